This design comes from an exercise in tuning for a short achievable clock period and few clock cycles per item on the open sky130 flow, not from production work. At most, simulation tests tie the RTL to the original design; equivalence was not proved. Order is by start time. A run may have started before the one above it ended, and the first run may already hold edits. The series may have gaps, and a smaller design here may also do less where the tests do not look. For runs 3 to 6, 10 and 11, only the layout was checked, not whether the RTL still works.

File: flow/config.mk
export PLATFORM = sky130hd
export DESIGN_NAME = most_rbc
export DESIGN_NICKNAME = most_rbc
export VERILOG_FILES = /design/flow/design.v
export SDC_FILE = /design/flow/constraint.sdc
export NUM_CORES = 4
export LEC_CHECK = 0
export CAP_MARGIN = 20
export CORE_MARGIN = 2
export CORE_UTILIZATION = 40
export SLEW_MARGIN = 20
File: flow/design.v
module most_rbc (
    input  wire        clk,
    input  wire        rst,
    input  wire        req_valid,
    input  wire        req_op,             
    input  wire [1:0]  req_half,           
    input  wire [31:0] req_frames,         
    input  wire [31:0] req_ring_frames,    
    input  wire [31:0] req_period_frames,  
    input  wire [7:0]  req_width,          
    input  wire        req_endian,         
    input  wire [15:0] req_channels,       
    output reg         rsp_valid,
    output reg         rsp_err,
    output reg         rsp_pe,
    output reg  [31:0] rsp_bufpos,
    output reg  [31:0] rsp_perpos,
    output wire [1:0]  ring_half,
    output wire        ring_rd_en,
    output wire [31:0] ring_rd_addr,
    input  wire [7:0]  ring_rd_data,
    output wire        ring_wr_en,
    output wire [31:0] ring_wr_addr,
    output wire [7:0]  ring_wr_data,
    output wire        unit_rd_en,
    output wire [31:0] unit_rd_addr,
    input  wire [7:0]  unit_rd_data,
    output wire        unit_wr_en,
    output wire [31:0] unit_wr_addr,
    output wire [7:0]  unit_wr_data
);
    localparam CODEC_COPY   = 2'd0;
    localparam CODEC_SWAP16 = 2'd1;
    localparam CODEC_SWAP24 = 2'd2;
    localparam CODEC_SWAP32 = 2'd3;
    localparam S_IDLE  = 3'd0;
    localparam S_SETUP = 3'd1;
    localparam S_RD    = 3'd2;
    localparam S_WR    = 3'd3;
    localparam S_FIN   = 3'd4;
    reg [31:0] ring_frames   [0:3];
    reg [31:0] period_frames [0:3];
    reg [17:0] frame_bytes   [0:3];
    reg [1:0]  codec         [0:3];
    reg        codec_valid   [0:3];
    reg [31:0] bufpos        [0:3];
    reg [31:0] perpos        [0:3];
    reg [2:0]  state;
    reg [1:0]  half;
    reg [31:0] nframes;
    reg [31:0] frames_left;
    reg [17:0] byte_in_frame;
    reg [1:0]  gidx;           
    reg [31:0] ring_grp;       
    reg [31:0] unit_grp;       
    reg [31:0] ring_bytes;     
    wire        dir_tx  = half[0];
    wire [1:0]  cur_codec = codec[half];
    wire [1:0]  glast   = cur_codec;             
    wire [1:0]  gperm   = glast - gidx;          
    reg        prep_ok;
    reg [1:0]  prep_codec;
    reg [2:0]  prep_sample_bytes;
    always @(*) begin
        prep_ok = 1'b1;
        prep_codec = CODEC_COPY;
        prep_sample_bytes = 3'd1;
        case (req_width)
            8'd8:  begin prep_codec = CODEC_COPY;   prep_sample_bytes = 3'd1; end
            8'd16: begin prep_codec = CODEC_SWAP16; prep_sample_bytes = 3'd2; end
            8'd24: begin prep_codec = CODEC_SWAP24; prep_sample_bytes = 3'd3; end
            8'd32: begin prep_codec = CODEC_SWAP32; prep_sample_bytes = 3'd4; end
            default: prep_ok = 1'b0;
        endcase
        if (req_endian)
            prep_codec = CODEC_COPY;
        if (req_channels == 16'd0 || req_ring_frames == 32'd0 || req_period_frames == 32'd0)
            prep_ok = 1'b0;
    end
    wire [32:0] bp_sum  = {1'b0, bufpos[half]} + {1'b0, nframes};
    wire [32:0] pp_sum  = {1'b0, perpos[half]} + {1'b0, nframes};
    wire        bp_wrap = bp_sum >= {1'b0, ring_frames[half]};
    wire        pp_wrap = pp_sum >= {1'b0, period_frames[half]};
    wire [31:0] bp_next = bp_wrap ? bp_sum[31:0] - ring_frames[half] : bp_sum[31:0];
    wire [31:0] pp_next = pp_wrap ? pp_sum[31:0] - period_frames[half] : pp_sum[31:0];
    wire [31:0] ring_lin  = ring_grp + {30'd0, gidx};
    wire [31:0] ring_perm = ring_grp + {30'd0, gperm};
    wire [31:0] unit_lin  = unit_grp + {30'd0, gidx};
    wire [31:0] unit_perm = unit_grp + {30'd0, gperm};
    assign ring_half    = half;
    assign ring_rd_en   = (state == S_RD) && dir_tx;
    assign ring_rd_addr = ring_lin;
    assign unit_rd_en   = (state == S_RD) && !dir_tx;
    assign unit_rd_addr = unit_lin;
    assign ring_wr_en   = (state == S_WR) && !dir_tx;
    assign ring_wr_addr = ring_perm;
    assign ring_wr_data = unit_rd_data;
    assign unit_wr_en   = (state == S_WR) && dir_tx;
    assign unit_wr_addr = unit_perm;
    assign unit_wr_data = ring_rd_data;
    wire [31:0] ring_grp_inc = ring_grp + {30'd0, glast} + 32'd1;
    integer i;
    always @(posedge clk) begin
        if (rst) begin
            state       <= S_IDLE;
            half        <= 2'd0;
            nframes     <= 32'd0;
            frames_left <= 32'd0;
            byte_in_frame <= 18'd0;
            gidx        <= 2'd0;
            ring_grp    <= 32'd0;
            unit_grp    <= 32'd0;
            ring_bytes  <= 32'd0;
            rsp_valid   <= 1'b0;
            rsp_err     <= 1'b0;
            rsp_pe      <= 1'b0;
            rsp_bufpos  <= 32'd0;
            rsp_perpos  <= 32'd0;
            for (i = 0; i < 4; i = i + 1) begin
                ring_frames[i]   <= 32'd0;
                period_frames[i] <= 32'd0;
                frame_bytes[i]   <= 18'd0;
                codec[i]         <= CODEC_COPY;
                codec_valid[i]   <= 1'b0;
                bufpos[i]        <= 32'd0;
                perpos[i]        <= 32'd0;
            end
        end else begin
            rsp_valid <= 1'b0;
            case (state)
                S_IDLE: begin
                    if (req_valid) begin
                        half <= req_half;
                        if (!req_op) begin
                            ring_frames[req_half]   <= req_ring_frames;
                            period_frames[req_half] <= req_period_frames;
                            frame_bytes[req_half]   <= prep_ok ? prep_sample_bytes * req_channels : 18'd0;
                            codec[req_half]         <= prep_ok ? prep_codec : CODEC_COPY;
                            codec_valid[req_half]   <= prep_ok;
                            bufpos[req_half]        <= 32'd0;
                            perpos[req_half]        <= 32'd0;
                            rsp_valid  <= 1'b1;
                            rsp_err    <= !prep_ok;
                            rsp_pe     <= 1'b0;
                            rsp_bufpos <= 32'd0;
                            rsp_perpos <= 32'd0;
                        end else if (!codec_valid[req_half] ||
                                     req_frames > ring_frames[req_half] ||
                                     req_frames > period_frames[req_half]) begin
                            rsp_valid  <= 1'b1;
                            rsp_err    <= 1'b1;
                            rsp_pe     <= 1'b0;
                            rsp_bufpos <= bufpos[req_half];
                            rsp_perpos <= perpos[req_half];
                        end else if (req_frames == 32'd0) begin
                            rsp_valid  <= 1'b1;
                            rsp_err    <= 1'b0;
                            rsp_pe     <= 1'b0;
                            rsp_bufpos <= bufpos[req_half];
                            rsp_perpos <= perpos[req_half];
                        end else begin
                            nframes <= req_frames;
                            state   <= S_SETUP;
                        end
                    end
                end
                S_SETUP: begin
                    ring_grp      <= bufpos[half] * {14'd0, frame_bytes[half]};
                    ring_bytes    <= ring_frames[half] * {14'd0, frame_bytes[half]};
                    unit_grp      <= 32'd0;
                    gidx          <= 2'd0;
                    byte_in_frame <= 18'd0;
                    frames_left   <= nframes;
                    state         <= S_RD;
                end
                S_RD: begin
                    state <= S_WR;
                end
                S_WR: begin
                    if (gidx == glast) begin
                        gidx     <= 2'd0;
                        ring_grp <= (ring_grp_inc == ring_bytes) ? 32'd0 : ring_grp_inc;
                        unit_grp <= unit_grp + {30'd0, glast} + 32'd1;
                    end else begin
                        gidx <= gidx + 2'd1;
                    end
                    state <= S_RD;
                    if (byte_in_frame == frame_bytes[half] - 18'd1) begin
                        byte_in_frame <= 18'd0;
                        frames_left   <= frames_left - 32'd1;
                        if (frames_left == 32'd1)
                            state <= S_FIN;
                    end else begin
                        byte_in_frame <= byte_in_frame + 18'd1;
                    end
                end
                S_FIN: begin
                    bufpos[half] <= bp_next;
                    perpos[half] <= pp_next;
                    rsp_valid    <= 1'b1;
                    rsp_err      <= 1'b0;
                    rsp_pe       <= pp_wrap;
                    rsp_bufpos   <= bp_next;
                    rsp_perpos   <= pp_next;
                    state        <= S_IDLE;
                end
                default: state <= S_IDLE;
            endcase
        end
    end
endmodule
File: flow/run.sh
#!/bin/bash
# synth_recipe.tcl (not shown) runs the flow's synth.tcl, then flattens the netlist and writes it again
# the make line also repeats each setting of config.mk as NAME=value (left out here)
make -C /OpenROAD-flow-scripts/flow DESIGN_CONFIG=/design/flow/config.mk WORK_HOME=/design/flow/orfs CLKGATE_MAP_FILE= SYNTH_SCRIPT=/design/flow/synth_recipe.tcl finish
File: flow/constraint.sdc
create_clock -name core_clock -period 10.0 [get_ports {clk}]
set_input_delay 2.0000 -clock core_clock [delete_from_list [all_inputs] [get_ports {clk}]]
set_output_delay 2.0000 -clock core_clock [all_outputs]
set_load 0.01 [all_outputs]
==> results by group, run 1 <==
Status
  • Status: finished clean

Yosys
  • Number of standard cells after synthesis: 8,183
  • Netlist Area Pre-Place: about 79,000 µm²
  • Average cell area after synthesis: around 9.6 µm²
  • Unique cell type count in the Yosys netlist: 96
  • Share of flip-flops with an asynchronous set or reset after synthesis: 0%
  • Sequential share of the synthesized area: roughly 29%
  • Net Count, Synth: between 9,000 and 10,000
  • Count of flip-flops with a built-in enable after synthesis: around 600
  • Top flip-flop cell by instance count after synthesis: sky130_fd_sc_hd__edfxtp_1
  • Number of register bits inferred by synthesis: 850
  • Yosys warning total: 1

Place
  • Post-Place Worst Slack: ~1300 ps
  • HPWL after detailed placement: ~200,000 µm
  • Routability Congestion: a little under 1
  • Number of port buffers: 327

CTS
  • Inserted Clock Buffers: between 90 and 100
  • Resized Gates After CTS: 0
  • Number of H-tree levels: 3
  • Clock insertion delay at the later pin of the skew report: roughly 800 ps
  • Hold-fix buffers, CTS: 0
  • Clock transition at the register clock pins on the worst setup and hold paths after CTS: roughly 60 ps
  • Post-CTS Setup Bufs: 0
  • Clock sink count: 850
  • Root Buffer: sky130_fd_sc_hd__clkbuf_16
  • CTS tree: built
  • Clock Tree Buf Depth: 3

Route
  • Antenna Nets Post-Route: 0
  • Count of vias placed by the detailed router: approximately 63,000
  • Detailed router's first-iteration violation count: just under 6,000
  • Vias per cell: 5.70
  • Total iterations of the first detailed-routing run: 7
  • Total Routed Length: between 200,000 and 300,000 µm
  • DR WL/cell: approximately 25 µm
  • Number of remaining DRC errors: 0

Timing
  • Max-slew violation count: 0
  • Final critical-path setup slack: between 1000 and 1500 ps
  • Max Clk Rate: between 0.1 and 0.15 GHz
  • Tightest slew margin relative to the limit: between 10% and 20%
  • Worst Tran Pin Value: around 1200 ps
  • Post-Route Setup TNS: 0 ps
  • RSZ-0062 raised after global routing: false
  • Final Cycle Share: about nine tenths
  • Setup clock skew after layout: between 90 and 100 ps
  • Min Clock Period, post-route: between 8000 and 9000 ps
  • Final count of negative-setup-slack endpoints: 0
  • Final hold violation count: 0

Floorplan
  • Floorplan die area: around 200,000 µm²
  • Placement Rows: 162
  • Die Ht: between 400 and 500 µm
  • Count of boundary I/O pins: 360
  • Horizontal extent of the die: roughly 450 µm
  • Core Region: slightly below 200,000 µm²
  • Initial cell density of the core: 40.3%

Global route
  • Leftover overflow at the end of global routing: 0
  • Global-route wire length before repair: about 410,000 µm
  • Via count of the first global-routing pass: approximately 64,000
  • Antenna violations before repair: 12
  • Maximum number of pins on one net before global-route repair: 75
  • Global routing usage summed across all routing layers: around 27%

Layout
  • Most common cell after layout, fill and taps aside: sky130_fd_sc_hd__inv_1
  • Final #Nets: about 9,500
  • Commonest cells after routing, fill and taps aside: 1,096 x sky130_fd_sc_hd__inv_1, 978 x sky130_fd_sc_hd__nand2_1, 754 x sky130_fd_sc_hd__nor2_1, 691 x sky130_fd_sc_hd__fa_1, 596 x sky130_fd_sc_hd__edfxtp_1
  • Fraction of final layout cells with drive strength greater than 1: 8.07%
  • Signed area change from the synthesized netlist to the final layout: 11.8%

Run
  • Max capacitance violation total: 0

Critical path
  • Critical Path Sink Type: flip-flop
  • Crit Path Category: reg -> reg
  • CP Buf/Inv Count: 2
  • Slowest CP cell: sky130_fd_sc_hd__or2_2
  • Arrival time at the worst endpoint: about 9400 ps
  • Nature of the critical path startpoint: flip-flop
  • CP Max Fanout: 35
  • Cell class contributing the biggest share of worst-path delay: compound AO/OA/AOI/OAI gates
  • Required time of the critical path: around 11,000 ps
  • Worst path max stage delay: slightly below 900 ps

Min path
  • Path class of the lowest-slack min-delay path: reg -> reg
[layer usage]
layer	vias to the layer above	GRT usage (%)	routed length (µm)
li1	27600	-	-
met1	31700	34.3	108000
met2	2804	45.4	129000
met3	624	4.84	22400
met4	16	13.0	14800
met5	-	0	115
[worst reg2reg max path, cell delays in order, from the launching register on]
cell,delay (ps)
sky130_fd_sc_hd__dfxtp_4,630
sky130_fd_sc_hd__mux2_2,400
sky130_fd_sc_hd__o21ai_1,160
sky130_fd_sc_hd__buf_4,240
sky130_fd_sc_hd__clkinv_1,450
sky130_fd_sc_hd__ha_1,450
sky130_fd_sc_hd__fa_1,460
sky130_fd_sc_hd__a211o_1,350
sky130_fd_sc_hd__a211oi_1,230
sky130_fd_sc_hd__o21bai_1,140
sky130_fd_sc_hd__a211o_1,400
sky130_fd_sc_hd__a21oi_1,330
sky130_fd_sc_hd__o21ai_0,190
sky130_fd_sc_hd__o41ai_1,330
sky130_fd_sc_hd__xnor2_1,170
sky130_fd_sc_hd__ha_1,460
sky130_fd_sc_hd__nand3_1,160
sky130_fd_sc_hd__nor2_1,230
sky130_fd_sc_hd__nand2_1,130
sky130_fd_sc_hd__nor4_1,350
sky130_fd_sc_hd__a311oi_1,100
sky130_fd_sc_hd__o2111ai_1,310
sky130_fd_sc_hd__or2_2,870
sky130_fd_sc_hd__mux2i_1,730
sky130_fd_sc_hd__a2bb2oi_1,270
sky130_fd_sc_hd__a21oi_1,110
[flip-flops by register name, indices dropped and copies added, names as in the netlist, 4 cells and up, named ones only]
name and count:
codec 8, period_frames 128, codec_valid 4, nframes 32
ring_frames 128, byte_in_frame 18, ring_bytes 32, frames_left 32
unit_grp 32, frame_bytes 72, rsp_bufpos 32, ring_grp 32
bufpos 128, rsp_perpos 32, perpos 128
[synth_stat cells, drive strengths merged (39+ instances only)]
library cell / instances / share of area (%)
a211oi: 39 / 0.37
a21o: 86 / 0.82
a21oi: 314 / 2.0
and2: 377 / 3.0
and3: 80 / 0.64
buf: 114 / 0.76
clkbuf: 341 / 1.6
dfxtp: 254 / 6.5
edfxtp: 596 / 23
fa: 691 / 18
ha: 360 / 5.7
inv: 1098 / 5.2
mux2i: 103 / 1.3
mux4: 260 / 7.5
nand2: 988 / 4.7
nand2b: 40 / 0.32
nand3: 127 / 0.82
nand4: 73 / 0.59
nor2: 760 / 3.6
nor2b: 53 / 0.42
nor3: 121 / 0.77
nor4: 77 / 0.71
o21a: 50 / 0.48
o21ai: 236 / 1.5
o22ai: 41 / 0.33
xnor2: 309 / 3.4
xor2: 153 / 1.7
[cell families (layout without fill, tap and decap cells)]
| kind of cell | after synthesis | in the layout | share of synthesized area [%] |
|---|---|---|---|
| simple gates | 2811 | 2811 | 16.7 |
| buf+inv | 1566 | 1751 | 7.70 |
| fa+ha+maj | 1051 | 1051 | 23.4 |
| compound gates | 1047 | 1047 | 8.48 |
| flops | 850 | 850 | 29.3 |
| xor+xnor | 465 | 465 | 5.24 |
| mux | 393 | 393 | 9.21 |
| other cells | 0 | 5 | 0 |
[through the flow]
step                      hold WS (ps)  cells  area (µm²)  util (%)
after detailed placement           462  10800       84400      43.3
final                              469  11000       87800      45.0
after global routing               489  11000       87800      45.0
after CTS                          472  11000       87700      45.0
after floorplan                    443   8183       78500         -
after global placement             455  10800       84400      43.3
[path summary, 6_finish.rpt]
kind	endpoint	slack (ps)	start	cells after the start
max	rsp_bufpos[5]	1170	flip-flop	25
min	ring_bytes[0]	470	ring_bytes[0]	2
max reg2reg	rsp_bufpos[5]	1170	flip-flop	25
min reg2reg	ring_bytes[0]	470	ring_bytes[0]	2
[cell type report]
class | instances | area [µm²]
clock inverter | 41 | 488
sequential | 850 | 23000
fill | 18700 | 107000
inverter | 1111 | 4170
timing repair buffer | 457 | 4330
tap | 2624 | 3280
antenna | 5 | 12.5
clock buffer | 142 | 2850
multi-input combinational | 5767 | 49700
Testbench counts, summed over its fixed seeds: cycles 3,146,768, bytes 1,567,162.
Power of run 1 is not shown: the default activity estimate is doubtful for this run.
==> inputs of run 2 (changes only) <==
==> flow/design.v (replaced) <==
module most_rbc (
    input  wire        clk,
    input  wire        rst,
    input  wire        req_valid,
    input  wire        req_op,             
    input  wire [1:0]  req_half,           
    input  wire [31:0] req_frames,         
    input  wire [31:0] req_ring_frames,    
    input  wire [31:0] req_period_frames,  
    input  wire [7:0]  req_width,          
    input  wire        req_endian,         
    input  wire [15:0] req_channels,       
    output reg         rsp_valid,
    output reg         rsp_err,
    output reg         rsp_pe,
    output reg  [31:0] rsp_bufpos,
    output reg  [31:0] rsp_perpos,
    output wire [1:0]  ring_half,
    output wire        ring_rd_en,
    output wire [31:0] ring_rd_addr,
    input  wire [7:0]  ring_rd_data,
    output wire        ring_wr_en,
    output wire [31:0] ring_wr_addr,
    output wire [7:0]  ring_wr_data,
    output wire        unit_rd_en,
    output wire [31:0] unit_rd_addr,
    input  wire [7:0]  unit_rd_data,
    output wire        unit_wr_en,
    output wire [31:0] unit_wr_addr,
    output wire [7:0]  unit_wr_data
);
    reg        h_ok    [0:3];    
    reg [31:0] h_rf    [0:3];    
    reg [31:0] h_pf    [0:3];    
    reg [31:0] h_rfm2  [0:3];    
    reg [31:0] h_pfm2  [0:3];    
    reg        h_rf1   [0:3];    
    reg        h_pf1   [0:3];    
    reg [17:0] h_fbm1  [0:3];    
    reg        h_fb1   [0:3];    
    reg [1:0]  h_glast [0:3];    
    reg [31:0] h_bp    [0:3];    
    reg [31:0] h_pp    [0:3];    
    reg [31:0] h_bpb   [0:3];    
    reg        h_bpl   [0:3];    
    reg        h_ppl   [0:3];    
    reg        busy;
    reg        q_valid;
    reg        q_op;
    reg [1:0]  q_half;
    reg [31:0] q_n;
    reg [31:0] q_rf;
    reg [31:0] q_pf;
    reg [7:0]  q_width;
    reg        q_endian;
    reg [15:0] q_ch;
    reg        p_valid;
    reg [1:0]  p_half;
    reg        p_ok;
    reg [1:0]  p_glast;
    reg [17:0] p_fb;
    reg [31:0] p_rf, p_pf, p_rfm2, p_pfm2;
    reg        p_rf1, p_pf1;
    reg        active;       
    reg        dir_tx;
    reg [1:0]  c_half;
    reg [31:0] ra;           
    reg [31:0] ua;           
    reg [17:0] bcnt;         
    reg        frame_last;   
    reg [31:0] bp;           
    reg        bp_last;      
    reg [31:0] pp;           
    reg        pp_last;      
    reg        pe_acc;       
    reg [31:0] fl;           
    reg        fl_last;      
    reg [1:0]  k;            
    reg [2:0]  off;          
    reg [31:0] c_rfm2, c_pfm2;
    reg        c_rf1, c_pf1;
    reg [17:0] c_fbm1;
    reg        c_fb1;
    reg [1:0]  c_glast;
    reg        s1_valid, s1_last;
    reg [31:0] s1_addr;
    reg        s2_last;
    reg        ring_rd_en_q, unit_rd_en_q;
    reg        ring_wr_en_q, unit_wr_en_q;
    reg [31:0] wa;
    reg [7:0]  ring_data_q, unit_data_q;
    assign ring_half    = c_half;
    assign ring_rd_en   = ring_rd_en_q;
    assign ring_rd_addr = ra;
    assign unit_rd_en   = unit_rd_en_q;
    assign unit_rd_addr = ua;
    assign ring_wr_en   = ring_wr_en_q;
    assign ring_wr_addr = wa;
    assign ring_wr_data = unit_data_q;
    assign unit_wr_en   = unit_wr_en_q;
    assign unit_wr_addr = wa;
    assign unit_wr_data = ring_data_q;
    reg        prep_ok;
    reg [1:0]  prep_glast;
    reg [17:0] prep_fb;
    always @(*) begin
        prep_ok    = 1'b1;
        prep_glast = 2'd0;
        prep_fb    = {2'd0, q_ch};
        case (q_width)
            8'd8:  begin prep_glast = 2'd0; prep_fb = {2'd0, q_ch}; end
            8'd16: begin prep_glast = 2'd1; prep_fb = {1'b0, q_ch, 1'b0}; end
            8'd24: begin prep_glast = 2'd2; prep_fb = {1'b0, q_ch, 1'b0} + {2'd0, q_ch}; end
            8'd32: begin prep_glast = 2'd3; prep_fb = {q_ch, 2'b00}; end
            default: prep_ok = 1'b0;
        endcase
        if (q_endian)
            prep_glast = 2'd0;
        if (q_ch == 16'd0 || q_rf == 32'd0 || q_pf == 32'd0)
            prep_ok = 1'b0;
    end
    wire [3:0] gt_rf, gt_pf;
    genvar gi;
    generate
        for (gi = 0; gi < 4; gi = gi + 1) begin : g_cmp
            assign gt_rf[gi] = q_n > h_rf[gi];
            assign gt_pf[gi] = q_n > h_pf[gi];
        end
    endgenerate
    wire copy_refused = !h_ok[q_half] || gt_rf[q_half] || gt_pf[q_half];
    wire copy_zero    = q_n == 32'd0;
    wire byte_last = frame_last && fl_last;
    integer i;
    always @(posedge clk) begin
        if (rst) begin
            busy         <= 1'b0;
            q_valid      <= 1'b0;
            p_valid      <= 1'b0;
            active       <= 1'b0;
            s1_valid     <= 1'b0;
            s1_last      <= 1'b0;
            s2_last      <= 1'b0;
            ring_rd_en_q <= 1'b0;
            unit_rd_en_q <= 1'b0;
            ring_wr_en_q <= 1'b0;
            unit_wr_en_q <= 1'b0;
            rsp_valid    <= 1'b0;
            for (i = 0; i < 4; i = i + 1) begin
                h_ok[i] <= 1'b0;
                h_bp[i] <= 32'd0;
                h_pp[i] <= 32'd0;
            end
        end else begin
            rsp_valid <= 1'b0;
            q_valid   <= req_valid && !busy;
            if (req_valid && !busy)
                busy <= 1'b1;
            p_valid <= q_valid && !q_op;
            if (q_valid && q_op) begin
                if (copy_refused || copy_zero) begin
                    rsp_valid <= 1'b1;
                    busy      <= 1'b0;
                end else begin
                    active       <= 1'b1;
                    ring_rd_en_q <= q_half[0];
                    unit_rd_en_q <= !q_half[0];
                end
            end
            if (p_valid) begin
                h_ok[p_half]    <= p_ok;
                h_bp[p_half]    <= 32'd0;
                h_pp[p_half]    <= 32'd0;
                rsp_valid       <= 1'b1;
                busy            <= 1'b0;
            end
            if (active && byte_last) begin
                active       <= 1'b0;
                ring_rd_en_q <= 1'b0;
                unit_rd_en_q <= 1'b0;
            end
            s1_valid     <= active;
            s1_last      <= active && byte_last;
            ring_wr_en_q <= s1_valid && !dir_tx;
            unit_wr_en_q <= s1_valid && dir_tx;
            s2_last      <= s1_last;
            if (s1_last) begin
                h_bp[c_half] <= bp;
                h_pp[c_half] <= pp;
            end
            if (s2_last) begin
                rsp_valid <= 1'b1;
                busy      <= 1'b0;
            end
        end
    end
    always @(posedge clk) begin
        q_op     <= req_op;
        q_half   <= req_half;
        q_n      <= req_frames;
        q_rf     <= req_ring_frames;
        q_pf     <= req_period_frames;
        q_width  <= req_width;
        q_endian <= req_endian;
        q_ch     <= req_channels;
        p_half  <= q_half;
        p_ok    <= prep_ok;
        p_glast <= prep_glast;
        p_fb    <= prep_fb;
        p_rf    <= q_rf;
        p_pf    <= q_pf;
        p_rfm2  <= q_rf - 32'd2;
        p_pfm2  <= q_pf - 32'd2;
        p_rf1   <= q_rf == 32'd1;
        p_pf1   <= q_pf == 32'd1;
        if (p_valid) begin
            h_rf[p_half]    <= p_rf;
            h_pf[p_half]    <= p_pf;
            h_rfm2[p_half]  <= p_rfm2;
            h_pfm2[p_half]  <= p_pfm2;
            h_rf1[p_half]   <= p_rf1;
            h_pf1[p_half]   <= p_pf1;
            h_fbm1[p_half]  <= p_fb - 18'd1;
            h_fb1[p_half]   <= p_fb == 18'd1;
            h_glast[p_half] <= p_glast;
            h_bpb[p_half]   <= 32'd0;
            h_bpl[p_half]   <= p_rf1;
            h_ppl[p_half]   <= p_pf1;
        end
        if (s1_last) begin
            h_bpb[c_half] <= ra;
            h_bpl[c_half] <= bp_last;
            h_ppl[c_half] <= pp_last;
        end
        if (q_valid && q_op) begin
            rsp_err    <= copy_refused;
            rsp_pe     <= 1'b0;
            rsp_bufpos <= h_bp[q_half];
            rsp_perpos <= h_pp[q_half];
        end
        if (p_valid) begin
            rsp_err    <= !p_ok;
            rsp_pe     <= 1'b0;
            rsp_bufpos <= 32'd0;
            rsp_perpos <= 32'd0;
        end
        if (s2_last) begin
            rsp_err    <= 1'b0;
            rsp_pe     <= pe_acc;
            rsp_bufpos <= bp;
            rsp_perpos <= pp;
        end
        if (q_valid) begin
            dir_tx     <= q_half[0];
            c_half     <= q_half;
            ra         <= h_bpb[q_half];
            ua         <= 32'd0;
            bcnt       <= h_fbm1[q_half];
            frame_last <= h_fb1[q_half];
            bp         <= h_bp[q_half];
            bp_last    <= h_bpl[q_half];
            pp         <= h_pp[q_half];
            pp_last    <= h_ppl[q_half];
            pe_acc     <= 1'b0;
            fl         <= q_n;
            fl_last    <= q_n == 32'd1;
            k          <= 2'd0;
            off        <= {1'b0, h_glast[q_half]};
            c_rfm2     <= h_rfm2[q_half];
            c_pfm2     <= h_pfm2[q_half];
            c_rf1      <= h_rf1[q_half];
            c_pf1      <= h_pf1[q_half];
            c_fbm1     <= h_fbm1[q_half];
            c_fb1      <= h_fb1[q_half];
            c_glast    <= h_glast[q_half];
        end else if (active) begin
            ua <= ua + 32'd1;
            ra <= (frame_last && bp_last) ? 32'd0 : ra + 32'd1;
            if (k == c_glast) begin
                k   <= 2'd0;
                off <= {1'b0, c_glast};
            end else begin
                k   <= k + 2'd1;
                off <= off - 3'd2;
            end
            if (frame_last) begin
                bcnt       <= c_fbm1;
                frame_last <= c_fb1;
                bp         <= bp_last ? 32'd0 : bp + 32'd1;
                bp_last    <= bp_last ? c_rf1 : (bp == c_rfm2);
                pp         <= pp_last ? 32'd0 : pp + 32'd1;
                pp_last    <= pp_last ? c_pf1 : (pp == c_pfm2);
                if (pp_last)
                    pe_acc <= 1'b1;
                fl         <= fl - 32'd1;
                fl_last    <= fl == 32'd2;
            end else begin
                bcnt       <= bcnt - 18'd1;
                frame_last <= bcnt == 18'd1;
            end
        end
        s1_addr     <= (dir_tx ? ua : ra) + {{29{off[2]}}, off};
        wa          <= s1_addr;
        ring_data_q <= ring_rd_data;
        unit_data_q <= unit_rd_data;
    end
endmodule
==> run 2 against run 1 <==
Compared with the run above: die area fell by 7.7%; count of clock-buffer cells in the layout is 118 higher; critical path depth fell by 22; critical path type is now reg -> out; largest cell class is now registers; highest routed layer unchanged.
==> results by group, run 2 <==
Global route
  • Busiest grt layer: met2
  • Global routing met3 resource utilization: around 2.7%
  • Maximum number of pins on one net before global-route repair: roughly 100
  • Global-route wire length before repair: approximately 260,000 µm
  • Fraction of met1 tracks used by global routing: roughly a quarter
  • Leftover overflow at the end of global routing: 0
  • Global routing usage summed across all routing layers: a little under a fifth
  • M2 GR Usage: between 30% and 40%
  • Antenna violations before repair: 9
  • Via count of the first global-routing pass: approximately 42,000

Yosys
  • Share of the synthesized netlist area taken by xor and xnor gates: 4.02%
  • Number of standard cells after synthesis: 5,163
  • Count of flip-flops with a built-in enable after synthesis: approximately 1,300
  • Unique cell type count in the Yosys netlist: 80
  • Share of the synthesized area in compound gates (AO/OA/AOI/OAI): about 5.7%
  • Fraction of the mapped netlist area in adder cells: 5.64%
  • Yosys warning total: 1
  • Netlist Area Pre-Place: 72,400 µm²
  • Sequential share of the synthesized area: between 60% and 70%
  • Combinational family with the most area after synthesis: simple AND/OR/NAND/NOR gates
  • Mux share of post-synthesis cell area: between 6 and 7%
  • Leading post-synthesis cells by cell area: sky130_fd_sc_hd__edfxtp_1 54%, sky130_fd_sc_hd__dfxtp_1 11%, sky130_fd_sc_hd__mux4_2 5.8%, sky130_fd_sc_hd__ha_1 5.6%, sky130_fd_sc_hd__and2_1 3.3%
  • Post-synth top area share: a little over half
  • Net Count, Synth: between 5,000 and 6,000
  • Leading cell type by number of instances after synthesis: sky130_fd_sc_hd__edfxtp_1
  • Share of flip-flops with an asynchronous set or reset after synthesis: 0%
  • Cell type with the largest total area after synthesis: sky130_fd_sc_hd__edfxtp_1
  • Number of register bits inferred by synthesis: 1,702
  • Most frequent cells after synthesis: 1,298 x sky130_fd_sc_hd__edfxtp_1, 404 x sky130_fd_sc_hd__dfxtp_1, 376 x sky130_fd_sc_hd__and2_1
  • Post-synthesis share of cell area spent on and, or, nand and nor gates: 9.90%
  • Top flip-flop cell by instance count after synthesis: sky130_fd_sc_hd__edfxtp_1
  • Average cell area after synthesis: approximately 14 µm²

Floorplan
  • Core Region: 180,000 µm²
  • Horizontal extent of the die: around 430 µm
  • Count of boundary I/O pins: 360
  • Placement Rows: roughly 160
  • Die Ht: approximately 430 µm
  • Floorplan die area: between 150,000 and 200,000 µm²
  • Initial cell density of the core: approximately 40%

Critical path
  • Slowest CP cell: sky130_fd_sc_hd__clkdlybuf4s50_1
  • CP Max Fanout: 34
  • Critical Path Sink Type: output pin
  • Crit Path Category: reg -> out
  • CP Buf/Inv Count: 3
  • Cell class contributing the biggest share of worst-path delay: buffers and inverters
  • Required time of the critical path: 8000 ps
  • Nature of the critical path startpoint: flip-flop
  • Arrival time at the worst endpoint: 2520 ps
  • Cells traversed along the worst timing path: buf_4, buf_4, clkdlybuf4s50_1
  • Worst path max stage delay: roughly 590 ps
  • Most repeated library cell on the critical path: sky130_fd_sc_hd__buf_4

Timing
  • Max-slew violation count: 0
  • Final Cycle Share: between 40% and 50%
  • Worst Tran Pin Value: 1100 ps
  • Final hold violation count: 0
  • Post-Route Setup TNS: 0 ps
  • Max Clk Rate: between 0.2 and 0.25 GHz
  • Tightest slew margin relative to the limit: about 27%
  • Worst Hold Slack: slightly above 300 ps
  • Min Clock Period, post-route: ~4500 ps
  • Final count of negative-setup-slack endpoints: 0
  • Setup clock skew after layout: about 37 ps
  • RSZ-0062 raised after global routing: false

Route
  • Antenna Nets Post-Route: 0
  • Number of remaining DRC errors: 0
  • Total iterations of the first detailed-routing run: 7
  • Count of vias placed by the detailed router: approximately 42,000
  • Vias per cell: around 5.2
  • Total Routed Length: about 180,000 µm
  • Detailed router's first-iteration violation count: around 3,200
  • DR WL/cell: 21.9 µm

Place
  • Number of port buffers: ~360
  • Routability Congestion: between 0.8 and 0.9
  • HPWL after detailed placement: between 100,000 and 150,000 µm

CTS
  • CTS tree: built
  • Root Buffer: sky130_fd_sc_hd__clkbuf_16
  • Number of H-tree levels: 4
  • Post-CTS Setup Bufs: 0
  • Resized Gates After CTS: 0
  • Hold-fix buffers, CTS: 0
  • Inserted Clock Buffers: between 150 and 200
  • Clock transition at the register clock pins on the worst setup and hold paths after CTS: about 60 ps
  • Clock sink count: 1,702
  • Clock insertion delay at the later pin of the skew report: ~820 ps
  • Clock Tree Buf Depth: 3

Layout
  • Fraction of final layout cells with drive strength greater than 1: between 10% and 20%
  • Signed area change from the synthesized netlist to the final layout: 16.7%
  • Most common cell after layout, fill and taps aside: sky130_fd_sc_hd__edfxtp_1
  • Commonest cells after routing, fill and taps aside: 1,298 x sky130_fd_sc_hd__edfxtp_1, 400 x sky130_fd_sc_hd__dfxtp_1, 376 x sky130_fd_sc_hd__and2_1, 359 x sky130_fd_sc_hd__clkdlybuf4s50_1, 324 x sky130_fd_sc_hd__inv_1
  • Final #Nets: approximately 6,000

Status
  • Status: finished clean

Min path
  • Path class of the lowest-slack min-delay path: reg -> reg

Run
  • Max capacitance violation total: 0
==> run 2: cell types whose count changed after synthesis, moves of 159 or more <==
cell | before | now
sky130_fd_sc_hd__xnor2_1 | 309 | 150
sky130_fd_sc_hd__fa_1 | 691 | 2
sky130_fd_sc_hd__edfxtp_1 | 596 | 1298
sky130_fd_sc_hd__nor2_1 | 760 | 196
sky130_fd_sc_hd__a21oi_1 | 313 | 123
sky130_fd_sc_hd__inv_1 | 1096 | 325
sky130_fd_sc_hd__nand2_1 | 987 | 284
==> run 2: kinds of logic after synthesis <==
group                      count (synthesis)
muxes                                    235
buffers and inverters                    587
DFF                                     1702
xor gates and xnor gates                 332
AOI/OAI and AO/OA                        640
and+or+nand+nor                         1342
adders and majority gates                325
==> run 2: layout make-up <==
| type | count | area [µm²] |
|---|---|---|
| multi-input combinational | 2874 | 23100 |
| tap | 2370 | 2970 |
| fill | 15800 | 95900 |
| timing repair buffer | 418 | 4070 |
| antenna | 1 | 2.50 |
| clock buffer | 260 | 5200 |
| inverter | 325 | 1220 |
| clock inverter | 84 | 843 |
| sequential | 1702 | 47100 |
==> run 2: stage by stage <==
| stage | std cells | utilization, % | area (µm²) | setup slack (ps) |
|---|---|---|---|---|
| finish | 8034 | 46.8 | 84400 | 5480 |
| floorplan | 5163 | - | 72400 | 858 |
| global route | 8033 | 46.8 | 84400 | 5340 |
| detailed placement | 7689 | 43.5 | 78400 | 4880 |
| CTS | 8033 | 46.8 | 84400 | 5350 |
| global placement | 7687 | 43.5 | 78400 | 4820 |
==> run 2: metal layers <==
metal / vias up / part of all wire (%)
met5: - / 0.015
met4: 4 / 3.0
met3: 261 / 4.5
met2: 1004 / 47
met1: 20900 / 45
li1: 19600 / -
==> run 2: worst paths after layout <==
| path | from | cells past startpoint | slack [ps] | endpoint |
|---|---|---|---|---|
| worst max-delay path | c_half[0] | 3 | 5480 | ring_half[0] |
| worst min-delay path | s1_addr[7] | 0 | 310 | wa[7] |
| worst max register to register | q_n[1] | 10 | 5830 | busy |
| worst min register to register | s1_addr[7] | 0 | 310 | wa[7] |
Testbench counts for the RTL of run 2, summed over its fixed seeds: cycles 1,583,080, bytes 1,567,162.
Power of run 2 is not shown: the default activity estimate is doubtful for this run.
==> inputs of run 3 (changes only) <==
--- a/flow/design.v
+++ b/flow/design.v
@@ -33,10 +33,5 @@
     reg [31:0] h_rf    [0:3];    
     reg [31:0] h_pf    [0:3];    
-    reg [31:0] h_rfm2  [0:3];    
-    reg [31:0] h_pfm2  [0:3];    
-    reg        h_rf1   [0:3];    
-    reg        h_pf1   [0:3];    
     reg [17:0] h_fbm1  [0:3];    
-    reg        h_fb1   [0:3];    
     reg [1:0]  h_glast [0:3];    
     reg [31:0] h_bp    [0:3];    
@@ -45,4 +40,5 @@
     reg        h_bpl   [0:3];    
     reg        h_ppl   [0:3];    
+    reg        rst_q;
     reg        busy;
     reg        q_valid;
@@ -55,14 +51,8 @@
     reg        q_endian;
     reg [15:0] q_ch;
-    reg        p_valid;
-    reg [1:0]  p_half;
-    reg        p_ok;
-    reg [1:0]  p_glast;
-    reg [17:0] p_fb;
-    reg [31:0] p_rf, p_pf, p_rfm2, p_pfm2;
-    reg        p_rf1, p_pf1;
     reg        active;       
     reg        dir_tx;
     reg [1:0]  c_half;
+    reg [1:0]  rhalf;        
     reg [31:0] ra;           
     reg [31:0] ua;           
@@ -90,5 +80,5 @@
     reg [31:0] wa;
     reg [7:0]  ring_data_q, unit_data_q;
-    assign ring_half    = c_half;
+    assign ring_half    = rhalf;
     assign ring_rd_en   = ring_rd_en_q;
     assign ring_rd_addr = ra;
@@ -101,16 +91,17 @@
     assign unit_wr_addr = wa;
     assign unit_wr_data = ring_data_q;
+    wire [15:0] ch_m1 = q_ch - 16'd1;
     reg        prep_ok;
     reg [1:0]  prep_glast;
-    reg [17:0] prep_fb;
+    reg [17:0] prep_fbm1;    
     always @(*) begin
         prep_ok    = 1'b1;
         prep_glast = 2'd0;
-        prep_fb    = {2'd0, q_ch};
+        prep_fbm1  = {2'd0, ch_m1};
         case (q_width)
-            8'd8:  begin prep_glast = 2'd0; prep_fb = {2'd0, q_ch}; end
-            8'd16: begin prep_glast = 2'd1; prep_fb = {1'b0, q_ch, 1'b0}; end
-            8'd24: begin prep_glast = 2'd2; prep_fb = {1'b0, q_ch, 1'b0} + {2'd0, q_ch}; end
-            8'd32: begin prep_glast = 2'd3; prep_fb = {q_ch, 2'b00}; end
+            8'd8:  begin prep_glast = 2'd0; prep_fbm1 = {2'd0, ch_m1}; end
+            8'd16: begin prep_glast = 2'd1; prep_fbm1 = {1'b0, ch_m1, 1'b1}; end
+            8'd24: begin prep_glast = 2'd2; prep_fbm1 = {1'b0, q_ch, 1'b0} + {2'd0, ch_m1}; end
+            8'd32: begin prep_glast = 2'd3; prep_fbm1 = {ch_m1, 2'b11}; end
             default: prep_ok = 1'b0;
         endcase
@@ -130,11 +121,11 @@
     wire copy_refused = !h_ok[q_half] || gt_rf[q_half] || gt_pf[q_half];
     wire copy_zero    = q_n == 32'd0;
+    wire copy_go      = q_valid && q_op && !copy_refused && !copy_zero;
+    wire prep_go      = q_valid && !q_op;
     wire byte_last = frame_last && fl_last;
-    integer i;
     always @(posedge clk) begin
         if (rst) begin
             busy         <= 1'b0;
             q_valid      <= 1'b0;
-            p_valid      <= 1'b0;
             active       <= 1'b0;
             s1_valid     <= 1'b0;
@@ -146,33 +137,16 @@
             unit_wr_en_q <= 1'b0;
             rsp_valid    <= 1'b0;
-            for (i = 0; i < 4; i = i + 1) begin
-                h_ok[i] <= 1'b0;
-                h_bp[i] <= 32'd0;
-                h_pp[i] <= 32'd0;
-            end
         end else begin
-            rsp_valid <= 1'b0;
             q_valid   <= req_valid && !busy;
             if (req_valid && !busy)
                 busy <= 1'b1;
-            p_valid <= q_valid && !q_op;
-            if (q_valid && q_op) begin
-                if (copy_refused || copy_zero) begin
-                    rsp_valid <= 1'b1;
-                    busy      <= 1'b0;
-                end else begin
-                    active       <= 1'b1;
-                    ring_rd_en_q <= q_half[0];
-                    unit_rd_en_q <= !q_half[0];
-                end
-            end
-            if (p_valid) begin
-                h_ok[p_half]    <= p_ok;
-                h_bp[p_half]    <= 32'd0;
-                h_pp[p_half]    <= 32'd0;
-                rsp_valid       <= 1'b1;
-                busy            <= 1'b0;
-            end
-            if (active && byte_last) begin
+            if ((q_valid && !copy_go) || s2_last)
+                busy <= 1'b0;
+            rsp_valid <= (q_valid && !copy_go) || s2_last;
+            if (copy_go) begin
+                active       <= 1'b1;
+                ring_rd_en_q <= q_half[0];
+                unit_rd_en_q <= !q_half[0];
+            end else if (active && byte_last) begin
                 active       <= 1'b0;
                 ring_rd_en_q <= 1'b0;
@@ -184,11 +158,24 @@
             unit_wr_en_q <= s1_valid && dir_tx;
             s2_last      <= s1_last;
+        end
+    end
+    integer i;
+    always @(posedge clk) begin
+        rst_q <= rst;
+        if (rst_q) begin
+            for (i = 0; i < 4; i = i + 1) begin
+                h_ok[i] <= 1'b0;
+                h_bp[i] <= 32'd0;
+                h_pp[i] <= 32'd0;
+            end
+        end else begin
+            if (prep_go) begin
+                h_ok[q_half] <= prep_ok;
+                h_bp[q_half] <= 32'd0;
+                h_pp[q_half] <= 32'd0;
+            end
             if (s1_last) begin
                 h_bp[c_half] <= bp;
                 h_pp[c_half] <= pp;
-            end
-            if (s2_last) begin
-                rsp_valid <= 1'b1;
-                busy      <= 1'b0;
             end
         end
@@ -203,27 +190,12 @@
         q_endian <= req_endian;
         q_ch     <= req_channels;
-        p_half  <= q_half;
-        p_ok    <= prep_ok;
-        p_glast <= prep_glast;
-        p_fb    <= prep_fb;
-        p_rf    <= q_rf;
-        p_pf    <= q_pf;
-        p_rfm2  <= q_rf - 32'd2;
-        p_pfm2  <= q_pf - 32'd2;
-        p_rf1   <= q_rf == 32'd1;
-        p_pf1   <= q_pf == 32'd1;
-        if (p_valid) begin
-            h_rf[p_half]    <= p_rf;
-            h_pf[p_half]    <= p_pf;
-            h_rfm2[p_half]  <= p_rfm2;
-            h_pfm2[p_half]  <= p_pfm2;
-            h_rf1[p_half]   <= p_rf1;
-            h_pf1[p_half]   <= p_pf1;
-            h_fbm1[p_half]  <= p_fb - 18'd1;
-            h_fb1[p_half]   <= p_fb == 18'd1;
-            h_glast[p_half] <= p_glast;
-            h_bpb[p_half]   <= 32'd0;
-            h_bpl[p_half]   <= p_rf1;
-            h_ppl[p_half]   <= p_pf1;
+        if (prep_go) begin
+            h_rf[q_half]    <= q_rf;
+            h_pf[q_half]    <= q_pf;
+            h_fbm1[q_half]  <= prep_fbm1;
+            h_glast[q_half] <= prep_glast;
+            h_bpb[q_half]   <= 32'd0;
+            h_bpl[q_half]   <= q_rf == 32'd1;
+            h_ppl[q_half]   <= q_pf == 32'd1;
         end
         if (s1_last) begin
@@ -232,15 +204,9 @@
             h_ppl[c_half] <= pp_last;
         end
-        if (q_valid && q_op) begin
-            rsp_err    <= copy_refused;
+        if (q_valid) begin
+            rsp_err    <= q_op ? copy_refused : !prep_ok;
             rsp_pe     <= 1'b0;
-            rsp_bufpos <= h_bp[q_half];
-            rsp_perpos <= h_pp[q_half];
-        end
-        if (p_valid) begin
-            rsp_err    <= !p_ok;
-            rsp_pe     <= 1'b0;
-            rsp_bufpos <= 32'd0;
-            rsp_perpos <= 32'd0;
+            rsp_bufpos <= q_op ? h_bp[q_half] : 32'd0;
+            rsp_perpos <= q_op ? h_pp[q_half] : 32'd0;
         end
         if (s2_last) begin
@@ -250,4 +216,6 @@
             rsp_perpos <= pp;
         end
+        if (q_valid && q_op)
+            rhalf <= q_half;
         if (q_valid) begin
             dir_tx     <= q_half[0];
@@ -256,5 +224,5 @@
             ua         <= 32'd0;
             bcnt       <= h_fbm1[q_half];
-            frame_last <= h_fb1[q_half];
+            frame_last <= h_fbm1[q_half] == 18'd0;
             bp         <= h_bp[q_half];
             bp_last    <= h_bpl[q_half];
@@ -266,10 +234,10 @@
             k          <= 2'd0;
             off        <= {1'b0, h_glast[q_half]};
-            c_rfm2     <= h_rfm2[q_half];
-            c_pfm2     <= h_pfm2[q_half];
-            c_rf1      <= h_rf1[q_half];
-            c_pf1      <= h_pf1[q_half];
+            c_rfm2     <= h_rf[q_half] - 32'd2;
+            c_pfm2     <= h_pf[q_half] - 32'd2;
+            c_rf1      <= h_rf[q_half] == 32'd1;
+            c_pf1      <= h_pf[q_half] == 32'd1;
             c_fbm1     <= h_fbm1[q_half];
-            c_fb1      <= h_fb1[q_half];
+            c_fb1      <= h_fbm1[q_half] == 18'd0;
             c_glast    <= h_glast[q_half];
         end else if (active) begin
==> flow/flow/run.sh (new file) <==
#!/bin/bash
set -uo pipefail
bash standard.sh SETUP_SLACK_MARGIN=6.0 finish > standard.log 2>&1
==> flow/standard.sh (new file) <==
#!/bin/bash
# synth_recipe.tcl (not shown) runs the flow's synth.tcl, then flattens the netlist and writes it again
# the make line also repeats each setting of config.mk as NAME=value (left out here)
make -C /OpenROAD-flow-scripts/flow DESIGN_CONFIG=/design/flow/config.mk WORK_HOME=/design/flow/orfs CLKGATE_MAP_FILE= SYNTH_SCRIPT=/design/flow/synth_recipe.tcl "${@:-finish}"
removed: flow/run.sh
==> run 3 against run 2 <==
Compared with the run above: clock skew down 3.7 ps; synthesized cell count down 8.2%; hold slack better by 17 ps; first-iteration DRC count rose by 6.4%; register-to-register slack better by 400 ps; sequential cell count down 409; critical path depth fell by 2.
==> results by group, run 3 <==
Route
  • Vias per cell: ~5.4
  • Count of vias placed by the detailed router: around 39,000
  • Number of remaining DRC errors: 0
  • Antenna Nets Post-Route: 0
  • DR WL/cell: between 20 and 25 µm
  • Detailed router's first-iteration violation count: about 3,400
  • Total iterations of the first detailed-routing run: 6
  • Total Routed Length: ~170,000 µm

Yosys
  • Count of flip-flops with a built-in enable after synthesis: about 1,000
  • Net Count, Synth: just over 5,000
  • Number of standard cells after synthesis: ~4,700
  • Sequential share of the synthesized area: approximately 59%
  • Cell type with the largest total area after synthesis: sky130_fd_sc_hd__edfxtp_1
  • Top flip-flop cell by instance count after synthesis: sky130_fd_sc_hd__edfxtp_1
  • Unique cell type count in the Yosys netlist: 80
  • Most frequent cells after synthesis: 1,040 x sky130_fd_sc_hd__edfxtp_1, 385 x sky130_fd_sc_hd__and2_1, 311 x sky130_fd_sc_hd__ha_1
  • Leading post-synthesis cells by cell area: sky130_fd_sc_hd__edfxtp_1 51%, sky130_fd_sc_hd__dfxtp_1 8.2%, sky130_fd_sc_hd__mux4_2 6.7%, sky130_fd_sc_hd__ha_1 6.3%, sky130_fd_sc_hd__and2_1 3.9%
  • Leading cell type by number of instances after synthesis: sky130_fd_sc_hd__edfxtp_1
  • Share of flip-flops with an asynchronous set or reset after synthesis: 0%
  • Number of register bits inferred by synthesis: 1,293
  • Netlist Area Pre-Place: roughly 60,000 µm²
  • Post-synth top area share: approximately half
  • Yosys warning total: 1
  • Average cell area after synthesis: approximately 13 µm²

Status
  • Status: finished clean

Place
  • HPWL after detailed placement: between 100,000 and 150,000 µm
  • Routability Congestion: just under 0.9
  • Number of placed cells counting well taps: roughly 7,000
  • Number of port buffers: about 360

Layout
  • Final #Nets: ~5,500
  • Layout Utilization: 47.4%
  • Most common cell after layout, fill and taps aside: sky130_fd_sc_hd__edfxtp_1
  • Signed area change from the synthesized netlist to the final layout: 17.5%
  • Non-filler instance count after layout: a little over 7,000
  • Fraction of final layout cells with drive strength greater than 1: a little under an eighth
  • Commonest cells after routing, fill and taps aside: 1,040 x sky130_fd_sc_hd__edfxtp_1, 385 x sky130_fd_sc_hd__and2_1, 358 x sky130_fd_sc_hd__clkdlybuf4s50_1, 310 x sky130_fd_sc_hd__ha_1, 308 x sky130_fd_sc_hd__nand2_1
  • Final-layout fill cell count: about 13,000

Timing
  • Max-slew violation count: 0
  • Final hold violation count: 0
  • Post-Route Setup TNS: 0 ps
  • Worst Tran Pin Value: between 1000 and 1500 ps
  • Min Clock Period, post-route: 3920 ps
  • Setup clock skew after layout: around 34 ps
  • Final count of negative-setup-slack endpoints: 0
  • Max Clk Rate: approximately 0.26 GHz
  • Final Cycle Share: approximately 39%
  • Tightest slew margin relative to the limit: 28.0%
  • RSZ-0062 raised after global routing: false

Floorplan
  • Initial cell density of the core: about two fifths
  • Count of boundary I/O pins: 360
  • Floorplan die area: between 150,000 and 200,000 µm²
  • Core Region: approximately 150,000 µm²
  • Horizontal extent of the die: just under 400 µm
  • Die Ht: between 300 and 400 µm
  • Placement Rows: ~140

Run
  • Max capacitance violation total: 0

Critical path
  • Cell class contributing the biggest share of worst-path delay: buffers and inverters
  • Arrival time at the worst endpoint: 1920 ps
  • Crit Path Category: reg -> out
  • Critical Path Sink Type: output pin
  • Nature of the critical path startpoint: flip-flop
  • Required time of the critical path: 8000 ps
  • Slowest CP cell: sky130_fd_sc_hd__clkdlybuf4s50_1
  • Worst path max stage delay: 630 ps
  • CP Max Fanout: 7
  • CP Buf/Inv Count: 1
  • Cells traversed along the worst timing path: clkdlybuf4s50_1

CTS
  • Number of H-tree levels: 4
  • Root Buffer: sky130_fd_sc_hd__clkbuf_16
  • Clock sink count: 1,293
  • Clock transition at the register clock pins on the worst setup and hold paths after CTS: roughly 60 ps
  • Inserted Clock Buffers: around 150
  • CTS tree: built
  • Clock insertion delay at the later pin of the skew report: 790 ps
  • Clock Tree Buf Depth: 3

Global route
  • Maximum number of pins on one net before global-route repair: 79
  • Via count of the first global-routing pass: approximately 39,000
  • Global routing usage summed across all routing layers: 21.3%
  • Global-route wire length before repair: 252,000 µm
  • Leftover overflow at the end of global routing: 0
  • Antenna violations before repair: 7

Min path
  • Path class of the lowest-slack min-delay path: reg -> reg
## run 3: changes by cell type in the layout (fill, tap and decap cells not counted), moves of 14 or more
cell	before	now
sky130_fd_sc_hd__edfxtp_1	1298	1040
sky130_fd_sc_hd__dfxtp_1	400	247
sky130_fd_sc_hd__clkbuf_16	190	153
sky130_fd_sc_hd__a21oi_1	123	149
sky130_fd_sc_hd__clkbuf_1	52	26
sky130_fd_sc_hd__nand2_1	283	308
sky130_fd_sc_hd__buf_4	54	76
sky130_fd_sc_hd__nor3_1	72	52
sky130_fd_sc_hd__nand3_1	88	69
sky130_fd_sc_hd__inv_1	324	307
sky130_fd_sc_hd__o21a_1	25	9
sky130_fd_sc_hd__nand4_1	78	92
## run 3: through the flow
step           hold WS [ps]  setup WS, ps  instance area (µm²)
2_1_floorplan           310          5890                61500
3_3_place_gp            316          5840                66800
3_5_place_dp            314          5760                66800
4_1_cts                 327          6000                72000
5_1_grt                 332          5990                72200
6_report                325          6080                72200
## run 3: layout make-up
type / count / area (µm²) / area share (%)
antenna: 2 / 5.00 / 0.00694
clock buffer: 190 / 4060 / 5.62
clock inverter: 80 / 806 / 1.12
inverter: 307 / 1150 / 1.60
multi-input combinational: 2876 / 22900 / 31.8
sequential: 1293 / 36300 / 50.3
tap: 2030 / 2540 / 3.52
timing repair buffer: 443 / 4370 / 6.05
## run 3: cells by family (layout without fill, tap and decap cells)
group                    count (synthesis)  in the layout  synth area share, %
AO/OA/AOI/OAI                          628            628                 6.39
XOR/XNOR                               341            341                 4.86
adder cells (fa/ha/maj)                312            312                 6.37
buffers and inverters                  570           1020                 3.85
flip-flops                            1293           1293                 59.1
multiplexers                           229            229                 7.55
other                                    0              2                    0
AND/OR/NAND/NOR                       1366           1366                 11.9
## run 3: worst paths after layout
check | from | end | slack, ps | depth (start not counted)
worst max register to register | c_half[0] | s1_addr[30] | 6230 | 14
worst min-delay path | s1_addr[14] | wa[14] | 320 | 0
worst max-delay path | ua[1] | unit_rd_addr[1] | 6080 | 1
worst min register to register | s1_addr[14] | wa[14] | 320 | 0
## run 3: timing repair
item	CTS	global route
endpoints found under the setup margin	71	52
pin swaps	1	1
setup buffers	32	2
gates resized for setup	13	20
cloned	1	0
hold buffers	0	0
## run 3: layer usage
layer  routed length (µm)  share of wire, %  track usage, %  vias up
met5                   26             0.015               0        -
met1                74600                44            29.7    19400
met3                10700               6.4            3.65      234
met2                78600                47            34.1     1228
li1                     -                 -               -    18000
met4                 4120               2.5            6.20        4
Power of run 3 is not shown: the default activity estimate is doubtful for this run.
==> inputs of run 4 (changes only) <==
==> flow/flow/run.sh (replaced) <==
#!/bin/bash
# Standard layout with three changes to how it is made (SDC unchanged):
# timing repair keeps a setup margin beyond the design's, cell sizing may
# change a cell's footprint, and ports are buffered with buf_4 cells.
# Full make output goes to standard.log here.
set -uo pipefail
bash standard.sh SETUP_SLACK_MARGIN=7.0 MATCH_CELL_FOOTPRINT=0 \
  "BUFFER_PORTS_ARGS=-buffer_cell sky130_fd_sc_hd__buf_4" finish > standard.log 2>&1
--- a/flow/config.mk
+++ b/flow/config.mk
@@ -8,4 +8,5 @@
 export CAP_MARGIN = 20
 export CORE_MARGIN = 2
-export CORE_UTILIZATION = 40
+export CORE_UTILIZATION = 55
+export GPL_TIMING_DRIVEN = 0
 export SLEW_MARGIN = 20
==> run 4 against run 3 <==
Compared with the run above: core utilization up 22 points; via count is 8.0% higher; non-clock buffer count is 493 higher; final cell count is 0.76% lower; hold slack improved by 0.62 ps; count of clock-buffer cells in the layout fell by 8.
==> results by group, run 4 <==
Global route
  • Via count of the first global-routing pass: 40,900
  • Maximum number of pins on one net before global-route repair: 60
  • Global-route wire length before repair: 262,000 µm
  • Global routing usage summed across all routing layers: 30.8%
  • Antenna violations before repair: 9
  • Leftover overflow at the end of global routing: 0

Layout
  • Multi-input gate area in the final layout: roughly 25,000 µm²
  • Total area of sequential cells: 36,600 µm²
  • Final-layout fill cell count: about 8,000
  • Non-filler instance count after layout: a little over 7,000
  • Most common cell after layout, fill and taps aside: sky130_fd_sc_hd__edfxtp_1
  • Commonest cells after routing, fill and taps aside: 1,040 x sky130_fd_sc_hd__edfxtp_1, 405 x sky130_fd_sc_hd__buf_4, 383 x sky130_fd_sc_hd__and2_1, 300 x sky130_fd_sc_hd__inv_1, 298 x sky130_fd_sc_hd__nand2_1
  • Final #Nets: around 6,000
  • Signed area change from the synthesized netlist to the final layout: 25.9%
  • Fraction of final layout cells with drive strength greater than 1: approximately 28%
  • Layout Utilization: roughly 70%

Yosys
  • Average cell area after synthesis: 13.0 µm²
  • Unique cell type count in the Yosys netlist: 80
  • Cell type with the largest total area after synthesis: sky130_fd_sc_hd__edfxtp_1
  • Leading cell type by number of instances after synthesis: sky130_fd_sc_hd__edfxtp_1
  • Number of register bits inferred by synthesis: 1,293
  • Leading post-synthesis cells by cell area: sky130_fd_sc_hd__edfxtp_1 51%, sky130_fd_sc_hd__dfxtp_1 8.2%, sky130_fd_sc_hd__mux4_2 6.7%, sky130_fd_sc_hd__ha_1 6.3%, sky130_fd_sc_hd__and2_1 3.9%
  • Most frequent cells after synthesis: 1,040 x sky130_fd_sc_hd__edfxtp_1, 385 x sky130_fd_sc_hd__and2_1, 311 x sky130_fd_sc_hd__ha_1
  • Share of the synthesized netlist area taken by xor and xnor gates: under 10%
  • Netlist Area Pre-Place: 61,400 µm²
  • Count of flip-flops with a built-in enable after synthesis: between 1,000 and 1,500
  • Sequential share of the synthesized area: between 50% and 60%
  • Net Count, Synth: 5,194
  • Post-synth top area share: 50.9%
  • Share of the synthesized area in compound gates (AO/OA/AOI/OAI): approximately 6.4%
  • Combinational family with the most area after synthesis: simple AND/OR/NAND/NOR gates
  • Number of standard cells after synthesis: around 4,700
  • Mux share of post-synthesis cell area: under 10%
  • Yosys warning total: 1
  • Post-synthesis share of cell area spent on and, or, nand and nor gates: roughly an eighth
  • Top flip-flop cell by instance count after synthesis: sky130_fd_sc_hd__edfxtp_1
  • Share of flip-flops with an asynchronous set or reset after synthesis: 0%
  • Fraction of the mapped netlist area in adder cells: under 10%

Status
  • Status: finished clean

Critical path
  • CP Max Fanout: 4
  • Worst path max stage delay: approximately 420 ps
  • Cell depth of the worst flop-to-flop path: 16
  • Crit Path Category: reg -> reg
  • Arrival time at the worst endpoint: ~4300 ps
  • Nature of the critical path startpoint: flip-flop
  • Most repeated library cell on the critical path: sky130_fd_sc_hd__buf_12
  • Slowest CP cell: sky130_fd_sc_hd__edfxtp_1
  • Cells traversed along the worst timing path: buf_8, buf_12, buf_12, mux2_4, ha_4, inv_2, fa_2, nor2b_4, o31a_1, o211ai_1, a21boi_2, a221oi_2, o21a_2, o21ai_2, o41ai_2, xnor2_1
  • Critical Path Sink Type: flip-flop
  • Required time of the critical path: about 11,000 ps

CTS
  • Root Buffer: sky130_fd_sc_hd__clkbuf_16
  • Clock transition at the register clock pins on the worst setup and hold paths after CTS: roughly 60 ps
  • Number of H-tree levels: 4
  • Clock Tree Buf Depth: 3
  • Clock insertion delay at the later pin of the skew report: 760 ps
  • Inserted Clock Buffers: between 100 and 150
  • CTS tree: built
  • Clock sink count: approximately 1,300

Min path
  • Hold depth: 0
  • Path class of the lowest-slack min-delay path: reg -> reg

Timing
  • Final hold violation count: 0
  • Worst Hold Slack: between 300 and 400 ps
  • Post-Route Setup TNS: 0 ps
  • Worst Tran Pin Value: 1280 ps
  • Max-slew violation count: 0
  • Min Clock Period, post-route: 3630 ps
  • RSZ-0062 raised after global routing: true
  • Tightest slew margin relative to the limit: 13.8%
  • Final Cycle Share: 36.3%
  • Setup clock skew after layout: about 23 ps
  • Final count of negative-setup-slack endpoints: 0
  • Max Clk Rate: around 0.28 GHz

Route
  • Total iterations of the first detailed-routing run: 6
  • Number of remaining DRC errors: 0
  • Count of vias placed by the detailed router: roughly 42,000
  • Total Routed Length: 178,000 µm
  • Detailed router's first-iteration violation count: around 4,300
  • DR WL/cell: 24.9 µm
  • Antenna Nets Post-Route: 0
  • Vias per cell: 5.86

Place
  • Number of placed cells counting well taps: 6,616
  • Routability Congestion: 0.909
  • HPWL after detailed placement: between 100,000 and 150,000 µm
  • Number of port buffers: 359

Floorplan
  • Floorplan die area: around 110,000 µm²
  • Horizontal extent of the die: 338 µm
  • Die Ht: around 340 µm
  • Count of boundary I/O pins: 360
  • Core Region: 111,000 µm²
  • Initial cell density of the core: 55.5%
  • Placement Rows: 122

Run
  • Max capacitance violation total: 0
==> run 4: cell counts after synthesis <==
No cell type changed its count.
==> run 4: cell families after synthesis <==
| group | count (synthesis) |
|---|---|
| adders and majority gates | 312 |
| DFF | 1293 |
| AOI/OAI and AO/OA | 628 |
| xor gates and xnor gates | 341 |
| and+or+nand+nor | 1366 |
| muxes | 229 |
| buffers and inverters | 570 |
==> run 4: layer usage <==
layer  track usage [%]  part of all wire [%]  up-vias
met2              48.2                    46     1804
li1                  -                     -    19000
met4              10.6                   3.3        0
met3              4.58                   7.7      296
met5                 0                     0        -
met1              44.1                    43    20900
==> run 4: layout make-up <==
type                    instances  share of cell area (%)
clock inverters                72                   0.981
plain buffers                 263                    2.53
well taps                    1488                    2.41
clock buffers                 182                    4.99
multi-input cells            2887                    31.7
repair buffers                673                    8.51
flip-flops and latches       1293                    47.4
diodes                          1                 0.00324
inverters                     307                    1.50
==> run 4: per-stage QoR <==
stage / cell area (µm²) / worst slack (ps)
2_1_floorplan: 61800 / 5880
3_3_place_gp: 66300 / 3290
3_5_place_dp: 67100 / 5330
4_1_cts: 75900 / 6480
5_1_grt: 77300 / 6290
6_report: 77300 / 6370
==> run 4: path summary, 6_finish.rpt <==
path / to / startpoint / slack [ps]
setup / recovery: s1_addr[30] / c_half[0] / 6370
hold / removal: wa[26] / s1_addr[26] / 330
setup reg to reg: s1_addr[30] / c_half[0] / 6370
hold reg to reg: wa[26] / s1_addr[26] / 330
==> run 4: critical path: cells and delay by family, from the launching register on <==
kind	cells	cell delay [ps]
AND/OR/NAND/NOR	1	50
multiplexers	1	300
buffers and inverters	4	460
AO/OA/AOI/OAI	7	1690
XOR/XNOR	1	220
flip-flops	1	420
adder cells (fa/ha/maj)	2	390
==> run 4: what timing repair did <==
item | in CTS | in global routing
resized for setup | 765 | 196
pin swaps | 96 | 81
setup endpoints to repair | 1274 | 498
setup buffers | 207 | 74
hold buffers | 0 | 0
cloned | 12 | 2
Power of run 4 is not shown: the default activity estimate is doubtful for this run.
==> inputs of run 5 (changes only) <==
--- a/flow/config.mk
+++ b/flow/config.mk
@@ -8,5 +8,4 @@
 export CAP_MARGIN = 20
 export CORE_MARGIN = 2
-export CORE_UTILIZATION = 55
-export GPL_TIMING_DRIVEN = 0
+export CORE_UTILIZATION = 40
 export SLEW_MARGIN = 20
==> run 5 against run 4 <==
Compared with the run above: global-route usage is 8.7 points lower; highest routed layer is now met5; clock skew is 6.6 ps higher; sequential share of layout area is 0.78 points higher; non-clock buffer count is 260 lower; register-to-register slack better by 280 ps; area after synthesis stayed put.
==> results by group, run 5 <==
Status
  • Status: finished clean

Timing
  • Final hold violation count: 0
  • RSZ-0062 raised after global routing: true
  • Post-Route Setup TNS: 0 ps
  • Setup clock skew after layout: ~30 ps
  • Final count of negative-setup-slack endpoints: 0
  • Max-slew violation count: 0
  • Min Clock Period, post-route: between 3000 and 4000 ps
  • Tightest slew margin relative to the limit: approximately a third
  • Worst Tran Pin Value: slightly above 1000 ps
  • Max Clk Rate: between 0.2 and 0.3 GHz
  • Final Cycle Share: 34.9%

CTS
  • Hold-fix buffers, CTS: 0
  • Clock insertion delay at the later pin of the skew report: roughly 790 ps
  • Clock sink count: roughly 1,300
  • Clock transition at the register clock pins on the worst setup and hold paths after CTS: 60 ps
  • Number of H-tree levels: 4
  • Inserted Clock Buffers: approximately 140
  • Root Buffer: sky130_fd_sc_hd__clkbuf_16
  • CTS tree: built
  • Clock Tree Buf Depth: 3

Global route
  • Global-route wire length before repair: approximately 260,000 µm
  • Antenna violations before repair: 6
  • Leftover overflow at the end of global routing: 0
  • Global routing usage summed across all routing layers: about 22%
  • Maximum number of pins on one net before global-route repair: approximately 190
  • Via count of the first global-routing pass: roughly 40,000

Critical path
  • Endpoint of the lowest-slack register-to-register path: s1_addr[31]
  • CP Max Fanout: 7
  • Slowest CP cell: sky130_fd_sc_hd__edfxtp_1
  • Critical Path Sink Type: output pin
  • Arrival time at the worst endpoint: between 1000 and 1500 ps
  • Required time of the critical path: about 8000 ps
  • Crit Path Category: reg -> out
  • CP Buf/Inv Count: 1
  • Cell class contributing the biggest share of worst-path delay: flip-flops
  • Cells traversed along the worst timing path: buf_6
  • Worst path depth: 1
  • Worst setup slack for register-to-register paths: 6650 ps
  • Cell depth of the worst flop-to-flop path: 15
  • Worst path max stage delay: about 520 ps
  • R2R Path Start: c_half[0]
  • Nature of the critical path startpoint: flip-flop

Yosys
  • Leading cell type by number of instances after synthesis: sky130_fd_sc_hd__edfxtp_1
  • Leading post-synthesis cells by cell area: sky130_fd_sc_hd__edfxtp_1 51%, sky130_fd_sc_hd__dfxtp_1 8.2%, sky130_fd_sc_hd__mux4_2 6.7%, sky130_fd_sc_hd__ha_1 6.3%, sky130_fd_sc_hd__and2_1 3.9%
  • Average cell area after synthesis: ~13 µm²
  • Share of flip-flops with an asynchronous set or reset after synthesis: 0%
  • Netlist Area Pre-Place: a little over 60,000 µm²
  • Yosys warning total: 1
  • Cell type with the largest total area after synthesis: sky130_fd_sc_hd__edfxtp_1
  • Top flip-flop cell by instance count after synthesis: sky130_fd_sc_hd__edfxtp_1
  • Most frequent cells after synthesis: 1,040 x sky130_fd_sc_hd__edfxtp_1, 385 x sky130_fd_sc_hd__and2_1, 311 x sky130_fd_sc_hd__ha_1
  • Post-synth top area share: between 50 and 60%
  • Sequential share of the synthesized area: about three fifths
  • Combinational family with the most area after synthesis: simple AND/OR/NAND/NOR gates
  • Mux share of post-synthesis cell area: between 7 and 8%
  • Fraction of the mapped netlist area in adder cells: between 6 and 7%
  • Count of flip-flops with a built-in enable after synthesis: 1,040
  • Unique cell type count in the Yosys netlist: 80
  • Share of the synthesized netlist area taken by xor and xnor gates: 4.86%
  • Number of standard cells after synthesis: roughly 4,700
  • Share of the synthesized area in compound gates (AO/OA/AOI/OAI): roughly 6.4%
  • Post-synthesis share of cell area spent on and, or, nand and nor gates: 11.9%
  • Net Count, Synth: slightly above 5,000
  • Number of register bits inferred by synthesis: between 1,000 and 1,500

Min path
  • Path class of the lowest-slack min-delay path: reg -> reg
  • Worst-case hold path end point: wa[29]
  • Startpoint of the tightest hold check path: s1_addr[29]
  • Hold depth: 0

Route
  • Total iterations of the first detailed-routing run: 5
  • Total Routed Length: roughly 180,000 µm
  • Detailed router's first-iteration violation count: 3,699
  • Antenna Nets Post-Route: 0
  • Count of vias placed by the detailed router: 40,400
  • Vias per cell: about 5.4
  • DR WL/cell: around 24 µm
  • Number of remaining DRC errors: 0

Place
  • Number of port buffers: roughly 360
  • HPWL after detailed placement: ~110,000 µm
  • Routability Congestion: approximately 0.90

Layout
  • Count of antenna diodes in the layout: 0
  • Fraction of final layout cells with drive strength greater than 1: between 20 and 30%
  • Final #Nets: 5,755
  • Commonest cells after routing, fill and taps aside: 1,040 x sky130_fd_sc_hd__edfxtp_1, 400 x sky130_fd_sc_hd__buf_4, 383 x sky130_fd_sc_hd__and2_1, 299 x sky130_fd_sc_hd__nand2_1, 298 x sky130_fd_sc_hd__inv_1
  • Signed area change from the synthesized netlist to the final layout: 23.9%
  • Most common cell after layout, fill and taps aside: sky130_fd_sc_hd__edfxtp_1
  • Layout Utilization: 50.0%

Floorplan
  • Floorplan die area: approximately 160,000 µm²
  • Die Ht: about 400 µm
  • Initial cell density of the core: ~40%
  • Core Region: between 150,000 and 200,000 µm²
  • Count of boundary I/O pins: 360
  • Horizontal extent of the die: approximately 400 µm
  • Placement Rows: between 100 and 150

Run
  • Max capacitance violation total: 0
-- run 5: cell counts after synthesis --
Identical to the previous run, type by type.
-- run 5: worst max-delay path by stage --
stage,startpoint,endpoint,slack (ps)
CTS,ra[28],ring_rd_addr[28],6440
finish,ra[28],ring_rd_addr[28],6510
floorplan,q_half[0],h_bp[0][0],5880
global route,ra[28],ring_rd_addr[28],6460
detailed placement,q_half[0],c_pfm2[27],5500
global placement,q_half[0],c_pfm2[27],5510
-- run 5: cell type report --
class	instances	area (µm²)
fill	13000	76200
sequential	1293	36600
multi-input combinational	2878	24600
timing repair buffer	676	6430
clock buffer	214	4290
tap	2030	2540
inverter	307	1160
clock inverter	49	469
-- run 5: per-layer routing --
layer	vias to the layer above	GRT usage [%]	routed length, µm
li1	18400	-	-
met1	20400	30.7	77400
met2	1374	35.6	83200
met3	254	3.37	11200
met4	2	6.91	4760
met5	-	0	10
-- run 5: cells by family after synthesis --
family,Yosys count
buffers and inverters,570
XOR/XNOR,341
flip-flops,1293
AO/OA/AOI/OAI,628
adder cells (fa/ha/maj),312
AND/OR/NAND/NOR,1366
multiplexers,229
-- run 5: repair_timing --
item | in CTS | in global routing
setup buffers | 193 | 71
cloned | 12 | 1
pin swaps | 75 | 76
resized for setup | 594 | 165
endpoints found under the setup margin | 1172 | 525
-- run 5: metrics by stage --
stage	cells	setup slack, ps	hold WS [ps]	instance area [µm²]
after global placement	6907	5510	311	66100
after floorplan	4739	5880	310	61800
after global routing	7447	6460	327	76100
final	7447	6510	322	76100
after CTS	7375	6440	315	74800
after detailed placement	6907	5500	312	66100
Power of run 5 is not shown: the default activity estimate is doubtful for this run.
==> inputs of run 6 (changes only) <==
--- a/flow/design.v
+++ b/flow/design.v
@@ -38,4 +38,5 @@
     reg [31:0] h_pp    [0:3];    
     reg [31:0] h_bpb   [0:3];    
+    reg [31:0] h_pab   [0:3];    
     reg        h_bpl   [0:3];    
     reg        h_ppl   [0:3];    
@@ -51,4 +52,13 @@
     reg        q_endian;
     reg [15:0] q_ch;
+    reg        p_valid;
+    reg [1:0]  p_half;
+    reg        p_ok;
+    reg [1:0]  p_glast;
+    reg [1:0]  p_wsel;       
+    reg [15:0] p_chm1;       
+    reg [16:0] p_ch2;        
+    reg [31:0] p_rf, p_pf;
+    reg        p_rf1, p_pf1;
     reg        active;       
     reg        dir_tx;
@@ -57,4 +67,5 @@
     reg [31:0] ra;           
     reg [31:0] ua;           
+    reg [31:0] pa;           
     reg [17:0] bcnt;         
     reg        frame_last;   
@@ -67,5 +78,4 @@
     reg        fl_last;      
     reg [1:0]  k;            
-    reg [2:0]  off;          
     reg [31:0] c_rfm2, c_pfm2;
     reg        c_rf1, c_pf1;
@@ -73,4 +83,5 @@
     reg        c_fb1;
     reg [1:0]  c_glast;
+    reg [2:0]  c_gstep;      
     reg        s1_valid, s1_last;
     reg [31:0] s1_addr;
@@ -91,17 +102,16 @@
     assign unit_wr_addr = wa;
     assign unit_wr_data = ring_data_q;
-    wire [15:0] ch_m1 = q_ch - 16'd1;
     reg        prep_ok;
     reg [1:0]  prep_glast;
-    reg [17:0] prep_fbm1;    
+    reg [1:0]  prep_wsel;
     always @(*) begin
         prep_ok    = 1'b1;
         prep_glast = 2'd0;
-        prep_fbm1  = {2'd0, ch_m1};
+        prep_wsel  = 2'd0;
         case (q_width)
-            8'd8:  begin prep_glast = 2'd0; prep_fbm1 = {2'd0, ch_m1}; end
-            8'd16: begin prep_glast = 2'd1; prep_fbm1 = {1'b0, ch_m1, 1'b1}; end
-            8'd24: begin prep_glast = 2'd2; prep_fbm1 = {1'b0, q_ch, 1'b0} + {2'd0, ch_m1}; end
-            8'd32: begin prep_glast = 2'd3; prep_fbm1 = {ch_m1, 2'b11}; end
+            8'd8:  begin prep_glast = 2'd0; prep_wsel = 2'd0; end
+            8'd16: begin prep_glast = 2'd1; prep_wsel = 2'd1; end
+            8'd24: begin prep_glast = 2'd2; prep_wsel = 2'd2; end
+            8'd32: begin prep_glast = 2'd3; prep_wsel = 2'd3; end
             default: prep_ok = 1'b0;
         endcase
@@ -111,4 +121,13 @@
             prep_ok = 1'b0;
     end
+    reg [17:0] p_fbm1;
+    always @(*) begin
+        case (p_wsel)
+            2'd0:    p_fbm1 = {2'd0, p_chm1};
+            2'd1:    p_fbm1 = {1'b0, p_chm1, 1'b1};
+            2'd2:    p_fbm1 = {1'b0, p_ch2} + {2'd0, p_chm1};
+            default: p_fbm1 = {p_chm1, 2'b11};
+        endcase
+    end
     wire [3:0] gt_rf, gt_pf;
     genvar gi;
@@ -122,10 +141,13 @@
     wire copy_zero    = q_n == 32'd0;
     wire copy_go      = q_valid && q_op && !copy_refused && !copy_zero;
-    wire prep_go      = q_valid && !q_op;
+    wire rsp_now      = (q_valid && q_op && !copy_go) || p_valid || s2_last;
     wire byte_last = frame_last && fl_last;
+    wire wrap      = frame_last && bp_last;    
+    wire grp_last  = k == c_glast;
     always @(posedge clk) begin
         if (rst) begin
             busy         <= 1'b0;
             q_valid      <= 1'b0;
+            p_valid      <= 1'b0;
             active       <= 1'b0;
             s1_valid     <= 1'b0;
@@ -139,9 +161,10 @@
         end else begin
             q_valid   <= req_valid && !busy;
+            p_valid   <= q_valid && !q_op;
             if (req_valid && !busy)
                 busy <= 1'b1;
-            if ((q_valid && !copy_go) || s2_last)
+            if (rsp_now)
                 busy <= 1'b0;
-            rsp_valid <= (q_valid && !copy_go) || s2_last;
+            rsp_valid <= rsp_now;
             if (copy_go) begin
                 active       <= 1'b1;
@@ -170,8 +193,8 @@
             end
         end else begin
-            if (prep_go) begin
-                h_ok[q_half] <= prep_ok;
-                h_bp[q_half] <= 32'd0;
-                h_pp[q_half] <= 32'd0;
+            if (p_valid) begin
+                h_ok[p_half] <= p_ok;
+                h_bp[p_half] <= 32'd0;
+                h_pp[p_half] <= 32'd0;
             end
             if (s1_last) begin
@@ -190,37 +213,52 @@
         q_endian <= req_endian;
         q_ch     <= req_channels;
-        if (prep_go) begin
-            h_rf[q_half]    <= q_rf;
-            h_pf[q_half]    <= q_pf;
-            h_fbm1[q_half]  <= prep_fbm1;
-            h_glast[q_half] <= prep_glast;
-            h_bpb[q_half]   <= 32'd0;
-            h_bpl[q_half]   <= q_rf == 32'd1;
-            h_ppl[q_half]   <= q_pf == 32'd1;
+        p_half  <= q_half;
+        p_ok    <= prep_ok;
+        p_glast <= prep_glast;
+        p_wsel  <= prep_wsel;
+        p_chm1  <= q_ch - 16'd1;
+        p_ch2   <= {q_ch, 1'b0};
+        p_rf    <= q_rf;
+        p_pf    <= q_pf;
+        p_rf1   <= q_rf == 32'd1;
+        p_pf1   <= q_pf == 32'd1;
+        if (p_valid) begin
+            h_rf[p_half]    <= p_rf;
+            h_pf[p_half]    <= p_pf;
+            h_fbm1[p_half]  <= p_fbm1;
+            h_glast[p_half] <= p_glast;
+            h_bpb[p_half]   <= 32'd0;
+            h_pab[p_half]   <= {30'd0, p_glast};
+            h_bpl[p_half]   <= p_rf1;
+            h_ppl[p_half]   <= p_pf1;
         end
         if (s1_last) begin
             h_bpb[c_half] <= ra;
+            h_pab[c_half] <= pa;
             h_bpl[c_half] <= bp_last;
             h_ppl[c_half] <= pp_last;
         end
-        if (q_valid) begin
-            rsp_err    <= q_op ? copy_refused : !prep_ok;
-            rsp_pe     <= 1'b0;
-            rsp_bufpos <= q_op ? h_bp[q_half] : 32'd0;
-            rsp_perpos <= q_op ? h_pp[q_half] : 32'd0;
-        end
-        if (s2_last) begin
-            rsp_err    <= 1'b0;
-            rsp_pe     <= pe_acc;
-            rsp_bufpos <= bp;
-            rsp_perpos <= pp;
-        end
-        if (q_valid && q_op)
-            rhalf <= q_half;
+        rsp_err    <= s2_last ? 1'b0 : p_valid ? !p_ok : copy_refused;
+        rsp_pe     <= s2_last && pe_acc;
+        rsp_bufpos <= s2_last ? bp : p_valid ? 32'd0 : h_bp[q_half];
+        rsp_perpos <= s2_last ? pp : p_valid ? 32'd0 : h_pp[q_half];
+        rhalf <= q_valid ? q_half : c_half;
+        if (active) begin
+            ua <= ua + 32'd1;
+            ra <= wrap ? 32'd0 : ra + 32'd1;
+            if (!grp_last)
+                pa <= pa - 32'd1;
+            else if (wrap && !dir_tx)
+                pa <= {30'd0, c_glast};
+            else
+                pa <= pa + {29'd0, c_gstep};
+        end else begin
+            ua <= 32'd0;
+            ra <= h_bpb[q_half];
+            pa <= q_half[0] ? {30'd0, h_glast[q_half]} : h_pab[q_half];
+        end
         if (q_valid) begin
             dir_tx     <= q_half[0];
             c_half     <= q_half;
-            ra         <= h_bpb[q_half];
-            ua         <= 32'd0;
             bcnt       <= h_fbm1[q_half];
             frame_last <= h_fbm1[q_half] == 18'd0;
@@ -233,5 +271,4 @@
             fl_last    <= q_n == 32'd1;
             k          <= 2'd0;
-            off        <= {1'b0, h_glast[q_half]};
             c_rfm2     <= h_rf[q_half] - 32'd2;
             c_pfm2     <= h_pf[q_half] - 32'd2;
@@ -241,14 +278,7 @@
             c_fb1      <= h_fbm1[q_half] == 18'd0;
             c_glast    <= h_glast[q_half];
+            c_gstep    <= {h_glast[q_half], 1'b1};
         end else if (active) begin
-            ua <= ua + 32'd1;
-            ra <= (frame_last && bp_last) ? 32'd0 : ra + 32'd1;
-            if (k == c_glast) begin
-                k   <= 2'd0;
-                off <= {1'b0, c_glast};
-            end else begin
-                k   <= k + 2'd1;
-                off <= off - 3'd2;
-            end
+            k <= grp_last ? 2'd0 : k + 2'd1;
             if (frame_last) begin
                 bcnt       <= c_fbm1;
@@ -267,5 +297,5 @@
             end
         end
-        s1_addr     <= (dir_tx ? ua : ra) + {{29{off[2]}}, off};
+        s1_addr     <= pa;
         wa          <= s1_addr;
         ring_data_q <= ring_rd_data;
==> run 6 against run 5 <==
Compared with the run above: largest cell class unchanged; sequential share of layout area is 2.4 points higher; count of clock-buffer cells in the layout is 13 higher; worst setup slack better by 15 ps; wire length is 1.5% higher; via count is 2.6% higher; final cell count is 5.2% higher; hold slack better by 1.5 ps; sequential cell count is 197 higher; clock skew is 10 ps higher; synthesized cell count is 6.5% higher; critical path depth is 1 higher.
==> results by group, run 6 <==
Global route
  • Global-route wire length before repair: ~270,000 µm
  • Global routing usage summed across all routing layers: 21.0%
  • Leftover overflow at the end of global routing: 0
  • Via count of the first global-routing pass: roughly 40,000
  • Maximum number of pins on one net before global-route repair: 136
  • Antenna violations before repair: 7

Timing
  • Setup clock skew after layout: between 30 and 40 ps
  • Max Clk Rate: between 0.2 and 0.3 GHz
  • Final critical-path setup slack: between 6000 and 7000 ps
  • Final Cycle Share: between 30% and 40%
  • RSZ-0062 raised after global routing: true
  • Post-Route Setup TNS: 0 ps
  • Worst Tran Pin Value: around 1100 ps
  • Final count of negative-setup-slack endpoints: 0
  • Max-slew violation count: 0
  • Min Clock Period, post-route: 3470 ps
  • Tightest slew margin relative to the limit: a little over a quarter
  • Final hold violation count: 0

Place
  • Placement-stage cell area: roughly 70,000 µm²
  • HPWL after detailed placement: between 100,000 and 150,000 µm
  • Number of placed cells counting well taps: between 7,000 and 8,000
  • Number of port buffers: roughly 360
  • Post-Place Worst Slack: between 5000 and 6000 ps
  • Routability Congestion: between 0.8 and 0.9

Yosys
  • Sequential share of the synthesized area: between 60% and 70%
  • Cell type with the largest total area after synthesis: sky130_fd_sc_hd__edfxtp_1
  • Top flip-flop cell by instance count after synthesis: sky130_fd_sc_hd__edfxtp_1
  • Net Count, Synth: approximately 5,500
  • Average cell area after synthesis: approximately 13 µm²
  • Netlist Area Pre-Place: about 66,000 µm²
  • Most frequent cells after synthesis: 1,003 x sky130_fd_sc_hd__edfxtp_1, 487 x sky130_fd_sc_hd__dfxtp_1, 474 x sky130_fd_sc_hd__and2_1
  • Leading cell type by number of instances after synthesis: sky130_fd_sc_hd__edfxtp_1
  • Post-synth top area share: between 40% and 50%
  • Number of standard cells after synthesis: a little over 5,000
  • Number of register bits inferred by synthesis: around 1,500
  • Count of flip-flops with a built-in enable after synthesis: 1,003
  • Unique cell type count in the Yosys netlist: between 90 and 100
  • Yosys warning total: 1
  • Leading post-synthesis cells by cell area: sky130_fd_sc_hd__edfxtp_1 46%, sky130_fd_sc_hd__dfxtp_1 15%, sky130_fd_sc_hd__mux4_2 6.8%, sky130_fd_sc_hd__ha_1 5.4%, sky130_fd_sc_hd__and2_1 4.5%
  • Share of flip-flops with an asynchronous set or reset after synthesis: 0%

Critical path
  • Cell depth of the worst flop-to-flop path: 10
  • Nature of the critical path startpoint: flip-flop
  • Endpoint of the lowest-slack register-to-register path: c_rfm2[30]
  • R2R Path Start: q_half[1]
  • Required time of the critical path: ~8000 ps
  • Worst setup slack for register-to-register paths: slightly below 7000 ps
  • Arrival time at the worst endpoint: 1470 ps
  • Critical Path Sink Type: output pin
  • Crit Path Category: reg -> out
  • CP Max Fanout: 2

Floorplan
  • Initial cell density of the core: between 40% and 50%
  • Horizontal extent of the die: between 400 and 500 µm
  • Floorplan die area: roughly 170,000 µm²
  • Core Region: about 160,000 µm²
  • Placement Rows: around 150
  • Die Ht: around 400 µm
  • Count of boundary I/O pins: between 300 and 400

CTS
  • CTS tree: built
  • Clock sink count: between 1,000 and 1,500
  • Clock insertion delay at the later pin of the skew report: approximately 800 ps
  • Number of H-tree levels: 4
  • Root Buffer: sky130_fd_sc_hd__clkbuf_16
  • Inserted Clock Buffers: approximately 160
  • Hold-fix buffers, CTS: 0
  • Clock transition at the register clock pins on the worst setup and hold paths after CTS: approximately 60 ps
  • Clock Tree Buf Depth: 3

Layout
  • Most common cell after layout, fill and taps aside: sky130_fd_sc_hd__edfxtp_1
  • Final-layout fill cell count: 14,200
  • Final #Nets: 5,949
  • Non-filler instance count after layout: ~7,800
  • Fraction of final layout cells with drive strength greater than 1: about 26%
  • Fin area: ~80,000 µm²
  • Signed area change from the synthesized netlist to the final layout: 21.4%
  • Commonest cells after routing, fill and taps aside: 1,003 x sky130_fd_sc_hd__edfxtp_1, 474 x sky130_fd_sc_hd__and2_1, 341 x sky130_fd_sc_hd__buf_4, 324 x sky130_fd_sc_hd__inv_1, 285 x sky130_fd_sc_hd__nand2_1

Route
  • Vias per cell: 5.30
  • Count of vias placed by the detailed router: 41,500
  • Detailed router's first-iteration violation count: 3,535
  • Antenna Nets Post-Route: 0
  • Total Routed Length: approximately 180,000 µm
  • Total iterations of the first detailed-routing run: 5
  • Number of remaining DRC errors: 0
  • DR WL/cell: 22.9 µm

Min path
  • Hold depth: 0
  • Path class of the lowest-slack min-delay path: reg -> reg
  • Worst-case hold path end point: wa[11]
  • Startpoint of the tightest hold check path: s1_addr[11]

Status
  • Status: finished clean

Run
  • Max capacitance violation total: 0
[run 6: per-layer routing]
layer,vias to the layer above,global-route usage [%],routed length (µm)
li1,19200,-,-
met3,241,3.22,10500
met4,2,6.66,5150
met2,1259,33.3,82900
met1,20800,29.5,80700
met5,-,0,11
[run 6: final cells by class]
type,count,area (µm²),share of cell area (%)
clock buffer,227,4690,5.87
multi-input combinational,2933,24200,30.3
clock inverter,75,860,1.08
timing repair buffer,600,5750,7.20
sequential,1490,40400,50.5
antenna,3,7.51,0.00940
tap,2175,2720,3.41
inverter,332,1260,1.58
[run 6: how the worst max path moves through the flow]
stage | from | cells after the start | end
after detailed placement | q_half[0] | 11 | c_rfm2[31]
after CTS | rhalf[0] | 2 | ring_half[0]
after global placement | q_half[0] | 11 | c_rfm2[31]
after floorplan | p_valid | 3 | h_bpb[0][0]
after global routing | rhalf[0] | 2 | ring_half[0]
final | rhalf[0] | 2 | ring_half[0]
[run 6: cells by family (layout without fill, tap and decap cells)]
| family | Yosys count | in the layout | synth area share [%] |
|---|---|---|---|
| AOI/OAI and AO/OA | 597 | 597 | 5.74 |
| xor gates and xnor gates | 332 | 332 | 4.43 |
| adders and majority gates | 287 | 287 | 5.48 |
| buffers and inverters | 623 | 1234 | 3.92 |
| DFF | 1490 | 1490 | 60.6 |
| muxes | 250 | 250 | 7.60 |
| other | 0 | 3 | 0 |
| and+or+nand+nor | 1466 | 1467 | 12.3 |
[run 6: metrics by stage]
step           hold slack, ps  util (%)
6_report                  324      49.0
5_1_grt                   328      49.0
4_1_cts                   327      48.3
3_5_place_dp              313      43.1
3_3_place_gp              312      43.1
2_1_floorplan             310         -
[run 6: worst max-delay path, stage by stage, from the launching register on]
cell and delay, ps:
sky130_fd_sc_hd__edfxtp_1 400, sky130_fd_sc_hd__buf_6 150, sky130_fd_sc_hd__buf_6 120
[run 6: repair_timing]
action                                  CTS  global route
setup buffers                           128            62
cloned                                    8             1
pin swaps                                44            37
gates resized for setup                 590           118
endpoints found under the setup margin  662           388
Power of run 6 is not shown: the default activity estimate is doubtful for this run.
==> inputs of run 7 (changes only) <==
--- a/flow/design.v
+++ b/flow/design.v
@@ -38,5 +38,5 @@
     reg [31:0] h_pp    [0:3];    
     reg [31:0] h_bpb   [0:3];    
-    reg [31:0] h_pab   [0:3];    
+    reg [31:0] h_pab   [0:1];    
     reg        h_bpl   [0:3];    
     reg        h_ppl   [0:3];    
@@ -229,5 +229,6 @@
             h_glast[p_half] <= p_glast;
             h_bpb[p_half]   <= 32'd0;
-            h_pab[p_half]   <= {30'd0, p_glast};
+            if (!p_half[0])
+                h_pab[p_half[1]] <= {30'd0, p_glast};
             h_bpl[p_half]   <= p_rf1;
             h_ppl[p_half]   <= p_pf1;
@@ -235,5 +236,6 @@
         if (s1_last) begin
             h_bpb[c_half] <= ra;
-            h_pab[c_half] <= pa;
+            if (!dir_tx)
+                h_pab[c_half[1]] <= pa;
             h_bpl[c_half] <= bp_last;
             h_ppl[c_half] <= pp_last;
@@ -243,5 +245,5 @@
         rsp_bufpos <= s2_last ? bp : p_valid ? 32'd0 : h_bp[q_half];
         rsp_perpos <= s2_last ? pp : p_valid ? 32'd0 : h_pp[q_half];
-        rhalf <= q_valid ? q_half : c_half;
+        rhalf <= (q_valid && q_op) ? q_half : c_half;
         if (active) begin
             ua <= ua + 32'd1;
@@ -256,5 +258,5 @@
             ua <= 32'd0;
             ra <= h_bpb[q_half];
-            pa <= q_half[0] ? {30'd0, h_glast[q_half]} : h_pab[q_half];
+            pa <= q_half[0] ? {30'd0, h_glast[q_half]} : h_pab[q_half[1]];
         end
         if (q_valid) begin
--- a/flow/config.mk
+++ b/flow/config.mk
@@ -8,4 +8,4 @@
 export CAP_MARGIN = 20
 export CORE_MARGIN = 2
-export CORE_UTILIZATION = 40
+export CORE_UTILIZATION = 60
 export SLEW_MARGIN = 20
==> run 7 against run 6 <==
Compared with the run above: still clean on timing, DRC and antenna; hold slack better by 0.77 ps; via count increased by 1.6%; final cell count down 10%; worst setup slack better by 200 ps; count of clock-buffer cells in the layout is 5 lower; critical endpoint is now ring_rd_en.
==> results by group, run 7 <==
Layout
  • Fraction of final layout cells with drive strength greater than 1: between 20% and 30%
  • Most common cell after layout, fill and taps aside: sky130_fd_sc_hd__edfxtp_1
  • Final #Nets: roughly 6,000
  • Commonest cells after routing, fill and taps aside: 1,003 x sky130_fd_sc_hd__edfxtp_1, 450 x sky130_fd_sc_hd__and2_1, 333 x sky130_fd_sc_hd__buf_4, 322 x sky130_fd_sc_hd__inv_1, 283 x sky130_fd_sc_hd__nand2_1
  • Signed area change from the synthesized netlist to the final layout: 19.4%

Yosys
  • Net Count, Synth: ~5,500
  • Number of standard cells after synthesis: 5,039
  • Netlist Area Pre-Place: about 66,000 µm²
  • Post-synthesis share of cell area spent on and, or, nand and nor gates: between 10% and 20%
  • Fraction of the mapped netlist area in adder cells: around 5.5%
  • Share of the synthesized area in compound gates (AO/OA/AOI/OAI): around 5.7%
  • Leading cell type by number of instances after synthesis: sky130_fd_sc_hd__edfxtp_1
  • Sequential share of the synthesized area: 60.6%
  • Top flip-flop cell by instance count after synthesis: sky130_fd_sc_hd__edfxtp_1
  • Share of the synthesized netlist area taken by xor and xnor gates: between 4 and 5%
  • Yosys warning total: 1
  • Share of flip-flops with an asynchronous set or reset after synthesis: 0%
  • Number of register bits inferred by synthesis: about 1,500
  • Average cell area after synthesis: about 13 µm²
  • Unique cell type count in the Yosys netlist: between 80 and 90
  • Most frequent cells after synthesis: 1,003 x sky130_fd_sc_hd__edfxtp_1, 489 x sky130_fd_sc_hd__dfxtp_1, 452 x sky130_fd_sc_hd__and2_1
  • Count of flip-flops with a built-in enable after synthesis: 1,003
  • Combinational family with the most area after synthesis: simple AND/OR/NAND/NOR gates
  • Mux share of post-synthesis cell area: ~7.7%
  • Leading post-synthesis cells by cell area: sky130_fd_sc_hd__edfxtp_1 46%, sky130_fd_sc_hd__dfxtp_1 15%, sky130_fd_sc_hd__mux4_2 6.7%, sky130_fd_sc_hd__ha_1 5.4%, sky130_fd_sc_hd__and2_1 4.3%
  • Post-synth top area share: a little under half
  • Cell type with the largest total area after synthesis: sky130_fd_sc_hd__edfxtp_1

Global route
  • Leftover overflow at the end of global routing: 0
  • Global routing usage summed across all routing layers: a little under a third
  • Antenna violations before repair: 2
  • Via count of the first global-routing pass: about 42,000
  • Global-route wire length before repair: 258,000 µm
  • Maximum number of pins on one net before global-route repair: about 140

Place
  • HPWL after detailed placement: about 110,000 µm
  • Number of port buffers: 359
  • Routability Congestion: approximately 0.94

CTS
  • Hold-fix buffers, CTS: 0
  • Clock sink count: around 1,500
  • Clock transition at the register clock pins on the worst setup and hold paths after CTS: ~60 ps
  • Clock insertion delay at the later pin of the skew report: between 700 and 800 ps
  • CTS tree: built
  • Number of H-tree levels: 4
  • Clock Tree Buf Depth: 3
  • Inserted Clock Buffers: about 160
  • Root Buffer: sky130_fd_sc_hd__clkbuf_16

Floorplan
  • Horizontal extent of the die: between 300 and 400 µm
  • Count of boundary I/O pins: between 300 and 400
  • Floorplan die area: ~110,000 µm²
  • Die Ht: 335 µm
  • Initial cell density of the core: approximately three fifths
  • Core Region: approximately 110,000 µm²
  • Placement Rows: about 120

Timing
  • RSZ-0062 raised after global routing: true
  • Min Clock Period, post-route: 3270 ps
  • Setup clock skew after layout: ~23 ps
  • Final Cycle Share: about a third
  • Worst Tran Pin Value: about 1100 ps
  • Final count of negative-setup-slack endpoints: 0
  • Tightest slew margin relative to the limit: a little over a quarter
  • Max Clk Rate: 0.306 GHz
  • Post-Route Setup TNS: 0 ps
  • Max-slew violation count: 0
  • Final hold violation count: 0

Route
  • Antenna Nets Post-Route: 0
  • Number of remaining DRC errors: 0
  • Total Routed Length: roughly 170,000 µm
  • Total iterations of the first detailed-routing run: 7
  • Count of vias placed by the detailed router: approximately 42,000
  • DR WL/cell: between 20 and 25 µm
  • Vias per cell: between 5 and 6
  • Detailed router's first-iteration violation count: between 3,000 and 4,000

Critical path
  • Required time of the critical path: ~8000 ps
  • Worst path max stage delay: 380 ps
  • CP Buf/Inv Count: 1
  • Arrival time at the worst endpoint: roughly 1300 ps
  • Slowest CP cell: sky130_fd_sc_hd__dfxtp_4
  • Cells traversed along the worst timing path: buf_6
  • Crit Path Category: reg -> out
  • Cell class contributing the biggest share of worst-path delay: flip-flops
  • Critical Path Sink Type: output pin
  • Nature of the critical path startpoint: flip-flop
  • CP Max Fanout: 2

Status
  • Status: finished clean

Min path
  • Path class of the lowest-slack min-delay path: reg -> reg

Run
  • Max capacitance violation total: 0
-- run 7: changes by cell type after synthesis, moves of 8 or more --
cell / delta
sky130_fd_sc_hd__o22ai_1: +9
sky130_fd_sc_hd__nor3_1: +26
sky130_fd_sc_hd__and2_1: -22
sky130_fd_sc_hd__clkbuf_1: -15
sky130_fd_sc_hd__a221oi_1: +8
sky130_fd_sc_hd__buf_2: +8
-- run 7: kinds of logic (layout without fill, tap and decap cells) --
family,after synthesis,in the layout
DFF,1492,1492
and+or+nand+nor,1469,1469
buffers and inverters,612,1208
AOI/OAI and AO/OA,592,592
xor gates and xnor gates,334,334
adders and majority gates,287,287
muxes,253,253
other,0,3
-- run 7: per-layer routing --
layer	part of all wire, %	vias up	track usage (%)
met5	0	-	0
li1	-	19200	-
met1	42	21100	42.8
met2	47	1582	49.0
met4	3.1	0	9.84
met3	7.4	268	5.08
-- run 7: final cells by class --
cell class,count,area (µm²)
clock buffers,222,4580
flip-flops and latches,1492,40400
well taps,1414,1770
diodes,3,7.51
clock inverters,67,607
inverters,328,1240
repair buffers,591,5660
multi-input cells,2935,24400
fillers,7373,30200
-- run 7: through the flow --
step	area [µm²]	utilization, %	setup WS (ps)	hold WS, ps	cells
after floorplan	65900	-	5910	310	5039
final	78600	72.2	6730	324	7052
after detailed placement	69600	63.9	5060	312	6579
after CTS	77400	71.1	6700	326	6987
after global routing	78600	72.2	6710	326	7049
after global placement	69600	63.9	5140	310	6579
-- run 7: what timing repair did --
| action | in CTS | in global routing |
|---|---|---|
| setup endpoints to repair | 520 | 339 |
| gates resized for setup | 550 | 169 |
| setup buffers | 114 | 61 |
| pin swaps | 24 | 54 |
| gates cloned | 5 | 1 |
-- run 7: final timing paths --
check,slack [ps],start,depth (start not counted),endpoint
worst max-delay path,6730,ring_rd_en_q,1,ring_rd_en
worst min-delay path,320,s1_addr[13],0,wa[13]
worst max register to register,6890,q_half[0],11,c_pfm2[26]
worst min register to register,320,s1_addr[13],0,wa[13]
-- run 7: worst reg2reg max path: cells and delay by family, from the launching register on --
family                 cells  cell delay, ps
AND/OR/NAND/NOR            7            1480
multiplexers               1             560
flip-flops                 1             420
buffers and inverters      2             280
XOR/XNOR                   1             120
Testbench counts for the RTL of run 7, summed over its fixed seeds: cycles 1,583,080, bytes 1,567,162.
Power of run 7 is not shown: the default activity estimate is doubtful for this run.
==> inputs of run 8 (changes only) <==
--- a/flow/config.mk
+++ b/flow/config.mk
@@ -9,3 +9,5 @@
 export CORE_MARGIN = 2
 export CORE_UTILIZATION = 60
+export CTS_CLUSTER_DIAMETER = 60
+export CTS_CLUSTER_SIZE = 20
 export SLEW_MARGIN = 20
==> run 8 against run 7 <==
Compared with the run above: design area shrank 0.99%; wire length decreased by 0.28%; first-iteration DRC count grew 5.4%; worst setup slack gained 22 ps; fmax increased by 0.67%; clock skew is 4.4 ps higher; register-to-register slack got worse by 30 ps; final cell count is 0.72% lower; still clean on timing, DRC and antenna; count of clock-buffer cells in the layout shrank 80; critical path depth is the same; core utilization down 0.71 points.
==> results by group, run 8 <==
Min path
  • Path class of the lowest-slack min-delay path: reg -> reg
  • Startpoint of the tightest hold check path: s1_addr[5]

Yosys
  • Share of flip-flops with an asynchronous set or reset after synthesis: 0%
  • Top flip-flop cell by instance count after synthesis: sky130_fd_sc_hd__edfxtp_1
  • Sequential share of the synthesized area: 60.6%
  • Post-synth top area share: between 40% and 50%
  • Netlist Area Pre-Place: between 60,000 and 70,000 µm²
  • Unique cell type count in the Yosys netlist: 87
  • Leading cell type by number of instances after synthesis: sky130_fd_sc_hd__edfxtp_1
  • Most frequent cells after synthesis: 1,003 x sky130_fd_sc_hd__edfxtp_1, 489 x sky130_fd_sc_hd__dfxtp_1, 452 x sky130_fd_sc_hd__and2_1
  • Count of flip-flops with a built-in enable after synthesis: about 1,000
  • Cell type with the largest total area after synthesis: sky130_fd_sc_hd__edfxtp_1
  • Number of standard cells after synthesis: 5,039
  • Leading post-synthesis cells by cell area: sky130_fd_sc_hd__edfxtp_1 46%, sky130_fd_sc_hd__dfxtp_1 15%, sky130_fd_sc_hd__mux4_2 6.7%, sky130_fd_sc_hd__ha_1 5.4%, sky130_fd_sc_hd__and2_1 4.3%
  • Yosys warning total: 1
  • Number of register bits inferred by synthesis: about 1,500
  • Average cell area after synthesis: approximately 13 µm²
  • Net Count, Synth: between 5,000 and 6,000

CTS
  • Inserted Clock Buffers: roughly 120
  • Number of H-tree levels: 3
  • Clock transition at the register clock pins on the worst setup and hold paths after CTS: ~80 ps
  • Clock Tree Buf Depth: 3
  • CTS tree: built
  • Hold-fix buffers, CTS: 0
  • Clock sink count: about 1,500
  • Root Buffer: sky130_fd_sc_hd__clkbuf_16
  • Clock insertion delay at the later pin of the skew report: ~740 ps

Status
  • Status: finished clean

Timing
  • Tightest slew margin relative to the limit: between 20% and 30%
  • RSZ-0062 raised after global routing: true
  • Worst Tran Pin Value: about 1100 ps
  • Post-Route Setup TNS: 0 ps
  • Final count of negative-setup-slack endpoints: 0
  • Max Clk Rate: 0.308 GHz
  • Min Clock Period, post-route: roughly 3200 ps
  • Final critical-path setup slack: a little under 7000 ps
  • Final Cycle Share: 32.5%
  • Final hold violation count: 0
  • Setup clock skew after layout: roughly 28 ps
  • Max-slew violation count: 0

Place
  • Post-Place Worst Slack: slightly above 5000 ps
  • Number of port buffers: approximately 360
  • HPWL after detailed placement: around 110,000 µm
  • Routability Congestion: around 0.94

Global route
  • Maximum number of pins on one net before global-route repair: between 100 and 150
  • Via count of the first global-routing pass: 41,400
  • Leftover overflow at the end of global routing: 0
  • Global routing usage summed across all routing layers: between 30% and 40%
  • Antenna violations before repair: 2
  • Global-route wire length before repair: around 260,000 µm

Critical path
  • CP Buf/Inv Count: 1
  • Worst path depth: 1
  • Cell depth of the worst flop-to-flop path: 12
  • Worst setup slack for register-to-register paths: between 6000 and 7000 ps
  • Slowest CP cell: sky130_fd_sc_hd__dfxtp_4
  • Required time of the critical path: 8000 ps
  • Endpoint of the lowest-slack register-to-register path: c_rfm2[31]
  • Critical Path Sink Type: output pin
  • CP Max Fanout: 1
  • Cells traversed along the worst timing path: buf_6
  • Start point of the critical path: rsp_err
  • Crit Path Category: reg -> out
  • Worst path max stage delay: about 400 ps
  • Nature of the critical path startpoint: flip-flop
  • End point of the critical path: rsp_err
  • R2R Path Start: q_half[0]
  • Cell class contributing the biggest share of worst-path delay: flip-flops
  • Arrival time at the worst endpoint: around 1300 ps

Floorplan
  • Placement Rows: 121
  • Die Ht: between 300 and 400 µm
  • Floorplan die area: around 110,000 µm²
  • Initial cell density of the core: roughly three fifths
  • Horizontal extent of the die: around 340 µm
  • Count of boundary I/O pins: 360
  • Core Region: roughly 110,000 µm²

Layout
  • Final #Nets: between 5,000 and 6,000
  • Fraction of final layout cells with drive strength greater than 1: around 26%
  • Final-layout fill cell count: ~7,400
  • Most common cell after layout, fill and taps aside: sky130_fd_sc_hd__edfxtp_1
  • Signed area change from the synthesized netlist to the final layout: 18.2%
  • Layout Utilization: a little under three quarters
  • Commonest cells after routing, fill and taps aside: 1,003 x sky130_fd_sc_hd__edfxtp_1, 450 x sky130_fd_sc_hd__and2_1, 337 x sky130_fd_sc_hd__buf_4, 323 x sky130_fd_sc_hd__inv_1, 282 x sky130_fd_sc_hd__nand2_1

Route
  • Count of vias placed by the detailed router: 42,100
  • Number of remaining DRC errors: 0
  • DR WL/cell: 24.5 µm
  • Vias per cell: 6.01
  • Total Routed Length: 172,000 µm
  • Total iterations of the first detailed-routing run: 7
  • Detailed router's first-iteration violation count: between 4,000 and 5,000
  • Antenna Nets Post-Route: 0

Run
  • Max capacitance violation total: 0
run 8: cell count changes in the layout (fill, tap and decap cells not counted), sizes merged:
cell / previous run / this run
clkinv: 43 / 35
clkinvlp: 7 / 8
bufinv: 8 / 5
inv: 337 / 370
clkbuf: 228 / 149
buf: 585 / 590
run 8: final cells by class:
cell class,count,area [µm²],area share (%)
diodes,3,7.51,0.00964
clock inverters,90,1040,1.34
clock buffers,142,3240,4.17
inverters,328,1240,1.59
multi-input cells,2935,24400,31.4
well taps,1414,1770,2.27
flip-flops and latches,1492,40400,51.9
repair buffers,597,5750,7.39
run 8: worst register-to-register path: cells and delay by family (launching register included):
kind	cells	cell delay, ps
buffers and inverters	4	520
xor gates and xnor gates	1	80
and+or+nand+nor	6	1280
muxes	1	570
DFF	1	430
run 8: worst min-delay path by stage:
stage / end / depth (start not counted)
CTS: wa[5] / 0
finish: wa[5] / 0
detailed placement: wa[5] / 0
global route: wa[5] / 0
global placement: wa[11] / 0
floorplan: wa[0] / 0
run 8: kinds of logic (layout without fill, tap and decap cells):
logic type,Yosys count,in the layout,synth area share (%)
buffers and inverters,612,1157,3.89
adders and majority gates,287,287,5.48
and+or+nand+nor,1469,1469,12.2
DFF,1492,1492,60.6
xor gates and xnor gates,334,334,4.44
other,0,3,0
muxes,253,253,7.65
AOI/OAI and AO/OA,592,592,5.70
run 8: per-layer routing:
metal | GRT usage [%] | wire length, µm | vias to the layer above
met1 | 43.0 | 72400 | 21000
met3 | 4.19 | 12800 | 289
met4 | 9.99 | 5710 | 0
li1 | - | - | 19200
met2 | 48.6 | 80700 | 1600
met5 | 0 | 0 | -
run 8: per-stage QoR:
stage | instances | hold slack, ps | cell area [µm²]
finish | 7001 | 318 | 77900
global route | 6998 | 318 | 77900
CTS | 6943 | 319 | 76600
detailed placement | 6579 | 312 | 69600
global placement | 6579 | 310 | 69600
floorplan | 5039 | 310 | 65900
run 8: timing repair:
item,CTS,global route
setup buffers,127,54
pin swaps,27,55
gates resized for setup,548,180
endpoints found under the setup margin,520,353
cloned,5,1
Power of run 8 is not shown: the default activity estimate is doubtful for this run.
==> inputs of run 9 (changes only) <==
--- a/flow/config.mk
+++ b/flow/config.mk
@@ -8,5 +8,5 @@
 export CAP_MARGIN = 20
 export CORE_MARGIN = 2
-export CORE_UTILIZATION = 60
+export CORE_UTILIZATION = 70
 export CTS_CLUSTER_DIAMETER = 60
 export CTS_CLUSTER_SIZE = 20
==> run 9 against run 8 <==
Compared with the run above: still clean on timing, DRC and antenna; non-clock buffer count up 17; sequential share of layout area is 0.45 points higher; final cell count fell by 2.4%; first-iteration DRC count increased by 28%; clock skew down 8.2 ps; area after synthesis unchanged; via count is 3.6% higher; hold slack better by 11 ps; core utilization is 11 points higher.
==> results by group, run 9 <==
Floorplan
  • Horizontal extent of the die: slightly above 300 µm
  • Initial cell density of the core: just over 70%
  • Core Region: between 90,000 and 100,000 µm²
  • Placement Rows: roughly 110
  • Count of boundary I/O pins: 360
  • Die Ht: between 300 and 400 µm
  • Floorplan die area: 96,600 µm²

Timing
  • Worst Hold Slack: 329 ps
  • RSZ-0062 raised after global routing: true
  • Final hold violation count: 0
  • Setup clock skew after layout: 19.4 ps
  • Max-slew violation count: 0
  • Final count of negative-setup-slack endpoints: 0
  • Post-Route Setup TNS: 0 ps
  • Worst Tran Pin Value: 1220 ps
  • Final Cycle Share: approximately a third
  • Tightest slew margin relative to the limit: 18.4%
  • Min Clock Period, post-route: ~3200 ps
  • Max Clk Rate: about 0.31 GHz

Critical path
  • Cell depth of the worst flop-to-flop path: 12
  • Start point of the critical path: rsp_err
  • CP Buf/Inv Count: 1
  • Required time of the critical path: ~8000 ps
  • Crit Path Category: reg -> out
  • Worst setup slack for register-to-register paths: around 6900 ps
  • Critical Path Sink Type: output pin
  • Worst path depth: 1
  • CP Max Fanout: 1
  • R2R Path Start: q_half[0]
  • Worst path max stage delay: ~400 ps
  • Cells traversed along the worst timing path: buf_6
  • Cell class contributing the biggest share of worst-path delay: flip-flops
  • Arrival time at the worst endpoint: 1230 ps
  • Endpoint of the lowest-slack register-to-register path: c_pfm2[27]
  • Slowest CP cell: sky130_fd_sc_hd__dfxtp_4
  • Nature of the critical path startpoint: flip-flop

Route
  • Count of vias placed by the detailed router: ~44,000
  • Number of remaining DRC errors: 0
  • Vias per cell: 6.38
  • Total Routed Length: 173,000 µm
  • DR WL/cell: between 20 and 30 µm
  • Total iterations of the first detailed-routing run: 8
  • Antenna Nets Post-Route: 0
  • Detailed router's first-iteration violation count: slightly above 5,000

Layout
  • Signed area change from the synthesized netlist to the final layout: 17.2%
  • Fraction of final layout cells with drive strength greater than 1: approximately a quarter
  • Final-layout fill cell count: approximately 4,900
  • Final #Nets: about 5,900
  • Most common cell after layout, fill and taps aside: sky130_fd_sc_hd__edfxtp_1
  • Count of antenna diodes in the layout: 0
  • Commonest cells after routing, fill and taps aside: 1,003 x sky130_fd_sc_hd__edfxtp_1, 451 x sky130_fd_sc_hd__and2_1, 355 x sky130_fd_sc_hd__buf_4, 322 x sky130_fd_sc_hd__inv_1, 281 x sky130_fd_sc_hd__nand2_1
  • Non-filler instance count after layout: around 6,800

Global route
  • Via count of the first global-routing pass: between 40,000 and 50,000
  • Maximum number of pins on one net before global-route repair: 82
  • Leftover overflow at the end of global routing: 0
  • Global routing usage summed across all routing layers: about a third
  • Antenna violations before repair: 0
  • Global-route wire length before repair: 256,000 µm

Yosys
  • Number of register bits inferred by synthesis: 1,492
  • Average cell area after synthesis: about 13 µm²
  • Share of flip-flops with an asynchronous set or reset after synthesis: 0%
  • Post-synth top area share: 45.7%
  • Leading cell type by number of instances after synthesis: sky130_fd_sc_hd__edfxtp_1
  • Leading post-synthesis cells by cell area: sky130_fd_sc_hd__edfxtp_1 46%, sky130_fd_sc_hd__dfxtp_1 15%, sky130_fd_sc_hd__mux4_2 6.7%, sky130_fd_sc_hd__ha_1 5.4%, sky130_fd_sc_hd__and2_1 4.3%
  • Top flip-flop cell by instance count after synthesis: sky130_fd_sc_hd__edfxtp_1
  • Most frequent cells after synthesis: 1,003 x sky130_fd_sc_hd__edfxtp_1, 489 x sky130_fd_sc_hd__dfxtp_1, 452 x sky130_fd_sc_hd__and2_1
  • Cell type with the largest total area after synthesis: sky130_fd_sc_hd__edfxtp_1
  • Sequential share of the synthesized area: between 60% and 70%
  • Yosys warning total: 1
  • Count of flip-flops with a built-in enable after synthesis: 1,003
  • Number of standard cells after synthesis: roughly 5,000
  • Netlist Area Pre-Place: around 66,000 µm²
  • Unique cell type count in the Yosys netlist: 87
  • Net Count, Synth: 5,469

Min path
  • Worst-case hold path end point: wa[16]
  • Hold depth: 0
  • Path class of the lowest-slack min-delay path: reg -> reg
  • Startpoint of the tightest hold check path: s1_addr[16]

CTS
  • Clock Tree Buf Depth: 3
  • Inserted Clock Buffers: around 110
  • Clock insertion delay at the later pin of the skew report: 730 ps
  • Number of H-tree levels: 3
  • Clock sink count: ~1,500
  • CTS tree: built
  • Clock transition at the register clock pins on the worst setup and hold paths after CTS: roughly 80 ps
  • Root Buffer: sky130_fd_sc_hd__clkbuf_16

Place
  • HPWL after detailed placement: 104,000 µm
  • Number of placed cells counting well taps: approximately 6,400
  • Routability Congestion: about 0.94
  • Number of port buffers: 359

Run
  • Max capacitance violation total: 0

Status
  • Status: finished clean
[run 9: metrics by stage]
step           area (µm²)  setup slack (ps)  utilization [%]
5_1_grt             77200              6750             82.7
4_1_cts             75600              6740             81.0
3_5_place_dp        69300              5600             74.3
2_1_floorplan       65900              5910                -
6_report            77200              6770             82.7
3_3_place_gp        69300              5760             74.3
[run 9: layer usage]
| layer | vias up | routed length, µm | track usage (%) |
|---|---|---|---|
| li1 | 19200 | - | - |
| met1 | 21500 | 64900 | 47.7 |
| met2 | 2575 | 82400 | 55.8 |
| met3 | 391 | 19300 | 7.42 |
| met4 | 0 | 6400 | 12.5 |
| met5 | - | 0 | 0 |
[run 9: what timing repair did]
item	4_1_cts	5_1_grt
hold buffers	0	0
setup endpoints to repair	599	449
gates resized for setup	537	177
setup buffers	114	88
pin swaps	20	65
cloned	11	3
[run 9: kinds of logic (layout without fill, tap and decap cells)]
logic type | count (synthesis) | in the layout | share of synthesized area, %
AO/OA/AOI/OAI | 592 | 592 | 5.70
XOR/XNOR | 334 | 334 | 4.44
adder cells (fa/ha/maj) | 287 | 287 | 5.48
buffers and inverters | 612 | 1149 | 3.89
flip-flops | 1492 | 1492 | 60.6
multiplexers | 253 | 253 | 7.65
AND/OR/NAND/NOR | 1469 | 1472 | 12.2
[run 9: worst max path at each step]
stage	slack (ps)	to
floorplan	5910	h_bp[0][0]
global placement	5760	c_pfm2[28]
detailed placement	5600	c_pfm2[28]
CTS	6740	ring_rd_addr[7]
global route	6750	rsp_err
finish	6770	rsp_err
[run 9: final cells by class]
class | count | area (µm²) | share of cell area (%)
clock buffer | 136 | 2930 | 3.80
clock inverter | 70 | 676 | 0.876
inverter | 328 | 1240 | 1.61
multi-input combinational | 2938 | 24500 | 31.7
sequential | 1492 | 40400 | 52.3
tap | 1254 | 1570 | 2.03
timing repair buffer | 614 | 5870 | 7.60
timing repair inverter | 1 | 7.51 | 0.00973
Power of run 9 is not shown: the default activity estimate is doubtful for this run.
==> inputs of run 10 (changes only) <==
--- a/flow/design.v
+++ b/flow/design.v
@@ -38,5 +38,4 @@
     reg [31:0] h_pp    [0:3];    
     reg [31:0] h_bpb   [0:3];    
-    reg [31:0] h_pab   [0:1];    
     reg        h_bpl   [0:3];    
     reg        h_ppl   [0:3];    
@@ -55,10 +54,7 @@
     reg [1:0]  p_half;
     reg        p_ok;
-    reg [1:0]  p_glast;
     reg [1:0]  p_wsel;       
     reg [15:0] p_chm1;       
     reg [16:0] p_ch2;        
-    reg [31:0] p_rf, p_pf;
-    reg        p_rf1, p_pf1;
     reg        active;       
     reg        dir_tx;
@@ -141,4 +137,5 @@
     wire copy_zero    = q_n == 32'd0;
     wire copy_go      = q_valid && q_op && !copy_refused && !copy_zero;
+    wire prep_go      = q_valid && !q_op;
     wire rsp_now      = (q_valid && q_op && !copy_go) || p_valid || s2_last;
     wire byte_last = frame_last && fl_last;
@@ -193,8 +190,8 @@
             end
         end else begin
-            if (p_valid) begin
-                h_ok[p_half] <= p_ok;
-                h_bp[p_half] <= 32'd0;
-                h_pp[p_half] <= 32'd0;
+            if (prep_go) begin
+                h_ok[q_half] <= prep_ok;
+                h_bp[q_half] <= 32'd0;
+                h_pp[q_half] <= 32'd0;
             end
             if (s1_last) begin
@@ -215,27 +212,19 @@
         p_half  <= q_half;
         p_ok    <= prep_ok;
-        p_glast <= prep_glast;
         p_wsel  <= prep_wsel;
         p_chm1  <= q_ch - 16'd1;
         p_ch2   <= {q_ch, 1'b0};
-        p_rf    <= q_rf;
-        p_pf    <= q_pf;
-        p_rf1   <= q_rf == 32'd1;
-        p_pf1   <= q_pf == 32'd1;
-        if (p_valid) begin
-            h_rf[p_half]    <= p_rf;
-            h_pf[p_half]    <= p_pf;
-            h_fbm1[p_half]  <= p_fbm1;
-            h_glast[p_half] <= p_glast;
-            h_bpb[p_half]   <= 32'd0;
-            if (!p_half[0])
-                h_pab[p_half[1]] <= {30'd0, p_glast};
-            h_bpl[p_half]   <= p_rf1;
-            h_ppl[p_half]   <= p_pf1;
+        if (prep_go) begin
+            h_rf[q_half]    <= q_rf;
+            h_pf[q_half]    <= q_pf;
+            h_glast[q_half] <= prep_glast;
+            h_bpb[q_half]   <= 32'd0;
+            h_bpl[q_half]   <= q_rf == 32'd1;
+            h_ppl[q_half]   <= q_pf == 32'd1;
         end
+        if (p_valid)
+            h_fbm1[p_half]  <= p_fbm1;
         if (s1_last) begin
             h_bpb[c_half] <= ra;
-            if (!dir_tx)
-                h_pab[c_half[1]] <= pa;
             h_bpl[c_half] <= bp_last;
             h_ppl[c_half] <= pp_last;
@@ -258,5 +247,5 @@
             ua <= 32'd0;
             ra <= h_bpb[q_half];
-            pa <= q_half[0] ? {30'd0, h_glast[q_half]} : h_pab[q_half[1]];
+            pa <= (q_half[0] ? 32'd0 : h_bpb[q_half]) + {30'd0, h_glast[q_half]};
         end
         if (q_valid) begin
--- a/flow/config.mk
+++ b/flow/config.mk
@@ -9,5 +9,5 @@
 export CORE_MARGIN = 2
 export CORE_UTILIZATION = 70
-export CTS_CLUSTER_DIAMETER = 60
-export CTS_CLUSTER_SIZE = 20
+export CTS_CLUSTER_DIAMETER = 40
+export CTS_CLUSTER_SIZE = 12
 export SLEW_MARGIN = 20
==> run 10 against run 9 <==
Compared with the run above: sequential share of layout area decreased by 3.9 points; wire length increased by 5.4%; final cell count is 0.31% higher; worst setup slack worse by 150 ps.
==> results by group, run 10 <==
Status
  • Status: finished clean

Min path
  • Startpoint of the tightest hold check path: s1_addr[19]
  • Path class of the lowest-slack min-delay path: reg -> reg

Yosys
  • Share of the synthesized area in compound gates (AO/OA/AOI/OAI): 6.37%
  • Number of register bits inferred by synthesis: 1,360
  • Number of standard cells after synthesis: 4,963
  • Leading post-synthesis cells by cell area: sky130_fd_sc_hd__edfxtp_1 45%, sky130_fd_sc_hd__dfxtp_1 13%, sky130_fd_sc_hd__mux4_2 6.5%, sky130_fd_sc_hd__ha_1 5.7%, sky130_fd_sc_hd__and2_1 4.1%
  • Combinational family with the most area after synthesis: simple AND/OR/NAND/NOR gates
  • Mux share of post-synthesis cell area: between 7 and 8%
  • Average cell area after synthesis: between 10 and 15 µm²
  • Share of flip-flops with an asynchronous set or reset after synthesis: 0%
  • Leading cell type by number of instances after synthesis: sky130_fd_sc_hd__edfxtp_1
  • Top flip-flop cell by instance count after synthesis: sky130_fd_sc_hd__edfxtp_1
  • Sequential share of the synthesized area: 58.1%
  • Yosys warning total: 1
  • Post-synth top area share: 44.8%
  • Fraction of the mapped netlist area in adder cells: ~5.8%
  • Count of flip-flops with a built-in enable after synthesis: between 900 and 1,000
  • Post-synthesis share of cell area spent on and, or, nand and nor gates: between 10% and 20%
  • Unique cell type count in the Yosys netlist: 100
  • Most frequent cells after synthesis: 939 x sky130_fd_sc_hd__edfxtp_1, 421 x sky130_fd_sc_hd__dfxtp_1, 411 x sky130_fd_sc_hd__and2_1
  • Share of the synthesized netlist area taken by xor and xnor gates: 4.74%
  • Net Count, Synth: roughly 5,400
  • Cell type with the largest total area after synthesis: sky130_fd_sc_hd__edfxtp_1
  • Netlist Area Pre-Place: around 63,000 µm²

Floorplan
  • Die Ht: roughly 300 µm
  • Floorplan die area: between 90,000 and 100,000 µm²
  • Placement Rows: 110
  • Horizontal extent of the die: around 300 µm
  • Initial cell density of the core: 70.3%
  • Count of boundary I/O pins: between 300 and 400
  • Core Region: approximately 90,000 µm²

Timing
  • Min Clock Period, post-route: ~3400 ps
  • Worst Hold Slack: roughly 310 ps
  • Final Cycle Share: 33.9%
  • Tightest slew margin relative to the limit: roughly 22%
  • Setup clock skew after layout: 26.7 ps
  • Final count of negative-setup-slack endpoints: 0
  • Worst Tran Pin Value: between 1000 and 1500 ps
  • Max Clk Rate: 0.295 GHz
  • RSZ-0062 raised after global routing: true
  • Max-slew violation count: 0
  • Post-Route Setup TNS: 0 ps
  • Final hold violation count: 0

Critical path
  • R2R Path Start: q_half[0]
  • Start point of the critical path: q_half[0]
  • CP Max Fanout: 21
  • Critical Path Sink Type: flip-flop
  • Cell class contributing the biggest share of worst-path delay: simple AND/OR/NAND/NOR gates
  • Arrival time at the worst endpoint: 3980 ps
  • CP Buf/Inv Count: 3
  • Nature of the critical path startpoint: flip-flop
  • Crit Path Category: reg -> reg
  • Worst path max stage delay: between 400 and 500 ps
  • Cells traversed along the worst timing path: buf_4, buf_12, buf_16, mux4_1, nand3_2, or4_4, nor4b_4, nand4_4, nor3_2, xor2_1, o221ai_1
  • Required time of the critical path: roughly 11,000 ps
  • Slowest CP cell: sky130_fd_sc_hd__or4_4

Global route
  • Leftover overflow at the end of global routing: 0
  • Antenna violations before repair: 3
  • Via count of the first global-routing pass: approximately 44,000
  • Global routing usage summed across all routing layers: 38.3%
  • Global-route wire length before repair: about 270,000 µm
  • Maximum number of pins on one net before global-route repair: approximately 100

Layout
  • Layout Utilization: roughly 85%
  • Final-layout fill cell count: roughly 4,300
  • Most common cell after layout, fill and taps aside: sky130_fd_sc_hd__edfxtp_1
  • Fin area: about 77,000 µm²
  • Commonest cells after routing, fill and taps aside: 939 x sky130_fd_sc_hd__edfxtp_1, 409 x sky130_fd_sc_hd__and2_1, 392 x sky130_fd_sc_hd__buf_4, 321 x sky130_fd_sc_hd__inv_1, 298 x sky130_fd_sc_hd__nand2_1
  • Fraction of final layout cells with drive strength greater than 1: 27.5%
  • Signed area change from the synthesized netlist to the final layout: 21.5%
  • Final #Nets: approximately 6,000

Route
  • Vias per cell: approximately 6.5
  • Total Routed Length: between 150,000 and 200,000 µm
  • Routed length on met1: just under 70,000 µm
  • Top sig layer: met4
  • Total iterations of the first detailed-routing run: 8
  • Detailed router's first-iteration violation count: between 5,000 and 6,000
  • Count of vias placed by the detailed router: 44,700
  • DR WL/cell: 26.6 µm
  • Total met2 wirelength after detailed routing: between 80,000 and 90,000 µm
  • Metal3 WL: 21,700 µm
  • Number of remaining DRC errors: 0
  • Antenna Nets Post-Route: 0

Place
  • Placement-stage cell area: ~66,000 µm²
  • HPWL after detailed placement: around 110,000 µm
  • Number of port buffers: 359
  • Routability Congestion: ~0.94

CTS
  • Clock sink count: about 1,400
  • Root Buffer: sky130_fd_sc_hd__clkbuf_16
  • Inserted Clock Buffers: roughly 170
  • Clock Tree Buf Depth: 3
  • Clock transition at the register clock pins on the worst setup and hold paths after CTS: about 60 ps
  • CTS tree: built
  • Number of H-tree levels: 4
  • Clock insertion delay at the later pin of the skew report: between 700 and 800 ps

Run
  • Max capacitance violation total: 0
-- run 10: cell count changes in the layout (fill, tap and decap cells not counted), moves of 14 or more --
cell,change
sky130_fd_sc_hd__clkbuf_1,+27
sky130_fd_sc_hd__a21oi_1,+22
sky130_fd_sc_hd__clkbuf_16,+63
sky130_fd_sc_hd__nor2_1,+35
sky130_fd_sc_hd__dfxtp_1,-67
sky130_fd_sc_hd__edfxtp_1,-64
sky130_fd_sc_hd__nand2_1,+17
sky130_fd_sc_hd__mux2i_1,-14
sky130_fd_sc_hd__buf_4,+37
sky130_fd_sc_hd__and2_1,-42
-- run 10: final cells by class --
type / instances / area, µm² / area share, %
sequential: 1360 / 37100 / 48.5
multi-input combinational: 3003 / 24700 / 32.3
timing repair buffer: 676 / 6600 / 8.62
clock buffer: 229 / 4600 / 6.01
tap: 1176 / 1470 / 1.92
inverter: 329 / 1240 / 1.62
clock inverter: 79 / 827 / 1.08
antenna: 2 / 5.00 / 0.00654
-- run 10: cells by family after synthesis --
logic type,count (synthesis)
AND/OR/NAND/NOR,1503
flip-flops,1360
AO/OA/AOI/OAI,634
buffers and inverters,602
XOR/XNOR,340
adder cells (fa/ha/maj),290
multiplexers,234
-- run 10: per-layer routing --
metal	global-route usage (%)	up-vias
met1	52.2	21700
met5	0	-
met2	59.5	3063
met4	16.6	0
li1	-	19300
met3	9.19	594
-- run 10: worst paths after layout --
kind            end  slack [ps]  cells past startpoint
max          pa[23]        6610                     11
max reg2reg  pa[23]        6610                     11
min reg2reg  wa[19]         310                      0
min          wa[19]         310                      0
-- run 10: stage by stage --
stage | cells | setup slack, ps
after floorplan | 4963 | 5770
after CTS | 6756 | 6700
final | 6854 | 6610
after global placement | 6268 | 5340
after detailed placement | 6269 | 5170
after global routing | 6852 | 6490
-- run 10: what timing repair did --
item                                    in CTS  in global routing
gates resized for setup                    554                161
pin swaps                                   36                 52
gates cloned                                15                  1
endpoints found under the setup margin    1016                457
setup buffers                              164                 95
hold buffers                                 0                  0
Power of run 10 is not shown: the default activity estimate is doubtful for this run.
==> inputs of run 11 (changes only) <==
--- a/flow/config.mk
+++ b/flow/config.mk
@@ -9,5 +9,5 @@
 export CORE_MARGIN = 2
 export CORE_UTILIZATION = 70
-export CTS_CLUSTER_DIAMETER = 40
-export CTS_CLUSTER_SIZE = 12
+export CTS_CLUSTER_DIAMETER = 60
+export CTS_CLUSTER_SIZE = 20
 export SLEW_MARGIN = 20
==> run 11 against run 10 <==
Compared with the run above: area after synthesis did not move; worst setup slack improved by 76 ps; wire length fell by 5.2%; critical path depth rose by 1; hold slack improved by 1.0 ps; via count fell by 3.5%; fmax rose by 2.3%; register-to-register slack improved by 80 ps; synthesized cell count did not move; count of clock-buffer cells in the layout fell by 100; design area fell by 3.5%; largest cell class unchanged.
==> results by group, run 11 <==
Yosys
  • Net Count, Synth: ~5,400
  • Count of flip-flops with a built-in enable after synthesis: 939
  • Fraction of the mapped netlist area in adder cells: slightly below 6%
  • Share of the synthesized area in compound gates (AO/OA/AOI/OAI): around 6.4%
  • Unique cell type count in the Yosys netlist: 100
  • Leading post-synthesis cells by cell area: sky130_fd_sc_hd__edfxtp_1 45%, sky130_fd_sc_hd__dfxtp_1 13%, sky130_fd_sc_hd__mux4_2 6.5%, sky130_fd_sc_hd__ha_1 5.7%, sky130_fd_sc_hd__and2_1 4.1%
  • Number of register bits inferred by synthesis: roughly 1,400
  • Post-synthesis share of cell area spent on and, or, nand and nor gates: roughly an eighth
  • Post-synth top area share: ~45%
  • Share of the synthesized netlist area taken by xor and xnor gates: around 4.7%
  • Leading cell type by number of instances after synthesis: sky130_fd_sc_hd__edfxtp_1
  • Mux share of post-synthesis cell area: 7.65%
  • Combinational family with the most area after synthesis: simple AND/OR/NAND/NOR gates
  • Number of standard cells after synthesis: about 5,000
  • Top flip-flop cell by instance count after synthesis: sky130_fd_sc_hd__edfxtp_1
  • Cell type with the largest total area after synthesis: sky130_fd_sc_hd__edfxtp_1
  • Share of flip-flops with an asynchronous set or reset after synthesis: 0%
  • Yosys warning total: 1
  • Average cell area after synthesis: between 10 and 15 µm²
  • Netlist Area Pre-Place: 63,000 µm²
  • Most frequent cells after synthesis: 939 x sky130_fd_sc_hd__edfxtp_1, 421 x sky130_fd_sc_hd__dfxtp_1, 411 x sky130_fd_sc_hd__and2_1
  • Sequential share of the synthesized area: roughly three fifths

Critical path
  • Crit Path Category: reg -> reg
  • CP Max Fanout: 9
  • Required time of the critical path: around 10,000 ps
  • Arrival time at the worst endpoint: 3770 ps
  • Nature of the critical path startpoint: flip-flop
  • Critical Path Sink Type: flip-flop

Global route
  • Leftover overflow at the end of global routing: 0
  • Global-route wire length before repair: ~260,000 µm
  • Maximum number of pins on one net before global-route repair: ~100
  • Via count of the first global-routing pass: between 40,000 and 50,000
  • Global routing usage summed across all routing layers: a little over a third
  • Antenna violations before repair: 1

Route
  • Vias per cell: between 6 and 7
  • DR WL/cell: 25.8 µm
  • Count of vias placed by the detailed router: between 40,000 and 50,000
  • Number of remaining DRC errors: 0
  • Total iterations of the first detailed-routing run: 6
  • Total Routed Length: 173,000 µm
  • Antenna Nets Post-Route: 0
  • Detailed router's first-iteration violation count: between 5,000 and 6,000

Layout
  • Most common cell after layout, fill and taps aside: sky130_fd_sc_hd__edfxtp_1
  • Fin area: 73,800 µm²
  • Final #Nets: around 6,000
  • Signed area change from the synthesized netlist to the final layout: 17.2%
  • Fraction of final layout cells with drive strength greater than 1: between 20% and 30%
  • Commonest cells after routing, fill and taps aside: 939 x sky130_fd_sc_hd__edfxtp_1, 409 x sky130_fd_sc_hd__and2_1, 375 x sky130_fd_sc_hd__buf_4, 321 x sky130_fd_sc_hd__inv_1, 307 x sky130_fd_sc_hd__nand2_1

Timing
  • Final count of negative-setup-slack endpoints: 0
  • Final hold violation count: 0
  • Final Cycle Share: around 33%
  • Tightest slew margin relative to the limit: 15.7%
  • Post-Route Setup TNS: 0 ps
  • Min Clock Period, post-route: ~3300 ps
  • Max-slew violation count: 0
  • Worst Tran Pin Value: approximately 1300 ps
  • RSZ-0062 raised after global routing: true
  • Max Clk Rate: roughly 0.30 GHz
  • Setup clock skew after layout: around 44 ps

Floorplan
  • Initial cell density of the core: between 70% and 80%
  • Placement Rows: 110
  • Count of boundary I/O pins: 360
  • Core Region: 89,600 µm²
  • Horizontal extent of the die: just over 300 µm
  • Floorplan die area: 92,400 µm²
  • Die Ht: 304 µm

CTS
  • CTS tree: built
  • Clock transition at the register clock pins on the worst setup and hold paths after CTS: about 80 ps
  • Number of H-tree levels: 3
  • Clock insertion delay at the later pin of the skew report: 730 ps
  • Root Buffer: sky130_fd_sc_hd__clkbuf_16
  • Clock Tree Buf Depth: 3
  • Clock sink count: 1,360
  • Inserted Clock Buffers: 101

Min path
  • Path class of the lowest-slack min-delay path: reg -> reg

Run
  • Max capacitance violation total: 0

Place
  • HPWL after detailed placement: about 110,000 µm
  • Routability Congestion: ~0.94
  • Number of port buffers: about 360
  • Placement-stage cell area: between 60,000 and 70,000 µm²

Status
  • Status: finished clean
==> run 11: cell counts after synthesis <==
Identical to the previous run, type by type.
==> run 11: kinds of logic after synthesis <==
logic type,count (synthesis)
XOR/XNOR,340
AO/OA/AOI/OAI,634
multiplexers,234
buffers and inverters,602
AND/OR/NAND/NOR,1503
adder cells (fa/ha/maj),290
flip-flops,1360
==> run 11: layer usage <==
metal | routed length (µm) | GRT usage (%)
met1 | 66500 | 52.0
met2 | 79900 | 56.7
met3 | 19300 | 6.68
met4 | 7140 | 14.3
met5 | 0 | 0
==> run 11: per-stage QoR <==
step                      hold WS (ps)  cells  worst slack (ps)  utilization [%]
final                              309   6696              6690             82.4
after global placement             312   6268              5340             74.1
after floorplan                    310   4963              5770                -
after global routing               325   6695              6580             82.4
after detailed placement           312   6269              5170             74.1
after CTS                          316   6616              6750             81.3
==> run 11: final cells by class <==
type                    count  area, µm²
repair buffers            636       6120
clock inverters            62        678
well taps                1176       1470
flip-flops and latches   1360      37100
clock buffers             129       2780
fillers                  4873      15800
multi-input cells        3003      24500
diodes                      1       2.50
inverters                 329       1240
==> run 11: critical path: stages, from the launching register on <==
cell                        delay (ps)
sky130_fd_sc_hd__dfxtp_4           410
sky130_fd_sc_hd__buf_4             160
sky130_fd_sc_hd__buf_12            140
sky130_fd_sc_hd__buf_6             130
sky130_fd_sc_hd__clkbuf_16         170
sky130_fd_sc_hd__buf_4             150
sky130_fd_sc_hd__mux4_2            340
sky130_fd_sc_hd__or3_4             380
sky130_fd_sc_hd__nor4_4            380
sky130_fd_sc_hd__and2_4            230
sky130_fd_sc_hd__nand2_4            90
sky130_fd_sc_hd__or3_4             340
sky130_fd_sc_hd__xnor2_2           130
==> run 11: what timing repair did <==
item	4_1_cts	5_1_grt
hold endpoints to repair	0	0
gates cloned	13	1
pin swaps	28	41
setup buffers	143	78
resized for setup	545	110
setup endpoints to repair	1016	359
hold buffers	0	0
==> run 11: path summary, 6_finish.rpt <==
kind | startpoint | to | slack [ps] | cells after the start
max | q_half[0] | c_rfm2[22] | 6690 | 12
min | s1_addr[19] | wa[19] | 310 | 0
max reg2reg | q_half[0] | c_rfm2[22] | 6690 | 12
min reg2reg | s1_addr[19] | wa[19] | 310 | 0
Power of run 11 is not shown: the default activity estimate is doubtful for this run.
==> inputs of run 12 (changes only) <==
==> flow/design.v: back to that of run 7 <==
--- a/flow/config.mk
+++ b/flow/config.mk
@@ -9,5 +9,5 @@
 export CORE_MARGIN = 2
 export CORE_UTILIZATION = 70
-export CTS_CLUSTER_DIAMETER = 60
-export CTS_CLUSTER_SIZE = 20
+export CTS_CLUSTER_DIAMETER = 80
+export CTS_CLUSTER_SIZE = 28
 export SLEW_MARGIN = 20
==> run 12 against run 11 <==
Compared with the run above: global-route usage decreased by 2.3 points; final cell count increased by 0.67%; core utilization decreased by 1.7 points; wire length decreased by 1.9%; area after synthesis increased by 4.5%; critical path depth decreased by 11; register-to-register slack improved by 210 ps; design area increased by 2.1%; via count decreased by 0.72%; count of clock-buffer cells in the layout decreased by 25; worst setup slack improved by 80 ps; critical path type is now reg -> out; critical endpoint is now rsp_err; highest routed layer unchanged.
==> results by group, run 12 <==
CTS
  • Clock insertion delay at the later pin of the skew report: approximately 740 ps
  • Number of H-tree levels: 2
  • Clock sink count: between 1,000 and 1,500
  • Root Buffer: sky130_fd_sc_hd__clkbuf_16
  • Clock transition at the register clock pins on the worst setup and hold paths after CTS: between 100 and 150 ps
  • Hold-fix buffers, CTS: 0
  • CTS tree: built
  • Inserted Clock Buffers: 61
  • Clock Tree Buf Depth: 3

Timing
  • Min Clock Period, post-route: 3230 ps
  • Max-slew violation count: 0
  • RSZ-0062 raised after global routing: true
  • Final count of negative-setup-slack endpoints: 0
  • Max Clk Rate: 0.310 GHz
  • Worst Tran Pin Value: ~1200 ps
  • Worst Hold Slack: 329 ps
  • Tightest slew margin relative to the limit: between 10% and 20%
  • Final hold violation count: 0
  • Post-Route Setup TNS: 0 ps
  • Final Cycle Share: 32.3%
  • Setup clock skew after layout: between 30 and 40 ps

Floorplan
  • Count of boundary I/O pins: between 300 and 400
  • Placement Rows: approximately 110
  • Floorplan die area: slightly below 100,000 µm²
  • Core Region: between 90,000 and 100,000 µm²
  • Horizontal extent of the die: 311 µm
  • Die Ht: 311 µm
  • Initial cell density of the core: 70.6%

Layout
  • Final-layout fill cell count: roughly 5,300
  • Total area of sequential cells: ~40,000 µm²
  • Signed area change from the synthesized netlist to the final layout: 14.4%
  • Multi-input gate area in the final layout: between 20,000 and 25,000 µm²
  • Fraction of final layout cells with drive strength greater than 1: 23.9%
  • Most common cell after layout, fill and taps aside: sky130_fd_sc_hd__edfxtp_1
  • Commonest cells after routing, fill and taps aside: 1,003 x sky130_fd_sc_hd__edfxtp_1, 451 x sky130_fd_sc_hd__and2_1, 349 x sky130_fd_sc_hd__buf_4, 323 x sky130_fd_sc_hd__inv_1, 285 x sky130_fd_sc_hd__nand2_1
  • Final #Nets: just under 6,000

Min path
  • Hold depth: 0
  • Path class of the lowest-slack min-delay path: reg -> reg

Yosys
  • Count of flip-flops with a built-in enable after synthesis: approximately 1,000
  • Top flip-flop cell by instance count after synthesis: sky130_fd_sc_hd__edfxtp_1
  • Cell type with the largest total area after synthesis: sky130_fd_sc_hd__edfxtp_1
  • Number of standard cells after synthesis: 5,039
  • Leading post-synthesis cells by cell area: sky130_fd_sc_hd__edfxtp_1 46%, sky130_fd_sc_hd__dfxtp_1 15%, sky130_fd_sc_hd__mux4_2 6.7%, sky130_fd_sc_hd__ha_1 5.4%, sky130_fd_sc_hd__and2_1 4.3%
  • Post-synth top area share: between 40 and 50%
  • Yosys warning total: 1
  • Net Count, Synth: 5,469
  • Share of flip-flops with an asynchronous set or reset after synthesis: 0%
  • Leading cell type by number of instances after synthesis: sky130_fd_sc_hd__edfxtp_1
  • Number of register bits inferred by synthesis: between 1,000 and 1,500
  • Sequential share of the synthesized area: between 60% and 70%
  • Average cell area after synthesis: roughly 13 µm²
  • Unique cell type count in the Yosys netlist: between 80 and 90
  • Netlist Area Pre-Place: about 66,000 µm²
  • Most frequent cells after synthesis: 1,003 x sky130_fd_sc_hd__edfxtp_1, 489 x sky130_fd_sc_hd__dfxtp_1, 452 x sky130_fd_sc_hd__and2_1

Critical path
  • Crit Path Category: reg -> out
  • Worst path depth: 1
  • Cell class contributing the biggest share of worst-path delay: flip-flops
  • Slowest CP cell: sky130_fd_sc_hd__dfxtp_4
  • Cells traversed along the worst timing path: buf_6
  • Nature of the critical path startpoint: flip-flop
  • Arrival time at the worst endpoint: between 1000 and 1500 ps
  • Cell depth of the worst flop-to-flop path: 11
  • Worst path max stage delay: 400 ps
  • CP Buf/Inv Count: 1
  • Required time of the critical path: around 8000 ps
  • Critical Path Sink Type: output pin
  • CP Max Fanout: 1

Route
  • Number of remaining DRC errors: 0
  • Total iterations of the first detailed-routing run: 6
  • Count of vias placed by the detailed router: 42,800
  • DR WL/cell: around 25 µm
  • Total Routed Length: 170,000 µm
  • Vias per cell: 6.35
  • Antenna Nets Post-Route: 0
  • Detailed router's first-iteration violation count: 4,986

Global route
  • Maximum number of pins on one net before global-route repair: 82
  • Antenna violations before repair: 0
  • Via count of the first global-routing pass: 41,800
  • Leftover overflow at the end of global routing: 0
  • Global-route wire length before repair: about 250,000 µm
  • Global routing usage summed across all routing layers: 34.2%

Status
  • Status: finished clean

Place
  • HPWL after detailed placement: approximately 100,000 µm
  • Routability Congestion: approximately 0.94
  • Number of port buffers: between 300 and 400

Run
  • Max capacitance violation total: 0
## run 12: changes by cell type after synthesis, moves of 11 or more
cell	before	now
sky130_fd_sc_hd__nand2_1	312	291
sky130_fd_sc_hd__xnor2_1	175	164
sky130_fd_sc_hd__nor2_1	187	156
sky130_fd_sc_hd__buf_2	16	30
sky130_fd_sc_hd__and2_1	411	452
sky130_fd_sc_hd__a21oi_1	148	126
sky130_fd_sc_hd__or4_1	17	6
sky130_fd_sc_hd__dfxtp_1	421	489
sky130_fd_sc_hd__mux4_2	182	196
sky130_fd_sc_hd__edfxtp_1	939	1003
sky130_fd_sc_hd__mux2i_1	22	36
## run 12: logic make-up (layout without fill, tap and decap cells)
kind of cell    count (synthesis)  in the layout  synth area share [%]
fa+ha+maj                     287            287                  5.48
buf+inv                       612           1056                  3.89
xor+xnor                      334            334                  4.44
compound gates                592            592                  5.70
mux                           253            253                  7.65
flops                        1492           1492                  60.6
other cells                     0              1                     0
simple gates                 1469           1472                  12.2
## run 12: stage by stage
stage | cells | worst slack [ps] | util, % | cell area [µm²]
after floorplan | 5039 | 5910 | - | 65900
after global placement | 6411 | 5760 | 74.3 | 69300
after detailed placement | 6411 | 5600 | 74.3 | 69300
after CTS | 6666 | 6740 | 79.4 | 74100
after global routing | 6740 | 6720 | 80.7 | 75300
final | 6741 | 6770 | 80.7 | 75300
## run 12: layout make-up
cell class / count / share of cell area [%]
repair buffers: 612 / 7.80
clock buffers: 104 / 2.42
clock inverters: 11 / 0.115
well taps: 1254 / 2.08
diodes: 1 / 0.00332
repair inverters: 1 / 0.00996
flip-flops and latches: 1492 / 53.6
multi-input cells: 2938 / 32.3
inverters: 328 / 1.65
## run 12: worst paths after layout
path                    start  endpoint  slack, ps
setup / recovery      rsp_err   rsp_err       6770
hold / removal     s1_addr[8]     wa[8]        330
setup reg to reg  h_pf[1][27]    active       6900
hold reg to reg    s1_addr[8]     wa[8]        330
## run 12: what timing repair did
| item | 4_1_cts | 5_1_grt |
|---|---|---|
| gates resized for setup | 539 | 160 |
| endpoints found under the hold margin | 0 | 0 |
| pin swaps | 18 | 54 |
| gates cloned | 12 | 2 |
| setup buffers | 128 | 71 |
| setup endpoints to repair | 592 | 434 |
## run 12: routing by layer
metal | GRT usage, % | wire, µm | vias up | share of wire [%]
met5 | 0 | 0 | - | 0
li1 | - | - | 19000 | -
met3 | 6.07 | 17400 | 333 | 10
met1 | 47.8 | 65400 | 21200 | 39
met4 | 10.9 | 6070 | 0 | 3.6
met2 | 55.4 | 80800 | 2288 | 48
Testbench counts for the RTL of run 12, summed over its fixed seeds: cycles 1,583,080, bytes 1,567,162.
Power of run 12 is not shown: the default activity estimate is doubtful for this run.
==> inputs of run 13 (changes only) <==
--- a/flow/design.v
+++ b/flow/design.v
@@ -52,4 +52,10 @@
     reg        q_endian;
     reg [15:0] q_ch;
+    reg        s_ok;
+    reg [31:0] s_rf, s_pf;
+    reg [17:0] s_fbm1;
+    reg [1:0]  s_glast;
+    reg [31:0] s_bp, s_pp, s_bpb, s_pab;
+    reg        s_bpl, s_ppl;
     reg        p_valid;
     reg [1:0]  p_half;
@@ -130,13 +136,5 @@
         endcase
     end
-    wire [3:0] gt_rf, gt_pf;
-    genvar gi;
-    generate
-        for (gi = 0; gi < 4; gi = gi + 1) begin : g_cmp
-            assign gt_rf[gi] = q_n > h_rf[gi];
-            assign gt_pf[gi] = q_n > h_pf[gi];
-        end
-    endgenerate
-    wire copy_refused = !h_ok[q_half] || gt_rf[q_half] || gt_pf[q_half];
+    wire copy_refused = !s_ok || q_n > s_rf || q_n > s_pf;
     wire copy_zero    = q_n == 32'd0;
     wire copy_go      = q_valid && q_op && !copy_refused && !copy_zero;
@@ -213,4 +211,15 @@
         q_endian <= req_endian;
         q_ch     <= req_channels;
+        s_ok    <= !rst_q && h_ok[req_half];
+        s_bp    <= rst_q ? 32'd0 : h_bp[req_half];
+        s_pp    <= rst_q ? 32'd0 : h_pp[req_half];
+        s_rf    <= h_rf[req_half];
+        s_pf    <= h_pf[req_half];
+        s_fbm1  <= h_fbm1[req_half];
+        s_glast <= h_glast[req_half];
+        s_bpb   <= h_bpb[req_half];
+        s_pab   <= h_pab[req_half[1]];
+        s_bpl   <= h_bpl[req_half];
+        s_ppl   <= h_ppl[req_half];
         p_half  <= q_half;
         p_ok    <= prep_ok;
@@ -243,6 +252,6 @@
         rsp_err    <= s2_last ? 1'b0 : p_valid ? !p_ok : copy_refused;
         rsp_pe     <= s2_last && pe_acc;
-        rsp_bufpos <= s2_last ? bp : p_valid ? 32'd0 : h_bp[q_half];
-        rsp_perpos <= s2_last ? pp : p_valid ? 32'd0 : h_pp[q_half];
+        rsp_bufpos <= s2_last ? bp : p_valid ? 32'd0 : s_bp;
+        rsp_perpos <= s2_last ? pp : p_valid ? 32'd0 : s_pp;
         rhalf <= (q_valid && q_op) ? q_half : c_half;
         if (active) begin
@@ -257,28 +266,28 @@
         end else begin
             ua <= 32'd0;
-            ra <= h_bpb[q_half];
-            pa <= q_half[0] ? {30'd0, h_glast[q_half]} : h_pab[q_half[1]];
+            ra <= s_bpb;
+            pa <= q_half[0] ? {30'd0, s_glast} : s_pab;
         end
         if (q_valid) begin
             dir_tx     <= q_half[0];
             c_half     <= q_half;
-            bcnt       <= h_fbm1[q_half];
-            frame_last <= h_fbm1[q_half] == 18'd0;
-            bp         <= h_bp[q_half];
-            bp_last    <= h_bpl[q_half];
-            pp         <= h_pp[q_half];
-            pp_last    <= h_ppl[q_half];
+            bcnt       <= s_fbm1;
+            frame_last <= s_fbm1 == 18'd0;
+            bp         <= s_bp;
+            bp_last    <= s_bpl;
+            pp         <= s_pp;
+            pp_last    <= s_ppl;
             pe_acc     <= 1'b0;
             fl         <= q_n;
             fl_last    <= q_n == 32'd1;
             k          <= 2'd0;
-            c_rfm2     <= h_rf[q_half] - 32'd2;
-            c_pfm2     <= h_pf[q_half] - 32'd2;
-            c_rf1      <= h_rf[q_half] == 32'd1;
-            c_pf1      <= h_pf[q_half] == 32'd1;
-            c_fbm1     <= h_fbm1[q_half];
-            c_fb1      <= h_fbm1[q_half] == 18'd0;
-            c_glast    <= h_glast[q_half];
-            c_gstep    <= {h_glast[q_half], 1'b1};
+            c_rfm2     <= s_rf - 32'd2;
+            c_pfm2     <= s_pf - 32'd2;
+            c_rf1      <= s_rf == 32'd1;
+            c_pf1      <= s_pf == 32'd1;
+            c_fbm1     <= s_fbm1;
+            c_fb1      <= s_fbm1 == 18'd0;
+            c_glast    <= s_glast;
+            c_gstep    <= {s_glast, 1'b1};
         end else if (active) begin
             k <= grp_last ? 2'd0 : k + 2'd1;
--- a/flow/config.mk
+++ b/flow/config.mk
@@ -9,5 +9,5 @@
 export CORE_MARGIN = 2
 export CORE_UTILIZATION = 70
-export CTS_CLUSTER_DIAMETER = 80
-export CTS_CLUSTER_SIZE = 28
+export CTS_CLUSTER_DIAMETER = 60
+export CTS_CLUSTER_SIZE = 20
 export SLEW_MARGIN = 20
==> run 13 against run 12 <==
Compared with the run above: first-iteration DRC count is 23% lower; via count is 9.4% lower; fmax is 0.54% higher; critical path depth stayed put; critical path type unchanged; hold slack worse by 4.4 ps; core utilization hardly changed; count of clock-buffer cells in the layout is 56 higher; sequential cell count is 215 higher; register-to-register slack better by 40 ps; final cell count is 4.8% lower; worst setup slack better by 17 ps; design area is 0.20% higher.
==> results by group, run 13 <==
CTS
  • Clock insertion delay at the later pin of the skew report: 720 ps
  • Hold-fix buffers, CTS: 0
  • Clock transition at the register clock pins on the worst setup and hold paths after CTS: approximately 80 ps
  • Clock Tree Buf Depth: 3
  • Root Buffer: sky130_fd_sc_hd__clkbuf_16
  • CTS tree: built
  • Clock sink count: between 1,500 and 2,000
  • Number of H-tree levels: 3
  • Inserted Clock Buffers: 111

Route
  • Total Routed Length: 150,000 µm
  • Antenna Nets Post-Route: 0
  • Number of remaining DRC errors: 0
  • Total iterations of the first detailed-routing run: 6
  • Count of vias placed by the detailed router: 38,800
  • Detailed router's first-iteration violation count: slightly below 4,000
  • Vias per cell: just over 6
  • DR WL/cell: 23.4 µm

Floorplan
  • Die Ht: ~310 µm
  • Placement Rows: approximately 110
  • Horizontal extent of the die: ~310 µm
  • Count of boundary I/O pins: between 300 and 400
  • Core Region: between 90,000 and 100,000 µm²
  • Initial cell density of the core: between 70% and 80%
  • Floorplan die area: about 97,000 µm²

Layout
  • Multi-input gate area in the final layout: around 21,000 µm²
  • Commonest cells after routing, fill and taps aside: 1,003 x sky130_fd_sc_hd__edfxtp_1, 508 x sky130_fd_sc_hd__dfxtp_1, 475 x sky130_fd_sc_hd__and2_1, 313 x sky130_fd_sc_hd__nand2_1, 256 x sky130_fd_sc_hd__buf_4
  • Signed area change from the synthesized netlist to the final layout: 14.3%
  • Fin area: ~76,000 µm²
  • Most common cell after layout, fill and taps aside: sky130_fd_sc_hd__edfxtp_1
  • Fraction of final layout cells with drive strength greater than 1: a little under a quarter
  • Total area of sequential cells: around 45,000 µm²
  • Final #Nets: approximately 5,300
  • Non-filler instance count after layout: between 6,000 and 7,000
  • Final-layout fill cell count: about 5,200

Critical path
  • Nature of the critical path startpoint: flip-flop
  • Required time of the critical path: around 8000 ps
  • Cell class contributing the biggest share of worst-path delay: flip-flops
  • Slowest CP cell: sky130_fd_sc_hd__dfxtp_4
  • Arrival time at the worst endpoint: ~1200 ps
  • R2R Path Start: s_rf[5]
  • CP Buf/Inv Count: 1
  • Endpoint of the lowest-slack register-to-register path: c_rfm2[30]
  • Worst path max stage delay: around 400 ps
  • Worst path depth: 1
  • Start point of the critical path: rsp_err
  • Worst setup slack for register-to-register paths: just under 7000 ps
  • Cells traversed along the worst timing path: buf_6
  • Crit Path Category: reg -> out
  • Critical Path Sink Type: output pin
  • End point of the critical path: rsp_err
  • Cell depth of the worst flop-to-flop path: 8
  • CP Max Fanout: 1

Yosys
  • Sequential share of the synthesized area: 66.9%
  • Share of flip-flops with an asynchronous set or reset after synthesis: 0%
  • Post-synth top area share: a little under half
  • Post-synthesis share of cell area spent on and, or, nand and nor gates: 12.6%
  • Top flip-flop cell by instance count after synthesis: sky130_fd_sc_hd__edfxtp_1
  • Leading cell type by number of instances after synthesis: sky130_fd_sc_hd__edfxtp_1
  • Average cell area after synthesis: roughly 14 µm²
  • Leading post-synthesis cells by cell area: sky130_fd_sc_hd__edfxtp_1 46%, sky130_fd_sc_hd__dfxtp_1 21%, sky130_fd_sc_hd__mux4_2 6.7%, sky130_fd_sc_hd__and2_1 4.5%, sky130_fd_sc_hd__xor2_1 2.3%
  • Most frequent cells after synthesis: 1,003 x sky130_fd_sc_hd__edfxtp_1, 704 x sky130_fd_sc_hd__dfxtp_1, 475 x sky130_fd_sc_hd__and2_1
  • Count of flip-flops with a built-in enable after synthesis: between 1,000 and 1,500
  • Number of register bits inferred by synthesis: roughly 1,700
  • Unique cell type count in the Yosys netlist: 74
  • Combinational family with the most area after synthesis: simple AND/OR/NAND/NOR gates
  • Cell type with the largest total area after synthesis: sky130_fd_sc_hd__edfxtp_1
  • Mux share of post-synthesis cell area: 7.64%
  • Netlist Area Pre-Place: roughly 66,000 µm²
  • Share of the synthesized area in compound gates (AO/OA/AOI/OAI): 3.83%
  • Fraction of the mapped netlist area in adder cells: 1.82%
  • Yosys warning total: 1
  • Number of standard cells after synthesis: between 4,000 and 5,000
  • Net Count, Synth: roughly 5,000
  • Share of the synthesized netlist area taken by xor and xnor gates: 4.57%

Timing
  • Worst Tran Pin Value: between 1000 and 1500 ps
  • Final Cycle Share: roughly 32%
  • Tightest slew margin relative to the limit: 23.7%
  • Min Clock Period, post-route: roughly 3200 ps
  • Post-Route Setup TNS: 0 ps
  • Max Clk Rate: around 0.31 GHz
  • Final hold violation count: 0
  • Setup clock skew after layout: between 20 and 30 ps
  • RSZ-0062 raised after global routing: true
  • Max-slew violation count: 0
  • Final count of negative-setup-slack endpoints: 0

Place
  • Number of placed cells counting well taps: slightly above 6,000
  • Placement-stage cell area: 69,500 µm²
  • Number of port buffers: ~360
  • HPWL after detailed placement: ~90,000 µm
  • Routability Congestion: 0.885

Global route
  • Global-route wire length before repair: ~230,000 µm
  • Maximum number of pins on one net before global-route repair: 119
  • Global routing usage summed across all routing layers: roughly 30%
  • Via count of the first global-routing pass: approximately 39,000
  • Antenna violations before repair: 2
  • Leftover overflow at the end of global routing: 0

Min path
  • Path class of the lowest-slack min-delay path: reg -> reg

Status
  • Status: finished clean

Run
  • Max capacitance violation total: 0
==> run 13: how the worst min path moves through the flow <==
stage               endpoint        start  cells past startpoint
finish                 wa[5]   s1_addr[5]                      0
global placement      wa[10]  s1_addr[10]                      0
CTS                    wa[9]   s1_addr[9]                      0
detailed placement    wa[20]  s1_addr[20]                      0
global route           wa[5]   s1_addr[5]                      0
floorplan              wa[0]   s1_addr[0]                      0
==> run 13: layout make-up <==
cell class	count	share of cell area, %
Clock buffer	160	4.11
Sequential cell	1707	59.0
Antenna cell	2	0.00663
Tap cell	1254	2.08
Inverter	126	0.631
Timing Repair inverter	1	0.00663
Clock inverter	49	0.771
Timing Repair Buffer	489	6.16
Multi-Input combinational cell	2627	27.2
==> run 13: logic make-up after synthesis <==
kind of cell / count (synthesis)
simple gates: 1506
compound gates: 425
fa+ha+maj: 95
buf+inv: 422
mux: 253
xor+xnor: 345
flops: 1707
==> run 13: per-stage QoR <==
stage	setup slack, ps	util (%)	hold slack, ps
6_report	6790	80.8	325
5_1_grt	6740	80.8	329
4_1_cts	6750	80.3	325
3_5_place_dp	5590	74.4	312
3_3_place_gp	5630	74.4	311
2_1_floorplan	5920	-	310
==> run 13: routing by layer <==
layer / GRT usage (%) / vias up / share of wire [%]
met5: 0 / - / 0
met4: 8.93 / 0 / 2.5
met3: 4.21 / 244 / 7.7
met2: 50.8 / 1516 / 49
met1: 43.1 / 19400 / 40
li1: - / 17600 / -
==> run 13: what timing repair did <==
item	CTS	global route
endpoints found under the setup margin	860	526
gates resized for setup	444	70
setup buffers	62	29
pin swaps	2	11
cloned	5	2
Testbench counts for the RTL of run 13, summed over its fixed seeds: cycles 1,583,080, bytes 1,567,162.
Power of run 13 is not shown: the default activity estimate is doubtful for this run.
==> inputs of run 14 (changes only) <==
--- a/flow/flow/run.sh
+++ b/flow/flow/run.sh
@@ -5,4 +5,4 @@
 # Full make output goes to standard.log here.
 set -uo pipefail
-bash standard.sh SETUP_SLACK_MARGIN=7.0 MATCH_CELL_FOOTPRINT=0 \
+bash standard.sh SETUP_SLACK_MARGIN=7.3 MATCH_CELL_FOOTPRINT=0 \
   "BUFFER_PORTS_ARGS=-buffer_cell sky130_fd_sc_hd__buf_4" finish > standard.log 2>&1
--- a/flow/config.mk
+++ b/flow/config.mk
@@ -8,5 +8,5 @@
 export CAP_MARGIN = 20
 export CORE_MARGIN = 2
-export CORE_UTILIZATION = 70
+export CORE_UTILIZATION = 75
 export CTS_CLUSTER_DIAMETER = 60
 export CTS_CLUSTER_SIZE = 20
==> run 14 against run 13 <==
Compared with the run above: critical endpoint unchanged; die area shrank 6.6%; hold slack gained 4.8 ps; synthesized cell count is the same; sequential share of layout area shrank 0.96 points; design area grew 1.9%; first-iteration DRC count grew 39%; wire length grew 17%.
==> results by group, run 14 <==
Status
  • Status: finished clean

Critical path
  • Required time of the critical path: approximately 8000 ps
  • Slowest CP cell: sky130_fd_sc_hd__dfxtp_4
  • Cell class contributing the biggest share of worst-path delay: flip-flops
  • Worst setup slack for register-to-register paths: between 6000 and 7000 ps
  • Crit Path Category: reg -> out
  • Worst path max stage delay: between 300 and 400 ps
  • Nature of the critical path startpoint: flip-flop
  • Arrival time at the worst endpoint: 1230 ps
  • Critical Path Sink Type: output pin
  • Cells traversed along the worst timing path: buf_6
  • CP Max Fanout: 1
  • CP Buf/Inv Count: 1

Route
  • Count of vias placed by the detailed router: between 40,000 and 50,000
  • DR WL/cell: 27.4 µm
  • Antenna Nets Post-Route: 0
  • Total Routed Length: 175,000 µm
  • Number of remaining DRC errors: 0
  • Vias per cell: ~6.6
  • Total iterations of the first detailed-routing run: 8
  • Detailed router's first-iteration violation count: roughly 5,400

Yosys
  • Number of standard cells after synthesis: 4,753
  • Average cell area after synthesis: roughly 14 µm²
  • Most frequent cells after synthesis: 1,003 x sky130_fd_sc_hd__edfxtp_1, 704 x sky130_fd_sc_hd__dfxtp_1, 475 x sky130_fd_sc_hd__and2_1
  • Cell type with the largest total area after synthesis: sky130_fd_sc_hd__edfxtp_1
  • Top flip-flop cell by instance count after synthesis: sky130_fd_sc_hd__edfxtp_1
  • Sequential share of the synthesized area: between 60% and 70%
  • Count of flip-flops with a built-in enable after synthesis: about 1,000
  • Number of register bits inferred by synthesis: around 1,700
  • Leading post-synthesis cells by cell area: sky130_fd_sc_hd__edfxtp_1 46%, sky130_fd_sc_hd__dfxtp_1 21%, sky130_fd_sc_hd__mux4_2 6.7%, sky130_fd_sc_hd__and2_1 4.5%, sky130_fd_sc_hd__xor2_1 2.3%
  • Leading cell type by number of instances after synthesis: sky130_fd_sc_hd__edfxtp_1
  • Netlist Area Pre-Place: between 60,000 and 70,000 µm²
  • Yosys warning total: 1
  • Unique cell type count in the Yosys netlist: 74
  • Post-synth top area share: between 40% and 50%
  • Share of flip-flops with an asynchronous set or reset after synthesis: 0%
  • Net Count, Synth: roughly 5,000

Global route
  • Via count of the first global-routing pass: around 40,000
  • Global routing usage summed across all routing layers: roughly 36%
  • Leftover overflow at the end of global routing: 0
  • Maximum number of pins on one net before global-route repair: 104
  • Antenna violations before repair: 7
  • Global-route wire length before repair: between 200,000 and 250,000 µm

CTS
  • Root Buffer: sky130_fd_sc_hd__clkbuf_16
  • Number of H-tree levels: 3
  • Clock transition at the register clock pins on the worst setup and hold paths after CTS: approximately 80 ps
  • Clock sink count: about 1,700
  • Clock Tree Buf Depth: 3
  • CTS tree: built
  • Inserted Clock Buffers: around 110
  • Clock insertion delay at the later pin of the skew report: around 750 ps

Place
  • Number of port buffers: ~360
  • Routability Congestion: 0.906
  • HPWL after detailed placement: about 90,000 µm

Floorplan
  • Floorplan die area: 90,500 µm²
  • Initial cell density of the core: approximately three quarters
  • Count of boundary I/O pins: 360
  • Core Region: just under 90,000 µm²
  • Die Ht: around 300 µm
  • Horizontal extent of the die: 301 µm
  • Placement Rows: around 110

Timing
  • RSZ-0062 raised after global routing: true
  • Post-Route Setup TNS: 0 ps
  • Max Clk Rate: 0.309 GHz
  • Setup clock skew after layout: around 28 ps
  • Final Cycle Share: between 30 and 40%
  • Tightest slew margin relative to the limit: 23.2%
  • Final hold violation count: 0
  • Min Clock Period, post-route: roughly 3200 ps
  • Final count of negative-setup-slack endpoints: 0
  • Worst Tran Pin Value: approximately 1200 ps
  • Max-slew violation count: 0

Layout
  • Final #Nets: 5,390
  • Commonest cells after routing, fill and taps aside: 1,003 x sky130_fd_sc_hd__edfxtp_1, 474 x sky130_fd_sc_hd__and2_1, 453 x sky130_fd_sc_hd__dfxtp_1, 330 x sky130_fd_sc_hd__buf_4, 312 x sky130_fd_sc_hd__nand2_1
  • Signed area change from the synthesized netlist to the final layout: 16.5%
  • Fraction of final layout cells with drive strength greater than 1: 27.1%
  • Most common cell after layout, fill and taps aside: sky130_fd_sc_hd__edfxtp_1

Min path
  • Path class of the lowest-slack min-delay path: reg -> reg

Run
  • Max capacitance violation total: 0
-- run 14: what timing repair did --
action / CTS / global route
pin swaps: 25 / 51
setup buffers: 113 / 66
cloned: 10 / 4
endpoints found under the setup margin: 1114 / 765
resized for setup: 530 / 197
hold buffers: 0 / 0
-- run 14: cell families (layout without fill, tap and decap cells) --
| logic type | Yosys count | count (layout) | share of synthesized area, % |
|---|---|---|---|
| and+or+nand+nor | 1506 | 1510 | 12.6 |
| buffers and inverters | 422 | 909 | 2.59 |
| adders and majority gates | 95 | 95 | 1.82 |
| other | 0 | 2 | 0 |
| muxes | 253 | 253 | 7.64 |
| xor gates and xnor gates | 345 | 345 | 4.57 |
| AOI/OAI and AO/OA | 425 | 425 | 3.83 |
| DFF | 1707 | 1707 | 66.9 |
-- run 14: stage by stage --
step / instances / setup slack (ps) / hold WS [ps] / area (µm²) / utilization [%]
detailed placement: 6006 / 5660 / 312 / 69600 / 80.0
CTS: 6329 / 6740 / 327 / 75700 / 86.9
global route: 6401 / 6740 / 333 / 76900 / 88.4
finish: 6401 / 6770 / 330 / 76900 / 88.4
floorplan: 4753 / 5920 / 310 / 66700 / -
global placement: 6006 / 5720 / 311 / 69600 / 80.0
-- run 14: cell type report --
type / count / area [µm²]
multi-input cells: 2628 / 21400
flip-flops and latches: 1707 / 44700
clock buffers: 160 / 2990
clock inverters: 40 / 409
fillers: 3481 / 10100
inverters: 126 / 482
well taps: 1155 / 1450
diodes: 2 / 5.00
repair buffers: 583 / 5540
-- run 14: path summary, 6_finish.rpt --
| check | end | startpoint | cells past startpoint |
|---|---|---|---|
| worst min register to register | wa[20] | s1_addr[20] | 0 |
| worst min-delay path | wa[20] | s1_addr[20] | 0 |
| worst max-delay path | rsp_err | rsp_err | 1 |
| worst max register to register | c_rfm2[30] | s_rf[5] | 8 |
-- run 14: layer usage --
metal  wire length, µm  GRT usage, %  vias to the layer above
li1                  -             -                    17800
met1             61700          48.6                    20700
met2             86300          59.0                     2872
met3             18600          6.26                      604
met4              8480          12.9                        6
met5                35             0                        -
Power of run 14 is not shown: the default activity estimate is doubtful for this run.

re-timing with driven ports:
How much do the figures lean on ideal ports? The routed layouts below were timed once more, with nothing changed but the port constraints.
Step 1, drivers: a clkbuf_16 drives clk and a buf_2 each remaining input, both assumed.
Step 2 moves the port delays by t, midway between the first and last clock arrival at a register: inputs arrive t later, outputs are due t later. That takes back most of the time a late clock gives input paths.
Three values: no drivers, after step 1, after step 2; two values: the first two.
| run | shift t [ns] | setup slack, ns | worst setup path after step 2 | worst register clock-pin slew, ns |
|---|---|---|---|---|
| run 1 | 0.817 | 1.175 / 1.175 / 1.175 | register to register | 0.07 / 0.07 |
| run 2 | 0.882 | 5.480 / 5.400 / 4.878 | input to register | 0.06 / 0.06 |
| run 3 | 0.853 | 6.080 / 6.000 / 6.232 | register to register | 0.07 / 0.07 |
| run 4 | 0.827 | 6.368 / 6.368 / 6.368 | register to register | 0.06 / 0.06 |
| run 5 | 0.855 | 6.512 / 6.436 / 6.655 | register to register | 0.06 / 0.06 |
| run 6 | 0.875 | 6.527 / 6.447 / 6.784 | register to register | 0.07 / 0.07 |
| run 7 | 0.824 | 6.729 / 6.656 / 6.889 | register to register | 0.07 / 0.07 |
| run 8 | 0.803 | 6.751 / 6.676 / 6.859 | register to register | 0.09 / 0.09 |
| run 9 | 0.798 | 6.767 / 6.687 / 6.902 | register to register | 0.09 / 0.09 |
| run 10 | 0.834 | 6.613 / 6.613 / 6.613 | register to register | 0.06 / 0.06 |
| run 11 | 0.780 | 6.689 / 6.683 / 6.689 | register to register | 0.09 / 0.09 |
| run 12 | 0.802 | 6.769 / 6.688 / 6.899 | register to register | 0.11 / 0.11 |
| run 13 | 0.777 | 6.787 / 6.713 / 6.181 | input to register | 0.09 / 0.09 |
| run 14 | 0.808 | 6.767 / 6.689 / 6.237 | input to register | 0.10 / 0.10 |
After both steps every run listed still meets setup and hold. For run 13, which loses most, drivers alone change the setup slack by -0.074 ns; drivers and shift together by -0.606 ns.
